This is an optimization exercise on Yosys and OpenROAD, whose aim is a short achievable clock period and few clock cycles, not a production implementation. At most, simulation tests tie the RTL to the original design; equivalence was not proved. Order is by start time. A run may have started before the one above it ended, and the first run may already hold edits. Some runs may be left out. An edit can pass the tests and still lose a function that they never use. Function not checked in runs 2 to 4: the RTL went through the layout flow alone. In runs 3 to 8 the design's own scripts or RTL, not TritonCTS, make the clock network. The clock input has no modelled driver; a real chip could not lean on it and would need a root buffer or a full tree. No activity file was given, so power comes from the tool's default toggle rates.

$ cat flow/run.sh
#!/bin/bash
# synth_recipe.tcl (not shown) runs the flow's synth.tcl, then flattens the netlist and writes it again
# the make line also repeats each setting of config.mk as NAME=value (left out here)
make -C /OpenROAD-flow-scripts/flow DESIGN_CONFIG=/design/flow/config.mk WORK_HOME=/design/flow/orfs CLKGATE_MAP_FILE= SYNTH_SCRIPT=/design/flow/synth_recipe.tcl finish
$ cat flow/config.mk
export PLATFORM = sky130hd
export DESIGN_NAME = ioga
export DESIGN_NICKNAME = ioga
export VERILOG_FILES = /design/flow/design.v
export SDC_FILE = /design/flow/constraint.sdc
export NUM_CORES = 4
export LEC_CHECK = 0
export CAP_MARGIN = 20
export CORE_MARGIN = 2
export CORE_UTILIZATION = 40
export SLEW_MARGIN = 20
$ cat flow/constraint.sdc
create_clock -name core_clock -period 8.0 [get_ports {clk}]
set_input_delay 1.6000 -clock core_clock [delete_from_list [all_inputs] [get_ports {clk}]]
set_output_delay 1.6000 -clock core_clock [all_outputs]
set_load 0.01 [all_outputs]
$ cat flow/design.v
module ioga (
    input  wire        clk,
    input  wire        rst,
    input  wire        tx_valid,
    output wire        tx_ready,
    input  wire [15:0] tx_code,
    input  wire [31:0] tx_data,
    output reg         rsp_valid,
    output reg  [31:0] rsp_data,
    output reg  [1:0]  rsp_status,    
    output reg         rsp_tc,        
    output reg         rsp_devwr,     
    output wire        irq_line,
    output wire        nmi_line,
    output reg         mem_req,
    output reg         mem_we,
    output reg  [31:0] mem_addr,
    output reg  [7:0]  mem_wdata,
    input  wire        mem_ack,
    input  wire [7:0]  mem_rdata,
    input  wire        mem_err
);
    localparam [3:0] CLS_RD = 4'h0, CLS_WR = 4'h1, CLS_LN = 4'h2,
                     CLS_ACK = 4'h3, CLS_SCH = 4'h4, CLS_RST = 4'h5;
    localparam [3:0] G_VEC = 4'h0, G_SOFTLO = 4'h1, G_SOFTHI = 4'h2, G_NMICTL = 4'h3,
                     G_TIMER = 4'h4, G_PRESC = 4'h5, G_DADDR = 4'h6, G_DVADDR = 4'h7,
                     G_DCOUNT = 4'h8, G_DCTRL = 4'h9;
    localparam [2:0] A_NONE = 3'd0, A_NMI = 3'd1, A_VEC = 3'd2, A_SLO = 3'd3, A_SHI = 3'd4;
    localparam [1:0] PH_IDLE = 2'd0, PH_ARMED = 2'd1, PH_ACTIVE = 2'd2;
    localparam [1:0] ST_DONE = 2'd0, ST_FAULT = 2'd1, ST_REFUSED = 2'd2;
    localparam VEC_PEND = 8, VEC_EXT_EN = 9, VEC_INT_EN = 12;
    localparam SH_PEND = 8;
    localparam NMI_EDGE = 1, NMI_PEND = 3, NMI_EN = 4;
    reg [7:0]  vec_vector [0:15];
    reg [15:0] vec_ext, vec_int, vec_pend, vec_forced;
    reg [7:0]  softlo;
    reg [7:0]  sh_vector [0:7];
    reg [7:0]  sh_pend, sh_forced;
    reg        nmi_en, nmi_edge, nmi_pend;
    reg [2:0]  act_kind;
    reg [3:0]  act_idx;
    reg [15:0] tmr1_count;
    reg [29:0] tmr2_count, tmr3_count;
    reg [3:1]  tmr_run, tmr_exp;
    reg [31:0] presc;
    reg [31:0] dma_addr, dma_vaddr, dma_count, dma_ctrl;
    reg [1:0]  dma_phase;
    reg        dma_drq;
    reg        busy;
    assign tx_ready = !busy;
    assign irq_line = (act_kind == A_VEC) || (act_kind == A_SLO) || (act_kind == A_SHI);
    assign nmi_line = (act_kind == A_NMI);
    wire [3:0] cls = tx_code[15:12];
    wire [3:0] grp = tx_code[11:8];
    wire [7:0] idx = tx_code[7:0];
    reg legal;
    always @* begin
        legal = 1'b0;
        case (cls)
            CLS_RD, CLS_WR:
                case (grp)
                    G_VEC:    legal = (idx < 8'd16);
                    G_SOFTLO: legal = (idx == 8'd0);
                    G_SOFTHI: legal = (idx < 8'd8);
                    G_NMICTL: legal = (idx == 8'd0);
                    G_TIMER:  legal = (idx < 8'd4);
                    G_PRESC:  legal = (idx == 8'd0);
                    G_DADDR, G_DVADDR, G_DCOUNT, G_DCTRL:
                              legal = (idx == 8'd0);
                    default:  legal = 1'b0;
                endcase
            CLS_LN:
                case (grp)
                    4'h0:    legal = (idx < 8'd16);
                    4'h1:    legal = (idx < 8'd16);
                    4'h2:    legal = (idx == 8'd0);
                    4'h3:    legal = (idx == 8'd0);
                    default: legal = 1'b0;
                endcase
            CLS_ACK: legal = (grp < 4'h4) && (idx == 8'd0);
            CLS_SCH:
                case (grp)
                    4'h0:    legal = (idx < 8'd4);
                    4'h1:    legal = (idx == 8'd0);
                    default: legal = 1'b0;
                endcase
            CLS_RST: legal = (grp == 4'h0) && (idx == 8'd0);
            default: legal = 1'b0;
        endcase
    end
    wire is_dstep  = legal && (cls == CLS_SCH) && (grp == 4'h1);
    wire needs_mem = is_dstep && (dma_phase != PH_IDLE) && dma_drq;
    wire accept   = tx_valid && !busy;
    wire exec_now = accept && !needs_mem;
    wire exec_mem = busy && mem_ack;
    wire exec     = exec_now || exec_mem;
    reg [7:0]  n_vec_vector [0:15];
    reg [15:0] n_vec_ext, n_vec_int, n_vec_pend, n_vec_forced;
    reg [7:0]  n_softlo;
    reg [7:0]  n_sh_vector [0:7];
    reg [7:0]  n_sh_pend, n_sh_forced;
    reg        n_nmi_en, n_nmi_edge, n_nmi_pend;
    reg [2:0]  n_act_kind;
    reg [3:0]  n_act_idx;
    reg [15:0] n_tmr1_count;
    reg [29:0] n_tmr2_count, n_tmr3_count;
    reg [3:1]  n_tmr_run, n_tmr_exp;
    reg [31:0] n_presc;
    reg [31:0] n_dma_addr, n_dma_vaddr, n_dma_count, n_dma_ctrl;
    reg [1:0]  n_dma_phase;
    reg        n_dma_drq;
    reg [31:0] r_data;
    reg [1:0]  r_status;
    reg        r_tc, r_devwr;
    reg [31:0] w;
    reg        lvl;
    reg        found;
    reg        prev_drq;
    integer    i, j;
    reg [7:0] act_vector;
    always @* begin
        case (act_kind)
            A_VEC:   act_vector = vec_vector[act_idx];
            A_SLO:   act_vector = 8'h8F + {act_idx[2:0], 4'h0};
            A_SHI:   act_vector = sh_vector[act_idx[2:0]];
            default: act_vector = 8'h00;
        endcase
    end
    always @* begin
        for (i = 0; i < 16; i = i + 1) n_vec_vector[i] = vec_vector[i];
        for (i = 0; i < 8; i = i + 1)  n_sh_vector[i]  = sh_vector[i];
        n_vec_ext    = vec_ext;
        n_vec_int    = vec_int;
        n_vec_pend   = vec_pend;
        n_vec_forced = vec_forced;
        n_softlo     = softlo;
        n_sh_pend    = sh_pend;
        n_sh_forced  = sh_forced;
        n_nmi_en     = nmi_en;
        n_nmi_edge   = nmi_edge;
        n_nmi_pend   = nmi_pend;
        n_act_kind   = act_kind;
        n_act_idx    = act_idx;
        n_tmr1_count = tmr1_count;
        n_tmr2_count = tmr2_count;
        n_tmr3_count = tmr3_count;
        n_tmr_run    = tmr_run;
        n_tmr_exp    = tmr_exp;
        n_presc      = presc;
        n_dma_addr   = dma_addr;
        n_dma_vaddr  = dma_vaddr;
        n_dma_count  = dma_count;
        n_dma_ctrl   = dma_ctrl;
        n_dma_phase  = dma_phase;
        n_dma_drq    = dma_drq;
        r_data   = 32'h0;
        r_status = ST_DONE;
        r_tc     = 1'b0;
        r_devwr  = 1'b0;
        w        = tx_data;
        lvl      = tx_data[0];
        found    = 1'b0;
        prev_drq = dma_drq;
        if (exec_mem) begin
            n_dma_phase = PH_ACTIVE;
            if (mem_err) begin
                r_status = ST_FAULT;
            end else begin
                if (dma_ctrl[0]) begin
                    r_data  = {24'h0, mem_rdata};
                    r_devwr = 1'b1;
                end
                if (dma_ctrl[1]) n_dma_addr = dma_addr - 32'd1;
                else             n_dma_addr = dma_addr + 32'd1;
                n_dma_count = dma_count - 32'd1;
                if (n_dma_count == 32'd0) begin
                    n_dma_phase = PH_IDLE;
                    r_tc        = 1'b1;
                end
            end
        end else if (exec_now) begin
            if (!legal) begin
                r_status = ST_REFUSED;
            end else begin
                case (cls)
                    CLS_RD:
                        case (grp)
                            G_VEC: r_data = {16'h0, 3'b000, vec_int[idx[3:0]], 2'b00,
                                             vec_ext[idx[3:0]], vec_pend[idx[3:0]],
                                             vec_vector[idx[3:0]]};
                            G_SOFTLO: r_data = {24'h0, softlo};
                            G_SOFTHI: r_data = {16'h0, 7'h0, sh_pend[idx[2:0]],
                                                sh_vector[idx[2:0]]};
                            G_NMICTL: r_data = ({31'h0, nmi_en}   << NMI_EN)
                                              | ({31'h0, nmi_pend} << NMI_PEND)
                                              | ({31'h0, nmi_edge} << NMI_EDGE);
                            G_TIMER:
                                case (idx[1:0])
                                    2'd0: r_data = 32'h4000_0000;
                                    2'd1: r_data = {14'h0, tmr_exp[1], tmr_run[1], tmr1_count};
                                    2'd2: r_data = {tmr_exp[2], tmr_run[2], tmr2_count};
                                    default: r_data = {tmr_exp[3], tmr_run[3], tmr3_count};
                                endcase
                            G_PRESC:  r_data = presc;
                            G_DADDR:  r_data = dma_addr;
                            G_DVADDR: r_data = dma_vaddr;
                            G_DCOUNT: r_data = dma_count;
                            default:  r_data = dma_ctrl;
                        endcase
                    CLS_WR:
                        case (grp)
                            G_VEC: begin
                                if (w[VEC_PEND]) begin
                                    n_vec_forced[idx[3:0]] = 1'b1;
                                end else if (vec_forced[idx[3:0]]) begin
                                    n_vec_vector[idx[3:0]] = w[7:0];
                                    n_vec_ext[idx[3:0]]    = w[VEC_EXT_EN];
                                    n_vec_int[idx[3:0]]    = w[VEC_INT_EN];
                                    n_vec_forced[idx[3:0]] = 1'b0;
                                    n_vec_pend[idx[3:0]]   = 1'b1;
                                end else begin
                                    n_vec_vector[idx[3:0]] = w[7:0];
                                    n_vec_ext[idx[3:0]]    = w[VEC_EXT_EN];
                                    n_vec_int[idx[3:0]]    = w[VEC_INT_EN];
                                    if (!w[VEC_EXT_EN] && !w[VEC_INT_EN]) begin
                                        n_vec_pend[idx[3:0]] = 1'b0;
                                        if (act_kind == A_VEC && act_idx == idx[3:0])
                                            n_act_kind = A_NONE;
                                    end
                                end
                            end
                            G_SOFTLO: n_softlo = softlo | w[7:0];
                            G_SOFTHI: begin
                                if (w[SH_PEND]) begin
                                    n_sh_forced[idx[2:0]] = 1'b1;
                                end else if (sh_forced[idx[2:0]]) begin
                                    n_sh_vector[idx[2:0]] = w[7:0];
                                    n_sh_forced[idx[2:0]] = 1'b0;
                                    n_sh_pend[idx[2:0]]   = 1'b1;
                                end else begin
                                    n_sh_vector[idx[2:0]] = w[7:0];
                                end
                            end
                            G_NMICTL: begin
                                n_nmi_en   = w[NMI_EN];
                                n_nmi_edge = w[NMI_EDGE];
                            end
                            G_TIMER:
                                case (idx[1:0])
                                    2'd0: ;  
                                    2'd1:
                                        if (w[16]) begin
                                            n_tmr1_count = w[15:0];
                                            n_tmr_exp[1] = 1'b0;
                                            n_tmr_run[1] = 1'b1;
                                        end else begin
                                            n_tmr_run[1] = 1'b0;
                                        end
                                    2'd2:
                                        if (w[30]) begin
                                            n_tmr2_count = w[29:0];
                                            n_tmr_exp[2] = 1'b0;
                                            n_tmr_run[2] = 1'b1;
                                        end else begin
                                            n_tmr_run[2] = 1'b0;
                                        end
                                    default:
                                        if (w[30]) begin
                                            n_tmr3_count = w[29:0];
                                            n_tmr_exp[3] = 1'b0;
                                            n_tmr_run[3] = 1'b1;
                                        end else begin
                                            n_tmr_run[3] = 1'b0;
                                        end
                                endcase
                            G_PRESC:  n_presc     = w;
                            G_DADDR:  n_dma_addr  = w;
                            G_DVADDR: n_dma_vaddr = w;
                            G_DCOUNT: begin
                                n_dma_count = w;
                                if (w == 32'd0) n_dma_phase = PH_IDLE;
                            end
                            default:  n_dma_ctrl  = w;
                        endcase
                    CLS_LN:
                        case (grp)
                            4'h0: begin
                                if (lvl) begin
                                    if (vec_ext[idx[3:0]] || vec_int[idx[3:0]])
                                        n_vec_pend[idx[3:0]] = 1'b1;
                                end
                                else     n_vec_pend[idx[3:0]] = 1'b0;
                            end
                            4'h1: begin
                                if (!idx[3]) n_softlo[idx[2:0]]  = lvl;
                                else         n_sh_pend[idx[2:0]] = lvl;
                            end
                            4'h2: begin
                                if (lvl) begin
                                    if (nmi_en) begin
                                        n_nmi_pend = 1'b1;
                                        if (nmi_edge) n_nmi_en = 1'b0;
                                    end
                                end else begin
                                    n_nmi_pend = 1'b0;
                                end
                            end
                            default: begin
                                n_dma_drq = lvl;
                                if (lvl && !prev_drq && dma_phase == PH_IDLE && dma_count != 32'd0)
                                    n_dma_phase = PH_ARMED;
                            end
                        endcase
                    CLS_ACK:
                        case (grp[1:0])
                            2'd0:  
                                if (irq_line) begin
                                    r_data = {24'h0, act_vector};
                                    case (act_kind)
                                        A_VEC:   n_vec_pend[act_idx]    = 1'b0;
                                        A_SLO:   n_softlo[act_idx[2:0]] = 1'b0;
                                        default: n_sh_pend[act_idx[2:0]] = 1'b0;
                                    endcase
                                    n_act_kind = A_NONE;
                                end
                            2'd1:  
                                if (nmi_line) begin
                                    n_nmi_pend = 1'b0;
                                    n_act_kind = A_NONE;
                                end
                            2'd2:  
                                if (irq_line) r_data = {24'h0, act_vector};
                            default: ;  
                        endcase
                    CLS_SCH:
                        if (grp == 4'h0) begin
                            case (idx[1:0])
                                2'd0: if (vec_ext[12] || vec_int[12]) n_vec_pend[12] = 1'b1;
                                2'd1:
                                    if (tmr_run[1]) begin
                                        if (tmr1_count != 16'd0) n_tmr1_count = tmr1_count - 16'd1;
                                        if (n_tmr1_count == 16'd0) begin
                                            n_tmr_run[1] = 1'b0;
                                            n_tmr_exp[1] = 1'b1;
                                            if (vec_ext[13] || vec_int[13]) n_vec_pend[13] = 1'b1;
                                        end
                                    end
                                2'd2:
                                    if (tmr_run[2]) begin
                                        if (tmr2_count != 30'd0) n_tmr2_count = tmr2_count - 30'd1;
                                        if (n_tmr2_count == 30'd0) begin
                                            n_tmr_run[2] = 1'b0;
                                            n_tmr_exp[2] = 1'b1;
                                            if (vec_ext[14] || vec_int[14]) n_vec_pend[14] = 1'b1;
                                        end
                                    end
                                default:
                                    if (tmr_run[3]) begin
                                        if (tmr3_count != 30'd0) n_tmr3_count = tmr3_count - 30'd1;
                                        if (n_tmr3_count == 30'd0) begin
                                            n_tmr_run[3] = 1'b0;
                                            n_tmr_exp[3] = 1'b1;
                                            if (vec_ext[15] || vec_int[15]) n_vec_pend[15] = 1'b1;
                                        end
                                    end
                            endcase
                        end else begin
                            if (dma_phase == PH_ARMED) n_dma_phase = PH_ACTIVE;
                        end
                    default: begin
                        for (i = 0; i < 16; i = i + 1) n_vec_vector[i] = 8'h00;
                        for (i = 0; i < 8; i = i + 1)  n_sh_vector[i]  = 8'h00;
                        n_vec_ext    = 16'h0;
                        n_vec_int    = 16'h0;
                        n_vec_pend   = 16'h0;
                        n_vec_forced = 16'h0;
                        n_softlo     = 8'h0;
                        n_sh_pend    = 8'h0;
                        n_sh_forced  = 8'h0;
                        n_nmi_en     = 1'b0;
                        n_nmi_edge   = 1'b0;
                        n_nmi_pend   = 1'b0;
                        n_act_kind   = A_NONE;
                        n_act_idx    = 4'h0;
                        n_tmr1_count = 16'h0;
                        n_tmr2_count = 30'h0;
                        n_tmr3_count = 30'h0;
                        n_tmr_run    = 3'b000;
                        n_tmr_exp    = 3'b000;
                        n_presc      = 32'h0;
                        n_dma_addr   = 32'h0;
                        n_dma_vaddr  = 32'h0;
                        n_dma_count  = 32'h0;
                        n_dma_ctrl   = 32'h0;
                        n_dma_phase  = PH_IDLE;
                        n_dma_drq    = 1'b0;
                    end
                endcase
            end
        end
        if (n_act_kind == A_NONE) begin
            if (n_nmi_pend) begin
                n_act_kind = A_NMI;
                n_act_idx  = 4'h0;
                found      = 1'b1;
            end
            for (i = 0; i < 16; i = i + 1)
                if (!found && n_vec_pend[i]) begin
                    n_act_kind = A_VEC;
                    n_act_idx  = i[3:0];
                    found      = 1'b1;
                end
            for (i = 0; i < 8; i = i + 1)
                if (!found && n_softlo[i]) begin
                    n_act_kind = A_SLO;
                    n_act_idx  = i[3:0];
                    found      = 1'b1;
                end
            for (i = 0; i < 8; i = i + 1)
                if (!found && n_sh_pend[i]) begin
                    n_act_kind = A_SHI;
                    n_act_idx  = i[3:0];
                    found      = 1'b1;
                end
        end
    end
    always @(posedge clk) begin
        if (rst) begin
            for (j = 0; j < 16; j = j + 1) vec_vector[j] <= 8'h00;
            for (j = 0; j < 8; j = j + 1)  sh_vector[j]  <= 8'h00;
            vec_ext    <= 16'h0;
            vec_int    <= 16'h0;
            vec_pend   <= 16'h0;
            vec_forced <= 16'h0;
            softlo     <= 8'h0;
            sh_pend    <= 8'h0;
            sh_forced  <= 8'h0;
            nmi_en     <= 1'b0;
            nmi_edge   <= 1'b0;
            nmi_pend   <= 1'b0;
            act_kind   <= A_NONE;
            act_idx    <= 4'h0;
            tmr1_count <= 16'h0;
            tmr2_count <= 30'h0;
            tmr3_count <= 30'h0;
            tmr_run    <= 3'b000;
            tmr_exp    <= 3'b000;
            presc      <= 32'h0;
            dma_addr   <= 32'h0;
            dma_vaddr  <= 32'h0;
            dma_count  <= 32'h0;
            dma_ctrl   <= 32'h0;
            dma_phase  <= PH_IDLE;
            dma_drq    <= 1'b0;
        end else if (exec) begin
            for (j = 0; j < 16; j = j + 1) vec_vector[j] <= n_vec_vector[j];
            for (j = 0; j < 8; j = j + 1)  sh_vector[j]  <= n_sh_vector[j];
            vec_ext    <= n_vec_ext;
            vec_int    <= n_vec_int;
            vec_pend   <= n_vec_pend;
            vec_forced <= n_vec_forced;
            softlo     <= n_softlo;
            sh_pend    <= n_sh_pend;
            sh_forced  <= n_sh_forced;
            nmi_en     <= n_nmi_en;
            nmi_edge   <= n_nmi_edge;
            nmi_pend   <= n_nmi_pend;
            act_kind   <= n_act_kind;
            act_idx    <= n_act_idx;
            tmr1_count <= n_tmr1_count;
            tmr2_count <= n_tmr2_count;
            tmr3_count <= n_tmr3_count;
            tmr_run    <= n_tmr_run;
            tmr_exp    <= n_tmr_exp;
            presc      <= n_presc;
            dma_addr   <= n_dma_addr;
            dma_vaddr  <= n_dma_vaddr;
            dma_count  <= n_dma_count;
            dma_ctrl   <= n_dma_ctrl;
            dma_phase  <= n_dma_phase;
            dma_drq    <= n_dma_drq;
        end
    end
    always @(posedge clk) begin
        if (rst) begin
            busy       <= 1'b0;
            mem_req    <= 1'b0;
            mem_we     <= 1'b0;
            mem_addr   <= 32'h0;
            mem_wdata  <= 8'h0;
            rsp_valid  <= 1'b0;
            rsp_data   <= 32'h0;
            rsp_status <= ST_DONE;
            rsp_tc     <= 1'b0;
            rsp_devwr  <= 1'b0;
        end else begin
            if (accept && needs_mem) begin
                busy      <= 1'b1;
                mem_req   <= 1'b1;
                mem_we    <= !dma_ctrl[0];       
                mem_addr  <= dma_addr;
                mem_wdata <= tx_data[7:0];       
            end else if (exec_mem) begin
                busy    <= 1'b0;
                mem_req <= 1'b0;
            end
            rsp_valid <= exec;
            if (exec) begin
                rsp_data   <= r_data;
                rsp_status <= r_status;
                rsp_tc     <= r_tc;
                rsp_devwr  <= r_devwr;
            end
        end
    end
endmodule
==> flow_summary.yaml, run 1 <==
run_status:
  status: "complete, no violations"
global_routing:
  grt_max_degree: 190
  antenna_found_initial: 4
  grt_overflow: 0
  grt_use_total: 0.328
  grt_first_pass_wirelength_mm: 237
  grt_pass1_vias: 35400
critical_path:
  criticalPathCategory: "primary input to flip-flop"
  crit_path_top_delay_cell: "clkdlybuf4s50_1"
  cp-start-kind: "primary input"
  path_max_fanout: 21
  worstSetupEndpointType: "flip-flop"
  crit_family: "simple AND/OR/NAND/NOR gates"
  cp.required_ps: 8530
  cp.arrival_ps: 6810
  max_stage_delay_ps: 840
  startpoint: "tx_code[15]"
  ff2ff_setup_slack_ps: 2460
  crit_buf_inv: 2
  crit_chain: "clkdlybuf4s50_1 -> or4b_4 -> nor3_1 -> or2_1 -> a21oi_1 -> buf_4 -> nor4_1 -> a211oi_1 -> a211oi_1 -> nand4_4 -> nor4_1 -> nor2b_1 -> a311oi_1 -> nor3_1"
  regToRegStartpoint: "act_idx[0]"
detailed_routing:
  wirelength_mm: 160
  drc_errors: 0
  first_pass_iters: 11
  vias: 39600
  avgRoutedWirePerCell_um: 26.1
  ant_nets: 0
  via_per_inst: 6.48
  drt_iter0_drc: 5767
power:
  power.switching_w: 0.00181
  p_int_w: 0.00524
  power.share.combinational: 0.068
  seqPwrFrac: 0.435
  vdd_drop_max_v: 0.000160
  power_density_nw_per_um2: 170
  total_leakage_power_nw: 14.4
  swShare: 0.256
  p_clk_frac: 0.498
layout:
  ff_latch_area_um2: 12300
  n_fill_cell: 9009
  syn_to_final_growth_pct: 13.7
  layout-drive-gt1-share: 0.0728
  multi_input_area_um2: 22500
  num-nets-final: 4994
floorplan:
  die_x_um: 306
  die_area_um2: 93500
  initial_core_util: 0.404
  die_height_um: 306
  core_um2: 90100
  io_pins: 143
  core.rowCount: 110
synthesis:
  synth_common_cells: "nor2_1 (780), dfxtp_1 (614), nand2_1 (587), a21oi_1 (520), clkbuf_1 (371)"
  synthMuxAreaShare: 0.0663
  synth_edf_count: 0
  synthAdderAreaFrac: 0.0170
  synth.area.top_cells: "dfxtp_1 (34%), nor2_1 (8.0%), a21oi_1 (7.1%)"
  yosysSeqAreaShare: 0.338
  syn_inst: 4958
  synth_xor_area_frac: 0.0115
  syn_area_um2: 36400
  avgSynthCellArea_um2: 7.34
  synth_compound_area_frac: 0.279
  yosys.area.top_type_share: 0.338
  synth_comb_area_leader: "compound AO/OA/AOI/OAI gates"
  yosysWarnings: 5
  syn_nets: 5068
  synthDistinctLibCells: 97
  synthSimpleGateAreaFrac: 0.240
  synth-async-reset-ratio: 0
  synth_most_common_cell: "nor2_1"
  yosys.area.top_type: "dfxtp_1"
  ys.flop_type: "dfxtp_1"
  yosys_register_bits: 614
cts:
  cts_max_level: 3
  clkTransAtPathRegs_ps: 50
  postCtsSetupBuffers: 0
  cts_tree: "built"
  clock_latency_ps: 650
  cts-root-buf: "clkbuf_16"
  cts_hold_buf: 0
  cts_buffers: 74
  clkSinkCount: 614
  ctsResizeCount: 0
  clockBufferDepth: 3
worst_hold_path:
  hold_path.class: "flip-flop to flip-flop"
  min_from: "rsp_data[27]"
placement:
  routabilityCongestion: 1.00
  port_buffers: 142
  dp_hpwl_mm: 110
sta:
  tns_ps: 0
  worst_pin_slew_ps: 1210
  max_clock_freq_ghz: 0.159
  finalClockSkew_ps: 28.4
  hold_viol_final: 0
  finalMaxSlewViolations: 0
  period_share: 0.784
  rsz0062_at_grt: "false"
  setup_viol: 0
  fin_crit_ps: 6280
  holdWs_ps: 449
  relSlewSlack: 0.192
job:
  cap_violations: 0
cells in the final DEF, fill, tap and decap left out, types with 23 or more instances in the layout:
master	instances
a21o_1	39
nor4_1	54
mux2i_1	185
o211ai_1	30
xnor2_1	23
a21oi_1	520
nor2b_1	37
ha_1	42
clkdlybuf4s50_1	138
nand2b_1	31
nor2_1	774
clkbuf_16	76
buf_4	130
a221oi_1	37
or3_1	31
and3_1	26
dfxtp_1	613
o21a_1	25
a31oi_1	72
a22oi_1	173
nand4_1	32
a222oi_1	61
nand3_1	103
o31ai_1	43
o21ai_0	365
nand2_1	586
and2_1	28
inv_1	42
a211oi_1	47
o21ai_1	31
nor3_1	121
xor2_1	25
path summary, 6_finish.rpt:
check,end,depth (start not counted)
worst max-delay path,act_idx[2],14
worst min-delay path,rsp_data[27],1
worst max register to register,act_idx[2],15
worst min register to register,rsp_data[27],1
power groups by stage:
stage               registers, W  logic [W]  clock network (W)
global placement         0.00313   0.000458                  0
CTS                      0.00306   0.000458            0.00354
global route             0.00306   0.000493            0.00367
floorplan                0.00313   0.000252                  0
detailed placement       0.00313   0.000456                  0
finish                   0.00306   0.000478            0.00350
per-layer routing:
metal	part of all wire	vias to the layer above	GRT usage
li1	-	17900	-
met1	0.44	19100	0.488
met2	0.41	2322	0.470
met3	0.11	362	0.0591
met4	0.040	2	0.118
met5	0.000081	-	0
registers in the layout, summed over array words and instances (netlist names), 32 cells and up:
name / cells
dma_addr: 32
dma_ctrl: 32
mem_addr: 32
rsp_data: 32
presc: 32
sh_vector: 64
dma_count: 32
vec_vector: 128
dma_vaddr: 32
worst register-to-register path, stage by stage (launching register included):
cell      delay (ps)
dfxtp_1          690
inv_1            300
ha_1             270
buf_4            250
ha_1             740
nor3b_1          520
nand4_1          170
nor2_1           220
o211ai_1         160
nor3b_1          210
a211oi_1         630
nand4_4          290
nor4_1           520
nor2b_1          210
a311oi_1          60
nor3_1           180
layout make-up:
class | count | share of cell area
Sequential cell | 614 | 0.297
Clock buffer | 112 | 0.0538
Inverter | 45 | 0.00408
Antenna cell | 1 | 0.0000605
Timing Repair Buffer | 274 | 0.0590
Tap cell | 1176 | 0.0355
Clock inverter | 24 | 0.00674
Multi-Input combinational cell | 3875 | 0.544
logic make-up (layout without fill, tap and decap cells):
group           count (synthesis)  after routing
compound gates               1614           1614
xor+xnor                       48             48
fa+ha+maj                      49             49
buf+inv                       469            455
flops                         614            614
mux                           217            217
other cells                     0              1
simple gates                 1947           1947
per-stage QoR:
stage	utilization	cell area (um^2)	power [W]	setup WS, ps	instances
3_3_place_gp	0.431	38900	0.00359	1280	5984
3_5_place_dp	0.431	38900	0.00358	1260	5984
6_report	0.459	41400	0.00704	1720	6121
4_1_cts	0.459	41400	0.00706	1900	6120
2_1_floorplan	-	36400	0.00338	1920	4958
5_1_grt	0.459	41400	0.00722	1390	6120
==> run 2, diff against run 1 <==
==> flow/design.v (replaced) <==
module ioga (
    input  wire        clk,
    input  wire        rst,
    input  wire        tx_valid,
    output wire        tx_ready,
    input  wire [15:0] tx_code,
    input  wire [31:0] tx_data,
    output reg         rsp_valid,
    output reg  [31:0] rsp_data,
    output reg  [1:0]  rsp_status,    
    output reg         rsp_tc,        
    output reg         rsp_devwr,     
    output reg         irq_line,
    output reg         nmi_line,
    output reg         mem_req,
    output reg         mem_we,
    output reg  [31:0] mem_addr,
    output reg  [7:0]  mem_wdata,
    input  wire        mem_ack,
    input  wire [7:0]  mem_rdata,
    input  wire        mem_err
);
    integer i;
    localparam NOP = 36;
    localparam O_RD_VEC = 0,  O_RD_SLO = 1,  O_RD_SHI = 2,  O_RD_NMI = 3,
               O_RD_TMR = 4,  O_RD_PRE = 5,  O_RD_DAD = 6,  O_RD_DVA = 7,
               O_RD_DCN = 8,  O_RD_DCT = 9,
               O_WR_VEC = 10, O_WR_SLO = 11, O_WR_SHI = 12, O_WR_NMI = 13,
               O_WR_T1  = 14, O_WR_T2  = 15, O_WR_T3  = 16, O_WR_PRE = 17,
               O_WR_DAD = 18, O_WR_DVA = 19, O_WR_DCN = 20, O_WR_DCT = 21,
               O_LN_IRQ = 22, O_LN_SFT = 23, O_LN_NMI = 24, O_LN_DRQ = 25,
               O_ACK_I  = 26, O_ACK_N  = 27, O_PEEK_I = 28,
               O_TICK0  = 29, O_TICK1  = 30, O_TICK2  = 31, O_TICK3  = 32,
               O_DSTEP  = 33, O_RESET  = 34, O_ILLEGAL = 35;
    wire [3:0] cls = tx_code[15:12];
    wire [3:0] grp = tx_code[11:8];
    wire [7:0] idx = tx_code[7:0];
    wire idx_hi0  = (idx[7:4] == 4'h0);            
    wire idx_lt8  = idx_hi0 && !idx[3];
    wire idx_lt4  = idx_lt8 && !idx[2];
    wire idx_z    = idx_lt4 && (idx[1:0] == 2'd0);
    wire c_rd  = (cls == 4'h0);
    wire c_wr  = (cls == 4'h1);
    wire c_ln  = (cls == 4'h2);
    wire c_ack = (cls == 4'h3);
    wire c_sch = (cls == 4'h4);
    wire c_rst = (cls == 4'h5);
    reg [NOP-1:0] d_op;
    always @* begin
        d_op = {NOP{1'b0}};
        d_op[O_RD_VEC] = c_rd && grp == 4'h0 && idx_hi0;
        d_op[O_RD_SLO] = c_rd && grp == 4'h1 && idx_z;
        d_op[O_RD_SHI] = c_rd && grp == 4'h2 && idx_lt8;
        d_op[O_RD_NMI] = c_rd && grp == 4'h3 && idx_z;
        d_op[O_RD_TMR] = c_rd && grp == 4'h4 && idx_lt4;
        d_op[O_RD_PRE] = c_rd && grp == 4'h5 && idx_z;
        d_op[O_RD_DAD] = c_rd && grp == 4'h6 && idx_z;
        d_op[O_RD_DVA] = c_rd && grp == 4'h7 && idx_z;
        d_op[O_RD_DCN] = c_rd && grp == 4'h8 && idx_z;
        d_op[O_RD_DCT] = c_rd && grp == 4'h9 && idx_z;
        d_op[O_WR_VEC] = c_wr && grp == 4'h0 && idx_hi0;
        d_op[O_WR_SLO] = c_wr && grp == 4'h1 && idx_z;
        d_op[O_WR_SHI] = c_wr && grp == 4'h2 && idx_lt8;
        d_op[O_WR_NMI] = c_wr && grp == 4'h3 && idx_z;
        d_op[O_WR_T1]  = c_wr && grp == 4'h4 && idx_lt4 && idx[1:0] == 2'd1;
        d_op[O_WR_T2]  = c_wr && grp == 4'h4 && idx_lt4 && idx[1:0] == 2'd2;
        d_op[O_WR_T3]  = c_wr && grp == 4'h4 && idx_lt4 && idx[1:0] == 2'd3;
        d_op[O_WR_PRE] = c_wr && grp == 4'h5 && idx_z;
        d_op[O_WR_DAD] = c_wr && grp == 4'h6 && idx_z;
        d_op[O_WR_DVA] = c_wr && grp == 4'h7 && idx_z;
        d_op[O_WR_DCN] = c_wr && grp == 4'h8 && idx_z;
        d_op[O_WR_DCT] = c_wr && grp == 4'h9 && idx_z;
        d_op[O_LN_IRQ] = c_ln && grp == 4'h0 && idx_hi0;
        d_op[O_LN_SFT] = c_ln && grp == 4'h1 && idx_hi0;
        d_op[O_LN_NMI] = c_ln && grp == 4'h2 && idx_z;
        d_op[O_LN_DRQ] = c_ln && grp == 4'h3 && idx_z;
        d_op[O_ACK_I]  = c_ack && grp == 4'h0 && idx_z;
        d_op[O_ACK_N]  = c_ack && grp == 4'h1 && idx_z;
        d_op[O_PEEK_I] = c_ack && grp == 4'h2 && idx_z;
        d_op[O_TICK0]  = c_sch && grp == 4'h0 && idx_lt4 && idx[1:0] == 2'd0;
        d_op[O_TICK1]  = c_sch && grp == 4'h0 && idx_lt4 && idx[1:0] == 2'd1;
        d_op[O_TICK2]  = c_sch && grp == 4'h0 && idx_lt4 && idx[1:0] == 2'd2;
        d_op[O_TICK3]  = c_sch && grp == 4'h0 && idx_lt4 && idx[1:0] == 2'd3;
        d_op[O_DSTEP]  = c_sch && grp == 4'h1 && idx_z;
        d_op[O_RESET]  = c_rst && grp == 4'h0 && idx_z;
        d_op[O_ILLEGAL] = !(|d_op[O_RESET:0]) &&
                          !(c_ack && grp == 4'h3 && idx_z) &&
                          !(c_wr && grp == 4'h4 && idx_z);
    end
    wire [15:0] d_oh;
    genvar g;
    generate
        for (g = 0; g < 16; g = g + 1) begin : g_dec
            assign d_oh[g] = (idx[3:0] == g);
        end
    endgenerate
    reg            s_valid;
    reg [NOP-1:0]  s_op;
    reg [15:0]     s_oh;
    reg [31:0]     s_d;
    reg            x_valid;
    reg [NOP-1:0]  x_op;
    reg [15:0]     x_oh;
    reg [31:0]     x_d;
    reg            x_mem;      
    assign tx_ready = !s_valid;
    wire accept = tx_valid && !s_valid;
    wire x_exec = x_valid && (!x_mem || mem_ack);
    wire x_adv  = !x_valid || x_exec;
    wire [NOP-1:0] op = x_op;
    wire [31:0]    w  = x_d;
    wire           lvl = x_d[0];
    reg [7:0]  vec_vector [0:15];
    reg [15:0] vec_ext, vec_int, vec_pend, vec_forced;
    reg [7:0]  softlo;
    reg [7:0]  sh_vector [0:7];
    reg [7:0]  sh_pend, sh_forced;
    reg        nmi_en, nmi_edge, nmi_pend;
    reg        act_nmi;
    reg [15:0] act_vec;
    reg [7:0]  act_slo, act_shi;
    reg [15:0] tmr1_count;
    reg [29:0] tmr2_count, tmr3_count;
    reg [3:1]  tmr_run, tmr_exp;
    reg [31:0] presc;
    reg [31:0] dma_addr, dma_vaddr, dma_count, dma_ctrl;
    reg        dma_nidle;      
    reg        dma_active;     
    reg        dma_drq;
    wire [15:0] vec_en = vec_ext | vec_int;
    wire wv_load = op[O_WR_VEC] && !w[8];
    wire wv_dis  = !w[9] && !w[12];
    wire ws_load = op[O_WR_SHI] && !w[8];
    wire t1_le1 = (tmr1_count[15:1] == 15'd0);
    wire t2_le1 = (tmr2_count[29:1] == 29'd0);
    wire t3_le1 = (tmr3_count[29:1] == 29'd0);
    wire t1_fire = op[O_TICK1] && tmr_run[1] && t1_le1;
    wire t2_fire = op[O_TICK2] && tmr_run[2] && t2_le1;
    wire t3_fire = op[O_TICK3] && tmr_run[3] && t3_le1;
    reg [15:0] n_vec_pend;
    reg [7:0]  n_softlo, n_sh_pend;
    reg        n_nmi_pend;
    always @* begin
        for (i = 0; i < 16; i = i + 1) begin
            n_vec_pend[i] = vec_pend[i];
            if ((op[O_LN_IRQ] && x_oh[i] && !lvl) ||
                (op[O_ACK_I] && act_vec[i]) ||
                (wv_load && x_oh[i] && !vec_forced[i] && wv_dis))
                n_vec_pend[i] = 1'b0;
            if ((op[O_LN_IRQ] && x_oh[i] && lvl && vec_en[i]) ||
                (wv_load && x_oh[i] && vec_forced[i]))
                n_vec_pend[i] = 1'b1;
        end
        if (op[O_TICK0] && vec_en[12]) n_vec_pend[12] = 1'b1;
        if (t1_fire && vec_en[13])     n_vec_pend[13] = 1'b1;
        if (t2_fire && vec_en[14])     n_vec_pend[14] = 1'b1;
        if (t3_fire && vec_en[15])     n_vec_pend[15] = 1'b1;
        if (op[O_RESET]) n_vec_pend = 16'h0;
        for (i = 0; i < 8; i = i + 1) begin
            n_softlo[i] = softlo[i];
            if (op[O_WR_SLO] && w[i]) n_softlo[i] = 1'b1;
            if (op[O_LN_SFT] && x_oh[i]) n_softlo[i] = lvl;
            if (op[O_ACK_I] && act_slo[i]) n_softlo[i] = 1'b0;
            n_sh_pend[i] = sh_pend[i];
            if (op[O_LN_SFT] && x_oh[8+i]) n_sh_pend[i] = lvl;
            if (op[O_ACK_I] && act_shi[i]) n_sh_pend[i] = 1'b0;
            if (ws_load && x_oh[i] && sh_forced[i]) n_sh_pend[i] = 1'b1;
        end
        if (op[O_RESET]) begin
            n_softlo  = 8'h0;
            n_sh_pend = 8'h0;
        end
        n_nmi_pend = nmi_pend;
        if (op[O_LN_NMI]) begin
            if (lvl) begin
                if (nmi_en) n_nmi_pend = 1'b1;
            end else n_nmi_pend = 1'b0;
        end
        if (op[O_ACK_N] && act_nmi) n_nmi_pend = 1'b0;
        if (op[O_RESET]) n_nmi_pend = 1'b0;
    end
    wire kill_vec = wv_load && wv_dis && |(x_oh & act_vec & ~vec_forced);
    wire none_after = !(irq_line || nmi_line) ||
                      (op[O_ACK_I] && irq_line) ||
                      (op[O_ACK_N] && nmi_line) ||
                      kill_vec || op[O_RESET];
    wire [32:0] cand = {n_sh_pend, n_softlo, n_vec_pend, n_nmi_pend};
    reg  [32:0] first;
    reg         seen;
    always @* begin
        seen = 1'b0;
        for (i = 0; i < 33; i = i + 1) begin
            first[i] = cand[i] && !seen;
            seen = seen || cand[i];
        end
    end
    reg [7:0] act_vector;
    always @* begin
        act_vector = 8'h00;
        for (i = 0; i < 16; i = i + 1)
            if (act_vec[i]) act_vector = act_vector | vec_vector[i];
        for (i = 0; i < 8; i = i + 1) begin
            if (act_slo[i]) act_vector = act_vector | (8'h8F + 8'h10 * i[7:0]);
            if (act_shi[i]) act_vector = act_vector | sh_vector[i];
        end
    end
    wire dma_done   = x_valid && x_mem && mem_ack;           
    wire dma_moved  = dma_done && !mem_err;
    wire cnt_is1    = (dma_count == 32'd1);
    wire cnt_nz     = (dma_count != 32'd0);
    wire [31:0] addr_step = dma_ctrl[1] ? dma_addr - 32'd1 : dma_addr + 32'd1;
    reg [31:0] n_dma_addr;
    reg        n_dma_nidle, n_dma_active, n_dma_drq, n_ctrl0;
    always @* begin
        n_dma_addr   = dma_addr;
        n_dma_nidle  = dma_nidle;
        n_dma_active = dma_active;
        n_dma_drq    = dma_drq;
        n_ctrl0      = dma_ctrl[0];
        if (op[O_WR_DAD]) n_dma_addr = w;
        if (op[O_WR_DCT]) n_ctrl0 = w[0];
        if (op[O_WR_DCN] && w == 32'd0) begin
            n_dma_nidle  = 1'b0;
            n_dma_active = 1'b0;
        end
        if (op[O_LN_DRQ]) begin
            n_dma_drq = lvl;
            if (lvl && !dma_drq && !dma_nidle && cnt_nz) n_dma_nidle = 1'b1;
        end
        if (op[O_DSTEP] && !x_mem && dma_nidle) n_dma_active = 1'b1;
        if (dma_done) begin
            n_dma_active = 1'b1;
            if (!mem_err) begin
                n_dma_addr = addr_step;
                if (cnt_is1) begin
                    n_dma_nidle  = 1'b0;
                    n_dma_active = 1'b0;
                end
            end
        end
        if (op[O_RESET]) begin
            n_dma_addr   = 32'h0;
            n_dma_nidle  = 1'b0;
            n_dma_active = 1'b0;
            n_dma_drq    = 1'b0;
            n_ctrl0      = 1'b0;
        end
    end
    wire           e_valid = s_valid || accept;
    wire [NOP-1:0] e_op    = s_valid ? s_op : d_op;
    wire [15:0]    e_oh    = s_valid ? s_oh : d_oh;
    wire [31:0]    e_d     = s_valid ? s_d  : tx_data;
    wire           e_mem   = e_op[O_DSTEP] && n_dma_nidle && n_dma_drq;
    always @(posedge clk) begin
        if (rst) begin
            s_valid <= 1'b0;
            x_valid <= 1'b0;
            x_mem   <= 1'b0;
            x_op    <= {NOP{1'b0}};
            mem_req <= 1'b0;
        end else begin
            if (x_adv) begin
                s_valid <= 1'b0;
                x_valid <= e_valid;
                x_op    <= e_valid ? e_op : {NOP{1'b0}};
                x_oh    <= e_oh;
                x_d     <= e_d;
                x_mem   <= e_valid && e_mem;
                if (e_valid && e_mem) begin
                    mem_req   <= 1'b1;
                    mem_we    <= !n_ctrl0;
                    mem_addr  <= n_dma_addr;
                    mem_wdata <= e_d[7:0];
                end else begin
                    mem_req   <= 1'b0;
                end
            end else if (accept) begin
                s_valid <= 1'b1;
                s_op    <= d_op;
                s_oh    <= d_oh;
                s_d     <= tx_data;
            end
        end
    end
    reg [31:0] r_data;
    always @* begin
        r_data = 32'h0;
        if (op[O_RD_VEC])
            for (i = 0; i < 16; i = i + 1)
                if (x_oh[i])
                    r_data = r_data | {19'h0, vec_int[i], 2'b00, vec_ext[i],
                                       vec_pend[i], vec_vector[i]};
        if (op[O_RD_SLO]) r_data = r_data | {24'h0, softlo};
        if (op[O_RD_SHI])
            for (i = 0; i < 8; i = i + 1)
                if (x_oh[i])
                    r_data = r_data | {23'h0, sh_pend[i], sh_vector[i]};
        if (op[O_RD_NMI]) r_data = r_data | {27'h0, nmi_en, nmi_pend, 1'b0, nmi_edge, 1'b0};
        if (op[O_RD_TMR]) begin
            if (x_oh[0]) r_data = r_data | 32'h4000_0000;
            if (x_oh[1]) r_data = r_data | {14'h0, tmr_exp[1], tmr_run[1], tmr1_count};
            if (x_oh[2]) r_data = r_data | {tmr_exp[2], tmr_run[2], tmr2_count};
            if (x_oh[3]) r_data = r_data | {tmr_exp[3], tmr_run[3], tmr3_count};
        end
        if (op[O_RD_PRE]) r_data = r_data | presc;
        if (op[O_RD_DAD]) r_data = r_data | dma_addr;
        if (op[O_RD_DVA]) r_data = r_data | dma_vaddr;
        if (op[O_RD_DCN]) r_data = r_data | dma_count;
        if (op[O_RD_DCT]) r_data = r_data | dma_ctrl;
        if (op[O_ACK_I] || op[O_PEEK_I]) r_data = r_data | {24'h0, act_vector};
        if (dma_moved && dma_ctrl[0]) r_data = r_data | {24'h0, mem_rdata};
    end
    always @(posedge clk) begin
        if (rst) begin
            rsp_valid  <= 1'b0;
            rsp_data   <= 32'h0;
            rsp_status <= 2'd0;
            rsp_tc     <= 1'b0;
            rsp_devwr  <= 1'b0;
        end else begin
            rsp_valid <= x_exec;
            if (x_exec) begin
                rsp_data   <= r_data;
                rsp_status <= op[O_ILLEGAL] ? 2'd2 : (dma_done && mem_err) ? 2'd1 : 2'd0;
                rsp_tc     <= dma_moved && cnt_is1;
                rsp_devwr  <= dma_moved && dma_ctrl[0];
            end
        end
    end
    always @(posedge clk) begin
        if (rst || op[O_RESET]) begin
            for (i = 0; i < 16; i = i + 1) vec_vector[i] <= 8'h00;
            for (i = 0; i < 8; i = i + 1)  sh_vector[i]  <= 8'h00;
            vec_ext    <= 16'h0;
            vec_int    <= 16'h0;
            vec_forced <= 16'h0;
            sh_forced  <= 8'h0;
            nmi_en     <= 1'b0;
            nmi_edge   <= 1'b0;
            tmr1_count <= 16'h0;
            tmr2_count <= 30'h0;
            tmr3_count <= 30'h0;
            tmr_run    <= 3'b000;
            tmr_exp    <= 3'b000;
            presc      <= 32'h0;
            dma_vaddr  <= 32'h0;
            dma_count  <= 32'h0;
            dma_ctrl   <= 32'h0;
        end else begin
            for (i = 0; i < 16; i = i + 1)
                if (op[O_WR_VEC] && x_oh[i]) begin
                    if (w[8]) vec_forced[i] <= 1'b1;
                    else begin
                        vec_vector[i] <= w[7:0];
                        vec_ext[i]    <= w[9];
                        vec_int[i]    <= w[12];
                        vec_forced[i] <= 1'b0;
                    end
                end
            for (i = 0; i < 8; i = i + 1)
                if (op[O_WR_SHI] && x_oh[i]) begin
                    if (w[8]) sh_forced[i] <= 1'b1;
                    else begin
                        sh_vector[i] <= w[7:0];
                        sh_forced[i] <= 1'b0;
                    end
                end
            if (op[O_WR_NMI]) begin
                nmi_en   <= w[4];
                nmi_edge <= w[1];
            end
            if (op[O_LN_NMI] && lvl && nmi_en && nmi_edge) nmi_en <= 1'b0;
            if (op[O_WR_T1]) begin
                if (w[16]) begin
                    tmr1_count <= w[15:0];
                    tmr_exp[1] <= 1'b0;
                    tmr_run[1] <= 1'b1;
                end else tmr_run[1] <= 1'b0;
            end
            if (op[O_WR_T2]) begin
                if (w[30]) begin
                    tmr2_count <= w[29:0];
                    tmr_exp[2] <= 1'b0;
                    tmr_run[2] <= 1'b1;
                end else tmr_run[2] <= 1'b0;
            end
            if (op[O_WR_T3]) begin
                if (w[30]) begin
                    tmr3_count <= w[29:0];
                    tmr_exp[3] <= 1'b0;
                    tmr_run[3] <= 1'b1;
                end else tmr_run[3] <= 1'b0;
            end
            if (op[O_TICK1] && tmr_run[1]) begin
                if (tmr1_count != 16'd0) tmr1_count <= tmr1_count - 16'd1;
                if (t1_le1) begin
                    tmr_run[1] <= 1'b0;
                    tmr_exp[1] <= 1'b1;
                end
            end
            if (op[O_TICK2] && tmr_run[2]) begin
                if (tmr2_count != 30'd0) tmr2_count <= tmr2_count - 30'd1;
                if (t2_le1) begin
                    tmr_run[2] <= 1'b0;
                    tmr_exp[2] <= 1'b1;
                end
            end
            if (op[O_TICK3] && tmr_run[3]) begin
                if (tmr3_count != 30'd0) tmr3_count <= tmr3_count - 30'd1;
                if (t3_le1) begin
                    tmr_run[3] <= 1'b0;
                    tmr_exp[3] <= 1'b1;
                end
            end
            if (op[O_WR_PRE]) presc     <= w;
            if (op[O_WR_DVA]) dma_vaddr <= w;
            if (op[O_WR_DCT]) dma_ctrl  <= w;
            if (op[O_WR_DCN]) dma_count <= w;
            if (dma_moved)    dma_count <= dma_count - 32'd1;
        end
    end
    always @(posedge clk) begin
        if (rst) begin
            vec_pend   <= 16'h0;
            softlo     <= 8'h0;
            sh_pend    <= 8'h0;
            nmi_pend   <= 1'b0;
            act_nmi    <= 1'b0;
            act_vec    <= 16'h0;
            act_slo    <= 8'h0;
            act_shi    <= 8'h0;
            irq_line   <= 1'b0;
            nmi_line   <= 1'b0;
            dma_addr   <= 32'h0;
            dma_nidle  <= 1'b0;
            dma_active <= 1'b0;
            dma_drq    <= 1'b0;
        end else begin
            vec_pend <= n_vec_pend;
            softlo   <= n_softlo;
            sh_pend  <= n_sh_pend;
            nmi_pend <= n_nmi_pend;
            if (none_after) begin
                act_nmi  <= first[0];
                act_vec  <= first[16:1];
                act_slo  <= first[24:17];
                act_shi  <= first[32:25];
                nmi_line <= cand[0];
                irq_line <= !cand[0] && |cand[32:1];
            end
            dma_addr   <= n_dma_addr;
            dma_nidle  <= n_dma_nidle;
            dma_active <= n_dma_active;
            dma_drq    <= n_dma_drq;
        end
    end
endmodule
--- a/flow/config.mk
+++ b/flow/config.mk
@@ -5,7 +5,9 @@
 export SDC_FILE = /design/flow/constraint.sdc
 export NUM_CORES = 4
 export LEC_CHECK = 0
+export ABC_CLOCK_PERIOD_IN_PS = 2500
 export CAP_MARGIN = 20
 export CORE_MARGIN = 2
 export CORE_UTILIZATION = 40
+export SETUP_SLACK_MARGIN = 5
 export SLEW_MARGIN = 20
==> flow_summary.yaml, run 2 <==
detailed_routing:
  vias: 36500
  first_pass_iters: 9
  drc_errors: 0
  avgRoutedWirePerCell_um: 27.2
  via_per_inst: 6.41
  wirelength_mm: 155
  drt_iter0_drc: 5220
  ant_nets: 0
layout:
  num-nets-final: 4455
  reg_top3: "vec_vector x128, sh_vector x64, s_op x36"
  largest_reg_flops: 128
  post-route-util: 0.488
  syn_to_final_growth_pct: 21.2
  largest-register: "vec_vector"
  final_cell_mix: "dfxtp_1 (616), nor2_1 (515), nand2_1 (431)"
  final_common_cell: "dfxtp_1"
  layout-drive-gt1-share: 0.147
critical_path:
  ff2ff_setup_slack_ps: 4880
  crit_family: "simple AND/OR/NAND/NOR gates"
  crit_chain: "buf_8 -> or4_4 -> nor2_4 -> nand2_4 -> nor2_4 -> a22oi_2 -> nor4b_4 -> buf_6 -> buf_6 -> and2_4"
  crit_buf_inv: 3
  cp-start-kind: "primary input"
  worstSetupEndpointType: "flip-flop"
  criticalPathCategory: "primary input to flip-flop"
  max_stage_delay_ps: 590
  crit_path_top_delay_cell: "or4_4"
  cp.required_ps: 8370
  path_max_fanout: 6
  cp.arrival_ps: 3510
sta:
  holdWs_ps: 445
  setup_viol: 0
  rsz0062_at_grt: "true"
  worst_pin_slew_ps: 1030
  tns_ps: 0
  max_clock_freq_ghz: 0.319
  fin_crit_ps: 3140
  hold_viol_final: 0
  period_share: 0.392
  relSlewSlack: 0.311
  finalClockSkew_ps: 33.5
  finalMaxSlewViolations: 0
synthesis:
  syn_inst: 4256
  synth_common_cells: "dfxtp_1 (636), nor2_1 (531), nand2_1 (440), a21oi_1 (333), clkbuf_1 (312)"
  synth.area.top_cells: "dfxtp_1 (33%), edfxtp_1 (14%), mux2i_1 (6.4%)"
  synth-async-reset-ratio: 0
  yosys.area.top_type: "dfxtp_1"
  synthDistinctLibCells: 81
  syn_nets: 4354
  yosysSeqAreaShare: 0.469
  yosysWarnings: 3
  syn_area_um2: 38200
  synth_edf_count: 173
  synth_most_common_cell: "dfxtp_1"
  ys.flop_type: "dfxtp_1"
  avgSynthCellArea_um2: 8.98
  yosys_register_bits: 809
  yosys.area.top_type_share: 0.333
global_routing:
  grt_pass1_vias: 33700
  antenna_found_initial: 3
  grt_use_total: 0.303
  grt_overflow: 0
  grt_max_degree: 193
  grt_first_pass_wirelength_mm: 225
floorplan:
  die_area_um2: 98100
  core_um2: 94900
  die_height_um: 313
  die_x_um: 313
  core.rowCount: 113
  initial_core_util: 0.403
  io_pins: 143
power:
  vdd_drop_max_v: 0.000173
  total_leakage_power_nw: 17.2
  power_density_nw_per_um2: 193
cts:
  cts_max_level: 3
  cts_buffers: 90
  cts_tree: "built"
  clkSinkCount: 809
  clock_latency_ps: 670
  cts_hold_buf: 0
  cts-root-buf: "clkbuf_16"
  clkTransAtPathRegs_ps: 60
  clockBufferDepth: 3
job:
  cap_violations: 0
placement:
  routabilityCongestion: 0.944
  port_buffers: 142
  dp_hpwl_mm: 95.9
run_status:
  status: "complete, no violations"
worst_hold_path:
  hold_path.class: "flip-flop to flip-flop"
[run 2: changes by cell type after synthesis, sizes merged, moves of 39 or more]
cell,delta
a22o,+77
o21ai,-233
mux2i,+61
edfxtp,+173
nor2,-249
a21oi,-187
a221oi,+60
nand2,-146
a31oi,-39
clkbuf,-59
[run 2: path summary, 6_finish.rpt]
check,end,depth (start not counted),from
setup / recovery,mem_addr[11],10,tx_code[1]
hold / removal,x_op[17],2,x_op[17]
setup reg to reg,dma_count[31],9,dma_count[11]
hold reg to reg,x_op[17],2,x_op[17]
[run 2: cell families after synthesis]
group / count (synthesis) / share of synthesized area
fa+ha+maj: 37 / 0.0123
xor+xnor: 24 / 0.00550
buf+inv: 397 / 0.0393
flops: 809 / 0.469
compound gates: 1199 / 0.216
simple gates: 1499 / 0.180
mux: 291 / 0.0777
[run 2: area by class of cell]
class                   count  area (um^2)
repair inverters            3         20.0
repair buffers            354         3470
fillers                  8898        48500
well taps                1265         1580
flip-flops and latches    809        18000
clock buffers             131         2680
inverters                  42          176
multi-input cells        3057        20100
diodes                      1         2.50
clock inverters            35          377
[run 2: layer usage]
layer  GRT usage  up-vias  wire [um]
li1            -    16100          -
met1       0.429    17800      65200
met2       0.445     2225      65300
met3      0.0617      461      17100
met4       0.134        2       7620
met5           0        -         12
[run 2: repair_timing]
item	in CTS	in global routing
endpoints found under the setup margin	570	145
setup buffers	84	36
gates resized for setup	323	119
pin swaps	48	51
cloned	21	1
[run 2: power breakdown]
group / leakage, nW / internal (W) / total [W] / switching [W]
Clock: 1.52 / 0.00255 / 0.00432 / 0.00177
Combinational: 8.76 / 0.000106 / 0.000383 / 0.000277
Sequential: 6.89 / 0.00418 / 0.00424 / 0.0000525
Total: 17.2 / 0.00684 / 0.00894 / 0.00210
[run 2: tightest hold or removal path, cell delays in order, from the launching register on]
cell,delay (ps)
dfxtp_2,320
nand2_1,40
o21ai_1,50
[run 2: metrics by stage]
| step | setup slack [ps] | area, um^2 | total power, W | instances |
|---|---|---|---|---|
| floorplan | 3530 | 38500 | 0.00448 | 4256 |
| global placement | 2710 | 40700 | 0.00466 | 5387 |
| detailed placement | 2640 | 40700 | 0.00466 | 5387 |
| CTS | 4900 | 45600 | 0.00895 | 5658 |
| global route | 4790 | 46300 | 0.00915 | 5696 |
| finish | 4860 | 46300 | 0.00894 | 5697 |
==> run 3, diff against run 2 <==
--- a/flow/design.v
+++ b/flow/design.v
@@ -21,7 +21,7 @@
     input  wire        mem_err
 );
     integer i;
-    localparam NOP = 36;
+    localparam NOP = 35;
     localparam O_RD_VEC = 0,  O_RD_SLO = 1,  O_RD_SHI = 2,  O_RD_NMI = 3,
                O_RD_TMR = 4,  O_RD_PRE = 5,  O_RD_DAD = 6,  O_RD_DVA = 7,
                O_RD_DCN = 8,  O_RD_DCT = 9,
@@ -31,10 +31,48 @@
                O_LN_IRQ = 22, O_LN_SFT = 23, O_LN_NMI = 24, O_LN_DRQ = 25,
                O_ACK_I  = 26, O_ACK_N  = 27, O_PEEK_I = 28,
                O_TICK0  = 29, O_TICK1  = 30, O_TICK2  = 31, O_TICK3  = 32,
-               O_DSTEP  = 33, O_RESET  = 34, O_ILLEGAL = 35;
-    wire [3:0] cls = tx_code[15:12];
-    wire [3:0] grp = tx_code[11:8];
-    wire [7:0] idx = tx_code[7:0];
+               O_DSTEP  = 33, O_RESET  = 34;
+    function legal_code;
+        input [15:0] c;
+        begin
+            case (c[15:12])
+                4'h0, 4'h1:
+                    case (c[11:8])
+                        4'h0:    legal_code = (c[7:0] < 8'd16);
+                        4'h2:    legal_code = (c[7:0] < 8'd8);
+                        4'h4:    legal_code = (c[7:0] < 8'd4);
+                        4'h1, 4'h3, 4'h5, 4'h6, 4'h7, 4'h8, 4'h9:
+                                 legal_code = (c[7:0] == 8'd0);
+                        default: legal_code = 1'b0;
+                    endcase
+                4'h2:
+                    case (c[11:8])
+                        4'h0, 4'h1: legal_code = (c[7:0] < 8'd16);
+                        4'h2, 4'h3: legal_code = (c[7:0] == 8'd0);
+                        default:    legal_code = 1'b0;
+                    endcase
+                4'h3:    legal_code = (c[11:8] < 4'h4) && (c[7:0] == 8'd0);
+                4'h4:    legal_code = (c[11:8] == 4'h0) ? (c[7:0] < 8'd4) :
+                                      (c[11:8] == 4'h1) && (c[7:0] == 8'd0);
+                4'h5:    legal_code = (c[11:8] == 4'h0) && (c[7:0] == 8'd0);
+                default: legal_code = 1'b0;
+            endcase
+        end
+    endfunction
+    reg        r_valid;
+    reg [15:0] r_code;
+    reg [31:0] r_d;
+    reg        s_valid;
+    reg [15:0] s_code;
+    reg [31:0] s_d;
+    assign tx_ready = !s_valid;
+    wire accept = tx_valid && !s_valid;
+    wire        e_valid = r_valid;
+    wire [15:0] e_code  = r_code;
+    wire [31:0] e_d     = r_d;
+    wire [3:0] cls = e_code[15:12];
+    wire [3:0] grp = e_code[11:8];
+    wire [7:0] idx = e_code[7:0];
     wire idx_hi0  = (idx[7:4] == 4'h0);            
     wire idx_lt8  = idx_hi0 && !idx[3];
     wire idx_lt4  = idx_lt8 && !idx[2];
@@ -83,9 +121,6 @@
         d_op[O_TICK3]  = c_sch && grp == 4'h0 && idx_lt4 && idx[1:0] == 2'd3;
         d_op[O_DSTEP]  = c_sch && grp == 4'h1 && idx_z;
         d_op[O_RESET]  = c_rst && grp == 4'h0 && idx_z;
-        d_op[O_ILLEGAL] = !(|d_op[O_RESET:0]) &&
-                          !(c_ack && grp == 4'h3 && idx_z) &&
-                          !(c_wr && grp == 4'h4 && idx_z);
     end
     wire [15:0] d_oh;
     genvar g;
@@ -94,17 +129,41 @@
             assign d_oh[g] = (idx[3:0] == g);
         end
     endgenerate
-    reg            s_valid;
-    reg [NOP-1:0]  s_op;
-    reg [15:0]     s_oh;
-    reg [31:0]     s_d;
+    wire        d_lvl   = e_d[0];
+    wire        d_wv_ld = d_op[O_WR_VEC] && !e_d[8];
+    wire        d_ws_ld = d_op[O_WR_SHI] && !e_d[8];
+    wire [15:0] d_vset  = {16{d_op[O_LN_IRQ] &&  d_lvl}} & d_oh;    
+    wire [15:0] d_vclr  = {16{d_op[O_LN_IRQ] && !d_lvl}} & d_oh;
+    wire [15:0] d_vld   = {16{d_wv_ld}} & d_oh;                       
+    wire [15:0] d_vdis  = {16{d_wv_ld && !e_d[9] && !e_d[12]}} & d_oh;  
+    wire [7:0]  d_lset  = ({8{d_op[O_WR_SLO]}} & e_d[7:0]) |
+                          ({8{d_op[O_LN_SFT] &&  d_lvl}} & d_oh[7:0]);
+    wire [7:0]  d_lclr  = {8{d_op[O_LN_SFT] && !d_lvl}} & d_oh[7:0];
+    wire [7:0]  d_hset  = {8{d_op[O_LN_SFT] &&  d_lvl}} & d_oh[15:8];
+    wire [7:0]  d_hclr  = {8{d_op[O_LN_SFT] && !d_lvl}} & d_oh[15:8];
+    wire [7:0]  d_hld   = {8{d_ws_ld}} & d_oh[7:0];                   
+    wire        d_nset  = d_op[O_LN_NMI] &&  d_lvl;
+    wire        d_nclr  = d_op[O_LN_NMI] && !d_lvl;
+    wire        d_t1ld  = d_op[O_WR_T1] && e_d[16];
+    wire        d_t2ld  = d_op[O_WR_T2] && e_d[30];
+    wire        d_t3ld  = d_op[O_WR_T3] && e_d[30];
+    wire        d_t1le1 = (e_d[15:1] == 15'd0);
+    wire        d_t23le1 = (e_d[29:1] == 29'd0);
+    wire        d_dzero = (e_d == 32'd0);
+    wire [7:0]  d_w1hm1  = e_d[15:8] - 8'd1;      
+    wire [21:0] d_w23hm1 = e_d[29:8] - 22'd1;
     reg            x_valid;
     reg [NOP-1:0]  x_op;
     reg [15:0]     x_oh;
     reg [31:0]     x_d;
+    reg [15:0]     x_code;
     reg            x_mem;      
-    assign tx_ready = !s_valid;
-    wire accept = tx_valid && !s_valid;
+    reg [15:0]     x_vset, x_vclr, x_vld, x_vdis;
+    reg [7:0]      x_lset, x_lclr, x_hset, x_hclr, x_hld;
+    reg            x_nset, x_nclr, x_t1ld, x_t2ld, x_t3ld;
+    reg            x_t1le1, x_t23le1, x_dzero;
+    reg [7:0]      x_w1hm1;
+    reg [21:0]     x_w23hm1;
     wire x_exec = x_valid && (!x_mem || mem_ack);
     wire x_adv  = !x_valid || x_exec;
     wire [NOP-1:0] op = x_op;
@@ -122,66 +181,33 @@
     reg [15:0] tmr1_count;
     reg [29:0] tmr2_count, tmr3_count;
     reg [3:1]  tmr_run, tmr_exp;
+    reg [3:1]  tmr_le1;        
+    reg [7:0]  tmr1_hm1;
+    reg [21:0] tmr2_hm1, tmr3_hm1;
     reg [31:0] presc;
     reg [31:0] dma_addr, dma_vaddr, dma_count, dma_ctrl;
     reg        dma_nidle;      
-    reg        dma_active;     
     reg        dma_drq;
     wire [15:0] vec_en = vec_ext | vec_int;
-    wire wv_load = op[O_WR_VEC] && !w[8];
-    wire wv_dis  = !w[9] && !w[12];
-    wire ws_load = op[O_WR_SHI] && !w[8];
-    wire t1_le1 = (tmr1_count[15:1] == 15'd0);
-    wire t2_le1 = (tmr2_count[29:1] == 29'd0);
-    wire t3_le1 = (tmr3_count[29:1] == 29'd0);
-    wire t1_fire = op[O_TICK1] && tmr_run[1] && t1_le1;
-    wire t2_fire = op[O_TICK2] && tmr_run[2] && t2_le1;
-    wire t3_fire = op[O_TICK3] && tmr_run[3] && t3_le1;
-    reg [15:0] n_vec_pend;
-    reg [7:0]  n_softlo, n_sh_pend;
-    reg        n_nmi_pend;
-    always @* begin
-        for (i = 0; i < 16; i = i + 1) begin
-            n_vec_pend[i] = vec_pend[i];
-            if ((op[O_LN_IRQ] && x_oh[i] && !lvl) ||
-                (op[O_ACK_I] && act_vec[i]) ||
-                (wv_load && x_oh[i] && !vec_forced[i] && wv_dis))
-                n_vec_pend[i] = 1'b0;
-            if ((op[O_LN_IRQ] && x_oh[i] && lvl && vec_en[i]) ||
-                (wv_load && x_oh[i] && vec_forced[i]))
-                n_vec_pend[i] = 1'b1;
-        end
-        if (op[O_TICK0] && vec_en[12]) n_vec_pend[12] = 1'b1;
-        if (t1_fire && vec_en[13])     n_vec_pend[13] = 1'b1;
-        if (t2_fire && vec_en[14])     n_vec_pend[14] = 1'b1;
-        if (t3_fire && vec_en[15])     n_vec_pend[15] = 1'b1;
-        if (op[O_RESET]) n_vec_pend = 16'h0;
-        for (i = 0; i < 8; i = i + 1) begin
-            n_softlo[i] = softlo[i];
-            if (op[O_WR_SLO] && w[i]) n_softlo[i] = 1'b1;
-            if (op[O_LN_SFT] && x_oh[i]) n_softlo[i] = lvl;
-            if (op[O_ACK_I] && act_slo[i]) n_softlo[i] = 1'b0;
-            n_sh_pend[i] = sh_pend[i];
-            if (op[O_LN_SFT] && x_oh[8+i]) n_sh_pend[i] = lvl;
-            if (op[O_ACK_I] && act_shi[i]) n_sh_pend[i] = 1'b0;
-            if (ws_load && x_oh[i] && sh_forced[i]) n_sh_pend[i] = 1'b1;
-        end
-        if (op[O_RESET]) begin
-            n_softlo  = 8'h0;
-            n_sh_pend = 8'h0;
-        end
-        n_nmi_pend = nmi_pend;
-        if (op[O_LN_NMI]) begin
-            if (lvl) begin
-                if (nmi_en) n_nmi_pend = 1'b1;
-            end else n_nmi_pend = 1'b0;
-        end
-        if (op[O_ACK_N] && act_nmi) n_nmi_pend = 1'b0;
-        if (op[O_RESET]) n_nmi_pend = 1'b0;
-    end
-    wire kill_vec = wv_load && wv_dis && |(x_oh & act_vec & ~vec_forced);
+    wire t1_fire = op[O_TICK1] && tmr_run[1] && tmr_le1[1];
+    wire t2_fire = op[O_TICK2] && tmr_run[2] && tmr_le1[2];
+    wire t3_fire = op[O_TICK3] && tmr_run[3] && tmr_le1[3];
+    wire [15:0] tick_set = {t3_fire, t2_fire, t1_fire, op[O_TICK0], 12'h000} & vec_en;
+    wire ack_i = op[O_ACK_I];
+    wire [15:0] n_vec_pend = ((vec_pend & ~(x_vclr | (x_vdis & ~vec_forced) |
+                                            ({16{ack_i}} & act_vec))) |
+                              (x_vset & vec_en) | (x_vld & vec_forced) | tick_set) &
+                             {16{!op[O_RESET]}};
+    wire [7:0]  n_softlo   = ((softlo & ~(x_lclr | ({8{ack_i}} & act_slo))) | x_lset) &
+                             {8{!op[O_RESET]}};
+    wire [7:0]  n_sh_pend  = ((sh_pend & ~(x_hclr | ({8{ack_i}} & act_shi))) |
+                              x_hset | (x_hld & sh_forced)) &
+                             {8{!op[O_RESET]}};
+    wire        n_nmi_pend = ((nmi_pend & !(x_nclr || (op[O_ACK_N] && act_nmi))) ||
+                              (x_nset && nmi_en)) && !op[O_RESET];
+    wire kill_vec = |(x_vdis & act_vec & ~vec_forced);
     wire none_after = !(irq_line || nmi_line) ||
-                      (op[O_ACK_I] && irq_line) ||
+                      (ack_i && irq_line) ||
                       (op[O_ACK_N] && nmi_line) ||
                       kill_vec || op[O_RESET];
     wire [32:0] cand = {n_sh_pend, n_softlo, n_vec_pend, n_nmi_pend};
@@ -206,82 +232,137 @@
     end
     wire dma_done   = x_valid && x_mem && mem_ack;           
     wire dma_moved  = dma_done && !mem_err;
-    wire cnt_is1    = (dma_count == 32'd1);
     wire cnt_nz     = (dma_count != 32'd0);
-    wire [31:0] addr_step = dma_ctrl[1] ? dma_addr - 32'd1 : dma_addr + 32'd1;
+    reg [31:0] addr_step, cnt_m1;
+    reg        cnt_is1;
+    wire [31:0] addr_t = dma_ctrl[1] ? ~dma_addr : dma_addr;
+    reg  [31:0] addr_flip, cnt_flip;
+    always @* begin
+        for (i = 0; i < 32; i = i + 1) begin
+            addr_flip[i] = &(addr_t | ~((32'd1 << i) - 32'd1));
+            cnt_flip[i]  = &(~dma_count | ~((32'd1 << i) - 32'd1));
+        end
+    end
+    always @(posedge clk) begin
+        addr_step <= dma_addr ^ addr_flip;
+        cnt_m1    <= dma_count ^ cnt_flip;
+        cnt_is1   <= (dma_count == 32'd1);
+    end
     reg [31:0] n_dma_addr;
-    reg        n_dma_nidle, n_dma_active, n_dma_drq, n_ctrl0;
+    reg        n_dma_nidle, n_dma_drq, n_ctrl0;
     always @* begin
         n_dma_addr   = dma_addr;
         n_dma_nidle  = dma_nidle;
-        n_dma_active = dma_active;
         n_dma_drq    = dma_drq;
         n_ctrl0      = dma_ctrl[0];
         if (op[O_WR_DAD]) n_dma_addr = w;
         if (op[O_WR_DCT]) n_ctrl0 = w[0];
-        if (op[O_WR_DCN] && w == 32'd0) begin
-            n_dma_nidle  = 1'b0;
-            n_dma_active = 1'b0;
-        end
+        if (op[O_WR_DCN] && x_dzero) n_dma_nidle = 1'b0;
         if (op[O_LN_DRQ]) begin
             n_dma_drq = lvl;
             if (lvl && !dma_drq && !dma_nidle && cnt_nz) n_dma_nidle = 1'b1;
         end
-        if (op[O_DSTEP] && !x_mem && dma_nidle) n_dma_active = 1'b1;
-        if (dma_done) begin
-            n_dma_active = 1'b1;
-            if (!mem_err) begin
-                n_dma_addr = addr_step;
-                if (cnt_is1) begin
-                    n_dma_nidle  = 1'b0;
-                    n_dma_active = 1'b0;
-                end
-            end
+        if (dma_moved) begin
+            n_dma_addr = addr_step;
+            if (cnt_is1) n_dma_nidle = 1'b0;
         end
         if (op[O_RESET]) begin
             n_dma_addr   = 32'h0;
             n_dma_nidle  = 1'b0;
-            n_dma_active = 1'b0;
             n_dma_drq    = 1'b0;
             n_ctrl0      = 1'b0;
         end
     end
-    wire           e_valid = s_valid || accept;
-    wire [NOP-1:0] e_op    = s_valid ? s_op : d_op;
-    wire [15:0]    e_oh    = s_valid ? s_oh : d_oh;
-    wire [31:0]    e_d     = s_valid ? s_d  : tx_data;
-    wire           e_mem   = e_op[O_DSTEP] && n_dma_nidle && n_dma_drq;
+    wire e_mem = d_op[O_DSTEP] && n_dma_nidle && n_dma_drq;
+    wire r_free = !r_valid || x_adv;       
     always @(posedge clk) begin
         if (rst) begin
+            r_valid <= 1'b0;
             s_valid <= 1'b0;
             x_valid <= 1'b0;
             x_mem   <= 1'b0;
             x_op    <= {NOP{1'b0}};
+            x_vset  <= 16'h0;
+            x_vclr  <= 16'h0;
+            x_vld   <= 16'h0;
+            x_vdis  <= 16'h0;
+            x_lset  <= 8'h0;
+            x_lclr  <= 8'h0;
+            x_hset  <= 8'h0;
+            x_hclr  <= 8'h0;
+            x_hld   <= 8'h0;
+            x_nset  <= 1'b0;
+            x_nclr  <= 1'b0;
+            x_t1ld  <= 1'b0;
+            x_t2ld  <= 1'b0;
+            x_t3ld  <= 1'b0;
             mem_req <= 1'b0;
         end else begin
+            if (r_free) r_valid <= s_valid || accept;
+            s_valid <= s_valid ? !r_free : (accept && !r_free);
             if (x_adv) begin
-                s_valid <= 1'b0;
                 x_valid <= e_valid;
-                x_op    <= e_valid ? e_op : {NOP{1'b0}};
-                x_oh    <= e_oh;
-                x_d     <= e_d;
                 x_mem   <= e_valid && e_mem;
-                if (e_valid && e_mem) begin
-                    mem_req   <= 1'b1;
-                    mem_we    <= !n_ctrl0;
-                    mem_addr  <= n_dma_addr;
-                    mem_wdata <= e_d[7:0];
+                mem_req <= e_valid && e_mem;
+                if (e_valid && e_mem) mem_wdata <= e_d[7:0];
+                if (e_valid) begin
+                    x_op   <= d_op;
+                    x_vset <= d_vset;
+                    x_vclr <= d_vclr;
+                    x_vld  <= d_vld;
+                    x_vdis <= d_vdis;
+                    x_lset <= d_lset;
+                    x_lclr <= d_lclr;
+                    x_hset <= d_hset;
+                    x_hclr <= d_hclr;
+                    x_hld  <= d_hld;
+                    x_nset <= d_nset;
+                    x_nclr <= d_nclr;
+                    x_t1ld <= d_t1ld;
+                    x_t2ld <= d_t2ld;
+                    x_t3ld <= d_t3ld;
                 end else begin
-                    mem_req   <= 1'b0;
+                    x_op   <= {NOP{1'b0}};
+                    x_vset <= 16'h0;
+                    x_vclr <= 16'h0;
+                    x_vld  <= 16'h0;
+                    x_vdis <= 16'h0;
+                    x_lset <= 8'h0;
+                    x_lclr <= 8'h0;
+                    x_hset <= 8'h0;
+                    x_hclr <= 8'h0;
+                    x_hld  <= 8'h0;
+                    x_nset <= 1'b0;
+                    x_nclr <= 1'b0;
+                    x_t1ld <= 1'b0;
+                    x_t2ld <= 1'b0;
+                    x_t3ld <= 1'b0;
                 end
-            end else if (accept) begin
-                s_valid <= 1'b1;
-                s_op    <= d_op;
-                s_oh    <= d_oh;
-                s_d     <= tx_data;
             end
         end
     end
+    always @(posedge clk) begin
+        if (!s_valid) begin
+            s_code <= tx_code;
+            s_d    <= tx_data;
+        end
+        if (r_free) begin
+            r_code <= s_valid ? s_code : tx_code;
+            r_d    <= s_valid ? s_d    : tx_data;
+        end
+        if (x_adv) begin
+            x_oh      <= d_oh;
+            x_d       <= e_d;
+            x_code    <= e_code;
+            x_t1le1   <= d_t1le1;
+            x_t23le1  <= d_t23le1;
+            x_dzero   <= d_dzero;
+            x_w1hm1   <= d_w1hm1;
+            x_w23hm1  <= d_w23hm1;
+        end
+        mem_addr <= n_dma_addr;
+        mem_we   <= !n_ctrl0;
+    end
     reg [31:0] r_data;
     always @* begin
         r_data = 32'h0;
@@ -321,7 +402,7 @@
             rsp_valid <= x_exec;
             if (x_exec) begin
                 rsp_data   <= r_data;
-                rsp_status <= op[O_ILLEGAL] ? 2'd2 : (dma_done && mem_err) ? 2'd1 : 2'd0;
+                rsp_status <= !legal_code(x_code) ? 2'd2 : (dma_done && mem_err) ? 2'd1 : 2'd0;
                 rsp_tc     <= dma_moved && cnt_is1;
                 rsp_devwr  <= dma_moved && dma_ctrl[0];
             end
@@ -342,6 +423,7 @@
             tmr3_count <= 30'h0;
             tmr_run    <= 3'b000;
             tmr_exp    <= 3'b000;
+            tmr_le1    <= 3'b111;
             presc      <= 32'h0;
             dma_vaddr  <= 32'h0;
             dma_count  <= 32'h0;
@@ -369,54 +451,72 @@
                 nmi_en   <= w[4];
                 nmi_edge <= w[1];
             end
-            if (op[O_LN_NMI] && lvl && nmi_en && nmi_edge) nmi_en <= 1'b0;
+            if (x_nset && nmi_en && nmi_edge) nmi_en <= 1'b0;
             if (op[O_WR_T1]) begin
-                if (w[16]) begin
+                if (x_t1ld) begin
                     tmr1_count <= w[15:0];
+                    tmr_le1[1] <= x_t1le1;
                     tmr_exp[1] <= 1'b0;
                     tmr_run[1] <= 1'b1;
                 end else tmr_run[1] <= 1'b0;
             end
             if (op[O_WR_T2]) begin
-                if (w[30]) begin
+                if (x_t2ld) begin
                     tmr2_count <= w[29:0];
+                    tmr_le1[2] <= x_t23le1;
                     tmr_exp[2] <= 1'b0;
                     tmr_run[2] <= 1'b1;
                 end else tmr_run[2] <= 1'b0;
             end
             if (op[O_WR_T3]) begin
-                if (w[30]) begin
+                if (x_t3ld) begin
                     tmr3_count <= w[29:0];
+                    tmr_le1[3] <= x_t23le1;
                     tmr_exp[3] <= 1'b0;
                     tmr_run[3] <= 1'b1;
                 end else tmr_run[3] <= 1'b0;
             end
             if (op[O_TICK1] && tmr_run[1]) begin
-                if (tmr1_count != 16'd0) tmr1_count <= tmr1_count - 16'd1;
-                if (t1_le1) begin
+                if (tmr_le1[1]) begin
+                    tmr1_count <= 16'd0;
                     tmr_run[1] <= 1'b0;
                     tmr_exp[1] <= 1'b1;
+                end else begin
+                    tmr1_count[7:0] <= tmr1_count[7:0] - 8'd1;
+                    if (tmr1_count[7:0] == 8'd0) tmr1_count[15:8] <= tmr1_hm1;
+                    tmr_le1[1] <= (tmr1_count[15:8] == 8'd0) && (tmr1_count[7:0] <= 8'd2);
                 end
             end
             if (op[O_TICK2] && tmr_run[2]) begin
-                if (tmr2_count != 30'd0) tmr2_count <= tmr2_count - 30'd1;
-                if (t2_le1) begin
+                if (tmr_le1[2]) begin
+                    tmr2_count <= 30'd0;
                     tmr_run[2] <= 1'b0;
                     tmr_exp[2] <= 1'b1;
+                end else begin
+                    tmr2_count[7:0] <= tmr2_count[7:0] - 8'd1;
+                    if (tmr2_count[7:0] == 8'd0) tmr2_count[29:8] <= tmr2_hm1;
+                    tmr_le1[2] <= (tmr2_count[29:8] == 22'd0) && (tmr2_count[7:0] <= 8'd2);
                 end
             end
             if (op[O_TICK3] && tmr_run[3]) begin
-                if (tmr3_count != 30'd0) tmr3_count <= tmr3_count - 30'd1;
-                if (t3_le1) begin
+                if (tmr_le1[3]) begin
+                    tmr3_count <= 30'd0;
                     tmr_run[3] <= 1'b0;
                     tmr_exp[3] <= 1'b1;
+                end else begin
+                    tmr3_count[7:0] <= tmr3_count[7:0] - 8'd1;
+                    if (tmr3_count[7:0] == 8'd0) tmr3_count[29:8] <= tmr3_hm1;
+                    tmr_le1[3] <= (tmr3_count[29:8] == 22'd0) && (tmr3_count[7:0] <= 8'd2);
                 end
             end
+            tmr1_hm1 <= (op[O_WR_T1] && x_t1ld) ? x_w1hm1  : tmr1_count[15:8] - 8'd1;
+            tmr2_hm1 <= (op[O_WR_T2] && x_t2ld) ? x_w23hm1 : tmr2_count[29:8] - 22'd1;
+            tmr3_hm1 <= (op[O_WR_T3] && x_t3ld) ? x_w23hm1 : tmr3_count[29:8] - 22'd1;
             if (op[O_WR_PRE]) presc     <= w;
             if (op[O_WR_DVA]) dma_vaddr <= w;
             if (op[O_WR_DCT]) dma_ctrl  <= w;
             if (op[O_WR_DCN]) dma_count <= w;
-            if (dma_moved)    dma_count <= dma_count - 32'd1;
+            if (dma_moved)    dma_count <= cnt_m1;
         end
     end
     always @(posedge clk) begin
@@ -433,7 +533,6 @@
             nmi_line   <= 1'b0;
             dma_addr   <= 32'h0;
             dma_nidle  <= 1'b0;
-            dma_active <= 1'b0;
             dma_drq    <= 1'b0;
         end else begin
             vec_pend <= n_vec_pend;
@@ -450,7 +549,6 @@
             end
             dma_addr   <= n_dma_addr;
             dma_nidle  <= n_dma_nidle;
-            dma_active <= n_dma_active;
             dma_drq    <= n_dma_drq;
         end
     end
==> flow/flow/run.sh (new file) <==
#!/bin/bash
# Layout flow: the standard flow (standard.sh) with two changes:
#  - the clock tree is built by flow/mycts.tcl (four root buffers on the
#    clock port, each driving the leaf buffers of one region of the core)
#    in place of TritonCTS, in a copy of the ORFS scripts whose cts.tcl
#    sources it; the rest of cts.tcl (timing repair, placement) is unchanged;
#  - timing repair aims at a larger setup margin.
# Synthesis is the standard one, run first and unchanged.
set -euo pipefail
here=$PWD
export SETUP_SLACK_MARGIN=${SETUP_SLACK_MARGIN_OVERRIDE:-6}
export MYCTS_TCL=$here/flow/mycts.tcl

rm -rf scripts_mod
cp -rp "$FLOW_HOME/scripts" scripts_mod
sed -i 's|log_cmd clock_tree_synthesis {\*}$cts_args|source $::env(MYCTS_TCL)|' scripts_mod/cts.tcl
grep -q 'MYCTS_TCL' scripts_mod/cts.tcl

bash standard.sh synth > synth.log 2>&1
bash standard.sh floorplan place > place.log 2>&1
bash standard.sh SCRIPTS_DIR=$here/scripts_mod cts > cts.log 2>&1
bash standard.sh finish > finish.log 2>&1
==> flow/flow/mycts.tcl (new file) <==
# Two-level clock tree, built in place of TritonCTS in cts.tcl.
#
# The clock port drives NROOT root buffers (one per region of the core);
# each root drives the leaf buffers of its region; each leaf buffer drives a
# compact cluster of about LEAF_SINKS flip-flop clock pins. All buffers sit
# at the centroid of what they drive; detailed placement legalizes them.

set nroot      [expr {[info exists ::env(MYCTS_ROOTS)] ? $::env(MYCTS_ROOTS) : 4}]
set leaf_sinks [expr {[info exists ::env(MYCTS_LEAF_SINKS)] ? $::env(MYCTS_LEAF_SINKS) : 24}]
set leaf_cell  [expr {[info exists ::env(MYCTS_LEAF_CELL)] ? $::env(MYCTS_LEAF_CELL) : "sky130_fd_sc_hd__clkbuf_16"}]
set root_cell  [expr {[info exists ::env(MYCTS_ROOT_CELL)] ? $::env(MYCTS_ROOT_CELL) : "sky130_fd_sc_hd__clkbuf_16"}]

set block [ord::get_db_block]
set db    [ord::get_db]
set clk_bterm [$block findBTerm clk]
set clk_net   [$clk_bterm getNet]

set leaf_master [$db findMaster $leaf_cell]
set root_master [$db findMaster $root_cell]

proc iterm_xy {it} {
  set inst [$it getInst]
  set bb [$inst getBBox]
  return [list [expr {([$bb xMin] + [$bb xMax]) / 2}] [expr {([$bb yMin] + [$bb yMax]) / 2}]]
}

# sinks: every instance pin on the clock net
set sinks {}
foreach it [$clk_net getITerms] {
  lassign [iterm_xy $it] x y
  lappend sinks [list $x $y $it]
}
set n [llength $sinks]
set nleaf [expr {int(ceil(double($n) / $leaf_sinks))}]
set ncol  [expr {max(1, int(round(sqrt($nleaf))))}]
puts "mycts: $n sinks, $nleaf leaf buffers in $ncol columns, $nroot roots"

# split the sinks into ncol columns of equal count by x, then each column
# into groups of about leaf_sinks by y
set sinks [lsort -integer -index 0 $sinks]
set clusters {}
set per_col [expr {double($n) / $ncol}]
for {set c 0} {$c < $ncol} {incr c} {
  set lo [expr {int(round($c * $per_col))}]
  set hi [expr {int(round(($c + 1) * $per_col)) - 1}]
  set col [lsort -integer -index 1 [lrange $sinks $lo $hi]]
  set m [llength $col]
  set ng [expr {max(1, int(round(double($m) / $leaf_sinks)))}]
  set per_g [expr {double($m) / $ng}]
  for {set g 0} {$g < $ng} {incr g} {
    set glo [expr {int(round($g * $per_g))}]
    set ghi [expr {int(round(($g + 1) * $per_g)) - 1}]
    lappend clusters [lrange $col $glo $ghi]
  }
}

# leaf buffers
set leaves {}
set k 0
foreach cl $clusters {
  set sx 0; set sy 0
  foreach s $cl { incr sx [lindex $s 0]; incr sy [lindex $s 1] }
  set cx [expr {$sx / [llength $cl]}]
  set cy [expr {$sy / [llength $cl]}]
  set inst [odb::dbInst_create $block $leaf_master "clkbuf_leaf_${k}_clk"]
  $inst setLocation [expr {$cx - [$leaf_master getWidth] / 2}] [expr {$cy - [$leaf_master getHeight] / 2}]
  $inst setPlacementStatus PLACED
  set net [odb::dbNet_create $block "clknet_leaf_${k}_clk"]
  $net setSigType CLOCK
  [$inst findITerm X] connect $net
  foreach s $cl {
    set it [lindex $s 2]
    $it disconnect
    $it connect $net
  }
  lappend leaves [list $cx $cy $inst]
  incr k
}

# roots: split the leaves into nroot regions (halves by x, then by y)
proc split_regions {items parts axis} {
  if {$parts <= 1 || [llength $items] <= 1} { return [list $items] }
  set items [lsort -integer -index $axis $items]
  set a [expr {$parts / 2}]
  set cut [expr {int(round(double([llength $items]) * $a / $parts))}]
  set nxt [expr {1 - $axis}]
  return [concat [split_regions [lrange $items 0 [expr {$cut - 1}]] $a $nxt] \
                 [split_regions [lrange $items $cut end] [expr {$parts - $a}] $nxt]]
}
set r 0
foreach reg [split_regions $leaves $nroot 0] {
  set sx 0; set sy 0
  foreach l $reg { incr sx [lindex $l 0]; incr sy [lindex $l 1] }
  set cx [expr {$sx / [llength $reg]}]
  set cy [expr {$sy / [llength $reg]}]
  set inst [odb::dbInst_create $block $root_master "clkbuf_root_${r}_clk"]
  $inst setLocation [expr {$cx - [$root_master getWidth] / 2}] [expr {$cy - [$root_master getHeight] / 2}]
  $inst setPlacementStatus PLACED
  set net [odb::dbNet_create $block "clknet_root_${r}_clk"]
  $net setSigType CLOCK
  [$inst findITerm X] connect $net
  [$inst findITerm A] connect $clk_net
  foreach l $reg { [[lindex $l 2] findITerm A] connect $net }
  incr r
}
$clk_net setSigType CLOCK

set_propagated_clock [all_clocks]
==> flow/standard.sh (new file) <==
#!/bin/bash
# synth_recipe.tcl (not shown) runs the flow's synth.tcl, then flattens the netlist and writes it again
# the make line also repeats each setting of config.mk as NAME=value (left out here)
make -C /OpenROAD-flow-scripts/flow DESIGN_CONFIG=/design/flow/config.mk WORK_HOME=/design/flow/orfs CLKGATE_MAP_FILE= SYNTH_SCRIPT=/design/flow/synth_recipe.tcl "${@:-finish}"
==> flow/config.mk (replaced) <==
export PLATFORM = sky130hd
export DESIGN_NAME = ioga
export DESIGN_NICKNAME = ioga
export VERILOG_FILES = /design/flow/design.v
export SDC_FILE = /design/flow/constraint.sdc
export NUM_CORES = 4
export LEC_CHECK = 0
export CAP_MARGIN = 20
export CORE_MARGIN = 2
export CORE_UTILIZATION = 40
export SLEW_MARGIN = 20
removed: flow/run.sh
==> flow_summary.yaml, run 3 <==
floorplan:
  io_pins: 143
  die_height_um: 340
  die_x_um: 340
  die_area_um2: 115000
  core.rowCount: 123
  core_um2: 112000
  initial_core_util: 0.402
critical_path:
  crit_chain: "buf_8 -> nand2b_4 -> buf_12 -> nand2_8 -> buf_12 -> a221o_1 -> a221oi_4 -> nand4_1 -> a21oi_1 -> a211oi_1"
  regToRegStartpoint: "dma_count[10]"
  criticalPathCategory: "primary input to flip-flop"
  cp.required_ps: 8350
  path_max_fanout: 5
  max_stage_delay_ps: 340
  cp-start-kind: "primary input"
  rr_worst_depth: 9
  cp.arrival_ps: 3390
  worstSetupEndpointType: "flip-flop"
  crit_path_top_delay_cell: "a221oi_4"
  cp_common_cell: "buf_12"
  ff2ff_setup_slack_ps: 5010
  r2r-end: "mem_wdata[4]"
power:
  power_density_nw_per_um2: 148
  seqPwrFrac: 0.618
  vdd_drop_max_v: 0.000153
  p_clk_frac: 0.306
  fin_total_pwr_w: 0.00921
  power.switching_w: 0.00220
  swShare: 0.239
  p_int_w: 0.00700
  total_leakage_power_nw: 21.3
  power.share.combinational: 0.076
detailed_routing:
  via_per_inst: 6.31
  wl_met3_mm: 22.2
  drc_errors: 0
  met2_length_mm: 90.3
  first_pass_iters: 12
  wirelength_mm: 203
  ant_nets: 0
  drt_iter0_drc: 5495
  met1_length_mm: 77.0
  vias: 42500
  avgRoutedWirePerCell_um: 30.1
  routed.top_layer: "met5"
global_routing:
  grt_first_pass_wirelength_mm: 279
  grt_max_degree: 77
  grt_overflow: 0
  grt_use_total: 0.323
  antenna_found_initial: 5
  grt_pass1_vias: 39100
placement:
  port_buffers: 142
  dp_hpwl_mm: 117
  routabilityCongestion: 0.951
sta:
  holdWs_ps: 470
  tns_ps: 0
  finalMaxSlewViolations: 0
  finalClockSkew_ps: 48.3
  max_clock_freq_ghz: 0.328
  setup_viol: 0
  hold_viol_final: 0
  period_share: 0.381
  fin_crit_ps: 3050
  relSlewSlack: 0.164
  rsz0062_at_grt: "true"
  worst_pin_slew_ps: 1250
worst_hold_path:
  min_from: "dma_addr[0]"
  holdPathEnd: "addr_step[0]"
  hold_path.class: "flip-flop to flip-flop"
  min_path_cells: 1
layout:
  syn_to_final_growth_pct: 38.3
  layout-drive-gt1-share: 0.332
  largest_reg_flops: 128
  final_common_cell: "dfxtp_1"
  post-route-util: 0.556
  final_cell_mix: "dfxtp_1 (789), nand2_1 (720), nor2_1 (277)"
  reg_top3: "vec_vector x128, sh_vector x64"
  num-nets-final: 5311
  largest-register: "vec_vector"
synthesis:
  yosysSeqAreaShare: 0.526
  synth.area.top_cells: "dfxtp_1 (39%), edfxtp_1 (13%), nand2_1 (6.4%)"
  ys.flop_type: "dfxtp_1"
  yosys.area.top_type_share: 0.395
  avgSynthCellArea_um2: 9.29
  syn_nets: 4928
  yosysWarnings: 3
  synth_most_common_cell: "dfxtp_1"
  yosys_register_bits: 1087
  synth-async-reset-ratio: 0
  yosys.area.top_type: "dfxtp_1"
  syn_inst: 4853
  syn_area_um2: 45100
  synth_edf_count: 197
  synthDistinctLibCells: 73
  synth_common_cells: "dfxtp_1 (890), nand2_1 (773), nor2_1 (498), a21oi_1 (388), clkbuf_1 (320)"
job:
  cap_violations: 0
cts:
  clkTransAtPathRegs_ps: 110
  clock_latency_ps: 470
run_status:
  status: "complete, no violations"
-- run 3: changes by cell type after synthesis, moves of 49 or more --
| cell | previous run | this run |
|---|---|---|
| xnor2_1 | 13 | 68 |
| dfxtp_1 | 636 | 890 |
| a21oi_1 | 333 | 388 |
| mux2i_1 | 246 | 197 |
| nand2_1 | 440 | 773 |
| nand3_1 | 100 | 51 |
-- run 3: how the worst max path moves through the flow --
stage                       start          end  cells after the start
final                     mem_ack  rsp_data[3]                     10
after global routing      mem_ack    x_lset[2]                     13
after CTS                     rst   act_slo[6]                      8
after detailed placement  mem_ack       x_t1ld                      8
after global placement    mem_ack    x_hclr[0]                      9
after floorplan           mem_ack    x_lset[7]                     10
-- run 3: logic make-up (layout without fill, tap and decap cells) --
logic type | after synthesis | count (layout) | share of synthesized area
and+or+nand+nor | 1741 | 1750 | 0.170
AOI/OAI and AO/OA | 1218 | 1218 | 0.184
DFF | 1087 | 1087 | 0.526
buffers and inverters | 420 | 792 | 0.0349
muxes | 248 | 248 | 0.0564
xor gates and xnor gates | 125 | 125 | 0.0243
adders and majority gates | 14 | 14 | 0.00388
other | 0 | 3 | 0
-- run 3: area by class of cell --
cell class | instances | area, um^2
Fill cell | 9409 | 49800
Tap cell | 1500 | 1880
Buffer | 48 | 1200
Antenna cell | 3 | 7.51
Inverter | 55 | 233
Multi-Input combinational cell | 3355 | 25500
Timing Repair inverter | 9 | 155
Timing Repair Buffer | 680 | 9500
Sequential cell | 1087 | 23900
-- run 3: through the flow --
step | area (um^2) | cells | worst slack (ps)
6_report | 62400 | 6737 | 4950
5_1_grt | 62400 | 6734 | 4960
4_1_cts | 58600 | 6602 | 5030
3_5_place_dp | 49800 | 6205 | 2810
3_3_place_gp | 49800 | 6205 | 2890
2_1_floorplan | 48500 | 4853 | 3620
-- run 3: routing by layer --
layer	up-vias	track usage
met3	652	0.0590
met1	21000	0.429
li1	18200	-
met4	4	0.152
met5	-	0
met2	2709	0.511
-- run 3: worst max-delay path, delay by kind of cell --
kind                   cells  cell delay [ps]
AND/OR/NAND/NOR            3              490
buffers and inverters      3              330
AO/OA/AOI/OAI              4              960
-- run 3: power by group through the flow --
| stage | registers (W) | logic, W | clock network [W] |
|---|---|---|---|
| 6_report | 0.00569 | 0.000696 | 0.00282 |
| 5_1_grt | 0.00570 | 0.000703 | 0.00300 |
| 3_5_place_dp | 0.00582 | 0.000309 | 0 |
| 2_1_floorplan | 0.00578 | 0.000223 | 0 |
| 4_1_cts | 0.00569 | 0.000567 | 0.00282 |
| 3_3_place_gp | 0.00582 | 0.000307 | 0 |
-- run 3: what timing repair did --
item / 4_1_cts / 5_1_grt
pin swaps: 187 / 141
gates cloned: 111 / 30
hold buffers: 0 / 0
setup buffers: 238 / 102
setup endpoints to repair: 1186 / 1124
gates resized for setup: 1263 / 555
==> run 4, diff against run 3 <==
--- a/flow/design.v
+++ b/flow/design.v
@@ -2,7 +2,7 @@
     input  wire        clk,
     input  wire        rst,
     input  wire        tx_valid,
-    output wire        tx_ready,
+    output reg         tx_ready,
     input  wire [15:0] tx_code,
     input  wire [31:0] tx_data,
     output reg         rsp_valid,
@@ -21,6 +21,7 @@
     input  wire        mem_err
 );
     integer i;
+    reg     rst_q;       
     localparam NOP = 35;
     localparam O_RD_VEC = 0,  O_RD_SLO = 1,  O_RD_SHI = 2,  O_RD_NMI = 3,
                O_RD_TMR = 4,  O_RD_PRE = 5,  O_RD_DAD = 6,  O_RD_DVA = 7,
@@ -65,68 +66,70 @@
     reg        s_valid;
     reg [15:0] s_code;
     reg [31:0] s_d;
-    assign tx_ready = !s_valid;
     wire accept = tx_valid && !s_valid;
+    wire [15:0] q_code = s_valid ? s_code : tx_code;    
+    reg  [5:0]  r_cls;         
+    reg  [9:0]  r_grp;         
+    reg         r_ihi0, r_ilt8, r_ilt4, r_iz;            
+    reg  [15:0] r_oh;          
     wire        e_valid = r_valid;
     wire [15:0] e_code  = r_code;
     wire [31:0] e_d     = r_d;
-    wire [3:0] cls = e_code[15:12];
-    wire [3:0] grp = e_code[11:8];
     wire [7:0] idx = e_code[7:0];
-    wire idx_hi0  = (idx[7:4] == 4'h0);            
-    wire idx_lt8  = idx_hi0 && !idx[3];
-    wire idx_lt4  = idx_lt8 && !idx[2];
-    wire idx_z    = idx_lt4 && (idx[1:0] == 2'd0);
-    wire c_rd  = (cls == 4'h0);
-    wire c_wr  = (cls == 4'h1);
-    wire c_ln  = (cls == 4'h2);
-    wire c_ack = (cls == 4'h3);
-    wire c_sch = (cls == 4'h4);
-    wire c_rst = (cls == 4'h5);
+    wire idx_hi0  = r_ihi0;
+    wire idx_lt8  = r_ilt8;
+    wire idx_lt4  = r_ilt4;
+    wire idx_z    = r_iz;
+    wire c_rd  = r_cls[0];
+    wire c_wr  = r_cls[1];
+    wire c_ln  = r_cls[2];
+    wire c_ack = r_cls[3];
+    wire c_sch = r_cls[4];
+    wire c_rst = r_cls[5];
     reg [NOP-1:0] d_op;
     always @* begin
         d_op = {NOP{1'b0}};
-        d_op[O_RD_VEC] = c_rd && grp == 4'h0 && idx_hi0;
-        d_op[O_RD_SLO] = c_rd && grp == 4'h1 && idx_z;
-        d_op[O_RD_SHI] = c_rd && grp == 4'h2 && idx_lt8;
-        d_op[O_RD_NMI] = c_rd && grp == 4'h3 && idx_z;
-        d_op[O_RD_TMR] = c_rd && grp == 4'h4 && idx_lt4;
-        d_op[O_RD_PRE] = c_rd && grp == 4'h5 && idx_z;
-        d_op[O_RD_DAD] = c_rd && grp == 4'h6 && idx_z;
-        d_op[O_RD_DVA] = c_rd && grp == 4'h7 && idx_z;
-        d_op[O_RD_DCN] = c_rd && grp == 4'h8 && idx_z;
-        d_op[O_RD_DCT] = c_rd && grp == 4'h9 && idx_z;
-        d_op[O_WR_VEC] = c_wr && grp == 4'h0 && idx_hi0;
-        d_op[O_WR_SLO] = c_wr && grp == 4'h1 && idx_z;
-        d_op[O_WR_SHI] = c_wr && grp == 4'h2 && idx_lt8;
-        d_op[O_WR_NMI] = c_wr && grp == 4'h3 && idx_z;
-        d_op[O_WR_T1]  = c_wr && grp == 4'h4 && idx_lt4 && idx[1:0] == 2'd1;
-        d_op[O_WR_T2]  = c_wr && grp == 4'h4 && idx_lt4 && idx[1:0] == 2'd2;
-        d_op[O_WR_T3]  = c_wr && grp == 4'h4 && idx_lt4 && idx[1:0] == 2'd3;
-        d_op[O_WR_PRE] = c_wr && grp == 4'h5 && idx_z;
-        d_op[O_WR_DAD] = c_wr && grp == 4'h6 && idx_z;
-        d_op[O_WR_DVA] = c_wr && grp == 4'h7 && idx_z;
-        d_op[O_WR_DCN] = c_wr && grp == 4'h8 && idx_z;
-        d_op[O_WR_DCT] = c_wr && grp == 4'h9 && idx_z;
-        d_op[O_LN_IRQ] = c_ln && grp == 4'h0 && idx_hi0;
-        d_op[O_LN_SFT] = c_ln && grp == 4'h1 && idx_hi0;
-        d_op[O_LN_NMI] = c_ln && grp == 4'h2 && idx_z;
-        d_op[O_LN_DRQ] = c_ln && grp == 4'h3 && idx_z;
-        d_op[O_ACK_I]  = c_ack && grp == 4'h0 && idx_z;
-        d_op[O_ACK_N]  = c_ack && grp == 4'h1 && idx_z;
-        d_op[O_PEEK_I] = c_ack && grp == 4'h2 && idx_z;
-        d_op[O_TICK0]  = c_sch && grp == 4'h0 && idx_lt4 && idx[1:0] == 2'd0;
-        d_op[O_TICK1]  = c_sch && grp == 4'h0 && idx_lt4 && idx[1:0] == 2'd1;
-        d_op[O_TICK2]  = c_sch && grp == 4'h0 && idx_lt4 && idx[1:0] == 2'd2;
-        d_op[O_TICK3]  = c_sch && grp == 4'h0 && idx_lt4 && idx[1:0] == 2'd3;
-        d_op[O_DSTEP]  = c_sch && grp == 4'h1 && idx_z;
-        d_op[O_RESET]  = c_rst && grp == 4'h0 && idx_z;
+        d_op[O_RD_VEC] = c_rd && r_grp[0] && idx_hi0;
+        d_op[O_RD_SLO] = c_rd && r_grp[1] && idx_z;
+        d_op[O_RD_SHI] = c_rd && r_grp[2] && idx_lt8;
+        d_op[O_RD_NMI] = c_rd && r_grp[3] && idx_z;
+        d_op[O_RD_TMR] = c_rd && r_grp[4] && idx_lt4;
+        d_op[O_RD_PRE] = c_rd && r_grp[5] && idx_z;
+        d_op[O_RD_DAD] = c_rd && r_grp[6] && idx_z;
+        d_op[O_RD_DVA] = c_rd && r_grp[7] && idx_z;
+        d_op[O_RD_DCN] = c_rd && r_grp[8] && idx_z;
+        d_op[O_RD_DCT] = c_rd && r_grp[9] && idx_z;
+        d_op[O_WR_VEC] = c_wr && r_grp[0] && idx_hi0;
+        d_op[O_WR_SLO] = c_wr && r_grp[1] && idx_z;
+        d_op[O_WR_SHI] = c_wr && r_grp[2] && idx_lt8;
+        d_op[O_WR_NMI] = c_wr && r_grp[3] && idx_z;
+        d_op[O_WR_T1]  = c_wr && r_grp[4] && idx_hi0 && r_oh[1];
+        d_op[O_WR_T2]  = c_wr && r_grp[4] && idx_hi0 && r_oh[2];
+        d_op[O_WR_T3]  = c_wr && r_grp[4] && idx_hi0 && r_oh[3];
+        d_op[O_WR_PRE] = c_wr && r_grp[5] && idx_z;
+        d_op[O_WR_DAD] = c_wr && r_grp[6] && idx_z;
+        d_op[O_WR_DVA] = c_wr && r_grp[7] && idx_z;
+        d_op[O_WR_DCN] = c_wr && r_grp[8] && idx_z;
+        d_op[O_WR_DCT] = c_wr && r_grp[9] && idx_z;
+        d_op[O_LN_IRQ] = c_ln && r_grp[0] && idx_hi0;
+        d_op[O_LN_SFT] = c_ln && r_grp[1] && idx_hi0;
+        d_op[O_LN_NMI] = c_ln && r_grp[2] && idx_z;
+        d_op[O_LN_DRQ] = c_ln && r_grp[3] && idx_z;
+        d_op[O_ACK_I]  = c_ack && r_grp[0] && idx_z;
+        d_op[O_ACK_N]  = c_ack && r_grp[1] && idx_z;
+        d_op[O_PEEK_I] = c_ack && r_grp[2] && idx_z;
+        d_op[O_TICK0]  = c_sch && r_grp[0] && idx_hi0 && r_oh[0];
+        d_op[O_TICK1]  = c_sch && r_grp[0] && idx_hi0 && r_oh[1];
+        d_op[O_TICK2]  = c_sch && r_grp[0] && idx_hi0 && r_oh[2];
+        d_op[O_TICK3]  = c_sch && r_grp[0] && idx_hi0 && r_oh[3];
+        d_op[O_DSTEP]  = c_sch && r_grp[1] && idx_z;
+        d_op[O_RESET]  = c_rst && r_grp[0] && idx_z;
     end
     wire [15:0] d_oh;
     genvar g;
     generate
         for (g = 0; g < 16; g = g + 1) begin : g_dec
-            assign d_oh[g] = (idx[3:0] == g);
+            assign d_oh[g] = r_oh[g];
         end
     endgenerate
     wire        d_lvl   = e_d[0];
@@ -150,8 +153,11 @@
     wire        d_t1le1 = (e_d[15:1] == 15'd0);
     wire        d_t23le1 = (e_d[29:1] == 29'd0);
     wire        d_dzero = (e_d == 32'd0);
-    wire [7:0]  d_w1hm1  = e_d[15:8] - 8'd1;      
-    wire [21:0] d_w23hm1 = e_d[29:8] - 22'd1;
+    wire [7:0]  d_wh0m1 = e_d[15:8]  - 8'd1;
+    wire [7:0]  d_wh1m1 = e_d[23:16] - 8'd1;
+    wire [5:0]  d_wh2m1 = e_d[29:24] - 6'd1;
+    wire        d_wh0z  = (e_d[15:8]  == 8'd0);
+    wire        d_wh1z  = (e_d[23:16] == 8'd0);
     reg            x_valid;
     reg [NOP-1:0]  x_op;
     reg [15:0]     x_oh;
@@ -162,10 +168,18 @@
     reg [7:0]      x_lset, x_lclr, x_hset, x_hclr, x_hld;
     reg            x_nset, x_nclr, x_t1ld, x_t2ld, x_t3ld;
     reg            x_t1le1, x_t23le1, x_dzero;
-    reg [7:0]      x_w1hm1;
-    reg [21:0]     x_w23hm1;
-    wire x_exec = x_valid && (!x_mem || mem_ack);
-    wire x_adv  = !x_valid || x_exec;
+    reg [7:0]      x_wh0m1, x_wh1m1;
+    reg [5:0]      x_wh2m1;
+    reg            x_wh0z, x_wh1z;
+    reg        ack_q, err_q;
+    reg [7:0]  rdata_q;
+    always @(posedge clk) begin
+        ack_q   <= x_mem && mem_ack && !rst;
+        err_q   <= mem_err;
+        rdata_q <= mem_rdata;
+    end
+    wire x_adv  = !x_mem || ack_q;         
+    wire x_exec = x_valid && x_adv;
     wire [NOP-1:0] op = x_op;
     wire [31:0]    w  = x_d;
     wire           lvl = x_d[0];
@@ -182,8 +196,9 @@
     reg [29:0] tmr2_count, tmr3_count;
     reg [3:1]  tmr_run, tmr_exp;
     reg [3:1]  tmr_le1;        
-    reg [7:0]  tmr1_hm1;
-    reg [21:0] tmr2_hm1, tmr3_hm1;
+    reg [7:0]  t1_h0m1, t2_h0m1, t3_h0m1, t2_h1m1, t3_h1m1;
+    reg [5:0]  t2_h2m1, t3_h2m1;
+    reg        t2_h0z, t3_h0z, t2_h1z, t3_h1z;
     reg [31:0] presc;
     reg [31:0] dma_addr, dma_vaddr, dma_count, dma_ctrl;
     reg        dma_nidle;      
@@ -206,9 +221,10 @@
     wire        n_nmi_pend = ((nmi_pend & !(x_nclr || (op[O_ACK_N] && act_nmi))) ||
                               (x_nset && nmi_en)) && !op[O_RESET];
     wire kill_vec = |(x_vdis & act_vec & ~vec_forced);
-    wire none_after = !(irq_line || nmi_line) ||
-                      (ack_i && irq_line) ||
-                      (op[O_ACK_N] && nmi_line) ||
+    reg irq_q, nmi_q;
+    wire none_after = !(irq_q || nmi_q) ||
+                      (ack_i && irq_q) ||
+                      (op[O_ACK_N] && nmi_q) ||
                       kill_vec || op[O_RESET];
     wire [32:0] cand = {n_sh_pend, n_softlo, n_vec_pend, n_nmi_pend};
     reg  [32:0] first;
@@ -230,24 +246,31 @@
             if (act_shi[i]) act_vector = act_vector | sh_vector[i];
         end
     end
-    wire dma_done   = x_valid && x_mem && mem_ack;           
-    wire dma_moved  = dma_done && !mem_err;
-    wire cnt_nz     = (dma_count != 32'd0);
-    reg [31:0] addr_step, cnt_m1;
+    wire dma_done   = x_mem && ack_q;                        
+    wire dma_moved  = dma_done && !err_q;
+    reg [31:0] as_step, cs_m1;      
+    reg [2:0]  as_c, cs_z;          
     reg        cnt_is1;
-    wire [31:0] addr_t = dma_ctrl[1] ? ~dma_addr : dma_addr;
-    reg  [31:0] addr_flip, cnt_flip;
-    always @* begin
-        for (i = 0; i < 32; i = i + 1) begin
-            addr_flip[i] = &(addr_t | ~((32'd1 << i) - 32'd1));
-            cnt_flip[i]  = &(~dma_count | ~((32'd1 << i) - 32'd1));
-        end
-    end
+    reg        cnt_nz;              
     always @(posedge clk) begin
-        addr_step <= dma_addr ^ addr_flip;
-        cnt_m1    <= dma_count ^ cnt_flip;
-        cnt_is1   <= (dma_count == 32'd1);
-    end
+        for (i = 0; i < 4; i = i + 1) begin
+            as_step[8*i +: 8] <= dma_ctrl[1] ? dma_addr[8*i +: 8] - 8'd1 : dma_addr[8*i +: 8] + 8'd1;
+            cs_m1[8*i +: 8]   <= dma_count[8*i +: 8] - 8'd1;
+        end
+        for (i = 0; i < 3; i = i + 1) begin
+            as_c[i] <= dma_ctrl[1] ? (dma_addr[8*i +: 8] == 8'h00) : (dma_addr[8*i +: 8] == 8'hFF);
+            cs_z[i] <= (dma_count[8*i +: 8] == 8'h00);
+        end
+        cnt_is1 <= (dma_count == 32'd1);
+    end
+    wire [31:0] addr_step = {as_c[0] && as_c[1] && as_c[2] ? as_step[31:24] : dma_addr[31:24],
+                             as_c[0] && as_c[1]            ? as_step[23:16] : dma_addr[23:16],
+                             as_c[0]                       ? as_step[15:8]  : dma_addr[15:8],
+                             as_step[7:0]};
+    wire [31:0] cnt_m1    = {cs_z[0] && cs_z[1] && cs_z[2] ? cs_m1[31:24] : dma_count[31:24],
+                             cs_z[0] && cs_z[1]            ? cs_m1[23:16] : dma_count[23:16],
+                             cs_z[0]                       ? cs_m1[15:8]  : dma_count[15:8],
+                             cs_m1[7:0]};
     reg [31:0] n_dma_addr;
     reg        n_dma_nidle, n_dma_drq, n_ctrl0;
     always @* begin
@@ -279,65 +302,58 @@
         if (rst) begin
             r_valid <= 1'b0;
             s_valid <= 1'b0;
+            tx_ready <= 1'b1;
             x_valid <= 1'b0;
             x_mem   <= 1'b0;
-            x_op    <= {NOP{1'b0}};
-            x_vset  <= 16'h0;
-            x_vclr  <= 16'h0;
-            x_vld   <= 16'h0;
-            x_vdis  <= 16'h0;
-            x_lset  <= 8'h0;
-            x_lclr  <= 8'h0;
-            x_hset  <= 8'h0;
-            x_hclr  <= 8'h0;
-            x_hld   <= 8'h0;
-            x_nset  <= 1'b0;
-            x_nclr  <= 1'b0;
-            x_t1ld  <= 1'b0;
-            x_t2ld  <= 1'b0;
-            x_t3ld  <= 1'b0;
             mem_req <= 1'b0;
         end else begin
             if (r_free) r_valid <= s_valid || accept;
-            s_valid <= s_valid ? !r_free : (accept && !r_free);
+            s_valid  <= s_valid ? !r_free : (accept && !r_free);
+            tx_ready <= s_valid ? r_free : !(accept && !r_free);
             if (x_adv) begin
                 x_valid <= e_valid;
                 x_mem   <= e_valid && e_mem;
                 mem_req <= e_valid && e_mem;
-                if (e_valid && e_mem) mem_wdata <= e_d[7:0];
-                if (e_valid) begin
-                    x_op   <= d_op;
-                    x_vset <= d_vset;
-                    x_vclr <= d_vclr;
-                    x_vld  <= d_vld;
-                    x_vdis <= d_vdis;
-                    x_lset <= d_lset;
-                    x_lclr <= d_lclr;
-                    x_hset <= d_hset;
-                    x_hclr <= d_hclr;
-                    x_hld  <= d_hld;
-                    x_nset <= d_nset;
-                    x_nclr <= d_nclr;
-                    x_t1ld <= d_t1ld;
-                    x_t2ld <= d_t2ld;
-                    x_t3ld <= d_t3ld;
-                end else begin
-                    x_op   <= {NOP{1'b0}};
-                    x_vset <= 16'h0;
-                    x_vclr <= 16'h0;
-                    x_vld  <= 16'h0;
-                    x_vdis <= 16'h0;
-                    x_lset <= 8'h0;
-                    x_lclr <= 8'h0;
-                    x_hset <= 8'h0;
-                    x_hclr <= 8'h0;
-                    x_hld  <= 8'h0;
-                    x_nset <= 1'b0;
-                    x_nclr <= 1'b0;
-                    x_t1ld <= 1'b0;
-                    x_t2ld <= 1'b0;
-                    x_t3ld <= 1'b0;
-                end
+            end else if (mem_ack) begin
+                mem_req <= 1'b0;
+            end
+        end
+    end
+    always @(posedge clk) begin
+        if (x_adv) begin
+            if (e_valid && e_mem) mem_wdata <= e_d[7:0];
+            if (e_valid) begin
+                x_op   <= d_op;
+                x_vset <= d_vset;
+                x_vclr <= d_vclr;
+                x_vld  <= d_vld;
+                x_vdis <= d_vdis;
+                x_lset <= d_lset;
+                x_lclr <= d_lclr;
+                x_hset <= d_hset;
+                x_hclr <= d_hclr;
+                x_hld  <= d_hld;
+                x_nset <= d_nset;
+                x_nclr <= d_nclr;
+                x_t1ld <= d_t1ld;
+                x_t2ld <= d_t2ld;
+                x_t3ld <= d_t3ld;
+            end else begin
+                x_op   <= {NOP{1'b0}};
+                x_vset <= 16'h0;
+                x_vclr <= 16'h0;
+                x_vld  <= 16'h0;
+                x_vdis <= 16'h0;
+                x_lset <= 8'h0;
+                x_lclr <= 8'h0;
+                x_hset <= 8'h0;
+                x_hclr <= 8'h0;
+                x_hld  <= 8'h0;
+                x_nset <= 1'b0;
+                x_nclr <= 1'b0;
+                x_t1ld <= 1'b0;
+                x_t2ld <= 1'b0;
+                x_t3ld <= 1'b0;
             end
         end
     end
@@ -347,8 +363,15 @@
             s_d    <= tx_data;
         end
         if (r_free) begin
-            r_code <= s_valid ? s_code : tx_code;
+            r_code <= q_code;
             r_d    <= s_valid ? s_d    : tx_data;
+            for (i = 0; i < 6; i = i + 1)  r_cls[i] <= (q_code[15:12] == i);
+            for (i = 0; i < 10; i = i + 1) r_grp[i] <= (q_code[11:8] == i);
+            for (i = 0; i < 16; i = i + 1) r_oh[i]  <= (q_code[3:0] == i);
+            r_ihi0 <= (q_code[7:4] == 4'h0);
+            r_ilt8 <= (q_code[7:3] == 5'h0);
+            r_ilt4 <= (q_code[7:2] == 6'h0);
+            r_iz   <= (q_code[7:0] == 8'h0);
         end
         if (x_adv) begin
             x_oh      <= d_oh;
@@ -357,8 +380,11 @@
             x_t1le1   <= d_t1le1;
             x_t23le1  <= d_t23le1;
             x_dzero   <= d_dzero;
-            x_w1hm1   <= d_w1hm1;
-            x_w23hm1  <= d_w23hm1;
+            x_wh0m1   <= d_wh0m1;
+            x_wh1m1   <= d_wh1m1;
+            x_wh2m1   <= d_wh2m1;
+            x_wh0z    <= d_wh0z;
+            x_wh1z    <= d_wh1z;
         end
         mem_addr <= n_dma_addr;
         mem_we   <= !n_ctrl0;
@@ -389,27 +415,21 @@
         if (op[O_RD_DCN]) r_data = r_data | dma_count;
         if (op[O_RD_DCT]) r_data = r_data | dma_ctrl;
         if (op[O_ACK_I] || op[O_PEEK_I]) r_data = r_data | {24'h0, act_vector};
-        if (dma_moved && dma_ctrl[0]) r_data = r_data | {24'h0, mem_rdata};
+        if (dma_moved && dma_ctrl[0]) r_data = r_data | {24'h0, rdata_q};
     end
     always @(posedge clk) begin
-        if (rst) begin
-            rsp_valid  <= 1'b0;
-            rsp_data   <= 32'h0;
-            rsp_status <= 2'd0;
-            rsp_tc     <= 1'b0;
-            rsp_devwr  <= 1'b0;
-        end else begin
-            rsp_valid <= x_exec;
+        rsp_valid <= x_exec && !rst;
+        begin
             if (x_exec) begin
                 rsp_data   <= r_data;
-                rsp_status <= !legal_code(x_code) ? 2'd2 : (dma_done && mem_err) ? 2'd1 : 2'd0;
+                rsp_status <= !legal_code(x_code) ? 2'd2 : (dma_done && err_q) ? 2'd1 : 2'd0;
                 rsp_tc     <= dma_moved && cnt_is1;
                 rsp_devwr  <= dma_moved && dma_ctrl[0];
             end
         end
     end
     always @(posedge clk) begin
-        if (rst || op[O_RESET]) begin
+        if (rst_q || op[O_RESET]) begin
             for (i = 0; i < 16; i = i + 1) vec_vector[i] <= 8'h00;
             for (i = 0; i < 8; i = i + 1)  sh_vector[i]  <= 8'h00;
             vec_ext    <= 16'h0;
@@ -427,6 +447,7 @@
             presc      <= 32'h0;
             dma_vaddr  <= 32'h0;
             dma_count  <= 32'h0;
+            cnt_nz     <= 1'b0;
             dma_ctrl   <= 32'h0;
         end else begin
             for (i = 0; i < 16; i = i + 1)
@@ -483,7 +504,7 @@
                     tmr_exp[1] <= 1'b1;
                 end else begin
                     tmr1_count[7:0] <= tmr1_count[7:0] - 8'd1;
-                    if (tmr1_count[7:0] == 8'd0) tmr1_count[15:8] <= tmr1_hm1;
+                    if (tmr1_count[7:0] == 8'd0) tmr1_count[15:8] <= t1_h0m1;
                     tmr_le1[1] <= (tmr1_count[15:8] == 8'd0) && (tmr1_count[7:0] <= 8'd2);
                 end
             end
@@ -494,7 +515,11 @@
                     tmr_exp[2] <= 1'b1;
                 end else begin
                     tmr2_count[7:0] <= tmr2_count[7:0] - 8'd1;
-                    if (tmr2_count[7:0] == 8'd0) tmr2_count[29:8] <= tmr2_hm1;
+                    if (tmr2_count[7:0] == 8'd0) begin
+                        tmr2_count[15:8] <= t2_h0m1;
+                        if (t2_h0z) tmr2_count[23:16] <= t2_h1m1;
+                        if (t2_h0z && t2_h1z) tmr2_count[29:24] <= t2_h2m1;
+                    end
                     tmr_le1[2] <= (tmr2_count[29:8] == 22'd0) && (tmr2_count[7:0] <= 8'd2);
                 end
             end
@@ -505,22 +530,86 @@
                     tmr_exp[3] <= 1'b1;
                 end else begin
                     tmr3_count[7:0] <= tmr3_count[7:0] - 8'd1;
-                    if (tmr3_count[7:0] == 8'd0) tmr3_count[29:8] <= tmr3_hm1;
+                    if (tmr3_count[7:0] == 8'd0) begin
+                        tmr3_count[15:8] <= t3_h0m1;
+                        if (t3_h0z) tmr3_count[23:16] <= t3_h1m1;
+                        if (t3_h0z && t3_h1z) tmr3_count[29:24] <= t3_h2m1;
+                    end
                     tmr_le1[3] <= (tmr3_count[29:8] == 22'd0) && (tmr3_count[7:0] <= 8'd2);
                 end
             end
-            tmr1_hm1 <= (op[O_WR_T1] && x_t1ld) ? x_w1hm1  : tmr1_count[15:8] - 8'd1;
-            tmr2_hm1 <= (op[O_WR_T2] && x_t2ld) ? x_w23hm1 : tmr2_count[29:8] - 22'd1;
-            tmr3_hm1 <= (op[O_WR_T3] && x_t3ld) ? x_w23hm1 : tmr3_count[29:8] - 22'd1;
+            t1_h0m1 <= (op[O_WR_T1] && x_t1ld) ? x_wh0m1 : tmr1_count[15:8] - 8'd1;
+            if (op[O_WR_T2] && x_t2ld) begin
+                t2_h0m1 <= x_wh0m1;
+                t2_h1m1 <= x_wh1m1;
+                t2_h2m1 <= x_wh2m1;
+                t2_h0z  <= x_wh0z;
+                t2_h1z  <= x_wh1z;
+            end else begin
+                t2_h0m1 <= tmr2_count[15:8]  - 8'd1;
+                t2_h1m1 <= tmr2_count[23:16] - 8'd1;
+                t2_h2m1 <= tmr2_count[29:24] - 6'd1;
+                t2_h0z  <= (tmr2_count[15:8]  == 8'd0);
+                t2_h1z  <= (tmr2_count[23:16] == 8'd0);
+            end
+            if (op[O_WR_T3] && x_t3ld) begin
+                t3_h0m1 <= x_wh0m1;
+                t3_h1m1 <= x_wh1m1;
+                t3_h2m1 <= x_wh2m1;
+                t3_h0z  <= x_wh0z;
+                t3_h1z  <= x_wh1z;
+            end else begin
+                t3_h0m1 <= tmr3_count[15:8]  - 8'd1;
+                t3_h1m1 <= tmr3_count[23:16] - 8'd1;
+                t3_h2m1 <= tmr3_count[29:24] - 6'd1;
+                t3_h0z  <= (tmr3_count[15:8]  == 8'd0);
+                t3_h1z  <= (tmr3_count[23:16] == 8'd0);
+            end
             if (op[O_WR_PRE]) presc     <= w;
             if (op[O_WR_DVA]) dma_vaddr <= w;
             if (op[O_WR_DCT]) dma_ctrl  <= w;
-            if (op[O_WR_DCN]) dma_count <= w;
-            if (dma_moved)    dma_count <= cnt_m1;
+            if (op[O_WR_DCN]) begin
+                dma_count <= w;
+                cnt_nz    <= !x_dzero;
+            end
+            if (dma_moved) begin
+                dma_count <= cnt_m1;
+                cnt_nz    <= !cnt_is1;
+            end
         end
     end
+    always @(posedge clk) rst_q <= rst;
     always @(posedge clk) begin
-        if (rst) begin
+        if (rst || rst_q) begin
+            irq_line <= 1'b0;
+            nmi_line <= 1'b0;
+        end else if (none_after) begin
+            nmi_line <= cand[0];
+            irq_line <= !cand[0] && |cand[32:1];
+        end
+    end
+    always @(posedge clk) begin
+        if (rst_q) begin
+            irq_q <= 1'b0;
+            nmi_q <= 1'b0;
+        end else if (none_after) begin
+            nmi_q <= cand[0];
+            irq_q <= !cand[0] && |cand[32:1];
+        end
+    end
+    always @(posedge clk) begin
+        if (rst_q) begin
+            dma_addr   <= 32'h0;
+            dma_nidle  <= 1'b0;
+            dma_drq    <= 1'b0;
+        end else begin
+            dma_addr   <= n_dma_addr;
+            dma_nidle  <= n_dma_nidle;
+            dma_drq    <= n_dma_drq;
+        end
+    end
+    always @(posedge clk) begin
+        if (rst_q) begin
             vec_pend   <= 16'h0;
             softlo     <= 8'h0;
             sh_pend    <= 8'h0;
@@ -529,11 +618,6 @@
             act_vec    <= 16'h0;
             act_slo    <= 8'h0;
             act_shi    <= 8'h0;
-            irq_line   <= 1'b0;
-            nmi_line   <= 1'b0;
-            dma_addr   <= 32'h0;
-            dma_nidle  <= 1'b0;
-            dma_drq    <= 1'b0;
         end else begin
             vec_pend <= n_vec_pend;
             softlo   <= n_softlo;
@@ -544,12 +628,7 @@
                 act_vec  <= first[16:1];
                 act_slo  <= first[24:17];
                 act_shi  <= first[32:25];
-                nmi_line <= cand[0];
-                irq_line <= !cand[0] && |cand[32:1];
             end
-            dma_addr   <= n_dma_addr;
-            dma_nidle  <= n_dma_nidle;
-            dma_drq    <= n_dma_drq;
         end
     end
 endmodule
--- a/flow/config.mk
+++ b/flow/config.mk
@@ -7,5 +7,6 @@
 export LEC_CHECK = 0
 export CAP_MARGIN = 20
 export CORE_MARGIN = 2
-export CORE_UTILIZATION = 40
+export CORE_UTILIZATION = 50
+export PLACE_DENSITY = 0.6
 export SLEW_MARGIN = 20
==> flow_summary.yaml, run 4 <==
detailed_routing:
  drt_iter0_drc: 6343
  wirelength_mm: 178
  ant_nets: 0
  avgRoutedWirePerCell_um: 28.3
  vias: 40400
  drc_errors: 0
  first_pass_iters: 8
  via_per_inst: 6.41
synthesis:
  avgSynthCellArea_um2: 9.84
  yosys_register_bits: 1151
  yosysWarnings: 3
  synth_common_cells: "nand2_1 (814), dfxtp_1 (737), nor2_1 (540), edfxtp_1 (414), a21oi_1 (409)"
  synth_most_common_cell: "nand2_1"
  synth-async-reset-ratio: 0
  ys.flop_type: "dfxtp_1"
  synth.area.top_cells: "dfxtp_1 (31%), edfxtp_1 (26%), nand2_1 (6.4%)"
  yosys.area.top_type_share: 0.309
  yosysSeqAreaShare: 0.570
  syn_inst: 4848
  syn_area_um2: 47700
  synthDistinctLibCells: 85
  yosys.area.top_type: "dfxtp_1"
  syn_nets: 4968
  synth_edf_count: 414
worst_hold_path:
  min_from: "r_code[4]"
  hold_path.class: "flip-flop to flip-flop"
  holdPathEnd: "x_code[4]"
  min_path_cells: 0
power:
  power_density_nw_per_um2: 168
  total_leakage_power_nw: 20.1
  vdd_drop_max_v: 0.000164
critical_path:
  regToRegStartpoint: "vec_int[3]"
  cp.arrival_ps: 1110
  crit_buf_inv: 1
  crit_family: "flip-flops"
  path_max_fanout: 1
  startpoint: "rsp_tc"
  worstSetupEndpointType: "primary output"
  r2r-end: "act_shi[2]"
  crit_chain: "buf_2"
  rr_worst_depth: 9
  ff2ff_setup_slack_ps: 5510
  criticalPathCategory: "flip-flop to primary output"
  cp.required_ps: 6400
  max_stage_delay_ps: 470
  cp-start-kind: "flip-flop"
  crit_path_top_delay_cell: "edfxtp_1"
layout:
  syn_to_final_growth_pct: 18.3
  final_cell_mix: "nand2_1 (771), dfxtp_1 (682), nor2_1 (504)"
  num-nets-final: 5159
  layout-drive-gt1-share: 0.181
  n_antenna_cell: 0
  final_common_cell: "nand2_1"
  largest_reg_flops: 128
  largest-register: "vec_vector"
  reg_top3: "vec_vector x128, sh_vector x64"
floorplan:
  die_height_um: 313
  core.rowCount: 113
  io_pins: 143
  die_area_um2: 97900
  initial_core_util: 0.504
  die_x_um: 313
  core_um2: 94700
global_routing:
  antenna_found_initial: 1
  grt_max_degree: 178
  grt_overflow: 0
  grt_use_total: 0.346
  grt_pass1_vias: 36800
  grt_first_pass_wirelength_mm: 254
sta:
  relSlewSlack: 0.194
  fin_ws_ps: 5290
  tns_ps: 0
  setup_viol: 0
  period_share: 0.339
  hold_viol_final: 0
  rsz0062_at_grt: "true"
  holdWs_ps: 422
  finalClockSkew_ps: 48.5
  max_clock_freq_ghz: 0.368
  finalMaxSlewViolations: 0
  fin_crit_ps: 2710
  worst_pin_slew_ps: 1210
placement:
  dp_hpwl_mm: 113
  port_buffers: 142
  routabilityCongestion: 0.996
  place_ws_ps: 4790
cts:
  clock_latency_ps: 480
  clkTransAtPathRegs_ps: 100
  cts_hold_buf: 0
job:
  cap_violations: 0
run_status:
  status: "complete, no violations"
-- run 4: worst max path at each step --
stage,to,cells past startpoint
finish,rsp_tc,1
global route,rsp_data[28],1
CTS,rsp_tc,1
detailed placement,r_iz,4
global placement,r_iz,4
floorplan,rsp_valid,4
-- run 4: what timing repair did --
action,CTS,global route
gates cloned,24,6
setup buffers,153,79
pin swaps,85,135
resized for setup,794,289
endpoints found under the setup margin,944,602
-- run 4: where the power goes --
group	internal (W)	switching, W	total [W]
sequential	0.00609	0.0000782	0.00617
clock	0.00118	0.00181	0.00300
combinational	0.000116	0.000221	0.000336
total	0.00739	0.00211	0.00950
-- run 4: per-stage QoR --
step	util	total power (W)	std cells	instance area, um^2
global placement	0.530	0.00655	5986	50200
global route	0.596	0.00970	6302	56400
finish	0.596	0.00950	6302	56400
floorplan	-	0.00640	4848	48000
CTS	0.575	0.00947	6216	54500
detailed placement	0.530	0.00656	5986	50200
-- run 4: final cells by class --
| type | instances | area (um^2) |
|---|---|---|
| timing repair buffer | 455 | 4850 |
| sequential | 1151 | 27300 |
| buffer | 53 | 1330 |
| multi-input combinational | 3265 | 20900 |
| tap | 1265 | 1580 |
| fill | 8003 | 38300 |
| inverter | 113 | 445 |
-- run 4: cells by family after synthesis --
group                    count (synthesis)  share of synthesized area
flip-flops                            1151                      0.570
buffers and inverters                  434                     0.0351
adder cells (fa/ha/maj)                 59                     0.0161
XOR/XNOR                               105                     0.0193
AO/OA/AOI/OAI                         1103                      0.155
multiplexers                           171                     0.0369
AND/OR/NAND/NOR                       1825                      0.168
-- run 4: routing by layer --
layer  global-route usage  vias up  part of all wire
met1                0.526    19800              0.42
met2                0.497     2469              0.42
met5                    0        -                 0
met3               0.0652      440              0.12
li1                     -    17700                 -
met4                0.111        0             0.044
==> run 5, diff against run 4 <==
--- a/flow/design.v
+++ b/flow/design.v
@@ -172,13 +172,11 @@
     reg [5:0]      x_wh2m1;
     reg            x_wh0z, x_wh1z;
     reg        ack_q, err_q;
-    reg [7:0]  rdata_q;
     always @(posedge clk) begin
-        ack_q   <= x_mem && mem_ack && !rst;
-        err_q   <= mem_err;
-        rdata_q <= mem_rdata;
+        ack_q <= x_mem && mem_ack && !rst;
+        err_q <= mem_err;
     end
-    wire x_adv  = !x_mem || ack_q;         
+    wire x_adv  = !x_mem || mem_ack;       
     wire x_exec = x_valid && x_adv;
     wire [NOP-1:0] op = x_op;
     wire [31:0]    w  = x_d;
@@ -246,22 +244,23 @@
             if (act_shi[i]) act_vector = act_vector | sh_vector[i];
         end
     end
-    wire dma_done   = x_mem && ack_q;                        
-    wire dma_moved  = dma_done && !err_q;
+    wire dma_done   = x_mem && mem_ack;                      
+    wire dma_moved  = dma_done && !mem_err;
+    wire pend_mv    = ack_q && !err_q;                       
     reg [31:0] as_step, cs_m1;      
     reg [2:0]  as_c, cs_z;          
     reg        cnt_is1;
     reg        cnt_nz;              
     always @(posedge clk) begin
         for (i = 0; i < 4; i = i + 1) begin
-            as_step[8*i +: 8] <= dma_ctrl[1] ? dma_addr[8*i +: 8] - 8'd1 : dma_addr[8*i +: 8] + 8'd1;
-            cs_m1[8*i +: 8]   <= dma_count[8*i +: 8] - 8'd1;
+            as_step[8*i +: 8] <= dma_ctrl[1] ? eff_addr[8*i +: 8] - 8'd1 : eff_addr[8*i +: 8] + 8'd1;
+            cs_m1[8*i +: 8]   <= eff_count[8*i +: 8] - 8'd1;
         end
         for (i = 0; i < 3; i = i + 1) begin
-            as_c[i] <= dma_ctrl[1] ? (dma_addr[8*i +: 8] == 8'h00) : (dma_addr[8*i +: 8] == 8'hFF);
-            cs_z[i] <= (dma_count[8*i +: 8] == 8'h00);
+            as_c[i] <= dma_ctrl[1] ? (eff_addr[8*i +: 8] == 8'h00) : (eff_addr[8*i +: 8] == 8'hFF);
+            cs_z[i] <= (eff_count[8*i +: 8] == 8'h00);
         end
-        cnt_is1 <= (dma_count == 32'd1);
+        cnt_is1 <= (eff_count == 32'd1);
     end
     wire [31:0] addr_step = {as_c[0] && as_c[1] && as_c[2] ? as_step[31:24] : dma_addr[31:24],
                              as_c[0] && as_c[1]            ? as_step[23:16] : dma_addr[23:16],
@@ -271,11 +270,15 @@
                              cs_z[0] && cs_z[1]            ? cs_m1[23:16] : dma_count[23:16],
                              cs_z[0]                       ? cs_m1[15:8]  : dma_count[15:8],
                              cs_m1[7:0]};
+    wire [31:0] eff_addr   = pend_mv ? addr_step : dma_addr;
+    wire [31:0] eff_count  = pend_mv ? cnt_m1 : dma_count;
+    wire        eff_nidle  = dma_nidle && !(pend_mv && cnt_is1);
+    wire        eff_cnt_nz = pend_mv ? !cnt_is1 : cnt_nz;
     reg [31:0] n_dma_addr;
     reg        n_dma_nidle, n_dma_drq, n_ctrl0;
     always @* begin
-        n_dma_addr   = dma_addr;
-        n_dma_nidle  = dma_nidle;
+        n_dma_addr   = eff_addr;
+        n_dma_nidle  = eff_nidle;
         n_dma_drq    = dma_drq;
         n_ctrl0      = dma_ctrl[0];
         if (op[O_WR_DAD]) n_dma_addr = w;
@@ -283,11 +286,7 @@
         if (op[O_WR_DCN] && x_dzero) n_dma_nidle = 1'b0;
         if (op[O_LN_DRQ]) begin
             n_dma_drq = lvl;
-            if (lvl && !dma_drq && !dma_nidle && cnt_nz) n_dma_nidle = 1'b1;
-        end
-        if (dma_moved) begin
-            n_dma_addr = addr_step;
-            if (cnt_is1) n_dma_nidle = 1'b0;
+            if (lvl && !dma_drq && !eff_nidle && eff_cnt_nz) n_dma_nidle = 1'b1;
         end
         if (op[O_RESET]) begin
             n_dma_addr   = 32'h0;
@@ -296,7 +295,7 @@
             n_ctrl0      = 1'b0;
         end
     end
-    wire e_mem = d_op[O_DSTEP] && n_dma_nidle && n_dma_drq;
+    wire e_mem = d_op[O_DSTEP] && n_dma_nidle && !(dma_moved && cnt_is1) && n_dma_drq;
     wire r_free = !r_valid || x_adv;       
     always @(posedge clk) begin
         if (rst) begin
@@ -321,7 +320,7 @@
     end
     always @(posedge clk) begin
         if (x_adv) begin
-            if (e_valid && e_mem) mem_wdata <= e_d[7:0];
+            if (e_valid && d_op[O_DSTEP]) mem_wdata <= e_d[7:0];
             if (e_valid) begin
                 x_op   <= d_op;
                 x_vset <= d_vset;
@@ -386,7 +385,7 @@
             x_wh0z    <= d_wh0z;
             x_wh1z    <= d_wh1z;
         end
-        mem_addr <= n_dma_addr;
+        mem_addr <= dma_moved ? addr_step : n_dma_addr;
         mem_we   <= !n_ctrl0;
     end
     reg [31:0] r_data;
@@ -410,19 +409,19 @@
             if (x_oh[3]) r_data = r_data | {tmr_exp[3], tmr_run[3], tmr3_count};
         end
         if (op[O_RD_PRE]) r_data = r_data | presc;
-        if (op[O_RD_DAD]) r_data = r_data | dma_addr;
+        if (op[O_RD_DAD]) r_data = r_data | eff_addr;
         if (op[O_RD_DVA]) r_data = r_data | dma_vaddr;
-        if (op[O_RD_DCN]) r_data = r_data | dma_count;
+        if (op[O_RD_DCN]) r_data = r_data | eff_count;
         if (op[O_RD_DCT]) r_data = r_data | dma_ctrl;
         if (op[O_ACK_I] || op[O_PEEK_I]) r_data = r_data | {24'h0, act_vector};
-        if (dma_moved && dma_ctrl[0]) r_data = r_data | {24'h0, rdata_q};
+        if (dma_moved && dma_ctrl[0]) r_data = r_data | {24'h0, mem_rdata};
     end
     always @(posedge clk) begin
         rsp_valid <= x_exec && !rst;
         begin
             if (x_exec) begin
                 rsp_data   <= r_data;
-                rsp_status <= !legal_code(x_code) ? 2'd2 : (dma_done && err_q) ? 2'd1 : 2'd0;
+                rsp_status <= !legal_code(x_code) ? 2'd2 : (dma_done && mem_err) ? 2'd1 : 2'd0;
                 rsp_tc     <= dma_moved && cnt_is1;
                 rsp_devwr  <= dma_moved && dma_ctrl[0];
             end
@@ -572,7 +571,7 @@
                 dma_count <= w;
                 cnt_nz    <= !x_dzero;
             end
-            if (dma_moved) begin
+            else if (pend_mv) begin
                 dma_count <= cnt_m1;
                 cnt_nz    <= !cnt_is1;
             end
==> flow_summary.yaml, run 5 <==
floorplan:
  die_area_um2: 99300
  die_x_um: 315
  initial_core_util: 0.503
  core.rowCount: 114
  io_pins: 143
  core_um2: 96300
  die_height_um: 315
synthesis:
  synthAdderAreaFrac: 0.0161
  syn_nets: 4953
  syn_inst: 4832
  yosys_register_bits: 1143
  synth_compound_area_frac: 0.150
  yosys.area.top_type_share: 0.302
  synth_common_cells: "nand2_1 (745), dfxtp_1 (729), nor2_1 (568), edfxtp_1 (414), a21oi_1 (383)"
  syn_area_um2: 48400
  yosys.area.top_type: "dfxtp_1"
  synth-async-reset-ratio: 0
  synth_edf_count: 414
  ys.flop_type: "dfxtp_1"
  synth_xor_area_frac: 0.0192
  synthSimpleGateAreaFrac: 0.157
  synth.area.top_cells: "dfxtp_1 (30%), edfxtp_1 (26%), nand2_1 (5.8%)"
  avgSynthCellArea_um2: 10.0
  yosysWarnings: 3
  synthMuxAreaShare: 0.0653
  synth_comb_area_leader: "simple AND/OR/NAND/NOR gates"
  synth_most_common_cell: "nand2_1"
  yosysSeqAreaShare: 0.558
  synthDistinctLibCells: 96
global_routing:
  grt_overflow: 0
  grt_pass1_vias: 37500
  grt_use_total: 0.356
  antenna_found_initial: 4
  grt_max_degree: 67
  grt_first_pass_wirelength_mm: 262
power:
  swShare: 0.221
  power.share.combinational: 0.039
  fin_total_pwr_w: 0.00947
  power.switching_w: 0.00210
  power_density_nw_per_um2: 156
  p_clk_frac: 0.315
  p_int_w: 0.00737
  seqPwrFrac: 0.647
  vdd_drop_max_v: 0.000162
  total_leakage_power_nw: 22.4
layout:
  n_fill_cell: 7643
  largest-register: "vec_vector"
  final_common_cell: "nand2_1"
  multi_input_area_um2: 22700
  num-nets-final: 5313
  final_cell_mix: "nand2_1 (717), dfxtp_1 (680), nor2_1 (516)"
  syn_to_final_growth_pct: 25.2
  layout-drive-gt1-share: 0.237
  final_cells: 6467
  reg_top3: "vec_vector x128, sh_vector x64"
  ff_latch_area_um2: 27100
  largest_reg_flops: 128
sta:
  tns_ps: 0
  worst_pin_slew_ps: 1070
  finalMaxSlewViolations: 0
  rsz0062_at_grt: "true"
  relSlewSlack: 0.289
  setup_viol: 0
  finalClockSkew_ps: 39.2
  period_share: 0.356
  hold_viol_final: 0
  max_clock_freq_ghz: 0.351
  holdWs_ps: 425
  fin_crit_ps: 2850
critical_path:
  cp.arrival_ps: 1250
  crit_family: "flip-flops"
  path_max_fanout: 1
  crit_path_top_delay_cell: "edfxtp_1"
  cp-start-kind: "flip-flop"
  max_stage_delay_ps: 560
  crit_chain: "buf_2"
  worstSetupEndpointType: "primary output"
  crit_buf_inv: 1
  criticalPathCategory: "flip-flop to primary output"
  ff2ff_setup_slack_ps: 5490
  cp.required_ps: 6400
run_status:
  status: "complete, no violations"
detailed_routing:
  wl_met3_mm: 21.2
  wirelength_mm: 186
  ant_nets: 0
  drt_iter0_drc: 6393
  routed.top_layer: "met4"
  via_per_inst: 6.37
  drc_errors: 0
  met2_length_mm: 77.3
  met1_length_mm: 78.2
  avgRoutedWirePerCell_um: 28.7
  vias: 41200
  first_pass_iters: 6
placement:
  dp.cells: 5998
  routabilityCongestion: 1.00
  dp_hpwl_mm: 111
  port_buffers: 142
cts:
  cts_hold_buf: 0
  clock_latency_ps: 490
  clkTransAtPathRegs_ps: 90
worst_hold_path:
  hold_path.class: "flip-flop to flip-flop"
job:
  cap_violations: 0
-- run 5: layout make-up --
type,instances,share of cell area
Multi-Input combinational cell,3289,0.375
Tap cell,1276,0.0263
Timing Repair Buffer,608,0.123
Inverter,97,0.00628
Antenna cell,1,0.0000413
Buffer,53,0.0219
Sequential cell,1143,0.448
-- run 5: cell families after synthesis --
group,count (synthesis)
and+or+nand+nor,1734
DFF,1143
AOI/OAI and AO/OA,1071
buffers and inverters,412
muxes,306
xor gates and xnor gates,106
adders and majority gates,60
-- run 5: repair_timing --
| action | in CTS | in global routing |
|---|---|---|
| endpoints found under the setup margin | 1309 | 871 |
| setup buffers | 228 | 97 |
| pin swaps | 177 | 153 |
| cloned | 83 | 7 |
| gates resized for setup | 1023 | 345 |
-- run 5: worst paths after layout --
check | from | end | cells after the start
worst max register to register | x_oh[3] | rsp_data[8] | 6
worst min-delay path | r_code[8] | x_code[8] | 0
worst min register to register | r_code[8] | x_code[8] | 0
worst max-delay path | rsp_tc | rsp_tc | 1
-- run 5: metrics by stage --
step	setup WS (ps)	cell area [um^2]	utilization
after floorplan	3290	48900	-
after global placement	3830	51000	0.530
after detailed placement	3740	51100	0.530
after CTS	5160	58300	0.606
after global routing	5100	60600	0.629
final	5150	60600	0.629
-- run 5: power by group through the flow --
stage                     Clock, W  Sequential, W  Combinational (W)
final                      0.00298        0.00612           0.000367
after detailed placement         0        0.00626           0.000242
after global routing       0.00317        0.00613           0.000374
after CTS                  0.00299        0.00612           0.000334
after floorplan                  0        0.00621           0.000129
after global placement           0        0.00626           0.000240
-- run 5: worst register-to-register path: cells and delay by family (launching register included) --
kind                   cells  cell delay, ps
AO/OA/AOI/OAI              4            1420
buffers and inverters      2             320
flip-flops                 1             460
-- run 5: layer usage --
| layer | vias up | track usage |
|---|---|---|
| met2 | 2449 | 0.508 |
| met3 | 466 | 0.0645 |
| met4 | 0 | 0.137 |
| met5 | - | 0 |
| li1 | 18000 | - |
| met1 | 20300 | 0.532 |
Testbench counts for the RTL of run 5, summed over its fixed seeds: cycles 33,137.
==> run 6, diff against run 5 <==
--- a/flow/design.v
+++ b/flow/design.v
@@ -248,32 +248,81 @@
     wire dma_moved  = dma_done && !mem_err;
     wire pend_mv    = ack_q && !err_q;                       
     reg [31:0] as_step, cs_m1;      
-    reg [2:0]  as_c, cs_z;          
+    reg [6:0]  as_c, cs_z;          
     reg        cnt_is1;
     reg        cnt_nz;              
-    always @(posedge clk) begin
-        for (i = 0; i < 4; i = i + 1) begin
-            as_step[8*i +: 8] <= dma_ctrl[1] ? eff_addr[8*i +: 8] - 8'd1 : eff_addr[8*i +: 8] + 8'd1;
-            cs_m1[8*i +: 8]   <= eff_count[8*i +: 8] - 8'd1;
-        end
-        for (i = 0; i < 3; i = i + 1) begin
-            as_c[i] <= dma_ctrl[1] ? (eff_addr[8*i +: 8] == 8'h00) : (eff_addr[8*i +: 8] == 8'hFF);
-            cs_z[i] <= (eff_count[8*i +: 8] == 8'h00);
+    reg [31:0] done_addr, done_cnt;
+    reg        done_is1;
+    wire [31:0] eff_addr   = pend_mv ? done_addr : dma_addr;
+    wire [31:0] eff_count  = pend_mv ? done_cnt : dma_count;
+    wire        eff_nidle  = dma_nidle && !(pend_mv && done_is1);
+    wire        eff_cnt_nz = pend_mv ? !done_is1 : cnt_nz;
+    reg [31:0] addr_step, cnt_m1;
+    reg        cy_a, cy_c;
+    always @* begin
+        cy_a = 1'b1;
+        cy_c = 1'b1;
+        for (i = 0; i < 8; i = i + 1) begin
+            addr_step[4*i +: 4] = cy_a ? as_step[4*i +: 4] : eff_addr[4*i +: 4];
+            cnt_m1[4*i +: 4]    = cy_c ? cs_m1[4*i +: 4]   : eff_count[4*i +: 4];
+            if (i < 7) begin
+                cy_a = cy_a && as_c[i];
+                cy_c = cy_c && cs_z[i];
+            end
+        end
+    end
+    wire        t_clr   = rst_q || op[O_RESET];
+    wire        t_dec   = op[O_WR_DCT] ? w[1] : dma_ctrl[1];
+    reg  [31:0] up_d, up_n, up_w, dn_d, dn_n, dn_w, cm_d, cm_n, cm_w;
+    reg  [6:0]  fu_d, fu_n, fu_w, fz_d, fz_n, fz_w, cz_d, cz_n, cz_w;
+    always @* begin
+        for (i = 0; i < 8; i = i + 1) begin
+            up_d[4*i +: 4] = dma_addr[4*i +: 4] + 4'd1;
+            up_n[4*i +: 4] = done_addr[4*i +: 4] + 4'd1;
+            up_w[4*i +: 4] = w[4*i +: 4] + 4'd1;
+            dn_d[4*i +: 4] = dma_addr[4*i +: 4] - 4'd1;
+            dn_n[4*i +: 4] = done_addr[4*i +: 4] - 4'd1;
+            dn_w[4*i +: 4] = w[4*i +: 4] - 4'd1;
+            cm_d[4*i +: 4] = dma_count[4*i +: 4] - 4'd1;
+            cm_n[4*i +: 4] = done_cnt[4*i +: 4] - 4'd1;
+            cm_w[4*i +: 4] = w[4*i +: 4] - 4'd1;
+        end
+        for (i = 0; i < 7; i = i + 1) begin
+            fu_d[i] = (dma_addr[4*i +: 4] == 4'hF);
+            fu_n[i] = (done_addr[4*i +: 4] == 4'hF);
+            fu_w[i] = (w[4*i +: 4] == 4'hF);
+            fz_d[i] = (dma_addr[4*i +: 4] == 4'h0);
+            fz_n[i] = (done_addr[4*i +: 4] == 4'h0);
+            fz_w[i] = (w[4*i +: 4] == 4'h0);
+            cz_d[i] = (dma_count[4*i +: 4] == 4'h0);
+            cz_n[i] = (done_cnt[4*i +: 4] == 4'h0);
+            cz_w[i] = (w[4*i +: 4] == 4'h0);
         end
-        cnt_is1 <= (eff_count == 32'd1);
     end
-    wire [31:0] addr_step = {as_c[0] && as_c[1] && as_c[2] ? as_step[31:24] : dma_addr[31:24],
-                             as_c[0] && as_c[1]            ? as_step[23:16] : dma_addr[23:16],
-                             as_c[0]                       ? as_step[15:8]  : dma_addr[15:8],
-                             as_step[7:0]};
-    wire [31:0] cnt_m1    = {cs_z[0] && cs_z[1] && cs_z[2] ? cs_m1[31:24] : dma_count[31:24],
-                             cs_z[0] && cs_z[1]            ? cs_m1[23:16] : dma_count[23:16],
-                             cs_z[0]                       ? cs_m1[15:8]  : dma_count[15:8],
-                             cs_m1[7:0]};
-    wire [31:0] eff_addr   = pend_mv ? addr_step : dma_addr;
-    wire [31:0] eff_count  = pend_mv ? cnt_m1 : dma_count;
-    wire        eff_nidle  = dma_nidle && !(pend_mv && cnt_is1);
-    wire        eff_cnt_nz = pend_mv ? !cnt_is1 : cnt_nz;
+    always @(posedge clk) begin
+        if (t_clr) begin
+            as_step <= 32'h1111_1111;
+            as_c    <= 7'h00;
+            cs_m1   <= 32'hFFFF_FFFF;
+            cs_z    <= 7'h7F;
+            cnt_is1 <= 1'b0;
+        end else if (op[O_WR_DAD] || op[O_WR_DCN]) begin
+            as_step <= op[O_WR_DAD] ? (t_dec ? dn_w : up_w) : (t_dec ? (pend_mv ? dn_n : dn_d) : (pend_mv ? up_n : up_d));
+            as_c    <= op[O_WR_DAD] ? (t_dec ? fz_w : fu_w) : (t_dec ? (pend_mv ? fz_n : fz_d) : (pend_mv ? fu_n : fu_d));
+            cs_m1   <= op[O_WR_DCN] ? cm_w : (pend_mv ? cm_n : cm_d);
+            cs_z    <= op[O_WR_DCN] ? cz_w : (pend_mv ? cz_n : cz_d);
+            cnt_is1 <= op[O_WR_DCN] ? (w == 32'd1) : (eff_count == 32'd1);
+        end else begin
+            as_step <= t_dec ? (pend_mv ? dn_n : dn_d) : (pend_mv ? up_n : up_d);
+            as_c    <= t_dec ? (pend_mv ? fz_n : fz_d) : (pend_mv ? fu_n : fu_d);
+            cs_m1   <= pend_mv ? cm_n : cm_d;
+            cs_z    <= pend_mv ? cz_n : cz_d;
+            cnt_is1 <= (eff_count == 32'd1);
+        end
+        done_addr <= addr_step;
+        done_cnt  <= cnt_m1;
+        done_is1  <= cnt_is1;
+    end
     reg [31:0] n_dma_addr;
     reg        n_dma_nidle, n_dma_drq, n_ctrl0;
     always @* begin
@@ -297,9 +346,41 @@
     end
     wire e_mem = d_op[O_DSTEP] && n_dma_nidle && !(dma_moved && cnt_is1) && n_dma_drq;
     wire r_free = !r_valid || x_adv;       
+    reg         r_iss;         
+    reg         s_dstep;       
+    wire        tx_dstep  = (tx_code == 16'h4100);
+    wire        q_dstep   = s_valid ? s_dstep : (tx_valid && tx_dstep);
+    wire [31:0] la_addr_a  = dma_moved ? addr_step : n_dma_addr;
+    wire        la_nidle_a = n_dma_nidle && !(dma_moved && cnt_is1);
+    wire        la_drq_a   = n_dma_drq;
+    wire        la_we_a    = !n_ctrl0;
+    wire        la_cnz_a   = op[O_RESET]  ? 1'b0 :
+                             op[O_WR_DCN] ? !x_dzero :
+                             dma_moved    ? !cnt_is1 : eff_cnt_nz;
+    wire        b_reset  = e_valid && d_op[O_RESET];
+    wire        b_wrdad  = e_valid && d_op[O_WR_DAD];
+    wire        b_wrdct  = e_valid && d_op[O_WR_DCT];
+    wire [31:0] rq_addr  = (x_adv && b_reset) ? 32'h0 : (x_adv && b_wrdad) ? e_d : la_addr_a;
+    wire        rq_we    = (x_adv && b_reset) ? 1'b1 : (x_adv && b_wrdct) ? !e_d[0] : la_we_a;
+    wire        b_wrdcn  = e_valid && d_op[O_WR_DCN];
+    wire        b_lndrq  = e_valid && d_op[O_LN_DRQ];
+    wire [31:0] la_addr  = b_reset ? 32'h0 : b_wrdad ? e_d : la_addr_a;
+    wire        la_we    = b_reset ? 1'b1 : b_wrdct ? !e_d[0] : la_we_a;
+    wire        nm_cnz_a = op[O_RESET]  ? 1'b0 :
+                           op[O_WR_DCN] ? !x_dzero : eff_cnt_nz;
+    wire        la_drq   = b_reset ? 1'b0 : b_lndrq ? e_d[0] : la_drq_a;
+    wire        la_nidle = b_reset ? 1'b0 :
+                           (b_wrdcn && d_dzero) ? 1'b0 :
+                           (b_lndrq && e_d[0] && !la_drq_a && !n_dma_nidle && nm_cnz_a) ? 1'b1 :
+                           n_dma_nidle;
+    wire        b_mem    = e_valid && (r_iss || (d_op[O_DSTEP] && n_dma_nidle && n_dma_drq));
+    wire        la_ok    = !rst_q && !x_mem && !b_mem && la_nidle && la_drq;
+    wire        la_issue = q_dstep && la_ok;
+    wire        x_issue  = x_adv && e_valid && e_mem && !r_iss;
     always @(posedge clk) begin
         if (rst) begin
             r_valid <= 1'b0;
+            r_iss   <= 1'b0;
             s_valid <= 1'b0;
             tx_ready <= 1'b1;
             x_valid <= 1'b0;
@@ -307,20 +388,19 @@
             mem_req <= 1'b0;
         end else begin
             if (r_free) r_valid <= s_valid || accept;
+            if (r_free) r_iss   <= la_issue;
             s_valid  <= s_valid ? !r_free : (accept && !r_free);
             tx_ready <= s_valid ? r_free : !(accept && !r_free);
             if (x_adv) begin
                 x_valid <= e_valid;
-                x_mem   <= e_valid && e_mem;
-                mem_req <= e_valid && e_mem;
-            end else if (mem_ack) begin
-                mem_req <= 1'b0;
+                x_mem   <= e_valid && (e_mem || r_iss);
             end
+            if (x_issue || la_issue) mem_req <= 1'b1;
+            else if (mem_ack)        mem_req <= 1'b0;
         end
     end
     always @(posedge clk) begin
         if (x_adv) begin
-            if (e_valid && d_op[O_DSTEP]) mem_wdata <= e_d[7:0];
             if (e_valid) begin
                 x_op   <= d_op;
                 x_vset <= d_vset;
@@ -358,6 +438,7 @@
     end
     always @(posedge clk) begin
         if (!s_valid) begin
+            s_dstep <= tx_dstep;
             s_code <= tx_code;
             s_d    <= tx_data;
         end
@@ -385,8 +466,11 @@
             x_wh0z    <= d_wh0z;
             x_wh1z    <= d_wh1z;
         end
-        mem_addr <= dma_moved ? addr_step : n_dma_addr;
-        mem_we   <= !n_ctrl0;
+        mem_addr <= rq_addr;
+        mem_we   <= rq_we;
+        mem_wdata <= la_issue ?
+                         (r_free ? (s_valid ? s_d[7:0] : tx_data[7:0]) : r_d[7:0]) :
+                         (x_adv ? e_d[7:0] : x_d[7:0]);
     end
     reg [31:0] r_data;
     always @* begin
@@ -418,14 +502,10 @@
     end
     always @(posedge clk) begin
         rsp_valid <= x_exec && !rst;
-        begin
-            if (x_exec) begin
-                rsp_data   <= r_data;
-                rsp_status <= !legal_code(x_code) ? 2'd2 : (dma_done && mem_err) ? 2'd1 : 2'd0;
-                rsp_tc     <= dma_moved && cnt_is1;
-                rsp_devwr  <= dma_moved && dma_ctrl[0];
-            end
-        end
+        rsp_data   <= r_data;
+        rsp_status <= !legal_code(x_code) ? 2'd2 : (dma_done && mem_err) ? 2'd1 : 2'd0;
+        rsp_tc     <= dma_moved && cnt_is1;
+        rsp_devwr  <= dma_moved && dma_ctrl[0];
     end
     always @(posedge clk) begin
         if (rst_q || op[O_RESET]) begin
@@ -572,8 +652,8 @@
                 cnt_nz    <= !x_dzero;
             end
             else if (pend_mv) begin
-                dma_count <= cnt_m1;
-                cnt_nz    <= !cnt_is1;
+                dma_count <= done_cnt;
+                cnt_nz    <= !done_is1;
             end
         end
     end
==> flow_summary.yaml, run 6 <==
run_status:
  status: "complete, no violations"
power:
  p_int_w: 0.00771
  total_leakage_power_nw: 24.5
  swShare: 0.230
  power.share.combinational: 0.044
  seqPwrFrac: 0.646
  vdd_drop_max_v: 0.000180
  p_clk_frac: 0.310
  power_density_nw_per_um2: 149
  power.switching_w: 0.00230
placement:
  routabilityCongestion: 0.961
  port_buffers: 142
  place_ws_ps: 3430
  dp_hpwl_mm: 128
  dpl_cell_area_um2: 55400
detailed_routing:
  ant_nets: 0
  drt_iter0_drc: 7538
  drc_errors: 0
  vias: 47500
  avgRoutedWirePerCell_um: 29.9
  via_per_inst: 6.50
  wirelength_mm: 219
  first_pass_iters: 14
global_routing:
  grt_overflow: 0
  antenna_found_initial: 8
  grt_first_pass_wirelength_mm: 305
  grt_use_total: 0.385
  grt_max_degree: 95
  grt_pass1_vias: 42900
sta:
  worst_pin_slew_ps: 1390
  fin_ws_ps: 4780
  finalClockSkew_ps: 41.9
  hold_viol_final: 0
  max_clock_freq_ghz: 0.311
  period_share: 0.402
  fin_crit_ps: 3220
  finalMaxSlewViolations: 0
  relSlewSlack: 0.0720
  setup_viol: 0
  rsz0062_at_grt: "true"
  tns_ps: 0
synthesis:
  yosys_register_bits: 1218
  synthDistinctLibCells: 78
  yosysWarnings: 3
  ys.flop_type: "dfxtp_1"
  synth-async-reset-ratio: 0
  synth.area.top_cells: "dfxtp_1 (32%), edfxtp_1 (21%), nand2_1 (6.1%)"
  syn_nets: 5697
  avgSynthCellArea_um2: 9.41
  synth_common_cells: "dfxtp_1 (847), nand2_1 (845), nor2_1 (689), a21oi_1 (520), edfxtp_1 (371)"
  syn_inst: 5556
  synth_most_common_cell: "dfxtp_1"
  yosys.area.top_type: "dfxtp_1"
  yosys.area.top_type_share: 0.324
  yosysSeqAreaShare: 0.537
  syn_area_um2: 52300
  synth_edf_count: 371
layout:
  largest-register: "vec_vector"
  reg_top3: "vec_vector x128, sh_vector x64"
  layout-drive-gt1-share: 0.241
  syn_to_final_growth_pct: 28.3
  final_cell_mix: "nand2_1 (805), dfxtp_1 (770), nor2_1 (628)"
  final_area_um2: 67100
  final_common_cell: "nand2_1"
  num-nets-final: 6073
  largest_reg_flops: 128
cts:
  clkTransAtPathRegs_ps: 100
  cts_hold_buf: 0
  clock_latency_ps: 490
job:
  cap_violations: 0
critical_path:
  cp-start-kind: "primary input"
  cp.arrival_ps: 3590
  cp.required_ps: 8370
  worstSetupEndpointType: "flip-flop"
  path_max_fanout: 5
  criticalPathCategory: "primary input to flip-flop"
floorplan:
  io_pins: 143
  die_area_um2: 107000
  core_um2: 104000
  die_x_um: 327
  core.rowCount: 118
  initial_core_util: 0.505
  die_height_um: 327
worst_hold_path:
  hold_path.class: "flip-flop to flip-flop"
[run 6: cell count changes in the layout (fill, tap and decap cells not counted), moves of 38 or more]
cell	delta
mux2i_4	+38
nand2_1	+88
edfxtp_1	-43
a21oi_2	+40
mux2_4	-47
a21oi_1	+94
buf_6	+84
dfxtp_1	+90
mux2i_1	-67
nor2_1	+112
[run 6: path summary, 6_finish.rpt]
kind / cells after the start / slack, ps / start / to
worst max-delay path: 8 / 4780 / tx_code[3] / mem_wdata[0]
worst min-delay path: 0 / 340 / cs_m1[3] / done_cnt[3]
worst max register to register: 9 / 5110 / r_d[16] / mem_wdata[0]
worst min register to register: 0 / 340 / cs_m1[3] / done_cnt[3]
[run 6: power by group through the flow]
stage	registers [W]	clock network [W]	logic, W
finish	0.00647	0.00311	0.000436
global route	0.00647	0.00331	0.000440
CTS	0.00646	0.00311	0.000394
detailed placement	0.00661	0	0.000329
global placement	0.00661	0	0.000328
floorplan	0.00656	0	0.000183
[run 6: stage by stage]
| step | std cells | util | hold WS, ps | total power, W |
|---|---|---|---|---|
| 2_1_floorplan | 5556 | - | 310 | 0.00674 |
| 3_3_place_gp | 6759 | 0.534 | 313 | 0.00694 |
| 3_5_place_dp | 6760 | 0.534 | 312 | 0.00694 |
| 4_1_cts | 7156 | 0.615 | 335 | 0.00996 |
| 5_1_grt | 7310 | 0.647 | 340 | 0.0102 |
| 6_report | 7311 | 0.647 | 336 | 0.0100 |
[run 6: what timing repair did]
item,CTS,global route
pin swaps,146,195
setup endpoints to repair,1308,1057
setup buffers,243,138
resized for setup,1140,484
cloned,100,12
[run 6: kinds of logic (layout without fill, tap and decap cells)]
| family | Yosys count | count (layout) | share of synthesized area |
|---|---|---|---|
| AOI/OAI and AO/OA | 1309 | 1310 | 0.165 |
| xor gates and xnor gates | 125 | 125 | 0.0209 |
| adders and majority gates | 80 | 80 | 0.0203 |
| buffers and inverters | 538 | 884 | 0.0390 |
| DFF | 1218 | 1218 | 0.537 |
| muxes | 260 | 260 | 0.0513 |
| other | 0 | 1 | 0 |
| and+or+nand+nor | 2026 | 2053 | 0.167 |
[run 6: cell type report]
class,count,area (um^2)
antenna,1,2.50
inverter,137,598
sequential,1218,28300
multi-input combinational,3828,26200
tap,1380,1730
buffer,53,1330
timing repair buffer,680,8730
timing repair inverter,14,223
fill,8320,36500
[run 6: per-layer routing]
layer	vias to the layer above	share of wire	GRT usage
met4	6	0.049	0.142
li1	20500	-	-
met2	3383	0.41	0.552
met5	-	0.00019	0
met1	23000	0.40	0.565
met3	608	0.14	0.0906
[run 6: worst max-delay path, stage by stage]
cell      delay, ps
buf_6           100
nor4_4          330
and4_4          290
nand3_2          80
a2111o_1        410
a211o_4         310
o211a_1         210
a221o_1         250
Testbench counts for the RTL of run 6, summed over its fixed seeds: cycles 32,657.
==> run 7, diff against run 6 <==
--- a/flow/design.v
+++ b/flow/design.v
@@ -351,30 +351,18 @@
     wire        tx_dstep  = (tx_code == 16'h4100);
     wire        q_dstep   = s_valid ? s_dstep : (tx_valid && tx_dstep);
     wire [31:0] la_addr_a  = dma_moved ? addr_step : n_dma_addr;
-    wire        la_nidle_a = n_dma_nidle && !(dma_moved && cnt_is1);
-    wire        la_drq_a   = n_dma_drq;
     wire        la_we_a    = !n_ctrl0;
-    wire        la_cnz_a   = op[O_RESET]  ? 1'b0 :
-                             op[O_WR_DCN] ? !x_dzero :
-                             dma_moved    ? !cnt_is1 : eff_cnt_nz;
     wire        b_reset  = e_valid && d_op[O_RESET];
     wire        b_wrdad  = e_valid && d_op[O_WR_DAD];
     wire        b_wrdct  = e_valid && d_op[O_WR_DCT];
     wire [31:0] rq_addr  = (x_adv && b_reset) ? 32'h0 : (x_adv && b_wrdad) ? e_d : la_addr_a;
     wire        rq_we    = (x_adv && b_reset) ? 1'b1 : (x_adv && b_wrdct) ? !e_d[0] : la_we_a;
-    wire        b_wrdcn  = e_valid && d_op[O_WR_DCN];
-    wire        b_lndrq  = e_valid && d_op[O_LN_DRQ];
-    wire [31:0] la_addr  = b_reset ? 32'h0 : b_wrdad ? e_d : la_addr_a;
-    wire        la_we    = b_reset ? 1'b1 : b_wrdct ? !e_d[0] : la_we_a;
-    wire        nm_cnz_a = op[O_RESET]  ? 1'b0 :
-                           op[O_WR_DCN] ? !x_dzero : eff_cnt_nz;
-    wire        la_drq   = b_reset ? 1'b0 : b_lndrq ? e_d[0] : la_drq_a;
-    wire        la_nidle = b_reset ? 1'b0 :
-                           (b_wrdcn && d_dzero) ? 1'b0 :
-                           (b_lndrq && e_d[0] && !la_drq_a && !n_dma_nidle && nm_cnz_a) ? 1'b1 :
-                           n_dma_nidle;
     wire        b_mem    = e_valid && (r_iss || (d_op[O_DSTEP] && n_dma_nidle && n_dma_drq));
-    wire        la_ok    = !rst_q && !x_mem && !b_mem && la_nidle && la_drq;
+    wire        a_dma    = op[O_WR_DAD] || op[O_WR_DCT] || op[O_WR_DCN] || op[O_LN_DRQ] ||
+                           op[O_RESET];
+    wire        b_dma    = e_valid && (d_op[O_DSTEP] || d_op[O_WR_DAD] || d_op[O_WR_DCT] ||
+                                       d_op[O_WR_DCN] || d_op[O_LN_DRQ] || d_op[O_RESET]);
+    wire        la_ok    = !rst_q && !x_mem && !a_dma && !b_dma && eff_nidle && dma_drq;
     wire        la_issue = q_dstep && la_ok;
     wire        x_issue  = x_adv && e_valid && e_mem && !r_iss;
     always @(posedge clk) begin
@@ -468,9 +456,8 @@
         end
         mem_addr <= rq_addr;
         mem_we   <= rq_we;
-        mem_wdata <= la_issue ?
-                         (r_free ? (s_valid ? s_d[7:0] : tx_data[7:0]) : r_d[7:0]) :
-                         (x_adv ? e_d[7:0] : x_d[7:0]);
+        mem_wdata <= (x_adv && !b_mem) ? (s_valid ? s_d[7:0] : tx_data[7:0]) :
+                     (x_adv ? e_d[7:0] : x_d[7:0]);
     end
     reg [31:0] r_data;
     always @* begin
==> flow_summary.yaml, run 7 <==
run_status:
  status: "complete, no violations"
synthesis:
  yosysWarnings: 3
  synth_most_common_cell: "dfxtp_1"
  synthDistinctLibCells: 91
  synth.area.top_cells: "dfxtp_1 (32%), edfxtp_1 (21%), nand2_1 (5.9%)"
  syn_nets: 5599
  ys.flop_type: "dfxtp_1"
  synth_common_cells: "dfxtp_1 (847), nand2_1 (824), nor2_1 (612), a21oi_1 (454), edfxtp_1 (371)"
  yosys.area.top_type: "dfxtp_1"
  yosysSeqAreaShare: 0.536
  syn_inst: 5458
  synth_edf_count: 371
  synth-async-reset-ratio: 0
  yosys_register_bits: 1218
  syn_area_um2: 52500
  avgSynthCellArea_um2: 9.61
  yosys.area.top_type_share: 0.323
critical_path:
  rr_worst_depth: 7
  crit_path_top_delay_cell: "dfxtp_2"
  ff2ff_setup_slack_ps: 5600
  crit_family: "flip-flops"
  r2r-end: "mem_req"
  cp.depth: 1
  max_stage_delay_ps: 390
  regToRegStartpoint: "r_valid"
  path_max_fanout: 1
  cp.arrival_ps: 990
  crit_chain: "buf_6"
  cp-start-kind: "flip-flop"
  cp.required_ps: 6400
  criticalPathCategory: "flip-flop to primary output"
  crit_buf_inv: 1
  worstSetupEndpointType: "primary output"
placement:
  port_buffers: 142
  dp_hpwl_mm: 132
  routabilityCongestion: 0.959
  place_ws_ps: 3450
  dpl_cell_area_um2: 55300
global_routing:
  grt_first_pass_wirelength_mm: 300
  grt_pass1_vias: 42100
  antenna_found_initial: 6
  grt_overflow: 0
  grt_max_degree: 84
  grt_use_total: 0.377
sta:
  finalClockSkew_ps: 44.0
  fin_crit_ps: 2590
  fin_ws_ps: 5410
  finalMaxSlewViolations: 0
  period_share: 0.324
  holdWs_ps: 335
  worst_pin_slew_ps: 1200
  rsz0062_at_grt: "true"
  max_clock_freq_ghz: 0.386
  hold_viol_final: 0
  tns_ps: 0
  relSlewSlack: 0.201
  setup_viol: 0
layout:
  largest-register: "vec_vector"
  largest_reg_flops: 128
  final_area_um2: 66000
  reg_top3: "vec_vector x128, sh_vector x64"
  layout-drive-gt1-share: 0.241
  multi_input_area_um2: 26300
  final_common_cell: "dfxtp_1"
  syn_to_final_growth_pct: 25.8
  final_cell_mix: "dfxtp_1 (754), nand2_1 (749), nor2_1 (566)"
  n_fill_cell: 8330
  num-nets-final: 5909
  ff_latch_area_um2: 28200
power:
  p_int_w: 0.00772
  power.share.combinational: 0.046
  seqPwrFrac: 0.645
  vdd_drop_max_v: 0.000197
  p_clk_frac: 0.310
  power_density_nw_per_um2: 152
  power.switching_w: 0.00231
  total_leakage_power_nw: 24.4
  swShare: 0.230
floorplan:
  core.rowCount: 118
  initial_core_util: 0.505
  die_area_um2: 108000
  io_pins: 143
  die_x_um: 328
  core_um2: 104000
  die_height_um: 328
job:
  cap_violations: 0
detailed_routing:
  drc_errors: 0
  via_per_inst: 6.54
  wirelength_mm: 215
  first_pass_iters: 10
  ant_nets: 0
  avgRoutedWirePerCell_um: 30.1
  drt_iter0_drc: 7315
  vias: 46700
cts:
  clkTransAtPathRegs_ps: 100
  clock_latency_ps: 490
  cts_hold_buf: 0
worst_hold_path:
  min_path_cells: 0
  holdPathEnd: "done_cnt[3]"
  min_from: "cs_m1[3]"
  hold_path.class: "flip-flop to flip-flop"
==> run 7: cell type report <==
cell class              count  area share
plain buffers              53      0.0201
flip-flops and latches   1218       0.428
repair inverters           18     0.00472
diodes                      1   0.0000379
inverters                 122     0.00857
repair buffers            598       0.113
multi-input cells        3757       0.399
well taps                1380      0.0262
==> run 7: cell families (layout without fill, tap and decap cells) <==
family	Yosys count	count (layout)	share of synthesized area
AOI/OAI and AO/OA	1246	1246	0.158
DFF	1218	1218	0.536
buffers and inverters	510	791	0.0380
other	0	1	0
xor gates and xnor gates	128	128	0.0214
muxes	313	313	0.0619
adders and majority gates	80	80	0.0202
and+or+nand+nor	1963	1990	0.165
==> run 7: how the worst max path moves through the flow <==
| stage | endpoint | slack, ps | start |
|---|---|---|---|
| floorplan | x_code[0] | 5090 | mem_ack |
| global placement | mem_addr[1] | 3530 | mem_ack |
| detailed placement | mem_addr[4] | 3450 | mem_ack |
| CTS | mem_addr[12] | 5400 | mem_addr[12] |
| global route | mem_addr[12] | 5410 | mem_addr[12] |
| finish | rsp_data[7] | 5410 | rsp_data[7] |
==> run 7: power by group through the flow <==
| stage | logic, W | clock network (W) | registers [W] |
|---|---|---|---|
| floorplan | 0.000179 | 0 | 0.00656 |
| global placement | 0.000323 | 0 | 0.00661 |
| detailed placement | 0.000323 | 0 | 0.00661 |
| CTS | 0.000416 | 0.00310 | 0.00646 |
| global route | 0.000465 | 0.00331 | 0.00647 |
| finish | 0.000457 | 0.00311 | 0.00646 |
==> run 7: per-layer routing <==
metal	wire length, um	GRT usage	vias up
met3	30600	0.114	550
met5	204	0	-
li1	-	-	20100
met2	87000	0.523	3249
met4	9600	0.122	8
met1	87400	0.556	22800
==> run 7: through the flow <==
| stage | utilization | cells | power [W] |
|---|---|---|---|
| floorplan | - | 5458 | 0.00674 |
| global placement | 0.533 | 6673 | 0.00693 |
| detailed placement | 0.533 | 6674 | 0.00693 |
| CTS | 0.611 | 7059 | 0.00997 |
| global route | 0.636 | 7146 | 0.0102 |
| finish | 0.636 | 7147 | 0.0100 |
==> run 7: repair_timing <==
item	CTS	global route
endpoints found under the hold margin	0	0
setup buffers	250	69
gates resized for setup	1298	405
setup endpoints to repair	1392	1007
cloned	82	18
pin swaps	146	156
Testbench counts for the RTL of run 7, summed over its fixed seeds: cycles 32,754.
==> run 8, diff against run 7 <==
--- a/flow/design.v
+++ b/flow/design.v
@@ -224,16 +224,27 @@
                       (ack_i && irq_q) ||
                       (op[O_ACK_N] && nmi_q) ||
                       kill_vec || op[O_RESET];
-    wire [32:0] cand = {n_sh_pend, n_softlo, n_vec_pend, n_nmi_pend};
-    reg  [32:0] first;
-    reg         seen;
+    wire rel = (ack_i && irq_q) || (op[O_ACK_N] && nmi_q) || kill_vec;
+    wire [32:0] cand_r = {sh_pend, softlo, vec_pend, nmi_pend} &
+                         ~{act_shi, act_slo, act_vec, act_nmi};
+    wire [32:0] cand_n = {x_hset | (x_hld & sh_forced),
+                          x_lset,
+                          (x_vset & vec_en) | (x_vld & vec_forced) | tick_set,
+                          x_nset && nmi_en};
+    reg  [32:0] first_r, first_n;
+    reg         seen_r, seen_n;
     always @* begin
-        seen = 1'b0;
+        seen_r = 1'b0;
+        seen_n = 1'b0;
         for (i = 0; i < 33; i = i + 1) begin
-            first[i] = cand[i] && !seen;
-            seen = seen || cand[i];
+            first_r[i] = cand_r[i] && !seen_r;
+            first_n[i] = cand_n[i] && !seen_n;
+            seen_r = seen_r || cand_r[i];
+            seen_n = seen_n || cand_n[i];
         end
     end
+    wire [32:0] first = op[O_RESET] ? 33'h0 : rel ? first_r : first_n;
+    wire [32:0] cand  = op[O_RESET] ? 33'h0 : rel ? cand_r  : cand_n;
     reg [7:0] act_vector;
     always @* begin
         act_vector = 8'h00;
==> flow_summary.yaml, run 8 <==
run_status:
  status: "complete, no violations"
global_routing:
  grt_first_pass_wirelength_mm: 309
  grt_overflow: 0
  grt_max_degree: 179
  grt_use_total: 0.389
  gr-max-usage-layer: "met1"
  antenna_found_initial: 5
  groute.layer.met3.usage: 0.0952
  met1_usage: 0.569
  grt_pass1_vias: 42900
  use_met2: 0.564
synthesis:
  synth_edf_count: 371
  synth.area.top_cells: "dfxtp_1 (32%), edfxtp_1 (21%), nand2_1 (5.9%)"
  synthDistinctLibCells: 89
  synth_common_cells: "dfxtp_1 (847), nand2_1 (828), nor2_1 (690), a21oi_1 (491), edfxtp_1 (371)"
  syn_area_um2: 53100
  synth-async-reset-ratio: 0
  yosys.area.top_type: "dfxtp_1"
  yosysSeqAreaShare: 0.529
  yosys.area.top_type_share: 0.320
  synth_most_common_cell: "dfxtp_1"
  syn_inst: 5619
  yosysWarnings: 3
  yosys_register_bits: 1218
  ys.flop_type: "dfxtp_1"
  syn_nets: 5761
  avgSynthCellArea_um2: 9.44
critical_path:
  crit_path_top_delay_cell: "dfxtp_4"
  cp.arrival_ps: 1020
  crit_buf_inv: 1
  max_stage_delay_ps: 410
  ff2ff_setup_slack_ps: 5470
  worstSetupEndpointType: "primary output"
  path_max_fanout: 1
  startpoint: "rsp_data[7]"
  cp.required_ps: 6400
  cp-start-kind: "flip-flop"
  crit_chain: "buf_6"
  r2r-end: "cnt_is1"
  cp.depth: 1
  regToRegStartpoint: "ack_q"
  crit_family: "flip-flops"
  cp-endpoint: "rsp_data[7]"
  criticalPathCategory: "flip-flop to primary output"
  rr_worst_depth: 15
sta:
  holdWs_ps: 337
  tns_ps: 0
  period_share: 0.327
  setup_viol: 0
  finalClockSkew_ps: 28.2
  rsz0062_at_grt: "true"
  hold_viol_final: 0
  relSlewSlack: 0.385
  finalMaxSlewViolations: 0
  fin_crit_ps: 2620
  worst_pin_slew_ps: 923
  max_clock_freq_ghz: 0.382
job:
  cap_violations: 0
power:
  total_leakage_power_nw: 24.8
  vdd_drop_max_v: 0.000176
  power_density_nw_per_um2: 150
layout:
  final_cells: 7362
  final_cell_mix: "nand2_1 (793), dfxtp_1 (735), nor2_1 (637)"
  final_common_cell: "nand2_1"
  largest-register: "vec_vector"
  reg_top3: "vec_vector x128, sh_vector x64"
  syn_to_final_growth_pct: 26.0
  n_fill_cell: 8511
  post-route-util: 0.635
  num-nets-final: 6113
  layout-drive-gt1-share: 0.231
  largest_reg_flops: 128
cts:
  clock_latency_ps: 500
  clkTransAtPathRegs_ps: 110
  cts_hold_buf: 0
detailed_routing:
  avgRoutedWirePerCell_um: 30.5
  first_pass_iters: 9
  wirelength_mm: 224
  via_per_inst: 6.52
  drt_iter0_drc: 7352
  vias: 48000
  drc_errors: 0
  ant_nets: 0
placement:
  dp.cells: 6838
  port_buffers: 142
  routabilityCongestion: 0.971
  dp_hpwl_mm: 136
floorplan:
  initial_core_util: 0.504
  die_area_um2: 109000
  die_x_um: 330
  io_pins: 143
  core_um2: 105000
  die_height_um: 330
  core.rowCount: 119
worst_hold_path:
  hold_path.class: "flip-flop to flip-flop"
==> run 8: cell types whose count changed after synthesis, sizes merged, moves of 11 or more <==
cell    before  now
nand3b      12   30
and2        69   55
mux2        86   72
clkbuf     326  347
o211ai      19   38
a22oi      149  138
o31a        20    0
o21a         6   20
nand4       63   77
buf         62   42
nor3        98  111
nand4b       3   24
nor2       613  690
a21oi      454  491
==> run 8: cells by family after synthesis <==
family	Yosys count	synth area share
mux	308	0.0599
simple gates	2099	0.177
compound gates	1265	0.155
xor+xnor	129	0.0213
fa+ha+maj	81	0.0202
flops	1218	0.529
buf+inv	519	0.0376
==> run 8: through the flow <==
stage | power (W) | setup slack, ps | cell area [um^2]
2_1_floorplan | 0.00674 | 5210 | 54100
3_3_place_gp | 0.00694 | 3840 | 56100
3_5_place_dp | 0.00694 | 3750 | 56100
4_1_cts | 0.00997 | 5360 | 63700
5_1_grt | 0.0102 | 5360 | 66900
6_report | 0.0100 | 5380 | 66900
==> run 8: worst reg2reg max path, cell delays in order (launching register included) <==
cell	delay (ps)
dfxtp_1	310
nor2b_4	120
buf_12	150
buf_12	140
buf_16	130
buf_12	120
buf_16	140
mux2i_4	210
inv_1	70
ha_1	190
nand4_1	120
nor2_1	120
nand4_1	130
nor4_2	330
nor2_1	90
nor2_1	90
==> run 8: repair_timing <==
| action | CTS | global route |
|---|---|---|
| pin swaps | 151 | 139 |
| gates resized for setup | 1250 | 387 |
| gates cloned | 69 | 26 |
| setup buffers | 243 | 131 |
| endpoints found under the setup margin | 1352 | 878 |
==> run 8: final cells by class <==
cell class / count / area [um^2] / share of cell area
repair inverters: 17 / 320 / 0.00479
inverters: 130 / 561 / 0.00838
multi-input cells: 3911 / 26800 / 0.401
plain buffers: 53 / 1330 / 0.0198
well taps: 1391 / 1740 / 0.0260
flip-flops and latches: 1218 / 28300 / 0.424
diodes: 2 / 5.00 / 0.0000748
repair buffers: 640 / 7780 / 0.116
==> run 8: where the power goes <==
part	switching (W)	internal, W
registers	0.0000968	0.00638
logic	0.000286	0.000133
clock network	0.00195	0.00119
==> run 8: worst min-delay path by stage <==
stage / end / slack, ps / from / cells after the start
3_5_place_dp: done_cnt[1] / 310 / cs_m1[1] / 0
5_1_grt: done_cnt[1] / 340 / cs_m1[1] / 0
3_3_place_gp: done_cnt[0] / 310 / cs_m1[0] / 0
4_1_cts: done_cnt[1] / 340 / cs_m1[1] / 0
6_report: done_cnt[1] / 340 / cs_m1[1] / 0
2_1_floorplan: done_cnt[0] / 310 / cs_m1[0] / 0
==> run 8: layer usage <==
| metal | vias up | share of wire |
|---|---|---|
| li1 | 20700 | - |
| met1 | 23500 | 0.40 |
| met2 | 3204 | 0.42 |
| met3 | 564 | 0.13 |
| met4 | 4 | 0.046 |
| met5 | - | 0.00013 |
Testbench counts for the RTL of run 8, summed over its fixed seeds: cycles 32,754.

re-timing with driven ports:
The flow's constraints put no driver on any port. The routed layouts listed below were extracted and timed again, unchanged, in two steps. Step 1 (the two cells are an assumption about what drives the block):
set clk [get_ports {clk}]
set_driving_cell -lib_cell sky130_fd_sc_hd__clkbuf_16 $clk
set_driving_cell -lib_cell sky130_fd_sc_hd__buf_2 [delete_from_list [all_inputs] $clk]
Step 2, shift: input delay + t, output delay - t, t = (earliest + latest rising clock arrival at the registers) / 2. This alone moves slack from input paths to output paths. Slacks: ideal ports / drivers / drivers and shift; pairs: ideal ports / drivers.
run	t, ns	slack for setup (ns)	worst register clock-pin slew, ns
run 1	0.712	1.725 / 1.767 / 1.056	0.06 / 0.06
run 2	0.720	4.863 / 4.884 / 4.168	0.07 / 0.07
run 3	0.613	4.955 / 4.959 / 4.346	0.11 / 0.11
run 4	0.621	5.286 / 5.122 / 5.073	0.11 / 0.11
run 5	0.629	5.152 / 4.990 / 5.046	0.11 / 0.11
run 6	0.629	4.784 / 4.917 / 4.288	0.11 / 0.11
run 7	0.639	5.411 / 5.241 / 5.030	0.11 / 0.11
run 8	0.654	5.384 / 5.210 / 4.912	0.12 / 0.12
After both steps every run listed still meets setup and hold. The setup slack of run 2, which loses most, moves by +0.021 ns with the drivers and by -0.695 ns with both steps.
